Source: an optimization exercise on an open RTL-to-GDS flow (aim: small area and few clock cycles). Production flows keep margins and buffers that such runs may drop.
In this exercise RTL edits were held to simulation tests only and were not proved equivalent to the original.
The runs stand in the order in which they began. Some may have run side by side, so a run need not build on the results above it, and the first need not be the original design.
Not every run is shown, and edits may drop behaviour that the tests do not exercise.
No activity file was given, so power comes from the tool's default toggle rates.

### design.v
module mtfd (
    input  wire        clk,
    input  wire        rst,
    input  wire        abort,
    input  wire        arm,
    input  wire        rx_fault,
    input  wire        rx_valid,
    input  wire        tick,
    input  wire [7:0]  rx_data,
    input  wire [31:0] timeout_load,
    input  wire [7:0]  pay_addr,
    output wire        ready,
    output wire [2:0]  st,
    output wire        busy,
    output wire        done,
    output wire        frame_valid,
    output wire [3:0]  flags,
    output wire [7:0]  r_len,
    output wire [15:0] r_cmd,
    output wire [7:0]  r_fcs,
    output wire [1:0]  r_class,
    output wire [7:0]  pay_data,
    output wire [31:0] budget,
    output wire        v_valid,
    output wire        v_malformed,
    output wire [7:0]  v_transport_rev,
    output wire [7:0]  v_product_id,
    output wire [7:0]  v_major,
    output wire [7:0]  v_minor,
    output wire [7:0]  v_patch,
    output wire [15:0] v_build_rev,
    output wire [1:0]  v_chip,
    output wire [1:0]  v_compat
);
    localparam [7:0] START_BYTE = 8'hFE;
    localparam [7:0] LEN_MAX_RX = 8'd250;
    localparam integer DEPTH = 254;   
    localparam [2:0] S_IDLE = 3'd0, S_AWAIT = 3'd1, S_SUCCESS = 3'd2,
                     S_TIMEOUT = 3'd3, S_PERR = 3'd4;
    localparam integer F_SKIP = 0, F_CSERR = 1, F_LENERR = 2, F_TRAIL = 3;
    reg [2:0]          st_q;
    reg [8:0]          blen_q;     
    reg [8:0]          rp_q;       
    reg [7:0]          acc_q;      
    reg [3:0]          flags_q;
    reg [31:0]         budget_q;
    reg                tick_pend_q;  
    reg [7:0]          fcs_q;
    reg [8*DEPTH-1:0]  buf_q;
    wire replaying = (st_q == S_AWAIT) && (rp_q != blen_q);
    assign ready = !replaying && !tick_pend_q;
    wire accept = ready && !rst;
    reg [2:0]  st_n;
    reg [8:0]  blen_n;
    reg [8:0]  rp_n;
    reg [7:0]  acc_n;
    reg [3:0]  flags_n;
    reg [31:0] budget_n;
    reg        tick_pend_n;
    reg [7:0]  fcs_n;
    reg        do_write;    
    reg        do_shift;    
    reg [8:0]  wr_idx;
    reg        proc;        
    reg        incoming;    
    reg [7:0]  b;
    reg [7:0]  cand_len;
    wire [7:0] replay_byte = buf_q[rp_q*8 +: 8];
    always @(*) begin
        st_n        = st_q;
        blen_n      = blen_q;
        rp_n        = rp_q;
        acc_n       = acc_q;
        flags_n     = flags_q;
        budget_n    = budget_q;
        tick_pend_n = tick_pend_q;
        fcs_n       = fcs_q;
        do_write    = 1'b0;
        do_shift    = 1'b0;
        wr_idx      = blen_q;
        proc        = 1'b0;
        incoming    = 1'b0;
        b           = rx_data;
        cand_len    = buf_q[15:8];
        if (rst) begin
            st_n        = S_IDLE;
            blen_n      = 9'd0;
            rp_n        = 9'd0;
            acc_n       = 8'd0;
            flags_n     = 4'd0;
            budget_n    = 32'd0;
            tick_pend_n = 1'b0;
        end else if (replaying) begin
            proc = 1'b1;
            b    = replay_byte;
        end else if (tick_pend_q) begin
            tick_pend_n = 1'b0;
            if (st_q == S_AWAIT) begin
                if (budget_q <= 32'd1) begin
                    budget_n = 32'd0;
                    st_n     = S_TIMEOUT;
                    blen_n   = 9'd0;
                    rp_n     = 9'd0;
                    acc_n    = 8'd0;
                end else begin
                    budget_n = budget_q - 32'd1;
                end
            end
        end else begin
            if (abort) begin
                st_n     = S_IDLE;
                blen_n   = 9'd0;
                rp_n     = 9'd0;
                acc_n    = 8'd0;
                flags_n  = 4'd0;
                budget_n = 32'd0;
            end
            if (arm) begin
                st_n     = S_AWAIT;
                blen_n   = 9'd0;
                rp_n     = 9'd0;
                acc_n    = 8'd0;
                flags_n  = 4'd0;
                budget_n = timeout_load;
            end
            if (rx_fault && st_n == S_AWAIT) begin
                st_n   = S_PERR;
                blen_n = 9'd0;
                rp_n   = 9'd0;
                acc_n  = 8'd0;
            end
            if (rx_valid) begin
                if (st_n == S_AWAIT) begin
                    proc     = 1'b1;
                    incoming = 1'b1;
                end else if (st_n == S_SUCCESS) begin
                    flags_n[F_TRAIL] = 1'b1;
                end
            end
        end
        if (proc) begin
            if (rp_n == 9'd0) begin
                if (b == START_BYTE) begin
                    if (incoming) begin
                        do_write = 1'b1;
                        wr_idx   = 9'd0;
                        blen_n   = 9'd1;
                    end
                    rp_n  = 9'd1;
                    acc_n = 8'd0;
                end else begin
                    flags_n[F_SKIP] = 1'b1;
                    if (!incoming) begin
                        do_shift = 1'b1;
                        blen_n   = blen_n - 9'd1;
                    end
                end
            end else if (rp_n == 9'd1 && b > LEN_MAX_RX) begin
                flags_n[F_LENERR] = 1'b1;
                flags_n[F_SKIP]   = 1'b1;
                do_shift = 1'b1;
                if (incoming) begin
                    do_write = 1'b1;
                    wr_idx   = blen_n - 9'd1;
                end else begin
                    blen_n = blen_n - 9'd1;
                end
                rp_n  = 9'd0;
                acc_n = 8'd0;
            end else begin
                cand_len = (rp_n == 9'd1) ? b : buf_q[15:8];
                if (rp_n == {1'b0, cand_len} + 9'd4) begin
                    if (b == acc_n) begin
                        fcs_n = b;
                        st_n  = S_SUCCESS;
                        if (!incoming && (rp_n + 9'd1 < blen_n))
                            flags_n[F_TRAIL] = 1'b1;
                        blen_n = 9'd0;
                        rp_n   = 9'd0;
                        acc_n  = 8'd0;
                    end else begin
                        flags_n[F_CSERR] = 1'b1;
                        flags_n[F_SKIP]  = 1'b1;
                        do_shift = 1'b1;
                        if (incoming) begin
                            do_write = 1'b1;
                            wr_idx   = blen_n - 9'd1;
                        end else begin
                            blen_n = blen_n - 9'd1;
                        end
                        rp_n  = 9'd0;
                        acc_n = 8'd0;
                    end
                end else begin
                    if (incoming) begin
                        do_write = 1'b1;
                        wr_idx   = blen_n;
                        blen_n   = blen_n + 9'd1;
                    end
                    rp_n  = rp_n + 9'd1;
                    acc_n = acc_n ^ b;
                end
            end
        end
        if (!rst && accept && tick) begin
            if (st_n == S_AWAIT) begin
                if (rp_n != blen_n) begin
                    tick_pend_n = 1'b1;
                end else if (budget_n <= 32'd1) begin
                    budget_n = 32'd0;
                    st_n     = S_TIMEOUT;
                    blen_n   = 9'd0;
                    rp_n     = 9'd0;
                    acc_n    = 8'd0;
                end else begin
                    budget_n = budget_n - 32'd1;
                end
            end
        end
        if (st_n != S_AWAIT)
            tick_pend_n = 1'b0;
    end
    always @(posedge clk) begin
        st_q        <= st_n;
        blen_q      <= blen_n;
        rp_q        <= rp_n;
        acc_q       <= acc_n;
        flags_q     <= flags_n;
        budget_q    <= budget_n;
        tick_pend_q <= tick_pend_n;
        fcs_q       <= fcs_n;
    end
    genvar gi;
    generate
        for (gi = 0; gi < DEPTH; gi = gi + 1) begin : g_buf
            wire [7:0] above;
            if (gi == DEPTH - 1) begin : g_top
                assign above = buf_q[gi*8 +: 8];
            end else begin : g_mid
                assign above = buf_q[(gi+1)*8 +: 8];
            end
            always @(posedge clk) begin
                if (do_write && wr_idx == gi)
                    buf_q[gi*8 +: 8] <= b;
                else if (do_shift)
                    buf_q[gi*8 +: 8] <= above;
            end
        end
    endgenerate
    assign st          = st_q;
    assign busy        = (st_q == S_AWAIT);
    assign done        = (st_q == S_SUCCESS) || (st_q == S_TIMEOUT) ||
                         (st_q == S_PERR);
    assign frame_valid = (st_q == S_SUCCESS);
    assign flags       = flags_q;
    assign budget      = budget_q;
    assign r_len = buf_q[15:8];
    assign r_cmd = {buf_q[23:16], buf_q[31:24]};
    assign r_fcs = fcs_q;
    assign r_class = (r_cmd == 16'h6102) ? 2'd3 :
                     (r_cmd == 16'h2102) ? 2'd2 :
                     (r_cmd == 16'h4100) ? 2'd1 : 2'd0;
    wire [8:0] pay_idx = {1'b0, pay_addr} + 9'd4;
    assign pay_data = (pay_idx < 9'd254) ? buf_q[pay_idx*8 +: 8] : 8'h00;
    wire is_vresp = frame_valid && (r_class == 2'd3);
    assign v_valid         = is_vresp && (r_len >= 8'd9);
    assign v_malformed     = is_vresp && (r_len <  8'd9);
    assign v_transport_rev = buf_q[39:32];
    assign v_product_id    = buf_q[47:40];
    assign v_major         = buf_q[55:48];
    assign v_minor         = buf_q[63:56];
    assign v_patch         = buf_q[71:64];
    assign v_build_rev     = {buf_q[87:80], buf_q[79:72]};
    assign v_chip = (v_product_id == 8'h00) ? 2'd2 :    
                    (v_product_id == 8'h01) ? 2'd3 :    
                    (v_product_id == 8'h02) ? 2'd1 :    
                                              2'd0;     
    assign v_compat = (v_product_id == 8'h00) ? 2'd2 :
                      (v_product_id == 8'h01 || v_product_id == 8'h02) ?
                          ((v_major >= 8'd2) ? 2'd1 : 2'd2) :
                          2'd0;
endmodule
### run.sh
#!/bin/bash
# synth_recipe.tcl (not shown) runs the flow's synth.tcl, then flattens the netlist and writes it again
# the make line also repeats each setting of config.mk as NAME=value (left out here)
make -C /OpenROAD-flow-scripts/flow DESIGN_CONFIG=/design/flow/config.mk WORK_HOME=/design/flow/orfs CLKGATE_MAP_FILE= SYNTH_SCRIPT=/design/flow/synth_recipe.tcl finish
### config.mk
export PLATFORM = sky130hd
export DESIGN_NAME = mtfd
export DESIGN_NICKNAME = mtfd
export VERILOG_FILES = /design/flow/design.v
export SDC_FILE = /design/flow/constraint.sdc
export NUM_CORES = 4
export LEC_CHECK = 0
export CAP_MARGIN = 20
export CORE_MARGIN = 2
export CORE_UTILIZATION = 40
export PLACE_DENSITY = 0.6
export SLEW_MARGIN = 20
### constraint.sdc
create_clock -name core_clock -period 12.0 [get_ports {clk}]
set_input_delay 2.4000 -clock core_clock [delete_from_list [all_inputs] [get_ports {clk}]]
set_output_delay 2.4000 -clock core_clock [all_outputs]
set_load 0.01 [all_outputs]
==> notes.md, run 1 <==
* Result of the run: timing/DRC/antenna clean
* M2 GR Usage: 0.456
- Max Root-Sink Buffers: 4
- Setup repair bufs after CTS: 0
* Io pins: 202
* Cell with the most instances after synthesis: sky130_fd_sc_hd__edfxtp_1
- Of the synthesized area, sequential elements account for 0.481.
- After synthesis, the share of flip-flops with an asynchronous set or reset is 0.
- Measured against its own limit, the worst slew margin works out to 0.145.
- Counting flops with a built-in enable in the synthesized netlist gives around 2000.
- STA classifies the critical path endpoint as a flop.
- The clock net in this run drives a total of 2106 sinks.
- The worst register-to-register path begins at rp_q[0].
- Number of global-route vias before repair: about 86000
* Pin count of the biggest net entering global routing: approximately 170
- Cell type with the highest aggregate area in the netlist: sky130_fd_sc_hd__edfxtp_1
- Worst hold slack across all endpoints: approximately 0.51 ns
- Max-Cap Viols: 0
- Most common library cells after synthesis: 2040 x sky130_fd_sc_hd__edfxtp_1, 1993 x sky130_fd_sc_hd__mux2_2, 1057 x sky130_fd_sc_hd__mux4_2, 477 x sky130_fd_sc_hd__clkbuf_1, 442 x sky130_fd_sc_hd__nand2_1
* End of the worst hold path: acc_q[3]
- Setup violations remaining at the end of the flow were counted as 0.
- Post_cts resized: 0
- Proportion of layout cells with a drive suffix above 1: 0.458
* Final slew viol count: 0
* Setup WS pre-CTS: 0.740 ns
- Maximum VDD drop: around 120 uV
* Most heavily used metal layer in global routing: met2
- In this run, post-CTS hold repair placed 0 buffers.
- The die covers 330000 sq um.
* #FFs+latches synth: 2106
- Of the available clock period, the critical path in the final layout requires 0.923.
- For this run, the number of Yosys warnings is 1.
- HPWL after detailed placement: about 350000 um
* Unrepaired setup endpoints after global routing: no
* First DRT Iteration DRCs: 12793
- Summed over all failing endpoints, the final setup total negative slack is 0 ns.
* Final critical path time including I/O delays and setup: 11.08 ns
- Initial DRT Pass Iterations: 8
* Worst-path maximum fanout: 65
- Clk Tree Root Cell: sky130_fd_sc_hd__clkbuf_16
* Average via count per standard cell: around 7
* Total DRC errors in the routed layout: 0
* R2r worst-path depth: 20
- Overall routed net length: 508000 um
- GRT Total Usage: 0.301
- Number of inserted filler cells in the final layout: approximately 29000
- Multi-input gate area: 63500 sq um
* Synthesized area divided by synthesized cell count: 15.3 sq um
- In this run the critical register-to-register path is captured at buf_q[1448].
- The count of buffers added on input and output ports is 201.
- For met3 alone, demand over resource in global routing was 0.0726.
- After clock tree synthesis, the clock-pin slew on the worst setup and hold paths is 0.07 ns.
- Global-route wire length before repair: approximately 710000 um
- Clock latency on the worst-skew pair: 0.97 ns
- Effective utilization at floorplan: 0.402
* Critical Path RT: 12.56 ns
- Synthesized Nets: 8595
- F_max: around 90 MHz
- Origin of the worst min-delay path: acc_q[3]
* Share of Yosys cell area claimed by the top area cell type: 0.471
- Setup skew after layout: 0.106 ns
- For flop-to-flop paths, the worst setup slack is between 0.9 and 1 ns.
- Crit Path Class: flop to flop
* Met1 Usage GRT: 0.405
* PwrDens: 155 nW/um^2
- By area the synthesized netlist is led by sky130_fd_sc_hd__edfxtp_1 47%, sky130_fd_sc_hd__mux4_2 18%, sky130_fd_sc_hd__mux2_2 17%.
- The mapped netlist covers ~130000 sq um.
* Leakage Power: 45.9 nW
- Once layout is done, the placed cells without fillers occupy 144000 sq um.
* Count of endpoints failing hold in the final timing report: 0
- Layout-stage area growth over the synthesis result: 10.6%
- The detail route stage leaves a number of antenna-violating nets equal to 0.
* Number of antenna violations at the first check in global routing: 33
- In this run the number of H-tree levels came out at 4.
* Number of buffers created by CTS: between 200 and 250
- In this run the cell area measured after placement is roughly 140000 sq um.
- Width of the die: 574 um
- Commonest register cell after synthesis: sky130_fd_sc_hd__edfxtp_1
* Cell variety after synth: between 100 and 150
* Global placer's final weighted congestion: 0.981
- Floorplan row count: 209
- NumNets Final: between 8000 and 9000
- Die Span Y: 574 um
- Data arrival time at the worst-slack endpoint: around 12 ns
* Instance count of the mapped netlist: 8520
- Wire length per cell after detailed routing: slightly below 40 um
- Total via count after detailed routing: 88521
* Slew @ Worst Pin: between 1 and 1.5 ns
- TritonCTS built the clock tree.
- The floorplan step defined a core boundary enclosing 324000 sq um.
* Grt ovf: 0
- The sequential cells in the finished layout cover a total of 62600 sq um.
* Hold path depth: 2
- STA classifies the critical path startpoint as a flop.
- Worst Hold Class: flop to flop
- Worst Setup Slack, final: 0.918 ns
cell type report:
| type | instances | share of cell area |
|---|---|---|
| multi-input cells | 5557 | 0.441 |
| flip-flops and latches | 2106 | 0.435 |
| clock buffers | 288 | 0.0427 |
| well taps | 4325 | 0.0376 |
| repair buffers | 457 | 0.0311 |
| clock inverters | 130 | 0.0107 |
| inverters | 41 | 0.00112 |
| diodes | 18 | 0.000313 |
cell usage in the layout, fill, tap and decap left out, types with 85 or more instances in the layout:
cell	netlist	routed
sky130_fd_sc_hd__buf_4	131	210
sky130_fd_sc_hd__mux2i_1	280	280
sky130_fd_sc_hd__nand2_1	442	438
sky130_fd_sc_hd__a22oi_1	159	159
sky130_fd_sc_hd__mux4_2	1057	1057
sky130_fd_sc_hd__nand2b_1	110	105
sky130_fd_sc_hd__nand3_1	88	85
sky130_fd_sc_hd__a21oi_1	119	118
sky130_fd_sc_hd__edfxtp_1	2040	2040
sky130_fd_sc_hd__clkbuf_16	0	237
sky130_fd_sc_hd__mux2_2	1993	1993
sky130_fd_sc_hd__clkdlybuf4s50_1	0	196
sky130_fd_sc_hd__nor2_1	173	167
sky130_fd_sc_hd__o21ai_0	150	146
registers in the layout, indices dropped and copies added (netlist names):
register / flops
acc_q: 8
blen_q: 9
budget_q: 32
buf_q: 2032
fcs_q: 8
flags_q: 4
rp_q: 9
st_q: 3
tick_pend_q: 1
metal layers:
layer	vias up	share of wire	wire length (um)
li1	34521	-	-
met1	46837	0.38	194000
met2	6108	0.45	227000
met4	18	0.057	29000
met3	1037	0.11	58200
met5	-	0.00023	115
metrics by stage:
stage	power, mW	utilization	std cells
3_5_place_dp	14.7	0.420	12483
3_3_place_gp	14.6	0.420	12482
6_report	22.2	0.444	12922
5_1_grt	22.7	0.444	12916
2_1_floorplan	12.6	-	8520
4_1_cts	22.1	0.444	12901
critical path: stages, from the launching register on:
cell	delay, ns
sky130_fd_sc_hd__dfxtp_4	0.96
sky130_fd_sc_hd__buf_4	0.30
sky130_fd_sc_hd__buf_4	0.55
sky130_fd_sc_hd__mux2i_1	0.18
sky130_fd_sc_hd__a22oi_1	0.42
sky130_fd_sc_hd__a31oi_1	0.14
sky130_fd_sc_hd__o21ai_0	0.21
sky130_fd_sc_hd__o21ai_1	0.52
sky130_fd_sc_hd__o211ai_1	0.46
sky130_fd_sc_hd__and2_4	0.78
sky130_fd_sc_hd__buf_4	0.92
sky130_fd_sc_hd__nand4_1	0.45
sky130_fd_sc_hd__nor3b_2	0.81
sky130_fd_sc_hd__a21oi_2	0.11
sky130_fd_sc_hd__a211oi_2	0.34
sky130_fd_sc_hd__nor2_1	0.09
sky130_fd_sc_hd__o22ai_1	0.39
sky130_fd_sc_hd__nand2b_2	0.42
sky130_fd_sc_hd__nor2_4	1.06
sky130_fd_sc_hd__nand2_1	0.67
sky130_fd_sc_hd__nand2_1	0.59
power breakdown:
part / internal (mW) / switching [mW]
Clock: 4.36 / 3.19
Combinational: 1.73 / 2.90
Sequential: 9.28 / 0.769
Total: 15.4 / 6.86
worst max path at each step:
stage | startpoint | endpoint | cells after the start
finish | rp_q[0] | buf_q[1448] | 20
global route | rp_q[0] | buf_q[1448] | 20
CTS | rp_q[0] | buf_q[1448] | 19
detailed placement | arm | buf_q[237] | 28
global placement | arm | buf_q[236] | 28
floorplan | arm | buf_q[1096] | 27
cell families after synthesis:
kind of cell,Yosys count,share of synthesized area
XOR/XNOR,37,0.00260
multiplexers,3394,0.383
flip-flops,2106,0.481
adder cells (fa/ha/maj),21,0.00200
buffers and inverters,857,0.0327
AND/OR/NAND/NOR,1313,0.0570
AO/OA/AOI/OAI,792,0.0419
Testbench counts, summed over its fixed seeds: cycles 29,144.
==> inputs of run 2 (changes only) <==
==> design.v (replaced) <==
module mtfd (
    input  wire        clk,
    input  wire        rst,
    input  wire        abort,
    input  wire        arm,
    input  wire        rx_fault,
    input  wire        rx_valid,
    input  wire        tick,
    input  wire [7:0]  rx_data,
    input  wire [31:0] timeout_load,
    input  wire [7:0]  pay_addr,
    output wire        ready,
    output wire [2:0]  st,
    output wire        busy,
    output wire        done,
    output wire        frame_valid,
    output wire [3:0]  flags,
    output wire [7:0]  r_len,
    output wire [15:0] r_cmd,
    output wire [7:0]  r_fcs,
    output wire [1:0]  r_class,
    output wire [7:0]  pay_data,
    output wire [31:0] budget,
    output wire        v_valid,
    output wire        v_malformed,
    output wire [7:0]  v_transport_rev,
    output wire [7:0]  v_product_id,
    output wire [7:0]  v_major,
    output wire [7:0]  v_minor,
    output wire [7:0]  v_patch,
    output wire [15:0] v_build_rev,
    output wire [1:0]  v_chip,
    output wire [1:0]  v_compat
);
    localparam [7:0] START_BYTE = 8'hFE;
    localparam [7:0] LEN_MAX_RX = 8'd250;
    localparam integer DEPTH = 253;
    localparam [2:0] S_IDLE = 3'd0, S_AWAIT = 3'd1, S_SUCCESS = 3'd2,
                     S_TIMEOUT = 3'd3, S_PERR = 3'd4;
    localparam integer F_SKIP = 0, F_CSERR = 1, F_LENERR = 2, F_TRAIL = 3;
    reg [2:0]          st_q;
    reg [8:0]          blen_q;     
    reg [8:0]          rp_q;       
    reg [7:0]          acc_q;      
    reg [8:0]          fe_q;       
    reg                fev_q;      
    reg [3:0]          flags_q;
    reg [31:0]         budget_q;
    reg                tick_pend_q;  
    reg [7:0]          len_q;      
    reg [15:0]         cmd_q;      
    reg [8*7-1:0]      vp_q;       
    reg [7:0]          fcs_q;
    reg [8*DEPTH-1:0]  buf_q;
    wire succ      = (st_q == S_SUCCESS);
    wire replaying = (st_q == S_AWAIT) && (rp_q != blen_q);
    assign ready = !replaying;
    wire accept = ready && !rst;
    wire [8:0] roff  = succ ? ({1'b0, pay_addr} + 9'd4) : rp_q;
    wire [8:0] rpos  = blen_q - 9'd1 - roff;
    wire [7:0] rbyte = buf_q[rpos*8 +: 8];
    reg [2:0]  st_n;
    reg [8:0]  blen_n;
    reg [8:0]  rp_n;
    reg [7:0]  acc_n;
    reg [8:0]  fe_n;
    reg        fev_n;
    reg [3:0]  flags_n;
    reg [31:0] budget_n;
    reg        tick_pend_n;
    reg [7:0]  fcs_n;
    reg        proc;        
    reg        incoming;    
    reg [7:0]  b;
    reg [8:0]  ball;        
    reg [7:0]  cand_len;
    reg        cut;         
    reg        tick_req;
    reg [8:0]  idx;         
    always @(*) begin
        st_n        = st_q;
        blen_n      = blen_q;
        rp_n        = rp_q;
        acc_n       = acc_q;
        fe_n        = fe_q;
        fev_n       = fev_q;
        flags_n     = flags_q;
        budget_n    = budget_q;
        fcs_n       = fcs_q;
        tick_pend_n = 1'b0;
        proc        = 1'b0;
        incoming    = 1'b0;
        b           = rbyte;
        ball        = blen_q;
        cand_len    = len_q;
        cut         = 1'b0;
        tick_req    = 1'b0;
        idx         = 9'd0;
        if (rst) begin
            st_n        = S_IDLE;
            blen_n      = 9'd0;
            rp_n        = 9'd0;
            acc_n       = 8'd0;
            fev_n       = 1'b0;
            flags_n     = 4'd0;
            budget_n    = 32'd0;
        end else if (replaying) begin
            proc     = 1'b1;
            tick_req = tick_pend_q;
        end else begin
            tick_req = tick;
            if (abort) begin
                st_n     = S_IDLE;
                blen_n   = 9'd0;
                rp_n     = 9'd0;
                acc_n    = 8'd0;
                fev_n    = 1'b0;
                flags_n  = 4'd0;
                budget_n = 32'd0;
            end
            if (arm) begin
                st_n     = S_AWAIT;
                blen_n   = 9'd0;
                rp_n     = 9'd0;
                acc_n    = 8'd0;
                fev_n    = 1'b0;
                flags_n  = 4'd0;
                budget_n = timeout_load;
            end
            if (rx_fault && st_n == S_AWAIT) begin
                st_n   = S_PERR;
                blen_n = 9'd0;
                rp_n   = 9'd0;
                acc_n  = 8'd0;
                fev_n  = 1'b0;
            end
            if (rx_valid) begin
                if (st_n == S_AWAIT) begin
                    proc     = 1'b1;
                    incoming = 1'b1;
                    b        = rx_data;
                    ball     = blen_n + 9'd1;
                end else if (st_n == S_SUCCESS) begin
                    flags_n[F_TRAIL] = 1'b1;
                end
            end
        end
        idx = rp_n;
        if (proc) begin
            if (rp_n == 9'd0) begin
                if (b == START_BYTE) begin
                    rp_n   = 9'd1;
                    blen_n = ball;
                end else begin
                    flags_n[F_SKIP] = 1'b1;
                    blen_n = ball - 9'd1;
                end
                acc_n = 8'd0;
                fev_n = 1'b0;
            end else begin
                if (!fev_n && b == START_BYTE) begin
                    fe_n  = rp_n;
                    fev_n = 1'b1;
                end
                if (rp_n == 9'd1)
                    cand_len = b;
                if (rp_n == 9'd1 && b > LEN_MAX_RX) begin
                    flags_n[F_LENERR] = 1'b1;
                    cut = 1'b1;
                end else if (rp_n == {1'b0, cand_len} + 9'd4) begin
                    if (b == acc_n) begin
                        fcs_n  = b;
                        st_n   = S_SUCCESS;
                        if (rp_n + 9'd1 != ball)
                            flags_n[F_TRAIL] = 1'b1;
                        blen_n = ball;
                        rp_n   = ball;
                    end else begin
                        flags_n[F_CSERR] = 1'b1;
                        cut = 1'b1;
                    end
                end else begin
                    blen_n = ball;
                    rp_n   = rp_n + 9'd1;
                    acc_n  = acc_n ^ b;
                end
                if (cut) begin
                    flags_n[F_SKIP] = 1'b1;
                    acc_n = 8'd0;
                    if (fev_n) begin
                        blen_n = ball - fe_n;
                        rp_n   = 9'd1;
                    end else begin
                        blen_n = ball - rp_n - 9'd1;
                        rp_n   = 9'd0;
                    end
                    fev_n = 1'b0;
                end
            end
        end
        if (tick_req && st_n == S_AWAIT) begin
            if (rp_n != blen_n) begin
                tick_pend_n = 1'b1;
            end else if (budget_n <= 32'd1) begin
                budget_n = 32'd0;
                st_n     = S_TIMEOUT;
                blen_n   = 9'd0;
                rp_n     = 9'd0;
                acc_n    = 8'd0;
                fev_n    = 1'b0;
            end else begin
                budget_n = budget_n - 32'd1;
            end
        end
    end
    always @(posedge clk) begin
        st_q        <= st_n;
        blen_q      <= blen_n;
        rp_q        <= rp_n;
        acc_q       <= acc_n;
        fe_q        <= fe_n;
        fev_q       <= fev_n;
        flags_q     <= flags_n;
        budget_q    <= budget_n;
        tick_pend_q <= tick_pend_n;
        fcs_q       <= fcs_n;
        if (proc) begin
            if (idx == 9'd1)  len_q        <= b;
            if (idx == 9'd2)  cmd_q[15:8]  <= b;
            if (idx == 9'd3)  cmd_q[7:0]   <= b;
            if (idx == 9'd4)  vp_q[7:0]    <= b;
            if (idx == 9'd5)  vp_q[15:8]   <= b;
            if (idx == 9'd6)  vp_q[23:16]  <= b;
            if (idx == 9'd7)  vp_q[31:24]  <= b;
            if (idx == 9'd8)  vp_q[39:32]  <= b;
            if (idx == 9'd9)  vp_q[47:40]  <= b;
            if (idx == 9'd10) vp_q[55:48]  <= b;
        end
    end
    wire shift_in = incoming;
    genvar gi;
    generate
        for (gi = 0; gi < DEPTH; gi = gi + 1) begin : g_buf
            if (gi == 0) begin : g_bot
                always @(posedge clk)
                    if (shift_in) buf_q[7:0] <= rx_data;
            end else begin : g_up
                always @(posedge clk)
                    if (shift_in) buf_q[gi*8 +: 8] <= buf_q[(gi-1)*8 +: 8];
            end
        end
    endgenerate
    assign st          = st_q;
    assign busy        = (st_q == S_AWAIT);
    assign done        = (st_q == S_SUCCESS) || (st_q == S_TIMEOUT) ||
                         (st_q == S_PERR);
    assign frame_valid = succ;
    assign flags       = flags_q;
    assign budget      = budget_q;
    assign r_len = len_q;
    assign r_cmd = cmd_q;
    assign r_fcs = fcs_q;
    assign r_class = (r_cmd == 16'h6102) ? 2'd3 :
                     (r_cmd == 16'h2102) ? 2'd2 :
                     (r_cmd == 16'h4100) ? 2'd1 : 2'd0;
    assign pay_data = rbyte;
    wire is_vresp = frame_valid && (r_class == 2'd3);
    assign v_valid         = is_vresp && (r_len >= 8'd9);
    assign v_malformed     = is_vresp && (r_len <  8'd9);
    assign v_transport_rev = vp_q[7:0];
    assign v_product_id    = vp_q[15:8];
    assign v_major         = vp_q[23:16];
    assign v_minor         = vp_q[31:24];
    assign v_patch         = vp_q[39:32];
    assign v_build_rev     = {vp_q[55:48], vp_q[47:40]};
    assign v_chip = (v_product_id == 8'h00) ? 2'd2 :    
                    (v_product_id == 8'h01) ? 2'd3 :    
                    (v_product_id == 8'h02) ? 2'd1 :    
                                              2'd0;     
    assign v_compat = (v_product_id == 8'h00) ? 2'd2 :
                      (v_product_id == 8'h01 || v_product_id == 8'h02) ?
                          ((v_major >= 8'd2) ? 2'd1 : 2'd2) :
                          2'd0;
endmodule
==> notes.md, run 2 <==
* Result of the run: timing/DRC/antenna clean (unchanged)
- The number of flip-flops under the largest register name is 2024 (was 2032).
* Std-Cell Core Area: 220000 sq um (was 324000 sq um)
- The switching share of total power is 0.319 (was 0.309).
- The endpoint required time on the critical path is 12.74 ns (was 12.56 ns).
- The net load switching power came to 7.02 mW (was 6.86 mW).
- The post-route clock period utilization came to 0.976 (was 0.923).
- The final count of negative-setup-slack endpoints came to 0 (unchanged).
- The transition time of the tightest slew-check pin was 1.19 ns (was 1.28 ns).
- The TritonCTS buffer count is 216 (was 235).
* Worst-path maximum fanout: 15 (was 65)
* Post-route cell area: 105000 sq um (was 144000 sq um)
- The horizontal die dimension is 475 um (was 574 um).
* Placed Area: 97700 sq um (was 136000 sq um)
- HPWL after detailed placement: 132000 um (was 351000 um)
- Commonest cells after routing, fill and taps aside: 2121 x sky130_fd_sc_hd__edfxtp_1, 504 x sky130_fd_sc_hd__mux4_2, 431 x sky130_fd_sc_hd__buf_4 (was 2040 x sky130_fd_sc_hd__edfxtp_1, 1993 x sky130_fd_sc_hd__mux2_2, 1057 x sky130_fd_sc_hd__mux4_2)
* Commonest register cell after synthesis: sky130_fd_sc_hd__edfxtp_1 (unchanged)
- The async set or reset register ratio after synthesis was 0 (unchanged).
* Synthesized cell area: 88800 sq um (was 130000 sq um)
* Highest-delay cell along the critical path: sky130_fd_sc_hd__fa_4 (was sky130_fd_sc_hd__nor2_4)
* Average via count per standard cell: 5.62 (was 6.85)
- The share of power burned in registers came to 0.390 (was 0.452).
* Leakage Power: 29.1 nW (was 45.9 nW)
* Number of antenna violations at the first check in global routing: 5 (was 33)
* Grt ovf: 0 (unchanged)
- Top Registers: buf_q: 2024 flops, vp_q: 56 flops, budget_q: 32 flops (was buf_q: 2032 flops, budget_q: 32 flops).
- The clock transition at the registers of the reported paths was 0.06 ns (was 0.07 ns).
* Commonest non-fill, non-tap cell in the layout: sky130_fd_sc_hd__edfxtp_1 (unchanged)
* Share of Yosys cell area claimed by the top area cell type: 0.717 (was 0.471)
* Data arrival time at the worst-slack endpoint: 12.46 ns (was 11.64 ns)
* Nature of the critical path endpoint: flop (unchanged)
- The final hold slack is 0.422 ns (was 0.506 ns).
- Max-Cap Viols: 0 (unchanged)
* Cell with the most instances after synthesis: sky130_fd_sc_hd__edfxtp_1 (unchanged)
- The remaining design rule violation count came to 0 (unchanged).
- Worst Hold Class: flop to flop (unchanged)
* GRT Total Usage: 0.182 (was 0.301)
- The number of rows in the core area was 172 (was 209).
- Cell variety after synth: 99 (was 102)
- The register ranked first by flip-flop count was buf_q (unchanged).
- Number of flops mapped to enable cells by yosys: 2121 (was 2040)
- The placer congestion estimate came to 0.914 (was 0.981).
* Global-route wire length before repair: 315000 um (was 707000 um)
- Overall routed net length: 208000 um (was 508000 um)
- Setup skew after layout: 0.0487 ns (was 0.106 ns)
- F_max: 85.4 MHz (was 90.2 MHz)
* Final slew viol count: 0 (unchanged)
- The pin count of the biggest net entering global routing was 186 (was 174).
- NumNets Final: 5476 (was 8473)
- The share of power burned in the clock network is 0.310 (was 0.340).
* Relative slew margins: 0.201 (was 0.145)
- Clock latency on the worst-skew pair: 0.87 ns (was 0.97 ns)
- Initial DRT Pass Iterations: 5 (was 8)
- The maximum cell stage delay along the critical path was 0.87 ns (was 1.06 ns).
- Clk sinks: 2188 (was 2106)
* Io pins: 202 (unchanged)
- Internal power of the cells: 15.0 mW (was 15.4 mW)
* Cell type with the highest aggregate area in the netlist: sky130_fd_sc_hd__edfxtp_1 (unchanged)
- Layout-stage area growth over the synthesis result: 18.4% (was 10.6%)
* Total number of yosys warnings: 1 (unchanged)
* Combinational group share of total power: 0.300 (was 0.208)
- The number of buffers added to fix hold violations after cts was 0 (unchanged).
* Die Span Y: 475 um (was 574 um)
- Maximum level of the CTS H-tree: 4 (unchanged)
- PwrDens: 210 nW/um^2 (was 155 nW/um^2)
* Critical path startpoint category: input pin (was flop)
- Effective utilization at floorplan: 0.403 (was 0.402)
* Instance count of the mapped netlist: 4747 (was 8520)
- The full die area was 226000 sq um (was 330000 sq um).
- Final critical path time including I/O delays and setup: 11.71 ns (was 11.08 ns)
- Total via count after detailed routing: 47950 (was 88521)
* Count of endpoints failing hold in the final timing report: 0 (unchanged)
* First DRT Iteration DRCs: 4751 (was 12793)
- The CTS tree is done (unchanged).
* I/O Buffers: 201 (unchanged)
- Wire length per cell after detailed routing: 24.4 um (was 39.3 um)
- The sequential share of the synthesized area came to 0.732 (was 0.481).
- Crit Path Class: input pin to flop (was flop to flop)
- Synthesized Nets: 4839 (was 8595)
- Number of global-route vias before repair: 48360 (was 85753)
* Most common library cells after synthesis: 2121 x sky130_fd_sc_hd__edfxtp_1, 504 x sky130_fd_sc_hd__mux4_2, 383 x sky130_fd_sc_hd__nand2_1, 133 x sky130_fd_sc_hd__nor2_1, 121 x sky130_fd_sc_hd__a21oi_1 (was 2040 x sky130_fd_sc_hd__edfxtp_1, 1993 x sky130_fd_sc_hd__mux2_2, 1057 x sky130_fd_sc_hd__mux4_2, 477 x sky130_fd_sc_hd__clkbuf_1, 442 x sky130_fd_sc_hd__nand2_1)
- Clk Tree Root Cell: sky130_fd_sc_hd__clkbuf_16 (unchanged)
* Proportion of layout cells with a drive suffix above 1: 0.256 (was 0.458)
- Post-route ant nets: 0 (unchanged)
- Max Root-Sink Buffers: 3 (was 4)
* #FFs+latches synth: 2188 (was 2106)
- Maximum VDD drop: 173 uV (was 118 uV)
* Ranking of synthesized cells by area: sky130_fd_sc_hd__edfxtp_1 72%, sky130_fd_sc_hd__mux4_2 13%, sky130_fd_sc_hd__nand2_1 1.6% (was sky130_fd_sc_hd__edfxtp_1 47%, sky130_fd_sc_hd__mux4_2 18%, sky130_fd_sc_hd__mux2_2 17%)
* Synthesized area divided by synthesized cell count: 18.7 sq um (was 15.3 sq um)
-- run 2: layer usage --
metal / share of wire / global-route usage
met5: 0.00013 / 0
met4: 0.023 / 0.0491
met3: 0.065 / 0.0320
met2: 0.46 / 0.275
met1: 0.45 / 0.272
-- run 2: worst max-delay path, delay by kind of cell --
kind | cells | cell delay [ns]
AOI/OAI and AO/OA | 18 | 3.49
xor gates and xnor gates | 1 | 0.11
adders and majority gates | 4 | 1.85
buffers and inverters | 6 | 1.36
muxes | 4 | 1.00
and+or+nand+nor | 9 | 2.23
-- run 2: repair_timing --
action	4_1_cts	5_1_grt
setup endpoints to repair	51	60
cloned	0	3
gates resized for setup	4	33
setup buffers	0	14
pin swaps	0	3
-- run 2: cell type report --
| type | instances | area (sq um) |
|---|---|---|
| multi-input cells | 2234 | 22700 |
| repair buffers | 693 | 6440 |
| fillers | 18314 | 115000 |
| inverters | 51 | 208 |
| clock buffers | 273 | 5680 |
| clock inverters | 128 | 1410 |
| flip-flops and latches | 2188 | 65000 |
| well taps | 2958 | 3700 |
| diodes | 1 | 2.50 |
-- run 2: logic make-up (layout without fill, tap and decap cells) --
group | count (synthesis) | after routing | synth area share
adders and majority gates | 38 | 38 | 0.00558
buffers and inverters | 326 | 1145 | 0.0175
AOI/OAI and AO/OA | 585 | 585 | 0.0468
xor gates and xnor gates | 67 | 67 | 0.00669
other | 0 | 1 | 0
DFF | 2188 | 2188 | 0.732
and+or+nand+nor | 916 | 917 | 0.0493
muxes | 627 | 627 | 0.142
-- run 2: worst paths after layout --
path | endpoint | from | slack [ns] | cells past startpoint
worst max-delay path | budget_q[7] | pay_addr[0] | 0.29 | 42
worst min-delay path | buf_q[700] | buf_q[692] | 0.42 | 0
worst max register to register | budget_q[7] | st_q[1] | 1.21 | 43
worst min register to register | buf_q[700] | buf_q[692] | 0.42 | 0
-- run 2: metrics by stage --
step / worst slack [ns] / util / TNS (ns) / cells / power [mW]
after floorplan: -2.17 / - / -119.47 / 4747 / 11.8
after global placement: -1.17 / 0.444 / -63.67 / 8106 / 15.3
after detailed placement: -1.06 / 0.444 / -56.34 / 8107 / 15.3
after CTS: 0.0155 / 0.476 / 0 / 8508 / 22.1
after global routing: -0.0795 / 0.478 / -0.941 / 8525 / 22.8
final: 0.286 / 0.478 / 0 / 8526 / 22.0
-- run 2: power by group through the flow --
| stage | logic [mW] | registers, mW | clock network (mW) |
|---|---|---|---|
| CTS | 6.54 | 8.60 | 6.98 |
| floorplan | 3.01 | 8.79 | 0 |
| finish | 6.61 | 8.60 | 6.83 |
| detailed placement | 6.51 | 8.76 | 0 |
| global placement | 6.51 | 8.76 | 0 |
| global route | 6.98 | 8.60 | 7.27 |
Testbench counts for the RTL of run 2, summed over its fixed seeds: cycles 26,644.
==> inputs of run 3 (changes only) <==
==> design.v (replaced) <==
module mtfd (
    input  wire        clk,
    input  wire        rst,
    input  wire        abort,
    input  wire        arm,
    input  wire        rx_fault,
    input  wire        rx_valid,
    input  wire        tick,
    input  wire [7:0]  rx_data,
    input  wire [31:0] timeout_load,
    input  wire [7:0]  pay_addr,
    output wire        ready,
    output wire [2:0]  st,
    output wire        busy,
    output wire        done,
    output wire        frame_valid,
    output wire [3:0]  flags,
    output wire [7:0]  r_len,
    output wire [15:0] r_cmd,
    output wire [7:0]  r_fcs,
    output wire [1:0]  r_class,
    output wire [7:0]  pay_data,
    output wire [31:0] budget,
    output wire        v_valid,
    output wire        v_malformed,
    output wire [7:0]  v_transport_rev,
    output wire [7:0]  v_product_id,
    output wire [7:0]  v_major,
    output wire [7:0]  v_minor,
    output wire [7:0]  v_patch,
    output wire [15:0] v_build_rev,
    output wire [1:0]  v_chip,
    output wire [1:0]  v_compat
);
    localparam [7:0] START_BYTE = 8'hFE;
    localparam [7:0] LEN_MAX_RX = 8'd250;
    localparam integer DEPTH = 253;
    localparam [2:0] S_IDLE = 3'd0, S_AWAIT = 3'd1, S_SUCCESS = 3'd2,
                     S_TIMEOUT = 3'd3, S_PERR = 3'd4;
    localparam integer F_SKIP = 0, F_CSERR = 1, F_LENERR = 2, F_TRAIL = 3;
    reg [2:0]          st_q;
    reg [7:0]          blen_q;     
    reg [7:0]          rp_q;       
    reg [7:0]          acc_q;      
    reg [3:0]          flags_q;
    reg [31:0]         budget_q;
    reg                tick_pend_q;  
    reg [7:0]          len_q;      
    reg [15:0]         cmd_q;      
    reg [8*7-1:0]      vp_q;       
    reg [3:0]          cf_q;       
    reg [7:0]          fe_q;       
    reg                fev_q;      
    reg [7:0]          snap_q;     
    reg [7:0]          lenb_q;     
    reg                bdone_q;    
    reg                fbv_q;      
    reg [1:0]          bpf_q;      
    reg [8*DEPTH-1:0]  buf_q;
    assign busy        = (st_q == S_AWAIT);
    assign frame_valid = (st_q == S_SUCCESS);
    assign done        = (st_q == S_SUCCESS) || (st_q == S_TIMEOUT) ||
                         (st_q == S_PERR);
    wire replaying = busy && (rp_q != blen_q);
    wire need_fill = frame_valid && (cf_q <= 4'd10) &&
                     ({4'd0, cf_q} < {1'b0, len_q} + 9'd4);
    assign ready = !replaying && !need_fill;
    wire fill = !replaying && (busy || need_fill) && (cf_q <= 4'd10) &&
                ({4'd0, cf_q} < rp_q);
    wire [7:0] roff  = replaying ? rp_q :
                       (frame_valid && !need_fill) ? (pay_addr + 8'd4) :
                       {4'd0, cf_q};
    wire [7:0] rpos  = blen_q + ~roff;       
    wire [7:0] rbyte = buf_q[rpos*8 +: 8];
    wire       word = !rst && ready;
    reg  [2:0] st_w;
    always @(*) begin
        st_w = st_q;
        if (abort) st_w = S_IDLE;
        if (arm)   st_w = S_AWAIT;
        if (rx_fault && st_w == S_AWAIT) st_w = S_PERR;
    end
    wire incoming = word && rx_valid && (st_w == S_AWAIT);
    wire proc     = !rst && (replaying || incoming);
    wire [7:0] b  = incoming ? rx_data : rbyte;
    wire       clr  = word && arm;                   
    wire [7:0] idx  = clr ? 8'd0 : rp_q;             
    wire [7:0] idx1 = idx + 8'd1;
    wire [7:0] ball = (clr ? 8'd0 : blen_q) + {7'd0, incoming};
    wire       isfe = (b == START_BYTE);
    wire       hunt   = (idx == 8'd0);
    wire [7:0] cl     = (idx == 8'd1) ? b : len_q;
    wire       lenerr = (idx == 8'd1) && (b > LEN_MAX_RX);
    wire       atfcs  = !lenerr && (idx == cl + 8'd4);
    wire       pass   = atfcs && (b == acc_q);
    wire       cut    = lenerr || (atfcs && !pass);
    wire [7:0] relb1 = idx1 - fe_q;              
    wire       b_len = (relb1 == 8'd2);          
    wire       b_fcs = !bdone_q && !b_len && (relb1 == lenb_q + 8'd5);
    wire       b_lenerr = b_len && (b > LEN_MAX_RX);
    wire       b_cserr  = b_fcs && (b != (acc_q ^ snap_q));
    reg  [7:0] fe_e, snap_e, lenb_e;
    reg  [1:0] bpf_e;
    reg        fev_e, fbv_e, bdone_e, newb;
    always @(*) begin
        fe_e    = fe_q;
        fev_e   = fev_q;
        snap_e  = snap_q;
        lenb_e  = b_len ? b : lenb_q;
        bdone_e = bdone_q || b_lenerr || b_fcs;
        fbv_e   = fbv_q;
        bpf_e   = bpf_q;
        newb    = !fev_q && isfe;
        if (fev_q) begin
            if ((b_lenerr || b_cserr) && !fbv_q) begin
                bpf_e = bpf_q | {b_cserr, b_lenerr};
                fev_e = 1'b0;
                newb  = isfe;
            end else if (isfe) begin
                fbv_e = 1'b1;
            end
        end
        if (newb) begin
            fe_e    = idx;
            fev_e   = 1'b1;
            snap_e  = acc_q ^ b;
            bdone_e = 1'b0;
            fbv_e   = 1'b0;
        end
    end
    reg [2:0]  st_n;
    reg [7:0]  blen_n;
    reg [7:0]  dsub;        
    reg [7:0]  rp_n;
    reg [7:0]  acc_n;
    reg [3:0]  flags_n;
    reg [31:0] budget_n;
    reg        tick_pend_n;
    reg [3:0]  cf_n;
    reg        fev_n;
    reg        swap;        
    reg        tick_req;
    always @(*) begin
        st_n        = st_q;
        rp_n        = rp_q;
        acc_n       = acc_q;
        flags_n     = flags_q;
        budget_n    = budget_q;
        cf_n        = cf_q;
        fev_n       = fev_q;
        dsub        = 8'd0;
        swap        = 1'b0;
        tick_pend_n = 1'b0;
        tick_req    = replaying ? tick_pend_q : (word && tick);
        if (fill)
            cf_n = cf_q + 4'd1;
        if (rst) begin
            st_n     = S_IDLE;
            flags_n  = 4'd0;
            budget_n = 32'd0;
        end else if (word) begin
            if (abort) begin
                flags_n  = 4'd0;
                budget_n = 32'd0;
            end
            if (arm) begin
                rp_n     = 8'd0;
                flags_n  = 4'd0;
                budget_n = timeout_load;
            end
            st_n = st_w;
            if (rx_valid && st_w == S_SUCCESS)
                flags_n[F_TRAIL] = 1'b1;
        end
        if (proc) begin
            if (hunt) begin
                if (isfe) begin
                    rp_n = 8'd1;
                end else begin
                    flags_n[F_SKIP] = 1'b1;
                    dsub = 8'd1;
                end
                acc_n = 8'd0;
                fev_n = 1'b0;
                cf_n  = 4'd2;
            end else if (pass) begin
                st_n = S_SUCCESS;
                if (idx1 != ball)
                    flags_n[F_TRAIL] = 1'b1;
                rp_n = ball;
            end else if (cut) begin
                flags_n[F_SKIP] = 1'b1;
                if (lenerr || bpf_e[0])
                    flags_n[F_LENERR] = 1'b1;
                if (atfcs || bpf_e[1])
                    flags_n[F_CSERR] = 1'b1;
                cf_n  = 4'd2;
                fev_n = 1'b0;
                acc_n = 8'd0;
                if (fev_e) begin
                    dsub = fe_e;
                    if (!bdone_e && !fbv_e) begin
                        swap  = 1'b1;
                        acc_n = acc_q ^ b ^ snap_e;
                        rp_n  = newb ? 8'd1 : relb1;
                    end else begin
                        rp_n  = 8'd1;
                    end
                end else begin
                    dsub = idx1;
                    rp_n = 8'd0;
                end
            end else begin
                rp_n  = idx1;
                acc_n = acc_q ^ b;
                fev_n = fev_e;
                if (idx == {4'd0, cf_q} && cf_q <= 4'd10)
                    cf_n = cf_q + 4'd1;
            end
        end
        blen_n = ball - dsub;
        if (tick_req && st_n == S_AWAIT) begin
            if (rp_n != blen_n) begin
                tick_pend_n = 1'b1;
            end else if (budget_n[31:1] == 31'd0) begin
                budget_n = 32'd0;
                st_n     = S_TIMEOUT;
            end else begin
                budget_n = budget_n - 32'd1;
            end
        end
    end
    wire       capw = fill || (proc && idx == {4'd0, cf_q} && cf_q <= 4'd10);
    wire [7:0] capd = fill ? rbyte : b;
    always @(posedge clk) begin
        st_q        <= st_n;
        blen_q      <= blen_n;
        rp_q        <= rp_n;
        acc_q       <= acc_n;
        flags_q     <= flags_n;
        budget_q    <= budget_n;
        tick_pend_q <= tick_pend_n;
        cf_q        <= cf_n;
        fev_q       <= fev_n;
        if (proc) begin
            fe_q   <= fe_e;
            snap_q <= snap_e;
            lenb_q <= lenb_e;
            bdone_q <= bdone_e;
            fbv_q  <= fbv_e;
            bpf_q  <= (hunt || cut) ? 2'd0 : bpf_e;
        end
        if (swap)
            len_q <= lenb_e;
        else if (proc && idx == 8'd1)
            len_q <= b;
        if (capw) begin
            case (cf_q)
                4'd2:  cmd_q[15:8] <= capd;
                4'd3:  cmd_q[7:0]  <= capd;
                4'd4:  vp_q[7:0]   <= capd;
                4'd5:  vp_q[15:8]  <= capd;
                4'd6:  vp_q[23:16] <= capd;
                4'd7:  vp_q[31:24] <= capd;
                4'd8:  vp_q[39:32] <= capd;
                4'd9:  vp_q[47:40] <= capd;
                4'd10: vp_q[55:48] <= capd;
                default: ;
            endcase
        end
    end
    genvar gi;
    generate
        for (gi = 0; gi < DEPTH; gi = gi + 1) begin : g_buf
            if (gi == 0) begin : g_bot
                always @(posedge clk)
                    if (incoming) buf_q[7:0] <= rx_data;
            end else begin : g_up
                always @(posedge clk)
                    if (incoming) buf_q[gi*8 +: 8] <= buf_q[(gi-1)*8 +: 8];
            end
        end
    endgenerate
    assign st     = st_q;
    assign flags  = flags_q;
    assign budget = budget_q;
    assign r_len = len_q;
    assign r_cmd = cmd_q;
    assign r_fcs = acc_q;
    assign r_class = (r_cmd == 16'h6102) ? 2'd3 :
                     (r_cmd == 16'h2102) ? 2'd2 :
                     (r_cmd == 16'h4100) ? 2'd1 : 2'd0;
    assign pay_data = rbyte;
    wire is_vresp = frame_valid && (r_class == 2'd3);
    assign v_valid         = is_vresp && (r_len >= 8'd9);
    assign v_malformed     = is_vresp && (r_len <  8'd9);
    assign v_transport_rev = vp_q[7:0];
    assign v_product_id    = vp_q[15:8];
    assign v_major         = vp_q[23:16];
    assign v_minor         = vp_q[31:24];
    assign v_patch         = vp_q[39:32];
    assign v_build_rev     = {vp_q[55:48], vp_q[47:40]};
    assign v_chip = (v_product_id == 8'h00) ? 2'd2 :    
                    (v_product_id == 8'h01) ? 2'd3 :    
                    (v_product_id == 8'h02) ? 2'd1 :    
                                              2'd0;     
    assign v_compat = (v_product_id == 8'h00) ? 2'd2 :
                      (v_product_id == 8'h01 || v_product_id == 8'h02) ?
                          ((v_major >= 8'd2) ? 2'd1 : 2'd2) :
                          2'd0;
endmodule
--- a/config.mk
+++ b/config.mk
@@ -9,4 +9,7 @@
 export CORE_MARGIN = 2
-export CORE_UTILIZATION = 40
-export PLACE_DENSITY = 0.6
+export CORE_UTILIZATION = 55
+export CTS_BUF_LIST = sky130_fd_sc_hd__clkbuf_8
+export CTS_CLUSTER_DIAMETER = 80
+export CTS_CLUSTER_SIZE = 15
+export PLACE_DENSITY = 0.7
 export SLEW_MARGIN = 20
==> notes.md, run 3 <==
* Most common library cells after synthesis: 2141 x sky130_fd_sc_hd__edfxtp_1, 450 x sky130_fd_sc_hd__mux4_2, 353 x sky130_fd_sc_hd__nand2_1, 180 x sky130_fd_sc_hd__mux2i_1, 164 x sky130_fd_sc_hd__nor2_1 (was 2121 x sky130_fd_sc_hd__edfxtp_1, 504 x sky130_fd_sc_hd__mux4_2, 383 x sky130_fd_sc_hd__nand2_1, 133 x sky130_fd_sc_hd__nor2_1, 121 x sky130_fd_sc_hd__a21oi_1)
* Count of endpoints failing hold in the final timing report: 0 (unchanged)
- Clk sinks: 2201 (was 2188)
- Slew @ Worst Pin: 1.20 ns (was 1.19 ns)
- The number of instances in the synthesized netlist was 4976 (was 4747).
* Worst Hold Class: flop to flop (unchanged)
- Total number of yosys warnings: 1 (unchanged)
- Total Neg Setup Slack: 0 ns (unchanged)
- The number of placed instances, taps included is 7393 (was 8107).
* Number of hold buffers added after cts: 0 (unchanged)
* F_max: 87.7 MHz (was 85.4 MHz)
- The share of final-layout standard cells stronger than drive strength 1 is 0.200 (was 0.256).
* Commonest cells after routing, fill and taps aside: 2141 x sky130_fd_sc_hd__edfxtp_1, 450 x sky130_fd_sc_hd__mux4_2, 350 x sky130_fd_sc_hd__nand2_1 (was 2121 x sky130_fd_sc_hd__edfxtp_1, 504 x sky130_fd_sc_hd__mux4_2, 431 x sky130_fd_sc_hd__buf_4)
- Max incr delay on CP: 0.93 ns (was 0.87 ns)
- The top cell type by total area after synthesis is sky130_fd_sc_hd__edfxtp_1 (unchanged).
* Ranking of synthesized cells by area: sky130_fd_sc_hd__edfxtp_1 71%, sky130_fd_sc_hd__mux4_2 11%, sky130_fd_sc_hd__mux2i_1 2.0% (was sky130_fd_sc_hd__edfxtp_1 72%, sky130_fd_sc_hd__mux4_2 13%, sky130_fd_sc_hd__nand2_1 1.6%)
- Cell with the most instances after synthesis: sky130_fd_sc_hd__edfxtp_1 (unchanged)
- Worst Setup Slack, final: 0.599 ns (was 0.286 ns)
- Setup repair after global routing left no endpoint under its margin.
- The global-route wire length before repair is 306000 um (was 315000 um).
- The max-slew violation count is 0 (unchanged).
- The leftover overflow at the end of global routing came to 0 (unchanged).
- Most heavily used metal layer in global routing: met1 (was met2)
* Post-route ant nets: 0 (unchanged)
- Synthesized area divided by synthesized cell count: 18.2 sq um (was 18.7 sq um)
* Total via count after detailed routing: 48139 (was 47950)
- The number of iterations in the first detailed-routing pass was 6 (was 5).
* Top Registers: buf_q: 2024 flops, vp_q: 56 flops, budget_q: 32 flops (unchanged)
* Commonest register cell after synthesis: sky130_fd_sc_hd__edfxtp_1 (unchanged)
- The number of levels the H-tree was split into was 4 (unchanged).
- NumNets Final: 5484 (was 5476)
- The met2 track utilization from global routing came to 0.366 (was 0.275).
- The initial standard-cell utilization of the core came to 0.555 (was 0.403).
* Most frequent cell on the critical path: sky130_fd_sc_hd__buf_4
- Max Root-Sink Buffers: 3 (unchanged)
- Global placer's final weighted congestion: 1.01 (was 0.914)
- The clock latency on the worst-skew pair came to 0.95 ns (was 0.87 ns).
- The share of power burned in the clock network is 0.144 (was 0.310).
- The number of maximum-capacitance constraint violations came to 0 (unchanged).
- The number of synthesized flops with an enable pin was 2141 (was 2121).
* Multi-input gate area: 23400 sq um (was 22700 sq um)
- The area used by sequential logic in the layout was 65500 sq um (was 65000 sq um).
- The clock skew is 0.0686 ns (was 0.0487 ns).
- Sw frac: 0.408 (was 0.319)
- Highest-delay cell along the critical path: sky130_fd_sc_hd__fa_4 (unchanged)
* Overall routed net length: 204000 um (was 208000 um)
- The met1 capacity usage during global routing is 0.373 (was 0.272).
* GRT Total Usage: 0.242 (was 0.182)
- Floorplan row count: 148 (was 172)
- The areal power density over the cells came to 255 nW/um^2 (was 210 nW/um^2).
- #FFs+latches synth: 2201 (was 2188)
- The register ranked first by flip-flop count is buf_q (unchanged).
* Final-report setup violation count: 0 (unchanged)
- Final Non-Filler Cells: 7606 (was 8526)
- Number of buffers created by CTS: 167 (was 216)
- Width of the die: 410 um (was 475 um)
- The largest voltage drop on the vdd net came to 363 uV (was 173 uV).
- The remaining design rule violation count was 0 (unchanged).
- Met3 usage in global routing: 0.0338 (was 0.0320)
- The full die area is 168000 sq um (was 226000 sq um).
* Crit Path Class: flop to flop (was input pin to flop)
- Setup WS pre-CTS: -0.186 ns (was -1.06 ns)
* Number of global-route vias before repair: 47657 (was 48360)
* Post-route cell area: 99500 sq um (was 105000 sq um)
* Std-Cell Core Area: 163000 sq um (was 220000 sq um)
* Layout-stage area growth over the synthesis result: 10.0% (was 18.4%)
- Relative slew margins: 0.202 (was 0.201)
- The async set or reset register ratio after synthesis was 0 (unchanged).
- The largest fanout of any net on the critical path is 65 (was 15).
- Switching power: 10.3 mW (was 7.02 mW)
* Combinational group share of total power: 0.509 (was 0.300)
- Register area share after synthesis: 0.724 (was 0.732)
- First DRT Iteration DRCs: 5743 (was 4751)
* Critical path startpoint category: flop (was input pin)
- Wire length per cell after detailed routing: 26.8 um (was 24.4 um)
- The most common cell after layout, fill and taps aside is sky130_fd_sc_hd__edfxtp_1 (unchanged).
- The clock root buffer is sky130_fd_sc_hd__clkbuf_8 (was sky130_fd_sc_hd__clkbuf_16).
* Number of antenna violations at the first check in global routing: 5 (unchanged)
- The core occupancy in the finished layout is 0.611 (was 0.478).
* Data arrival time at the worst-slack endpoint: 12.24 ns (was 12.46 ns)
- CTS tree: done (unchanged)
- I/O Buffers: 201 (unchanged)
- The portion of synthesized cell area occupied by the leading cell type is 0.711 (was 0.717).
- Synthesized cell area: 90500 sq um (was 88800 sq um)
* Die Span Y: 410 um (was 475 um)
- Final critical path time including I/O delays and setup: 11.40 ns (was 11.71 ns)
- The placement-stage cell area came to 96800 sq um (was 97700 sq um).
- The sort of element at the end of the critical path is a flop (unchanged).
- Average via count per standard cell: 6.33 (was 5.62)
- The half-perimeter wire length after placement came to 133000 um (was 132000 um).
* Cell variety after synth: 101 (was 99)
- The number of fill cells is 11665 (was 18314).
* Max reg flops: 2024 (unchanged)
* Synthesized Nets: 5072 (was 4839)
- The final hold slack is 0.424 ns (was 0.422 ns).
* Internal power of the cells: 15.0 mW (about the same)
- Sequential Power Share: 0.347 (was 0.390)
* Leakage Power: 26.5 nW (was 29.1 nW)
- Total design power: 25.4 mW (was 22.0 mW)
- The number of ports placed on the die boundary was 202 (unchanged).
- Pin count of the biggest net entering global routing: 197 (was 186)
* Result of the run: timing/DRC/antenna clean (unchanged)
- The endpoint required time on the critical path came to 12.84 ns (was 12.74 ns).
* Clock slew at reported path FFs: 0.10 ns (was 0.06 ns)
- The post-route clock period utilization was 0.950 (was 0.976).
## run 3: power groups by stage
stage	clock network [mW]	logic, mW	registers (mW)
after global placement	0	12.8	8.96
after CTS	3.76	12.9	8.79
final	3.65	12.9	8.79
after detailed placement	0	12.9	8.96
after floorplan	0	7.30	8.97
after global routing	3.99	13.6	8.80
## run 3: area by class of cell
cell class	instances	area share
Sequential cell	2201	0.658
Multi-Input combinational cell	2437	0.236
Timing Repair Buffer	525	0.0504
Tap cell	2175	0.0274
Clock buffer	168	0.0232
Clock inverter	41	0.00263
Inverter	56	0.00240
Antenna cell	3	0.0000755
## run 3: worst paths after layout
path	end	startpoint	depth (start not counted)	slack [ns]
worst min register to register	buf_q[1174]	buf_q[1166]	0	0.42
worst max register to register	budget_q[12]	len_q[3]	44	0.60
worst min-delay path	buf_q[1174]	buf_q[1166]	0	0.42
worst max-delay path	budget_q[12]	len_q[3]	44	0.60
## run 3: layer usage
layer | up-vias | wire, um
met5 | - | 0
met3 | 274 | 13400
li1 | 20957 | -
met2 | 1768 | 95100
met4 | 0 | 5220
met1 | 25140 | 90000
## run 3: repair_timing
action                                  in CTS  in global routing
endpoints found under the setup margin       0                 33
setup buffers                                0                  0
gates resized for setup                      0                  6
## run 3: logic make-up after synthesis
logic type / share of synthesized area
simple gates: 0.0525
flops: 0.724
compound gates: 0.0507
mux: 0.137
fa+ha+maj: 0.00592
buf+inv: 0.0186
xor+xnor: 0.0116
## run 3: critical path: cells and delay by family (launching register included)
kind	cells	cell delay, ns
and+or+nand+nor	17	3.10
AOI/OAI and AO/OA	12	2.55
adders and majority gates	4	1.90
buffers and inverters	7	1.88
muxes	3	0.88
DFF	1	0.53
xor gates and xnor gates	1	0.32
Testbench counts for the RTL of run 3, summed over its fixed seeds: cycles 25,086.
==> inputs of run 4 (changes only) <==
--- a/config.mk
+++ b/config.mk
@@ -9,3 +9,3 @@
 export CORE_MARGIN = 2
-export CORE_UTILIZATION = 55
+export CORE_UTILIZATION = 40
 export CTS_BUF_LIST = sky130_fd_sc_hd__clkbuf_8
@@ -13,3 +13,3 @@
 export CTS_CLUSTER_SIZE = 15
-export PLACE_DENSITY = 0.7
+export PLACE_DENSITY = 0.6
 export SLEW_MARGIN = 20
==> notes.md, run 4 <==
- Result of the run: timing/DRC/antenna clean (unchanged).
- Cell type with the highest aggregate area in the netlist: sky130_fd_sc_hd__edfxtp_1 (unchanged)
* Average via count per standard cell: 5.68 (was 6.33)
- The placement-stage cell area is 98600 sq um (was 96800 sq um).
- Top Registers: buf_q: 2024 flops, vp_q: 56 flops, budget_q: 32 flops (unchanged).
- Maximum VDD drop: 301 uV (was 363 uV)
- The areal power density over the cells came to 258 nW/um^2 (was 255 nW/um^2).
- The area growth from synthesis to layout is 12.1% (was 10.0%).
- Commonest cells after routing, fill and taps aside: 2141 x sky130_fd_sc_hd__edfxtp_1, 450 x sky130_fd_sc_hd__mux4_2, 362 x sky130_fd_sc_hd__buf_4 (was 2141 x sky130_fd_sc_hd__edfxtp_1, 450 x sky130_fd_sc_hd__mux4_2, 350 x sky130_fd_sc_hd__nand2_1)
- Register area share after synthesis: 0.724 (unchanged)
- The flip-flop and latch count after synthesis was 2201 (unchanged).
* R2r worst-path depth: 52 (was 44)
- The number of iterations in the first detailed-routing pass came to 5 (was 6).
- The TritonCTS buffer count came to 169 (was 167).
* Max incr delay on CP: 0.85 ns (was 0.93 ns)
- R2R Path End: budget_q[28] (was budget_q[12])
- Instance count of the mapped netlist: 4976 (unchanged)
- The largest fanout of any net on the critical path is 24 (was 65).
- Full die area: 230000 sq um (was 168000 sq um)
* Core utilization of the finished layout: 0.451 (was 0.611)
- Total design power: 26.1 mW (was 25.4 mW)
- The count of input and output buffers was 201 (unchanged).
* NumNets Final: 5576 (was 5484)
- Synthesized area divided by synthesized cell count: 18.2 sq um (unchanged)
- Width of the die: 480 um (was 410 um)
- The critical path launch point type is a flop (unchanged).
- Unrepaired setup endpoints after global routing: no (unchanged).
* Io pins: 202 (unchanged)
- The placeable core region came to 225000 sq um (was 163000 sq um).
- Max Root-Sink Buffers: 3 (unchanged)
* Total DRC errors in the routed layout: 0 (unchanged)
* Slew @ Worst Pin: 1.25 ns (was 1.20 ns)
- Number of flops mapped to enable cells by yosys: 2141 (unchanged)
* Cell variety after synth: 101 (unchanged)
* Global-route wire length before repair: 319000 um (was 306000 um)
* F_max: 89.2 MHz (was 87.7 MHz)
* Total via count after detailed routing: 48347 (was 48139)
- The CTS tree was done (unchanged).
- The most common cell after layout, fill and taps aside is sky130_fd_sc_hd__edfxtp_1 (unchanged).
* Wire length per cell after detailed routing: 25.1 um (was 26.8 um)
* Effective utilization at floorplan: 0.402 (was 0.555)
- Count of endpoints failing hold in the final timing report: 0 (unchanged)
- Relative slew margins: 0.167 (was 0.202)
- Final slew viol count: 0 (unchanged)
- GRT Total Usage: 0.183 (was 0.242)
- The number of stages on the worst hold path is 0 (unchanged).
- The total number of yosys warnings was 1 (unchanged).
* Critical Path RT: 12.92 ns (was 12.84 ns)
* Most common library cells after synthesis: 2141 x sky130_fd_sc_hd__edfxtp_1, 450 x sky130_fd_sc_hd__mux4_2, 353 x sky130_fd_sc_hd__nand2_1, 180 x sky130_fd_sc_hd__mux2i_1, 164 x sky130_fd_sc_hd__nor2_1 (unchanged)
- The arrival time at the worst endpoint is 12.13 ns (was 12.24 ns).
- Commonest register cell after synthesis: sky130_fd_sc_hd__edfxtp_1 (unchanged)
- Origin of the worst min-delay path: buf_q[1014] (was buf_q[1166])
* Clock latency on the worst-skew pair: 0.98 ns (was 0.95 ns)
- The cell with the largest stage delay on the worst path is sky130_fd_sc_hd__fa_4 (unchanged).
- The pin count of the biggest net entering global routing was 206 (was 197).
- The post-layout minimum cycle time is 11.21 ns (was 11.40 ns).
* Crit Path Class: flop to flop (unchanged)
* End of the worst hold path: buf_q[1022] (was buf_q[1174])
- The final hold slack is 0.414 ns (was 0.424 ns).
- Floorplan row count: 174 (was 148)
- First DRT Iteration DRCs: 5320 (was 5743)
- The clock transition at the registers of the reported paths was 0.11 ns (was 0.10 ns).
* Proportion of layout cells with a drive suffix above 1: 0.216 (was 0.200)
- The register ranked first by flip-flop count is buf_q (unchanged).
- Leakage Power: 27.0 nW (was 26.5 nW)
- The sort of element at the end of the critical path is a flop (unchanged).
* Share of synthesized flip-flops with an asynchronous set or reset: 0 (unchanged)
- The worst min-delay path class is flop to flop (unchanged).
* Synthesized cell area: 90500 sq um (unchanged)
- The die outline height came to 480 um (was 410 um).
- The most common cell in the synthesized netlist is sky130_fd_sc_hd__edfxtp_1 (unchanged).
* HPWL after detailed placement: 142000 um (was 133000 um)
- Clk Tree Root Cell: sky130_fd_sc_hd__clkbuf_8 (unchanged)
- The total wire length after detailed routing was 213000 um (was 204000 um).
* Max-Cap Viols: 0 (unchanged)
- The launching point of the worst reg2reg path is len_q[2] (was len_q[3]).
* Final-report setup violation count: 0 (unchanged)
- Most frequent cell on the critical path: sky130_fd_sc_hd__buf_4 (unchanged)
- The clock net sink count was 2201 (unchanged).
- The leftover overflow at the end of global routing was 0 (unchanged).
- Worst reg-to-reg setup slack: 0.79 ns (was 0.60 ns)
* Number of antenna violations at the first check in global routing: 7 (was 5)
- The aggregate negative setup slack is 0 ns (unchanged).
- Synthesized Nets: 5072 (unchanged)
* Ranking of synthesized cells by area: sky130_fd_sc_hd__edfxtp_1 71%, sky130_fd_sc_hd__mux4_2 11%, sky130_fd_sc_hd__mux2i_1 2.0% (unchanged)
- Number of global-route vias before repair: 48648 (was 47657)
- Share of Yosys cell area claimed by the top area cell type: 0.711 (unchanged)
- The finished layout cell area is 101000 sq um (was 99500 sq um).
- Final period util: 0.934 (was 0.950)
* Max reg flops: 2024 (unchanged)
- Global placer's final weighted congestion: 0.939 (was 1.01)
- Maximum level of the CTS H-tree: 4 (unchanged)
* Post-route ant nets: 0 (unchanged)
- The clock skew was 0.0719 ns (was 0.0686 ns).
run 4: repair_timing:
action                                 CTS  global route
setup buffers                            0             2
setup endpoints to repair                0            34
resized for setup                        0             6
endpoints found under the hold margin    0             0
hold buffers                             0             0
run 4: layout make-up:
cell class                      count  area [sq um]
Inverter                           56           239
Multi-Input combinational cell   2437         23500
Tap cell                         2992          3740
Timing Repair Buffer              615          5770
Fill cell                       19233        123000
Antenna cell                        5          12.5
Clock buffer                      176          2420
Sequential cell                  2201         65500
Clock inverter                     35           268
run 4: power breakdown:
part	total [mW]	switching [mW]	internal, mW
Combinational	13.5	8.17	5.38
Clock	3.79	2.41	1.39
Sequential	8.80	0.0817	8.72
run 4: per-layer routing:
layer	vias up	global-route usage	share of wire
met5	-	0	0.000061
met4	2	0.0486	0.024
met3	275	0.0294	0.058
met2	1431	0.277	0.46
met1	25495	0.274	0.46
li1	21144	-	-
run 4: how the worst max path moves through the flow:
stage	start	end	slack (ns)	cells after the start
2_1_floorplan	rst	budget_q[22]	-1.12	33
5_1_grt	len_q[2]	budget_q[28]	0.11	53
6_report	len_q[2]	budget_q[28]	0.79	52
3_3_place_gp	pay_addr[0]	budget_q[30]	-0.35	47
4_1_cts	len_q[2]	budget_q[28]	0.44	54
3_5_place_dp	pay_addr[2]	budget_q[28]	-0.24	46
run 4: critical path, delay by kind of cell, from the launching register on:
| kind | cells | cell delay [ns] |
|---|---|---|
| AOI/OAI and AO/OA | 17 | 3.33 |
| xor gates and xnor gates | 2 | 0.33 |
| adders and majority gates | 5 | 1.94 |
| buffers and inverters | 8 | 1.37 |
| DFF | 1 | 0.42 |
| muxes | 2 | 0.58 |
| and+or+nand+nor | 18 | 3.08 |
run 4: per-stage QoR:
stage / instances / setup WS (ns)
floorplan: 4976 / -1.12
global placement: 8297 / -0.355
detailed placement: 8297 / -0.242
CTS: 8508 / 0.437
global route: 8515 / 0.113
finish: 8517 / 0.792
run 4: kinds of logic (layout without fill, tap and decap cells):
group           count (synthesis)  count (layout)  share of synthesized area
compound gates                656             656                     0.0507
buf+inv                       338             882                     0.0186
flops                        2201            2201                      0.724
other cells                     0               5                          0
mux                           668             668                      0.137
simple gates                  973             973                     0.0525
fa+ha+maj                      41              41                    0.00592
xor+xnor                       99              99                     0.0116
==> inputs of run 5 (changes only) <==
==> flow/run.sh (new file) <==
#!/bin/bash
# The standard layout (standard.sh: ORFS with the standard synthesis),
# with two changes:
#  - the port buffers are buf_1 cells instead of ORFS's default choice;
#  - CTS inserts no dummy loads (same clustering as config.mk sets).
set -euo pipefail
export BUFFER_PORTS_ARGS="-buffer_cell sky130_fd_sc_hd__buf_1"
export CTS_ARGS="-sink_clustering_enable -repair_clock_nets -buf_list sky130_fd_sc_hd__clkbuf_8 -sink_clustering_size 15 -sink_clustering_max_diameter 80 -dont_use_dummy_load"
bash standard.sh > standard_flow.log 2>&1
==> standard.sh (new file) <==
#!/bin/bash
# synth_recipe.tcl (not shown) runs the flow's synth.tcl, then flattens the netlist and writes it again
# the make line also repeats each setting of config.mk as NAME=value (left out here)
make -C /OpenROAD-flow-scripts/flow DESIGN_CONFIG=/design/flow/config.mk WORK_HOME=/design/flow/orfs CLKGATE_MAP_FILE= SYNTH_SCRIPT=/design/flow/synth_recipe.tcl "${@:-finish}"
--- a/config.mk
+++ b/config.mk
@@ -9,3 +9,3 @@
 export CORE_MARGIN = 2
-export CORE_UTILIZATION = 40
+export CORE_UTILIZATION = 55
 export CTS_BUF_LIST = sky130_fd_sc_hd__clkbuf_8
@@ -13,3 +13,3 @@
 export CTS_CLUSTER_SIZE = 15
-export PLACE_DENSITY = 0.6
+export PLACE_DENSITY = 0.7
 export SLEW_MARGIN = 20
removed: run.sh
==> notes.md, run 5 <==
- Share of Yosys cell area claimed by the top area cell type: 0.711 (unchanged)
- Largest reg by FF count: buf_q (unchanged)
* Share of synthesized flip-flops with an asynchronous set or reset: 0 (unchanged)
* Total DRC errors in the routed layout: 0 (unchanged)
* First DRT Iteration DRCs: 6113 (was 5320)
- The number of fill cells came to 11872 (was 19233).
- The count of final hold-check violations is 0 (unchanged).
* Multi-input gate area: 23500 sq um (about the same)
- Most common library cells after synthesis: 2141 x sky130_fd_sc_hd__edfxtp_1, 450 x sky130_fd_sc_hd__mux4_2, 353 x sky130_fd_sc_hd__nand2_1, 180 x sky130_fd_sc_hd__mux2i_1, 164 x sky130_fd_sc_hd__nor2_1 (unchanged).
- Top Registers: buf_q: 2024 flops, vp_q: 56 flops, budget_q: 32 flops (unchanged).
- Die Span Y: 410 um (was 480 um)
- The number of buffer and inverter instances along the worst setup path was 8 (unchanged).
- The max-slew violation count was 0 (unchanged).
- Cell type with the highest aggregate area in the netlist: sky130_fd_sc_hd__edfxtp_1 (unchanged)
* Total via count after detailed routing: 48507 (was 48347)
- Global placer's final weighted congestion: 0.990 (was 0.939)
- Leakage Power: 25.6 nW (was 27.0 nW)
- The clock skew is 0.0750 ns (was 0.0719 ns).
- The largest fanout of any net on the critical path is 38 (was 24).
- The number of nets with antenna violations after detailed routing was 0 (unchanged).
* Maximum VDD drop: 251 uV (was 301 uV)
* Commonest non-fill, non-tap cell in the layout: sky130_fd_sc_hd__edfxtp_1 (unchanged)
* Floorplan row count: 148 (was 174)
- The mean routed wirelength per cell came to 27.0 um (was 25.1 um).
- Clock latency on the worst-skew pair: 0.93 ns (was 0.98 ns)
- Width of the die: 410 um (was 480 um)
- The transition time of the tightest slew-check pin came to 1.20 ns (was 1.25 ns).
- The initial standard-cell utilization of the core is 0.555 (was 0.402).
- The worst slew slack as a fraction of its limit is 0.203 (was 0.167).
* Unrepaired setup endpoints after global routing: no (unchanged)
- The most common cell in the synthesized netlist was sky130_fd_sc_hd__edfxtp_1 (unchanged).
* Worst path top cell family by delay: simple AND/OR/NAND/NOR gates (was compound AO/OA/AOI/OAI gates)
* CTS tree: done (unchanged)
* Worst hold slack across all endpoints: 0.394 ns (was 0.414 ns)
* Final critical path time including I/O delays and setup: 11.38 ns (was 11.21 ns)
- M2 GR Usage: 0.358 (was 0.277)
* Data arrival time at the worst-slack endpoint: 12.19 ns (was 12.13 ns)
* I/O Buffers: 201 (unchanged)
- Maximum level of the CTS H-tree: 4 (unchanged)
* Commonest register cell after synthesis: sky130_fd_sc_hd__edfxtp_1 (unchanged)
- The number of synthesized flops with an enable pin was 2141 (unchanged).
- Commonest cells after routing, fill and taps aside: 2141 x sky130_fd_sc_hd__edfxtp_1, 450 x sky130_fd_sc_hd__mux4_2, 349 x sky130_fd_sc_hd__nand2_1 (was 2141 x sky130_fd_sc_hd__edfxtp_1, 450 x sky130_fd_sc_hd__mux4_2, 362 x sky130_fd_sc_hd__buf_4).
- The startpoint-to-endpoint class of the critical path was flop to flop (unchanged).
- The post-route clock period utilization came to 0.948 (was 0.934).
- The flip-flop and latch count after synthesis was 2201 (unchanged).
- The TritonCTS buffer count came to 166 (was 169).
- The layer with the highest usage is met1 (was met2).
- The number of instances in the synthesized netlist came to 4976 (unchanged).
* Max Root-Sink Buffers: 3 (unchanged)
- Clk Tree Root Cell: sky130_fd_sc_hd__clkbuf_8 (unchanged)
* Layout-stage area growth over the synthesis result: 7.96% (was 12.1%)
* Grt ovf: 0 (unchanged)
* Synthesized cell area: 90500 sq um (unchanged)
* Register area share after synthesis: 0.724 (unchanged)
- The number of buffers added to fix hold violations after cts was 0 (unchanged).
- The final layout net count is 5447 (was 5576).
- The met3 capacity usage during global routing came to 0.0350 (was 0.0294).
* Max-Cap Viols: 0 (unchanged)
- Most frequent cell on the critical path: sky130_fd_sc_hd__buf_4 (unchanged)
- Total number of yosys warnings: 1 (unchanged)
* Synthesized area divided by synthesized cell count: 18.2 sq um (unchanged)
* Proportion of layout cells with a drive suffix above 1: 0.194 (was 0.216)
* PwrDens: 255 nW/um^2 (was 258 nW/um^2)
- The placeable core region was 163000 sq um (was 225000 sq um).
- FF/Latch Area: 65500 sq um (unchanged)
- Overall routed net length: 203000 um (was 213000 um)
- The final count of negative-setup-slack endpoints was 0 (unchanged).
- The sort of element at the end of the critical path is a flop (unchanged).
* Synthesized Nets: 5072 (unchanged)
* Global-route wire length before repair: 305000 um (was 319000 um)
- The distinct cell type count after synthesis was 101 (unchanged).
- GRT Total Usage: 0.241 (was 0.183)
- The number of iterations in the first detailed-routing pass came to 6 (was 5).
* Average via count per standard cell: 6.44 (was 5.68)
* Critical Path RT: 12.81 ns (was 12.92 ns)
* HPWL after detailed placement: 134000 um (was 142000 um)
* Max incr delay on CP: 0.61 ns (was 0.85 ns)
- Total Neg Setup Slack: 0 ns (unchanged)
- Ranking of synthesized cells by area: sky130_fd_sc_hd__edfxtp_1 71%, sky130_fd_sc_hd__mux4_2 11%, sky130_fd_sc_hd__mux2i_1 2.0% (unchanged).
- The met1 capacity usage during global routing was 0.373 (was 0.274).
- The worst min-delay path class is flop to flop (unchanged).
- The number of flip-flops under the largest register name is 2024 (unchanged).
- The clock net sink count is 2201 (unchanged).
- Io pins: 202 (unchanged)
* Number of global-route vias before repair: 47413 (was 48648)
* Highest-delay cell along the critical path: sky130_fd_sc_hd__or4_1 (was sky130_fd_sc_hd__fa_4)
* Pin count of the biggest net entering global routing: 200 (was 206)
- The maximum frequency from static timing analysis is 87.9 MHz (was 89.2 MHz).
- The full die area was 168000 sq um (was 230000 sq um).
- Result of the run: timing/DRC/antenna clean (unchanged).
- Clock slew at reported path FFs: 0.11 ns (about the same)
- Number of antenna violations at the first check in global routing: 8 (was 7)
- Critical path startpoint category: flop (unchanged)
## run 5: cell counts after synthesis
No cell type changed its count.
## run 5: stage by stage
| stage | cell area [sq um] | cells | power (mW) | worst slack, ns | utilization |
|---|---|---|---|---|---|
| after global placement | 95300 | 7356 | 21.5 | -0.103 | 0.585 |
| after floorplan | 90600 | 4976 | 16.3 | -1.12 | - |
| final | 97600 | 7530 | 24.9 | 0.620 | 0.599 |
| after detailed placement | 95300 | 7356 | 21.5 | 0.0320 | 0.585 |
| after CTS | 97600 | 7522 | 25.0 | 0.358 | 0.599 |
| after global routing | 97600 | 7527 | 25.9 | 0.0254 | 0.599 |
## run 5: cell families (layout without fill, tap and decap cells)
family,Yosys count,in the layout,share of synthesized area
muxes,668,668,0.137
DFF,2201,2201,0.724
xor gates and xnor gates,99,99,0.0116
other,0,6,0
buffers and inverters,338,711,0.0186
and+or+nand+nor,973,973,0.0525
AOI/OAI and AO/OA,656,656,0.0507
adders and majority gates,41,41,0.00592
## run 5: power by group
| group | internal, mW | total (mW) | switching (mW) |
|---|---|---|---|
| Combinational | 4.63 | 12.6 | 7.96 |
| Clock | 1.24 | 3.49 | 2.25 |
| Sequential | 8.72 | 8.79 | 0.0704 |
| Total | 14.6 | 24.9 | 10.3 |
## run 5: worst paths after layout
check	start	end	slack, ns	depth (start not counted)
hold reg to reg	buf_q[1326]	buf_q[1334]	0.39	0
setup reg to reg	len_q[3]	budget_q[15]	0.62	47
setup / recovery	len_q[3]	budget_q[15]	0.62	47
hold / removal	buf_q[1326]	buf_q[1334]	0.39	0
## run 5: repair_timing
item	4_1_cts	5_1_grt
resized for setup	0	7
setup buffers	0	2
setup endpoints to repair	0	33
## run 5: layout make-up
type | count | share of cell area
multi-input cells | 2437 | 0.241
well taps | 2175 | 0.0279
flip-flops and latches | 2201 | 0.671
repair buffers | 489 | 0.0349
diodes | 6 | 0.000154
clock buffers | 166 | 0.0234
inverters | 56 | 0.00245
## run 5: routing by layer
layer | vias to the layer above | wire (um)
li1 | 20830 | -
met1 | 25453 | 89800
met2 | 1929 | 93900
met3 | 295 | 14000
met4 | 0 | 5700
met5 | - | 0
==> inputs of run 6 (changes only) <==
==> run.sh (new file) <==
#!/bin/bash
# synth_recipe.tcl (not shown) runs the flow's synth.tcl, then flattens the netlist and writes it again
# the make line also repeats each setting of config.mk as NAME=value (left out here)
make -C /OpenROAD-flow-scripts/flow DESIGN_CONFIG=/design/flow/config.mk WORK_HOME=/design/flow/orfs CLKGATE_MAP_FILE= SYNTH_SCRIPT=/design/flow/synth_recipe.tcl finish
--- a/config.mk
+++ b/config.mk
@@ -9,3 +9,3 @@
 export CORE_MARGIN = 2
-export CORE_UTILIZATION = 55
+export CORE_UTILIZATION = 68
 export CTS_BUF_LIST = sky130_fd_sc_hd__clkbuf_8
@@ -13,3 +13,3 @@
 export CTS_CLUSTER_SIZE = 15
-export PLACE_DENSITY = 0.7
+export PLACE_DENSITY = 0.8
 export SLEW_MARGIN = 20
removed: flow/run.sh
removed: standard.sh
==> notes.md, run 6 <==
- The sum of internal, switching and leakage power came to 25.2 mW (was 24.9 mW).
- The number of buffer and inverter instances along the worst setup path came to 7 (was 8).
- The areal power density over the cells was 255 nW/um^2 (about the same).
* Clock slew at reported path FFs: 0.10 ns (was 0.11 ns)
- Unrepaired setup endpoints after global routing: no (unchanged)
* Number of antenna violations at the first check in global routing: 4 (was 8)
- The die outline height was 369 um (was 410 um).
- The number of ports placed on the die boundary came to 202 (unchanged).
- Max Root-Sink Buffers: 3 (unchanged)
- The number of iterations in the first detailed-routing pass was 8 (was 6).
* Worst-path maximum fanout: 27 (was 38)
* I/O Buffers: 201 (unchanged)
- The per-cell via count in the routed design was 6.88 (was 6.44).
- The leakage power is 26.3 nW (was 25.6 nW).
- The placer congestion estimate came to 1.01 (was 0.990).
- The met3 wire length came to 19100 um (was 14000 um).
- Top Registers: buf_q: 2024 flops, vp_q: 56 flops, budget_q: 32 flops (unchanged)
* Global-route wire length before repair: 307000 um (was 305000 um)
* Total DRC errors in the routed layout: 0 (unchanged)
- The core occupancy in the finished layout is 0.749 (was 0.599).
- Relative slew margins: 0.211 (was 0.203)
* Hold path depth: 0 (unchanged)
- The clock skew was 0.0594 ns (was 0.0750 ns).
* Maximum VDD drop: 307 uV (was 251 uV)
- First DRT Iteration DRCs: 6498 (was 6113)
- Commonest cells after routing, fill and taps aside: 2141 x sky130_fd_sc_hd__edfxtp_1, 450 x sky130_fd_sc_hd__mux4_2, 349 x sky130_fd_sc_hd__nand2_1 (unchanged).
- The post-route clock period utilization came to 0.963 (was 0.948).
- Total Neg Setup Slack: 0 ns (unchanged)
- The share of final-layout standard cells stronger than drive strength 1 is 0.197 (was 0.194).
- Number of hold buffers added after cts: 0 (unchanged)
- Pin count of the biggest net entering global routing: 208 (was 200)
* Number of flops mapped to enable cells by yosys: 2141 (unchanged)
* Std-Cell Core Area: 132000 sq um (was 163000 sq um)
- The commonest register cell after synthesis was sky130_fd_sc_hd__edfxtp_1 (unchanged).
* #FFs+latches synth: 2201 (unchanged)
- The startpoint-to-endpoint class of the critical path is flop to flop (unchanged).
- Worst reg2reg startpoint: len_q[3] (unchanged)
- The maximum cell stage delay along the critical path was 0.99 ns (was 0.61 ns).
- Effective utilization at floorplan: 0.686 (was 0.555)
- The via count of the first global-routing pass came to 48962 (was 47413).
* Max reg flops: 2024 (unchanged)
- Number of buffers created by CTS: 165 (was 166)
- The worst min-delay path class is flop to flop (unchanged).
- The sequential share of the synthesized area was 0.724 (unchanged).
- The per-instance average area after synthesis came to 18.2 sq um (unchanged).
- Critical Path RT: 12.86 ns (was 12.81 ns)
- Post-route ant nets: 0 (unchanged)
* Highest-delay cell along the critical path: sky130_fd_sc_hd__fa_4 (was sky130_fd_sc_hd__or4_1)
- The end of the worst register-to-register path is budget_q[9] (was budget_q[15]).
- Worst reg-to-reg setup slack: 0.45 ns (was 0.62 ns)
* GRT Total Usage: 0.302 (was 0.241)
- CTS tree: done (unchanged)
* Clk sinks: 2201 (unchanged)
- The register ranked first by flip-flop count was buf_q (unchanged).
- Final slew viol count: 0 (unchanged)
* Synthesized cell area: 90500 sq um (unchanged)
* Most common library cells after synthesis: 2141 x sky130_fd_sc_hd__edfxtp_1, 450 x sky130_fd_sc_hd__mux4_2, 353 x sky130_fd_sc_hd__nand2_1, 180 x sky130_fd_sc_hd__mux2i_1, 164 x sky130_fd_sc_hd__nor2_1 (unchanged)
- Origin of the worst min-delay path: buf_q[1135] (was buf_q[1326])
* Share of Yosys cell area claimed by the top area cell type: 0.711 (unchanged)
- The top cell type by total area after synthesis is sky130_fd_sc_hd__edfxtp_1 (unchanged).
- The async set or reset register ratio after synthesis is 0 (unchanged).
- The routed length on met2 came to 95900 um (was 93900 um).
* Count of endpoints failing hold in the final timing report: 0 (unchanged)
- Grt ovf: 0 (unchanged)
- The clock root buffer is sky130_fd_sc_hd__clkbuf_8 (unchanged).
- The maximum frequency from static timing analysis came to 86.6 MHz (was 87.9 MHz).
* Worst path top cell family by delay: compound AO/OA/AOI/OAI gates (was simple AND/OR/NAND/NOR gates)
- Overall routed net length: 204000 um (was 203000 um)
- The final count of negative-setup-slack endpoints was 0 (unchanged).
- Total via count after detailed routing: 49274 (was 48507)
* NumNets Final: 5460 (was 5447)
- The clock latency on the worst-skew pair was 0.93 ns (about the same).
* Synthesized Nets: 5072 (unchanged)
- The mean routed wirelength per cell is 28.5 um (was 27.0 um).
- The sort of element at the end of the critical path was a flop (unchanged).
- The worst hold endpoint is buf_q[1143] (was buf_q[1334]).
- Critical path startpoint category: flop (unchanged)
- Commonest non-fill, non-tap cell in the layout: sky130_fd_sc_hd__edfxtp_1 (unchanged)
* Data arrival time at the worst-slack endpoint: 12.41 ns (was 12.19 ns)
- Max-Cap Viols: 0 (unchanged)
- Met1 wire length: 81500 um (was 89800 um)
- Uppermost metal layer occupied by signal nets: met4 (unchanged)
* Width of the die: 369 um (was 410 um)
* Layout-stage area growth over the synthesis result: 9.13% (was 7.96%)
* Maximum level of the CTS H-tree: 4 (unchanged)
* R2r worst-path depth: 49 (was 47)
- The distinct cell type count after synthesis was 101 (unchanged).
* Ranking of synthesized cells by area: sky130_fd_sc_hd__edfxtp_1 71%, sky130_fd_sc_hd__mux4_2 11%, sky130_fd_sc_hd__mux2i_1 2.0% (unchanged)
- The transition time of the tightest slew-check pin came to 1.18 ns (was 1.20 ns).
- Result of the run: timing/DRC/antenna clean (unchanged).
- Cell with the most instances after synthesis: sky130_fd_sc_hd__edfxtp_1 (unchanged)
- Floorplan row count: 133 (was 148)
- Full die area: 136000 sq um (was 168000 sq um)
- Total number of yosys warnings: 1 (unchanged)
- Final critical path time including I/O delays and setup: 11.55 ns (was 11.38 ns)
- The number of instances in the synthesized netlist is 4976 (unchanged).
- The half-perimeter wire length after placement was 136000 um (was 134000 um).
## run 6: changes by cell type in the layout (fill, tap and decap cells not counted), sizes merged
| cell | previous run | this run |
|---|---|---|
| buf | 489 | 302 |
| bufinv | 0 | 2 |
| clkbuf | 166 | 170 |
| clkdlybuf4s50 | 0 | 201 |
| clkinv | 3 | 8 |
| clkinvlp | 0 | 5 |
| inv | 53 | 76 |
## run 6: kinds of logic after synthesis
| kind of cell | after synthesis | share of synthesized area |
|---|---|---|
| and+or+nand+nor | 973 | 0.0525 |
| DFF | 2201 | 0.724 |
| AOI/OAI and AO/OA | 656 | 0.0507 |
| buffers and inverters | 338 | 0.0186 |
| muxes | 668 | 0.137 |
| xor gates and xnor gates | 99 | 0.0116 |
| adders and majority gates | 41 | 0.00592 |
## run 6: cell type report
cell class                      instances  area (sq um)
Sequential cell                      2201         65500
Inverter                               56           239
Timing Repair Buffer                  503          4730
Fill cell                            7387         33100
Tap cell                             1755          2200
Clock inverter                         35           231
Clock buffer                          170          2340
Antenna cell                            6          15.0
Multi-Input combinational cell       2437         23500
## run 6: repair_timing
item                                    4_1_cts  5_1_grt
hold endpoints to repair                      0        0
gates resized for setup                       0       12
setup buffers                                 0        3
endpoints found under the setup margin        0       34
## run 6: worst max path at each step
| stage | cells past startpoint | to | start | slack, ns |
|---|---|---|---|---|
| after CTS | 50 | budget_q[9] | len_q[2] | 0.19 |
| after floorplan | 33 | budget_q[22] | rst | -1.12 |
| after global placement | 44 | budget_q[12] | pay_addr[0] | -0.32 |
| after global routing | 51 | budget_q[7] | len_q[3] | 0.02 |
| final | 49 | budget_q[9] | len_q[3] | 0.45 |
| after detailed placement | 44 | budget_q[9] | pay_addr[0] | -0.32 |
## run 6: through the flow
stage / hold slack, ns / std cells / worst slack, ns / cell area (sq um)
4_1_cts: 0.428 / 7154 / 0.188 / 98600
5_1_grt: 0.442 / 7162 / 0.0150 / 98700
3_3_place_gp: 0.422 / 6949 / -0.320 / 96000
3_5_place_dp: 0.427 / 6949 / -0.322 / 96000
6_report: 0.427 / 7163 / 0.447 / 98700
2_1_floorplan: 0.417 / 4976 / -1.12 / 90600
## run 6: power breakdown
part | leakage (nW) | total [mW] | switching [mW] | internal, mW
combinational | 10.5 | 12.7 | 7.90 | 4.83
clock | 1.39 | 3.64 | 2.30 | 1.33
sequential | 14.4 | 8.78 | 0.0698 | 8.71
## run 6: layer usage
| layer | GRT usage | up-vias |
|---|---|---|
| met4 | 0.110 | 0 |
| met3 | 0.0552 | 440 |
| met1 | 0.451 | 25272 |
| met5 | 0 | - |
| met2 | 0.459 | 2638 |
| li1 | - | 20924 |
==> inputs of run 7 (changes only) <==
--- a/design.v
+++ b/design.v
@@ -36,3 +36,3 @@
     localparam [7:0] LEN_MAX_RX = 8'd250;
-    localparam integer DEPTH = 253;
+    localparam integer DEPTH = 256;
     localparam [2:0] S_IDLE = 3'd0, S_AWAIT = 3'd1, S_SUCCESS = 3'd2,
@@ -58,3 +58,10 @@
     reg [1:0]          bpf_q;      
-    reg [8*DEPTH-1:0]  buf_q;
+    reg [8*DEPTH-1:0]  ring_q;     
+    reg [7:0]          ph_q;       
+    reg [7:0]          m_q;        
+    reg                held_q;     
+    reg [7:0]          h_q;
+    reg                cp_q;       
+    reg [7:0]          cj_q;       
+    reg [7:0]          mn_q;       
     assign busy        = (st_q == S_AWAIT);
@@ -66,10 +73,19 @@
                      ({4'd0, cf_q} < {1'b0, len_q} + 9'd4);
-    assign ready = !replaying && !need_fill;
-    wire fill = !replaying && (busy || need_fill) && (cf_q <= 4'd10) &&
+    assign ready = !replaying && !need_fill && !held_q;
+    wire fill = !replaying && !held_q && (busy || need_fill) &&
+                (cf_q <= 4'd10) &&
                 ({4'd0, cf_q} < rp_q);
-    wire [7:0] roff  = replaying ? rp_q :
+    wire [7:0] base  = ph_q - m_q;
+    wire [7:0] cj    = cp_q ? cj_q : 8'd1;
+    wire [7:0] roff  = held_q ? cj :
+                       replaying ? rp_q :
                        (frame_valid && !need_fill) ? (pay_addr + 8'd4) :
                        {4'd0, cf_q};
-    wire [7:0] rpos  = blen_q + ~roff;       
-    wire [7:0] rbyte = buf_q[rpos*8 +: 8];
+    wire [7:0] rpos  = base - roff;
+    wire [7:0] rbyte = ring_q[rpos*8 +: 8];
+    wire [7:0] blen1 = blen_q - 8'd1;
+    wire       h_fit = (base + 8'd1 == blen1);          
+    wire [7:0] wcost = blen1 - base - 8'd1;             
+    wire       copy  = held_q && (cp_q || (!h_fit && blen1 <= wcost));
+    wire       h_put = held_q && (copy ? (cj == blen1) : h_fit);
     wire       word = !rst && ready;
@@ -83,3 +99,3 @@
     wire incoming = word && rx_valid && (st_w == S_AWAIT);
-    wire proc     = !rst && (replaying || incoming);
+    wire proc     = !rst && !held_q && (replaying || incoming);
     wire [7:0] b  = incoming ? rx_data : rbyte;
@@ -90,2 +106,4 @@
     wire       isfe = (b == START_BYTE);
+    wire       empty = clr || (blen_q == 8'd0);
+    wire       fit   = empty || (base + 8'd1 == blen_q);
     wire       hunt   = (idx == 8'd0);
@@ -235,2 +253,23 @@
     always @(posedge clk) begin
+        ph_q <= rst ? 8'd0 : ph_q + 8'd1;
+        if (rst) begin
+            held_q <= 1'b0;
+            cp_q   <= 1'b0;
+        end else if (held_q) begin
+            if (h_put) begin
+                held_q <= 1'b0;
+                cp_q   <= 1'b0;
+                if (copy) m_q <= cp_q ? mn_q : ph_q;
+            end else if (copy) begin
+                cp_q <= 1'b1;
+                cj_q <= cj + 8'd1;
+                if (!cp_q) mn_q <= ph_q;
+            end
+        end else if (proc) begin
+            m_q <= (incoming && empty ? ph_q + 8'd1 : m_q) + dsub;
+            if (incoming && !fit) begin
+                h_q    <= rx_data;
+                held_q <= (st_n == S_AWAIT) && (blen_n != 8'd0);
+            end
+        end
         st_q        <= st_n;
@@ -271,14 +310,9 @@
     end
-    genvar gi;
-    generate
-        for (gi = 0; gi < DEPTH; gi = gi + 1) begin : g_buf
-            if (gi == 0) begin : g_bot
-                always @(posedge clk)
-                    if (incoming) buf_q[7:0] <= rx_data;
-            end else begin : g_up
-                always @(posedge clk)
-                    if (incoming) buf_q[gi*8 +: 8] <= buf_q[(gi-1)*8 +: 8];
-            end
-        end
-    endgenerate
+    wire [7:0] ring_in = (held_q && h_put) ? h_q :
+                         held_q ? rbyte :
+                         rx_data;
+    wire       ring_w  = held_q ? (copy || h_put) : (proc && incoming && fit);
+    always @(posedge clk)
+        ring_q <= {ring_q[8*DEPTH-9:0],
+                   ring_w ? ring_in : ring_q[8*DEPTH-1 -: 8]};
     assign st     = st_q;
--- a/config.mk
+++ b/config.mk
@@ -9,3 +9,3 @@
 export CORE_MARGIN = 2
-export CORE_UTILIZATION = 68
+export CORE_UTILIZATION = 55
 export CTS_BUF_LIST = sky130_fd_sc_hd__clkbuf_8
@@ -13,3 +13,3 @@
 export CTS_CLUSTER_SIZE = 15
-export PLACE_DENSITY = 0.8
+export PLACE_DENSITY = 0.7
 export SLEW_MARGIN = 20
==> notes.md, run 7 <==
- Result of the run: timing/DRC/antenna clean (unchanged)
* Most frequent cell on the critical path: sky130_fd_sc_hd__nor2_1
- The TritonCTS buffer count is 170 (was 165).
- Register area share after synthesis: 0.626 (was 0.724)
- The clock transition at the registers of the reported paths is 0.11 ns (was 0.10 ns).
- Number of global-route vias before repair: 45718 (was 48962)
- Global placer's final weighted congestion: 0.969 (was 1.01)
- Worst Hold Class: flop to flop (unchanged)
- Start point of the critical path: pay_addr[3] (was len_q[3])
- Ranking of synthesized cells by area: sky130_fd_sc_hd__dfxtp_1 57%, sky130_fd_sc_hd__mux4_2 16%, sky130_fd_sc_hd__edfxtp_1 6.0% (was sky130_fd_sc_hd__edfxtp_1 71%, sky130_fd_sc_hd__mux4_2 11%, sky130_fd_sc_hd__mux2i_1 2.0%)
* Share of Yosys cell area claimed by the top area cell type: 0.566 (was 0.711)
* First DRT Iteration DRCs: 3423 (was 6498)
* Floorplan row count: 135 (was 133)
- Max-Cap Viols: 0 (unchanged)
* Most common library cells after synthesis: 2118 x sky130_fd_sc_hd__dfxtp_1, 521 x sky130_fd_sc_hd__mux4_2, 493 x sky130_fd_sc_hd__nand2_1, 219 x sky130_fd_sc_hd__nor2_1, 149 x sky130_fd_sc_hd__edfxtp_1 (was 2141 x sky130_fd_sc_hd__edfxtp_1, 450 x sky130_fd_sc_hd__mux4_2, 353 x sky130_fd_sc_hd__nand2_1, 180 x sky130_fd_sc_hd__mux2i_1, 164 x sky130_fd_sc_hd__nor2_1)
- The register ranked first by flip-flop count is ring_q (was buf_q).
* Number of inserted filler cells in the final layout: 10161 (was 7387)
- #FFs+latches synth: 2267 (was 2201)
- The commonest register cell after synthesis was sky130_fd_sc_hd__dfxtp_1 (was sky130_fd_sc_hd__edfxtp_1).
* Placed cells: 7536 (was 6949)
* Share of synthesized flip-flops with an asynchronous set or reset: 0 (unchanged)
- Synthesized area divided by synthesized cell count: 13.9 sq um (was 18.2 sq um)
* NumNets Final: 6068 (was 5460)
- The maximum frequency from static timing analysis was 87.2 MHz (was 86.6 MHz).
* Io pins: 202 (unchanged)
- The cell area after technology mapping was 74900 sq um (was 90500 sq um).
* Maximum VDD drop: 195 uV (was 307 uV)
* Total DRC errors in the routed layout: 0 (unchanged)
- The initial antenna violation count was 9 (was 4).
- Wire length per cell after detailed routing: 22.7 um (was 28.5 um)
* Setup skew after layout: 0.0676 ns (was 0.0594 ns)
- The aggregate negative setup slack came to 0 ns (unchanged).
* Cell with the most instances after synthesis: sky130_fd_sc_hd__dfxtp_1 (was sky130_fd_sc_hd__edfxtp_1)
- The post-layout minimum cycle time came to 11.46 ns (was 11.55 ns).
* Crit Path Class: input pin to flop (was flop to flop)
- The clock latency on the worst-skew pair is 0.97 ns (was 0.93 ns).
- Width of the die: 373 um (was 369 um)
* Multi-input gate area: 26200 sq um (was 23500 sq um)
- The CTS tree was done (unchanged).
* Commonest non-fill, non-tap cell in the layout: sky130_fd_sc_hd__dfxtp_1 (was sky130_fd_sc_hd__edfxtp_1)
- The number of buffers added to fix hold violations after cts was 0 (unchanged).
* Total via count after detailed routing: 44741 (was 49274)
- The count of final hold-check violations came to 0 (unchanged).
- PwrDens: 224 nW/um^2 (was 255 nW/um^2)
- The number of levels the H-tree was split into was 4 (unchanged).
- Pin count of the biggest net entering global routing: 83 (was 208)
- Instance count of the mapped netlist: 5372 (was 4976)
- Worst reg-to-reg setup slack: 0.71 ns (was 0.45 ns)
- The cell with the largest stage delay on the worst path is sky130_fd_sc_hd__clkdlybuf4s50_1 (was sky130_fd_sc_hd__fa_4).
- HPWL after detailed placement: 124000 um (was 136000 um)
* Data arrival time at the worst-slack endpoint: 12.34 ns (was 12.41 ns)
- Layout-stage area growth over the synthesis result: 13.0% (was 9.13%)
- The number of synthesized flops with an enable pin came to 149 (was 2141).
* Top Registers: ring_q: 2048 flops, vp_q: 56 flops, budget_q: 32 flops (was buf_q: 2024 flops, vp_q: 56 flops, budget_q: 32 flops)
- Critical path startpoint category: input pin (was flop)
- The full die area was 139000 sq um (was 136000 sq um).
- Overall routed net length: 176000 um (was 204000 um)
- Cell variety after synth: 122 (was 101)
* Average via count per standard cell: 5.77 (was 6.88)
* Synthesized Nets: 5506 (was 5072)
- The share of final-layout standard cells stronger than drive strength 1 was 0.221 (was 0.197).
- Die Span Y: 373 um (was 369 um)
- The clock net sink count came to 2267 (was 2201).
* Commonest cells after routing, fill and taps aside: 2118 x sky130_fd_sc_hd__dfxtp_1, 521 x sky130_fd_sc_hd__mux4_2, 492 x sky130_fd_sc_hd__nand2_1 (was 2141 x sky130_fd_sc_hd__edfxtp_1, 450 x sky130_fd_sc_hd__mux4_2, 349 x sky130_fd_sc_hd__nand2_1)
- The number of iterations in the first detailed-routing pass came to 6 (was 8).
- The initial standard-cell utilization of the core is 0.554 (was 0.686).
- Final period util: 0.955 (was 0.963)
- The overall fraction of global-route tracks in use is 0.252 (was 0.302).
* Crit path to: budget_q[26] (was budget_q[9])
- Slew @ Worst Pin: 1.05 ns (was 1.18 ns)
* Relative slew margins: 0.300 (was 0.211)
- The placeable core region was 135000 sq um (was 132000 sq um).
- Unrepaired setup endpoints after global routing: no (unchanged)
- The final hold slack was 0.316 ns (was 0.427 ns).
- The number of standard cells in the final layout excluding fillers came to 7757 (was 7163).
- Total design power: 18.9 mW (was 25.2 mW)
* Max reg flops: 2048 (was 2024)
- The clock root buffer is sky130_fd_sc_hd__clkbuf_8 (unchanged).
- The area used by sequential logic in the layout is 46900 sq um (was 65500 sq um).
* Origin of the worst min-delay path: ring_q[1768] (was buf_q[1135])
* Leakage Power: 32.2 nW (was 26.3 nW)
- Cell type with the highest aggregate area in the netlist: sky130_fd_sc_hd__dfxtp_1 (was sky130_fd_sc_hd__edfxtp_1)
* Global-route wire length before repair: 272000 um (was 307000 um)
- The endpoint required time on the critical path came to 12.88 ns (was 12.86 ns).
- Nature of the critical path endpoint: flop (unchanged)
* R2r worst-path depth: 50 (was 49)
- The total number of yosys warnings was 1 (unchanged).
- The max-slew violation count was 0 (unchanged).
- I/O Buffers: 201 (unchanged)
- Worst reg2reg startpoint: len_q[3] (unchanged)
- Grt ovf: 0 (unchanged)
- Max Root-Sink Buffers: 3 (unchanged)
- Final-report setup violation count: 0 (unchanged)
- Max incr delay on CP: 0.64 ns (was 0.99 ns)
- Post-route ant nets: 0 (unchanged)
- R2R Path End: budget_q[26] (was budget_q[9])
- The largest fanout of any net on the critical path is 16 (was 27).
==> run 7: cells by family after synthesis <==
| group | Yosys count | synth area share |
|---|---|---|
| simple gates | 1178 | 0.0751 |
| compound gates | 613 | 0.0599 |
| mux | 672 | 0.178 |
| buf+inv | 394 | 0.0272 |
| xor+xnor | 169 | 0.0206 |
| flops | 2267 | 0.626 |
| fa+ha+maj | 79 | 0.0138 |
==> run 7: area by class of cell <==
class,instances,share of cell area
inverters,105,0.00466
diodes,5,0.000148
repair buffers,679,0.0741
clock buffers,173,0.0281
multi-input cells,2711,0.309
flip-flops and latches,2267,0.554
clock inverters,36,0.00311
well taps,1781,0.0263
==> run 7: per-stage QoR <==
step                instance area [sq um]  utilization  setup WS [ns]
floorplan                           74900            -          0.106
global placement                    81800        0.605         -0.580
detailed placement                  81800        0.605         -0.593
CTS                                 84400        0.624          0.330
global route                        84600        0.625        0.00889
finish                              84600        0.625          0.539
==> run 7: worst min path at each step <==
stage,to,slack (ns),cells after the start
floorplan,ring_q[1008],0.33,0
global placement,ring_q[543],0.33,0
detailed placement,ring_q[274],0.33,0
CTS,ring_q[1776],0.31,0
global route,ring_q[1299],0.32,0
finish,ring_q[1776],0.32,0
==> run 7: worst max-delay path, delay by kind of cell <==
family	cells	cell delay, ns
xor gates and xnor gates	3	0.59
and+or+nand+nor	15	2.65
AOI/OAI and AO/OA	21	3.87
buffers and inverters	7	1.65
adders and majority gates	4	1.16
==> run 7: where the power goes <==
group	internal, mW	switching (mW)	total, mW
Sequential	7.74	0.0841	7.82
Combinational	3.21	4.23	7.44
Clock	1.33	2.33	3.66
==> run 7: repair_timing <==
item | in CTS | in global routing
setup endpoints to repair | 0 | 35
gates resized for setup | 0 | 14
setup buffers | 0 | 5
==> run 7: routing by layer <==
metal | vias up | part of all wire | GRT usage | wire length (um)
met5 | - | 0.00016 | 0 | 28
met4 | 4 | 0.040 | 0.0989 | 7010
met3 | 362 | 0.049 | 0.0365 | 8530
met2 | 1193 | 0.46 | 0.399 | 81100
met1 | 22513 | 0.45 | 0.353 | 79100
li1 | 20669 | - | - | -
Testbench counts for the RTL of run 7, summed over its fixed seeds: cycles 25,212.
==> inputs of run 8 (changes only) <==
==> flow/run.sh (new file) <==
#!/bin/bash
# The standard layout (standard.sh: ORFS with the standard synthesis),
# with two changes:
#  - the port buffers are buf_1 cells instead of ORFS's default choice;
#  - CTS inserts no dummy loads (same clustering as config.mk sets).
set -euo pipefail
export BUFFER_PORTS_ARGS="-buffer_cell sky130_fd_sc_hd__buf_1"
export CTS_ARGS="-sink_clustering_enable -repair_clock_nets -buf_list sky130_fd_sc_hd__clkbuf_8 -sink_clustering_size 15 -sink_clustering_max_diameter 80 -dont_use_dummy_load"
bash standard.sh > standard_flow.log 2>&1
==> standard.sh (new file) <==
#!/bin/bash
# synth_recipe.tcl (not shown) runs the flow's synth.tcl, then flattens the netlist and writes it again
# the make line also repeats each setting of config.mk as NAME=value (left out here)
make -C /OpenROAD-flow-scripts/flow DESIGN_CONFIG=/design/flow/config.mk WORK_HOME=/design/flow/orfs CLKGATE_MAP_FILE= SYNTH_SCRIPT=/design/flow/synth_recipe.tcl "${@:-finish}"
--- a/config.mk
+++ b/config.mk
@@ -9,3 +9,3 @@
 export CORE_MARGIN = 2
-export CORE_UTILIZATION = 55
+export CORE_UTILIZATION = 62
 export CTS_BUF_LIST = sky130_fd_sc_hd__clkbuf_8
@@ -13,3 +13,3 @@
 export CTS_CLUSTER_SIZE = 15
-export PLACE_DENSITY = 0.7
+export PLACE_DENSITY = 0.75
 export SLEW_MARGIN = 20
removed: run.sh
==> notes.md, run 8 <==
- The top cell type by total area after synthesis was sky130_fd_sc_hd__dfxtp_1 (unchanged).
* Max reg flops: 2048 (unchanged)
* Wire length per cell after detailed routing: 23.0 um (was 22.7 um)
- Nature of the critical path endpoint: flop (unchanged)
- The routed via count was 44208 (was 44741).
- The CTS tree was done (unchanged).
- Commonest register cell after synthesis: sky130_fd_sc_hd__dfxtp_1 (unchanged)
- The half-perimeter wire length after placement was 120000 um (was 124000 um).
- The final hold slack is 0.313 ns (was 0.316 ns).
- The post-route clock period utilization is 0.955 (about the same).
- Most common library cells after synthesis: 2118 x sky130_fd_sc_hd__dfxtp_1, 521 x sky130_fd_sc_hd__mux4_2, 493 x sky130_fd_sc_hd__nand2_1, 219 x sky130_fd_sc_hd__nor2_1, 149 x sky130_fd_sc_hd__edfxtp_1 (unchanged).
- Synthesized Nets: 5506 (unchanged)
- Io pins: 202 (unchanged)
* Critical Path RT: 12.78 ns (was 12.88 ns)
- Register area share after synthesis: 0.626 (unchanged)
* Worst-path maximum fanout: 8 (was 16)
* Cell variety after synth: 122 (unchanged)
- The areal power density over the cells is 222 nW/um^2 (was 224 nW/um^2).
- Commonest cells after routing, fill and taps aside: 2118 x sky130_fd_sc_hd__dfxtp_1, 521 x sky130_fd_sc_hd__mux4_2, 492 x sky130_fd_sc_hd__nand2_1 (unchanged)
* Number of inserted filler cells in the final layout: 8458 (was 10161)
* Pin count of the biggest net entering global routing: 90 (was 83)
* Crit Path Class: flop to flop (was input pin to flop)
* Total DRC errors in the routed layout: 0 (unchanged)
- The horizontal die dimension came to 352 um (was 373 um).
- Cell with the most instances after synthesis: sky130_fd_sc_hd__dfxtp_1 (unchanged)
- First DRT Iteration DRCs: 3592 (was 3423)
- Core utilization of the finished layout: 0.681 (was 0.625)
- The clock net sink count was 2267 (unchanged).
- The clock tree buffer depth came to 3 (unchanged).
- The maximum cell stage delay along the critical path came to 0.82 ns (was 0.64 ns).
- The number of iterations in the first detailed-routing pass is 6 (unchanged).
* Number of antenna violations at the first check in global routing: 6 (was 9)
- Layout-stage area growth over the synthesis result: 8.91% (was 13.0%)
* Global placer's final weighted congestion: 1.00 (was 0.969)
- GRT Total Usage: 0.277 (was 0.252)
- Top Registers: ring_q: 2048 flops, vp_q: 56 flops, budget_q: 32 flops (unchanged).
- Share of synthesized flip-flops with an asynchronous set or reset: 0 (unchanged)
* Highest-delay cell along the critical path: sky130_fd_sc_hd__fa_4 (was sky130_fd_sc_hd__clkdlybuf4s50_1)
- The placeable core region was 120000 sq um (was 135000 sq um).
* Worst reg2reg startpoint: len_q[2] (was len_q[3])
- The TritonCTS buffer count came to 170 (unchanged).
- Multi-input gate area: 26200 sq um (about the same)
* #FFs+latches synth: 2267 (unchanged)
* Share of Yosys cell area claimed by the top area cell type: 0.566 (unchanged)
- Maximum level of the CTS H-tree: 4 (unchanged)
- The worst min-delay path class is flop to flop (unchanged).
- Global-route wire length before repair: 262000 um (was 272000 um)
- Most frequent cell on the critical path: sky130_fd_sc_hd__buf_4 (was sky130_fd_sc_hd__nor2_1)
* Critical path startpoint category: flop (was input pin)
- Slew @ Worst Pin: 1.23 ns (was 1.05 ns)
* Number of hold buffers added after cts: 0 (unchanged)
- Synthesized area divided by synthesized cell count: 13.9 sq um (unchanged)
* Proportion of layout cells with a drive suffix above 1: 0.201 (was 0.221)
- The number of maximum-capacitance constraint violations was 0 (unchanged).
* I/O Buffers: 201 (unchanged)
- Final-report setup violation count: 0 (unchanged)
- Post-route ant nets: 0 (unchanged)
- NumNets Final: 5928 (was 6068)
* Start point of the critical path: len_q[2] (was pay_addr[3])
* Average via count per standard cell: 5.97 (was 5.77)
* Ranking of synthesized cells by area: sky130_fd_sc_hd__dfxtp_1 57%, sky130_fd_sc_hd__mux4_2 16%, sky130_fd_sc_hd__edfxtp_1 6.0% (unchanged)
- Origin of the worst min-delay path: ring_q[341] (was ring_q[1768])
- The full die area is 124000 sq um (was 139000 sq um).
- Overall routed net length: 170000 um (was 176000 um)
- Clock slew at reported path FFs: 0.09 ns (was 0.11 ns)
* Result of the run: timing/DRC/antenna clean (unchanged)
* Clk Tree Root Cell: sky130_fd_sc_hd__clkbuf_8 (unchanged)
* Count of endpoints failing hold in the final timing report: 0 (unchanged)
- The clock skew was 0.0665 ns (was 0.0676 ns).
* Final critical path time including I/O delays and setup: 11.46 ns (about the same)
* Leakage Power: 30.7 nW (was 32.2 nW)
* Effective utilization at floorplan: 0.625 (was 0.554)
* Total number of yosys warnings: 1 (unchanged)
- The cell area after technology mapping came to 74900 sq um (unchanged).
- The worst slew slack as a fraction of its limit came to 0.181 (was 0.300).
* Die Span Y: 352 um (was 373 um)
- Commonest non-fill, non-tap cell in the layout: sky130_fd_sc_hd__dfxtp_1 (unchanged)
- F_max: 87.2 MHz (about the same)
* Number of flops mapped to enable cells by yosys: 149 (unchanged)
- Largest reg by FF count: ring_q (unchanged)
- Clock latency on the worst-skew pair: 0.91 ns (was 0.97 ns)
* Instance count of the mapped netlist: 5372 (unchanged)
- The largest voltage drop on the vdd net is 185 uV (was 195 uV).
- The area used by sequential logic in the layout is 46900 sq um (unchanged).
- Number of global-route vias before repair: 44697 (was 45718)
- The max-slew violation count is 0 (unchanged).
- Data arrival time at the worst-slack endpoint: 12.24 ns (was 12.34 ns)
- The leftover overflow at the end of global routing is 0 (unchanged).
- The number of rows in the core area was 127 (was 135).
-- run 8: final cells by class --
| class | instances | area share |
|---|---|---|
| multi-input cells | 2711 | 0.321 |
| well taps | 1612 | 0.0247 |
| clock buffers | 170 | 0.0287 |
| inverters | 105 | 0.00483 |
| diodes | 6 | 0.000184 |
| flip-flops and latches | 2267 | 0.575 |
| repair buffers | 539 | 0.0460 |
-- run 8: metal layers --
| layer | share of wire | vias to the layer above | GRT usage | wire length [um] |
|---|---|---|---|---|
| met5 | 0.000076 | - | 0 | 13 |
| met4 | 0.035 | 2 | 0.0977 | 5930 |
| met3 | 0.065 | 326 | 0.0515 | 11000 |
| met1 | 0.45 | 22116 | 0.394 | 76000 |
| li1 | - | 20335 | - | - |
| met2 | 0.45 | 1429 | 0.429 | 77300 |
-- run 8: where the power goes --
group / internal (mW) / total (mW) / leakage [nW] / switching [mW]
sequential: 7.74 / 7.83 / 18.4 / 0.0868
clock: 1.27 / 3.48 / 1.22 / 2.21
combinational: 2.76 / 6.81 / 11.0 / 4.05
total: 11.8 / 18.1 / 30.7 / 6.35
-- run 8: stage by stage --
stage,cells,area (sq um),worst slack [ns],TNS (ns),power [mW]
final,7410,81600,0.537,0,18.1
after global routing,7409,81600,-0.00317,-0.00317,18.9
after CTS,7394,81400,0.153,0,18.2
after detailed placement,7224,79100,-0.407,-11.27,14.8
after global placement,7224,79000,-0.281,-6.90,14.7
after floorplan,5372,74900,0.106,0,12.4
-- run 8: cell families after synthesis --
| logic type | count (synthesis) | share of synthesized area |
|---|---|---|
| adders and majority gates | 79 | 0.0138 |
| buffers and inverters | 394 | 0.0272 |
| xor gates and xnor gates | 169 | 0.0206 |
| muxes | 672 | 0.178 |
| AOI/OAI and AO/OA | 613 | 0.0599 |
| and+or+nand+nor | 1178 | 0.0751 |
| DFF | 2267 | 0.626 |
-- run 8: final timing paths --
kind              slack (ns)     endpoint  cells after the start
setup / recovery        0.54  budget_q[7]                     54
hold / removal          0.31  ring_q[349]                      0
setup reg to reg        0.54  budget_q[7]                     54
hold reg to reg         0.31  ring_q[349]                      0
-- run 8: worst max-delay path, delay by kind of cell (launching register included) --
family	cells	cell delay [ns]
AO/OA/AOI/OAI	24	4.29
XOR/XNOR	2	0.35
adder cells (fa/ha/maj)	5	1.84
buffers and inverters	9	1.59
flip-flops	1	0.51
multiplexers	3	0.82
AND/OR/NAND/NOR	11	1.94
-- run 8: what timing repair did --
item	in CTS	in global routing
setup endpoints to repair	0	35
gates resized for setup	0	14
setup buffers	0	10
==> inputs of run 9 (changes only) <==
--- a/flow/run.sh
+++ b/flow/run.sh
@@ -7,3 +7,3 @@
 export BUFFER_PORTS_ARGS="-buffer_cell sky130_fd_sc_hd__buf_1"
-export CTS_ARGS="-sink_clustering_enable -repair_clock_nets -buf_list sky130_fd_sc_hd__clkbuf_8 -sink_clustering_size 15 -sink_clustering_max_diameter 80 -dont_use_dummy_load"
+export CTS_ARGS="-sink_clustering_enable -repair_clock_nets -buf_list sky130_fd_sc_hd__clkbuf_8 -sink_clustering_size 18 -sink_clustering_max_diameter 60 -dont_use_dummy_load"
 bash standard.sh > standard_flow.log 2>&1
--- a/config.mk
+++ b/config.mk
@@ -9,7 +9,7 @@
 export CORE_MARGIN = 2
-export CORE_UTILIZATION = 62
+export CORE_UTILIZATION = 70
 export CTS_BUF_LIST = sky130_fd_sc_hd__clkbuf_8
-export CTS_CLUSTER_DIAMETER = 80
-export CTS_CLUSTER_SIZE = 15
-export PLACE_DENSITY = 0.75
+export CTS_CLUSTER_DIAMETER = 60
+export CTS_CLUSTER_SIZE = 18
+export PLACE_DENSITY = 0.8
 export SLEW_MARGIN = 20
==> notes.md, run 9 <==
- Result of the run: timing/DRC/antenna clean (unchanged)
- Sequential Power Share: 0.429 (was 0.432)
* Post-route ant nets: 0 (unchanged)
* Internal power of the cells: 11.7 mW (was 11.8 mW)
* Largest family of logic cells by synthesized area: multiplexers (unchanged)
- Max reg flops: 2048 (unchanged)
- The mean routed wirelength per cell was 25.9 um (was 23.0 um).
- Placed cells: 7025 (was 7224)
- Total via count after detailed routing: 45743 (was 44208)
- Share of Yosys cell area claimed by the top area cell type: 0.566 (unchanged)
- The maximum cell stage delay along the critical path was 0.91 ns (was 0.82 ns).
- The post-route clock period utilization was 0.958 (was 0.955).
- The cell area after technology mapping came to 74900 sq um (unchanged).
- Top Registers: ring_q: 2048 flops, vp_q: 56 flops, budget_q: 32 flops (unchanged).
- Most common library cells after synthesis: 2118 x sky130_fd_sc_hd__dfxtp_1, 521 x sky130_fd_sc_hd__mux4_2, 493 x sky130_fd_sc_hd__nand2_1, 219 x sky130_fd_sc_hd__nor2_1, 149 x sky130_fd_sc_hd__edfxtp_1 (unchanged)
* R2R Path End: budget_q[7] (unchanged)
- Global-route wire length before repair: 275000 um (was 262000 um)
- Global placer's final weighted congestion: 1.01 (was 1.00)
- The number of ports placed on the die boundary is 202 (unchanged).
- Cell type with the highest aggregate area in the netlist: sky130_fd_sc_hd__dfxtp_1 (unchanged)
- Effective utilization at floorplan: 0.709 (was 0.625)
- The proportion of power drawn by combinational gates was 0.388 (was 0.376).
- Number of antenna violations at the first check in global routing: 8 (was 6)
- The critical path launch point type is a flop (unchanged).
* CTS tree: done (unchanged)
* Post-route cell area: 81300 sq um (was 81600 sq um)
* Data arrival time at the worst-slack endpoint: 12.22 ns (was 12.24 ns)
- Most frequent cell on the critical path: sky130_fd_sc_hd__buf_4 (unchanged)
- Overall routed net length: 186000 um (was 170000 um)
* Number of flops mapped to enable cells by yosys: 149 (unchanged)
- The count of cells along the worst register-to-register path was 47 (was 54).
* Relative slew margins: 0.180 (was 0.181)
* Worst Hold Class: flop to flop (unchanged)
- Maximum VDD drop: 221 uV (was 185 uV)
- Placed Area: 78900 sq um (was 79100 sq um)
* HPWL after detailed placement: 126000 um (was 120000 um)
- Highest-delay cell along the critical path: sky130_fd_sc_hd__fa_4 (unchanged)
- The switching share of total power was 0.357 (was 0.350).
- The number of iterations in the first detailed-routing pass is 6 (unchanged).
- The horizontal die dimension came to 331 um (was 352 um).
* Max Root-Sink Buffers: 3 (unchanged)
* NumNets Final: 5935 (was 5928)
- Total number of yosys warnings: 1 (unchanged)
- The number of instances in the synthesized netlist is 5372 (unchanged).
- Floorplan row count: 119 (was 127)
* Simple-gate portion of the synthesized area: 0.0751 (unchanged)
* Hold path depth: 0 (unchanged)
* Slew @ Worst Pin: 1.21 ns (was 1.23 ns)
- Layout-stage area growth over the synthesis result: 8.58% (was 8.91%)
- I/O Buffers: 201 (unchanged)
- Final Non-Filler Cells: 7193 (was 7410)
* Setup skew after layout: 0.134 ns (was 0.0665 ns)
- Synthesized Nets: 5506 (unchanged)
* Worst-path maximum fanout: 115 (was 8)
- The register ranked first by flip-flop count is ring_q (unchanged).
- The adder-cell share of the synthesized area is 0.0138 (unchanged).
* Register area share after synthesis: 0.626 (unchanged)
- Worst Setup Slack, final: 0.508 ns (was 0.537 ns)
- The share of final-layout standard cells stronger than drive strength 1 came to 0.205 (was 0.201).
- The pin count of the biggest net entering global routing was 116 (was 90).
* Worst reg2reg startpoint: len_q[2] (unchanged)
- Full die area: 110000 sq um (was 124000 sq um)
* Power share of the clock group: 0.183 (was 0.192)
* Die Span Y: 331 um (was 352 um)
- Commonest register cell after synthesis: sky130_fd_sc_hd__dfxtp_1 (unchanged)
- End of the worst hold path: ring_q[1731] (was ring_q[349])
- Maximum level of the CTS H-tree: 4 (unchanged)
- Clk sinks: 2267 (unchanged)
- The clock root buffer is sky130_fd_sc_hd__clkbuf_8 (unchanged).
- The multiplexer area fraction after synthesis was 0.178 (unchanged).
- Compound-Gate Fraction of Synth Area: 0.0599 (unchanged)
- The overall fraction of global-route tracks in use came to 0.333 (was 0.277).
- The final count of negative-setup-slack endpoints is 0 (unchanged).
- The via count of the first global-routing pass was 46100 (was 44697).
* Synthesized area divided by synthesized cell count: 13.9 sq um (unchanged)
* Final slew viol count: 0 (unchanged)
- The per-cell via count in the routed design is 6.36 (was 5.97).
- Origin of the worst min-delay path: ring_q[1723] (was ring_q[341])
- The number of fill cells was 6218 (was 8458).
- The startpoint-to-endpoint class of the critical path is flop to flop (unchanged).
- Ranking of synthesized cells by area: sky130_fd_sc_hd__dfxtp_1 57%, sky130_fd_sc_hd__mux4_2 16%, sky130_fd_sc_hd__edfxtp_1 6.0% (unchanged)
- Cell with the most instances after synthesis: sky130_fd_sc_hd__dfxtp_1 (unchanged)
* Share of synthesized flip-flops with an asynchronous set or reset: 0 (unchanged)
- Setup WS pre-CTS: -0.444 ns (was -0.407 ns)
- The leakage power came to 30.7 nW (about the same).
* Commonest cells after routing, fill and taps aside: 2117 x sky130_fd_sc_hd__dfxtp_1, 521 x sky130_fd_sc_hd__mux4_2, 491 x sky130_fd_sc_hd__nand2_1 (was 2118 x sky130_fd_sc_hd__dfxtp_1, 521 x sky130_fd_sc_hd__mux4_2, 492 x sky130_fd_sc_hd__nand2_1)
- First DRT Iteration DRCs: 4204 (was 3592)
- Switching power: 6.52 mW (was 6.35 mW)
- The clock latency on the worst-skew pair was 0.91 ns (about the same).
- XOR/XNOR share of the synthesized area: 0.0206 (unchanged)
* Worst reg-to-reg setup slack: 0.51 ns (was 0.54 ns)
- Commonest non-fill, non-tap cell in the layout: sky130_fd_sc_hd__dfxtp_1 (unchanged)
* Clock slew at reported path FFs: 0.11 ns (was 0.09 ns)
- The post-layout minimum cycle time came to 11.49 ns (was 11.46 ns).
- Number of buffers created by CTS: 151 (was 170)
* Worst hold slack across all endpoints: 0.226 ns (was 0.313 ns)
- The sort of element at the end of the critical path was a flop (unchanged).
- Total Neg Setup Slack: 0 ns (unchanged)
- Grt ovf: 0 (unchanged)
- Std-Cell Core Area: 106000 sq um (was 120000 sq um)
* PwrDens: 224 nW/um^2 (was 222 nW/um^2)
- The flip-flop and latch count after synthesis came to 2267 (unchanged).
- The maximum frequency from static timing analysis is 87.0 MHz (was 87.2 MHz).
- The number of maximum-capacitance constraint violations was 0 (unchanged).
- Critical Path RT: 12.72 ns (was 12.78 ns)
- Cell variety after synth: 122 (unchanged)
- The remaining design rule violation count is 0 (unchanged).
- The count of final hold-check violations came to 0 (unchanged).
-- run 9: cell types whose count changed in the layout (fill, tap and decap cells not counted), moves of 3 or more --
cell and delta:
sky130_fd_sc_hd__nor3_2 +5, sky130_fd_sc_hd__clkbuf_8 -19, sky130_fd_sc_hd__buf_4 +22, sky130_fd_sc_hd__nor3_1 -5
sky130_fd_sc_hd__diode_2 -3, sky130_fd_sc_hd__buf_6 +4
-- run 9: worst max-delay path by stage --
stage,start,end
2_1_floorplan,pay_addr[0],budget_q[1]
3_3_place_gp,pay_addr[0],budget_q[9]
3_5_place_dp,pay_addr[0],budget_q[7]
4_1_cts,len_q[2],budget_q[7]
5_1_grt,len_q[2],budget_q[7]
6_report,len_q[2],budget_q[7]
-- run 9: cell families after synthesis --
logic type / Yosys count
buffers and inverters: 394
XOR/XNOR: 169
AO/OA/AOI/OAI: 613
multiplexers: 672
flip-flops: 2267
AND/OR/NAND/NOR: 1178
adder cells (fa/ha/maj): 79
-- run 9: area by class of cell --
class	instances	area, sq um	area share
Sequential cell	2267	46900	0.576
Multi-Input combinational cell	2711	26300	0.323
Tap cell	1391	1740	0.0214
Inverter	105	394	0.00485
Antenna cell	3	7.51	0.0000923
Clock buffer	151	2080	0.0256
Timing Repair Buffer	565	3950	0.0486
-- run 9: per-stage QoR --
stage | util | total power [mW]
global route | 0.769 | 18.9
finish | 0.769 | 18.2
CTS | 0.766 | 18.0
floorplan | - | 12.4
global placement | 0.747 | 14.7
detailed placement | 0.747 | 14.8
-- run 9: power groups by stage --
stage / Clock, mW / Sequential [mW] / Combinational (mW)
finish: 3.34 / 7.83 / 7.07
global route: 3.61 / 7.84 / 7.44
CTS: 3.36 / 7.83 / 6.86
detailed placement: 0 / 8.00 / 6.81
global placement: 0 / 8.00 / 6.74
floorplan: 0 / 7.95 / 4.44
-- run 9: per-layer routing --
layer | GRT usage | vias up | wire (um)
li1 | - | 20339 | -
met1 | 0.453 | 23010 | 75800
met2 | 0.533 | 1959 | 88100
met3 | 0.0621 | 431 | 13900
met4 | 0.133 | 4 | 8100
met5 | 0 | - | 33
-- run 9: what timing repair did --
action,CTS,global route
gates resized for setup,0,39
setup buffers,0,12
setup endpoints to repair,0,35
hold buffers,0,0
-- run 9: critical path, delay by kind of cell (launching register included) --
family	cells	cell delay, ns
xor gates and xnor gates	1	0.15
muxes	5	1.75
and+or+nand+nor	10	1.35
DFF	1	0.46
AOI/OAI and AO/OA	18	3.74
adders and majority gates	5	2.02
buffers and inverters	8	1.60
==> inputs of run 10 (changes only) <==
--- a/design.v
+++ b/design.v
@@ -84,3 +84,5 @@
     wire [7:0] rpos  = base - roff;
-    wire [7:0] rbyte = ring_q[rpos*8 +: 8];
+    wire [DEPTH-1:0] rsel = {{(DEPTH-1){1'b0}}, 1'b1} << rpos;   
+    wire [7:0] rbyte;
+    mtfd_rmux u_rmux (.d(ring_q), .sel(rsel), .y(rbyte));
     wire [7:0] blen1 = blen_q - 8'd1;
@@ -345 +347,35 @@
 endmodule
+module mtfd_rmux (
+    input  wire [2047:0] d,
+    input  wire [255:0]  sel,
+    output wire [7:0]    y
+);
+    wire [8*85-1:0] gb;      
+    genvar g, k;
+    generate
+        for (g = 0; g < 85; g = g + 1) begin : g_grp
+            for (k = 0; k < 8; k = k + 1) begin : g_bit
+                mtfd_aoi3 u_aoi (
+                    .a0(d[(3*g)*8 + k]),   .s0(sel[3*g]),
+                    .a1(d[(3*g+1)*8 + k]), .s1(sel[3*g+1]),
+                    .a2(d[(3*g+2)*8 + k]), .s2(sel[3*g+2]),
+                    .yb(gb[g*8 + k]));
+            end
+        end
+    endgenerate
+    wire [7:0] last = d[255*8 +: 8] & {8{sel[255]}};
+    reg  [7:0] r;
+    integer i;
+    always @(*) begin
+        r = last;
+        for (i = 0; i < 85; i = i + 1)
+            r = r | ~gb[i*8 +: 8];
+    end
+    assign y = r;
+endmodule
+module mtfd_aoi3 (
+    input  wire a0, s0, a1, s1, a2, s2,
+    output wire yb
+);
+    assign yb = ~((a0 & s0) | (a1 & s1) | (a2 & s2));
+endmodule
--- a/flow/run.sh
+++ b/flow/run.sh
@@ -7,3 +7,3 @@
 export BUFFER_PORTS_ARGS="-buffer_cell sky130_fd_sc_hd__buf_1"
-export CTS_ARGS="-sink_clustering_enable -repair_clock_nets -buf_list sky130_fd_sc_hd__clkbuf_8 -sink_clustering_size 18 -sink_clustering_max_diameter 60 -dont_use_dummy_load"
+export CTS_ARGS="-sink_clustering_enable -repair_clock_nets -buf_list sky130_fd_sc_hd__clkbuf_8 -sink_clustering_size 15 -sink_clustering_max_diameter 80 -dont_use_dummy_load"
 bash standard.sh > standard_flow.log 2>&1
--- a/config.mk
+++ b/config.mk
@@ -9,7 +9,8 @@
 export CORE_MARGIN = 2
-export CORE_UTILIZATION = 70
+export CORE_UTILIZATION = 62
 export CTS_BUF_LIST = sky130_fd_sc_hd__clkbuf_8
-export CTS_CLUSTER_DIAMETER = 60
-export CTS_CLUSTER_SIZE = 18
-export PLACE_DENSITY = 0.8
+export CTS_CLUSTER_DIAMETER = 80
+export CTS_CLUSTER_SIZE = 15
+export PLACE_DENSITY = 0.75
 export SLEW_MARGIN = 20
+export SYNTH_HIERARCHICAL = 1
==> notes.md, run 10 <==
- Result of the run: failed layout checks (was timing/DRC/antenna clean).
- Layout violations: setup timing
* Largest reg by FF count: ring_q (unchanged)
* Placed Area: 75000 sq um (was 78900 sq um)
- The endpoint required time on the critical path was 12.78 ns (was 12.72 ns).
* Number of hold buffers added after cts: 0 (unchanged)
- Unrepaired setup endpoints after global routing: yes
- Io pins: 202 (unchanged)
- The number of flip-flops under the largest register name is 2048 (unchanged).
- The violation count after the first detailed-routing iteration is 8089 (was 4204).
- The internal cell power was 10.4 mW (was 11.7 mW).
* Sequential Power Share: 0.527 (was 0.429)
- The top cell type by total area after synthesis is sky130_fd_sc_hd__dfxtp_1 (unchanged).
* F_max: 79.9 MHz (was 87.0 MHz)
* Total DRC errors in the routed layout: 0 (unchanged)
* Final-report setup violation count: 34 (was 0)
* PwrDens: 187 nW/um^2 (was 224 nW/um^2)
* Power share of the clock group: 0.236 (was 0.183)
- The overall fraction of global-route tracks in use came to 0.346 (was 0.333).
- The proportion of power drawn by combinational gates was 0.236 (was 0.388).
- Crit Path Class: flop to flop (unchanged)
* Core utilization of the finished layout: 0.737 (was 0.769)
* Cell variety after synth: 111 (was 122)
- The number of instances in the synthesized netlist was 5007 (was 5372).
- The transition time of the tightest slew-check pin is 1.14 ns (was 1.21 ns).
* Multi-input gate area: 19200 sq um (was 26300 sq um)
* Leakage Power: 30.1 nW (was 30.7 nW)
- CTS tree: done (unchanged)
* Share of synthesized flip-flops with an asynchronous set or reset: 0 (unchanged)
* HPWL after detailed placement: 144000 um (was 126000 um)
- Width of the die: 331 um (about the same)
- Grt ovf: 0 (unchanged)
- The critical path launch point type is a flop (unchanged).
- Cell with the most instances after synthesis: sky130_fd_sc_hd__dfxtp_1 (unchanged)
- The net load switching power came to 4.33 mW (was 6.52 mW).
- Data arrival time at the worst-slack endpoint: 13.30 ns (was 12.22 ns)
* Post-route ant nets: 0 (unchanged)
- The final layout net count is 6219 (was 5935).
* Worst hold slack across all endpoints: 0.306 ns (was 0.226 ns)
- The maximum cell stage delay along the critical path came to 0.60 ns (was 0.91 ns).
* Floorplan row count: 120 (was 119)
- The area growth from synthesis to layout is 18.4% (was 8.58%).
* Ranking of synthesized cells by area: sky130_fd_sc_hd__dfxtp_1 64%, sky130_fd_sc_hd__a222oi_1 10%, sky130_fd_sc_hd__edfxtp_1 6.7% (was sky130_fd_sc_hd__dfxtp_1 57%, sky130_fd_sc_hd__mux4_2 16%, sky130_fd_sc_hd__edfxtp_1 6.0%)
- Number of flops mapped to enable cells by yosys: 149 (unchanged)
- Pin count of the biggest net entering global routing: 47 (was 116)
- The worst setup slack before clock tree synthesis is -1.98 ns (was -0.444 ns).
* Synthesized Nets: 5139 (was 5506)
* Commonest non-fill, non-tap cell in the layout: sky130_fd_sc_hd__dfxtp_1 (unchanged)
- The cell area after technology mapping came to 66400 sq um (was 74900 sq um).
- The per-instance average area after synthesis is 13.3 sq um (was 13.9 sq um).
- Most common library cells after synthesis: 2118 x sky130_fd_sc_hd__dfxtp_1, 680 x sky130_fd_sc_hd__a222oi_1, 421 x sky130_fd_sc_hd__nor2_1, 177 x sky130_fd_sc_hd__nand4_1, 170 x sky130_fd_sc_hd__nand2_1 (was 2118 x sky130_fd_sc_hd__dfxtp_1, 521 x sky130_fd_sc_hd__mux4_2, 493 x sky130_fd_sc_hd__nand2_1, 219 x sky130_fd_sc_hd__nor2_1, 149 x sky130_fd_sc_hd__edfxtp_1).
- The switching share of total power came to 0.295 (was 0.357).
* Worst-path maximum fanout: 12 (was 115)
- Top Registers: ring_q: 2048 flops, vp_q: 56 flops, budget_q: 32 flops (unchanged).
- The worst-case setup margin in the final layout is -0.523 ns (was 0.508 ns).
* Count of endpoints failing hold in the final timing report: 0 (unchanged)
* Final period util: 1.04 (was 0.958)
- Nature of the critical path endpoint: flop (unchanged)
- The flip-flop and latch count after synthesis is 2267 (unchanged).
- The clock root buffer is sky130_fd_sc_hd__clkbuf_8 (unchanged).
- Share of Yosys cell area claimed by the top area cell type: 0.639 (was 0.566)
- The number of fill cells is 7012 (was 6218).
- The clock skew came to 0.0962 ns (was 0.134 ns).
- The routed via count is 48787 (was 45743).
- The number of levels the H-tree was split into came to 4 (unchanged).
* Effective utilization at floorplan: 0.622 (was 0.709)
* Most frequent cell on the critical path: sky130_fd_sc_hd__buf_4 (unchanged)
* Commonest register cell after synthesis: sky130_fd_sc_hd__dfxtp_1 (unchanged)
* Highest-delay cell along the critical path: sky130_fd_sc_hd__or4_4 (was sky130_fd_sc_hd__fa_4)
* Die Span Y: 331 um (about the same)
- The sequential share of the synthesized area came to 0.706 (was 0.626).
- Global placer's final weighted congestion: 1.01 (about the same)
* Final slew viol count: 0 (unchanged)
- Relative slew margins: 0.241 (was 0.180)
* Number of global-route vias before repair: 47252 (was 46100)
- Clock latency on the worst-skew pair: 0.90 ns (was 0.91 ns)
- Clock slew at reported path FFs: 0.10 ns (was 0.11 ns)
- Number of antenna violations at the first check in global routing: 10 (was 8)
- The TritonCTS buffer count came to 170 (was 151).
* I/O Buffers: 201 (unchanged)
- Maximum VDD drop: 113 uV (was 221 uV)
- Proportion of layout cells with a drive suffix above 1: 0.200 (was 0.205)
- Commonest cells after routing, fill and taps aside: 2117 x sky130_fd_sc_hd__dfxtp_1, 760 x sky130_fd_sc_hd__buf_4, 680 x sky130_fd_sc_hd__a222oi_1 (was 2117 x sky130_fd_sc_hd__dfxtp_1, 521 x sky130_fd_sc_hd__mux4_2, 491 x sky130_fd_sc_hd__nand2_1)
* Average via count per standard cell: 6.51 (was 6.36)
* Worst Hold Class: flop to flop (unchanged)
- The aggregate negative setup slack was -13.80 ns (was 0 ns).
- The total wire length after detailed routing is 195000 um (was 186000 um).
* Final critical path time including I/O delays and setup: 12.52 ns (was 11.49 ns)
- The placeable core region was 107000 sq um (was 106000 sq um).
- The number of iterations in the first detailed-routing pass is 14 (was 6).
- Post-route cell area: 78500 sq um (was 81300 sq um)
- The total number of yosys warnings is 8 (was 1).
* Wire length per cell after detailed routing: 26.0 um (was 25.9 um)
- The clock net sink count is 2267 (unchanged).
- Max Root-Sink Buffers: 3 (unchanged)
- The full die area came to 110000 sq um (about the same).
- FF/Latch Area: 46900 sq um (unchanged)
- Global-route wire length before repair: 287000 um (was 275000 um)
- Max-Cap Viols: 0 (unchanged)
==> run 10: cell type report <==
class / count / area share
multi-input cells: 2513 / 0.245
flip-flops and latches: 2267 / 0.597
well taps: 1403 / 0.0223
inverters: 96 / 0.00462
repair buffers: 1039 / 0.101
diodes: 6 / 0.000191
clock buffers: 170 / 0.0298
==> run 10: worst max-delay path, delay by kind of cell (launching register included) <==
family / cells / cell delay (ns)
fa+ha+maj: 4 / 0.90
flops: 1 / 0.42
mux: 2 / 0.60
compound gates: 21 / 4.40
buf+inv: 12 / 2.00
xor+xnor: 4 / 0.77
simple gates: 20 / 3.34
==> run 10: cell families (layout without fill, tap and decap cells) <==
| family | after synthesis | in the layout | share of synthesized area |
|---|---|---|---|
| AO/OA/AOI/OAI | 1106 | 1106 | 0.147 |
| XOR/XNOR | 176 | 176 | 0.0232 |
| adder cells (fa/ha/maj) | 78 | 78 | 0.0153 |
| buffers and inverters | 227 | 1305 | 0.0135 |
| flip-flops | 2267 | 2267 | 0.706 |
| multiplexers | 70 | 70 | 0.0119 |
| other | 0 | 6 | 0 |
| AND/OR/NAND/NOR | 1083 | 1083 | 0.0827 |
==> run 10: worst paths after layout <==
| path | startpoint | end | slack, ns | cells after the start |
|---|---|---|---|---|
| hold reg to reg | ring_q[1321] | ring_q[1329] | 0.31 | 0 |
| setup reg to reg | len_q[2] | budget_q[28] | -0.52 | 63 |
| hold / removal | ring_q[1321] | ring_q[1329] | 0.31 | 0 |
| setup / recovery | len_q[2] | budget_q[28] | -0.52 | 63 |
==> run 10: layer usage <==
metal | GRT usage | wire length, um
met1 | 0.462 | 78100
met3 | 0.0598 | 17500
met5 | 0 | 0
met2 | 0.550 | 89300
met4 | 0.162 | 10000
==> run 10: metrics by stage <==
step,power [mW],std cells
finish,14.7,7494
global route,15.2,7489
detailed placement,11.1,7261
global placement,11.1,7261
CTS,14.6,7467
floorplan,9.58,5007
==> run 10: modules after synthesis, one instance, submodules excluded <==
module     flip-flops and latches  cell area (sq um)  cells inside
mtfd                         2267              58000          4095
mtfd_rmux                       0               1540           232
mtfd_aoi3                       0               10.0             1
==> run 10: power by group through the flow <==
stage          clock network (mW)  logic [mW]  registers (mW)
6_report                     3.47        3.47            7.75
5_1_grt                      3.77        3.66            7.76
4_1_cts                      3.51        3.30            7.74
3_5_place_dp                    0        3.22            7.92
3_3_place_gp                    0        3.16            7.92
2_1_floorplan                   0        1.68            7.90
==> run 10: what timing repair did <==
item | 4_1_cts | 5_1_grt
gates resized for setup | 78 | 57
pin swaps | 53 | 50
setup buffers | 35 | 18
endpoints found under the setup margin | 38 | 37
cloned | 2 | 3
Testbench counts for the RTL of run 10, summed over its fixed seeds: cycles 25,212.
==> inputs of run 11 (changes only) <==
--- a/design.v
+++ b/design.v
@@ -59,4 +59,6 @@
     reg [8*DEPTH-1:0]  ring_q;     
-    reg [7:0]          ph_q;       
-    reg [7:0]          m_q;        
+    reg [7:0]          base_q;     
+    reg [7:0]          base4_q;    
+    reg                rep_q;      
+    reg                nf_q;       
     reg                held_q;     
@@ -65,3 +67,2 @@
     reg [7:0]          cj_q;       
-    reg [7:0]          mn_q;       
     assign busy        = (st_q == S_AWAIT);
@@ -70,5 +71,4 @@
                          (st_q == S_PERR);
-    wire replaying = busy && (rp_q != blen_q);
-    wire need_fill = frame_valid && (cf_q <= 4'd10) &&
-                     ({4'd0, cf_q} < {1'b0, len_q} + 9'd4);
+    wire replaying = rep_q;
+    wire need_fill = nf_q;
     assign ready = !replaying && !need_fill && !held_q;
@@ -77,9 +77,10 @@
                 ({4'd0, cf_q} < rp_q);
-    wire [7:0] base  = ph_q - m_q;
+    wire [7:0] base  = base_q;
     wire [7:0] cj    = cp_q ? cj_q : 8'd1;
+    wire       payrd = !held_q && !replaying && frame_valid && !need_fill;
     wire [7:0] roff  = held_q ? cj :
                        replaying ? rp_q :
-                       (frame_valid && !need_fill) ? (pay_addr + 8'd4) :
+                       payrd ? pay_addr :
                        {4'd0, cf_q};
-    wire [7:0] rpos  = base - roff;
+    wire [7:0] rpos  = (payrd ? base4_q : base) - roff;
     wire [DEPTH-1:0] rsel = {{(DEPTH-1){1'b0}}, 1'b1} << rpos;   
@@ -162,2 +163,3 @@
     reg        tick_req;
+    reg        pending;     
     always @(*) begin
@@ -241,4 +243,11 @@
         blen_n = ball - dsub;
+        if (proc)
+            pending = hunt ? (ball != 8'd1) :
+                      (cut && fev_e && (bdone_e || fbv_e)) ?
+                          (ball - fe_q != 8'd1) :
+                      (idx1 != ball);
+        else
+            pending = rep_q;
         if (tick_req && st_n == S_AWAIT) begin
-            if (rp_n != blen_n) begin
+            if (pending) begin
                 tick_pend_n = 1'b1;
@@ -252,2 +261,7 @@
     end
+    wire [7:0] len_n = swap ? lenb_e : (proc && idx == 8'd1) ? b : len_q;
+    wire [7:0] base_n = (held_q && !rst) ?
+                            (h_put ? blen1 : base_q + 8'd1) :
+                            (proc && incoming && empty ? 8'hFF : base_q) +
+                                8'd1 - dsub;
     wire       capw = fill || (proc && idx == {4'd0, cf_q} && cf_q <= 4'd10);
@@ -255,3 +269,4 @@
     always @(posedge clk) begin
-        ph_q <= rst ? 8'd0 : ph_q + 8'd1;
+        base_q  <= base_n;
+        base4_q <= base_n - 8'd4;
         if (rst) begin
@@ -263,3 +278,2 @@
                 cp_q   <= 1'b0;
-                if (copy) m_q <= cp_q ? mn_q : ph_q;
             end else if (copy) begin
@@ -267,7 +281,5 @@
                 cj_q <= cj + 8'd1;
-                if (!cp_q) mn_q <= ph_q;
             end
-        end else if (proc) begin
-            m_q <= (incoming && empty ? ph_q + 8'd1 : m_q) + dsub;
-            if (incoming && !fit) begin
+        end else begin
+            if (proc && incoming && !fit) begin
                 h_q    <= rx_data;
@@ -293,6 +305,6 @@
         end
-        if (swap)
-            len_q <= lenb_e;
-        else if (proc && idx == 8'd1)
-            len_q <= b;
+        len_q <= len_n;
+        rep_q <= (st_n == S_AWAIT) && pending;
+        nf_q  <= (st_n == S_SUCCESS) && (cf_n <= 4'd10) &&
+                 ({4'd0, cf_n} < {1'b0, len_n} + 9'd4);
         if (capw) begin
==> notes.md, run 11 <==
- Result of the run: timing/DRC/antenna clean (was failed layout checks).
- The number of buffers added to fix hold violations after cts was 0 (unchanged).
- The TritonCTS buffer count came to 170 (unchanged).
- The core occupancy in the finished layout came to 0.688 (was 0.737).
- The flip-flop and latch count after synthesis is 2259 (was 2267).
* Final-report setup violation count: 0 (was 34)
- Proportion of layout cells with a drive suffix above 1: 0.0961 (was 0.200)
- Final slew viol count: 0 (unchanged)
* Setup WS pre-CTS: -0.619 ns (was -1.98 ns)
- The top cell type by total area after synthesis is sky130_fd_sc_hd__dfxtp_1 (unchanged).
* Global-route wire length before repair: 284000 um (was 287000 um)
- The areal power density over the cells came to 191 nW/um^2 (was 187 nW/um^2).
- Slew @ Worst Pin: 1.17 ns (was 1.14 ns)
- The die outline height is 330 um (was 331 um).
* Setup skew after layout: 0.0845 ns (was 0.0962 ns)
- The initial antenna violation count was 7 (was 10).
- Relative slew margins: 0.215 (was 0.241)
- Floorplan row count: 119 (was 120)
- Maximum VDD drop: 165 uV (was 113 uV)
- The number of maximum-capacitance constraint violations came to 0 (unchanged).
- Clock latency on the worst-skew pair: 0.90 ns (about the same)
* Width of the die: 330 um (was 331 um)
* Pin count of the biggest net entering global routing: 47 (unchanged)
- The commonest register cell after synthesis is sky130_fd_sc_hd__dfxtp_1 (unchanged).
- The total wire length after detailed routing came to 194000 um (was 195000 um).
- Std-Cell Core Area: 105000 sq um (was 107000 sq um)
* F_max: 87.0 MHz (was 79.9 MHz)
- Crit Path Class: input pin to flop (was flop to flop)
- Placed Area: 70100 sq um (was 75000 sq um)
- The overall fraction of global-route tracks in use was 0.347 (was 0.346).
- The distinct cell type count after synthesis came to 95 (was 111).
- Data arrival time at the worst-slack endpoint: 12.24 ns (was 13.30 ns)
- The number of buffer and inverter instances along the worst setup path is 12 (unchanged).
- The area growth from synthesis to layout came to 10.1% (was 18.4%).
- Count of endpoints failing hold in the final timing report: 0 (unchanged)
- The most common cell after layout, fill and taps aside was sky130_fd_sc_hd__dfxtp_1 (unchanged).
- I/O Buffers: 201 (unchanged)
* Synthesized cell area: 65900 sq um (was 66400 sq um)
* Total via count after detailed routing: 46462 (was 48787)
- The total number of yosys warnings is 8 (unchanged).
- The clock root buffer was sky130_fd_sc_hd__clkbuf_8 (unchanged).
- Total Neg Setup Slack: 0 ns (was -13.80 ns)
- The register ranked first by flip-flop count is ring_q (unchanged).
- The number of synthesized flops with an enable pin is 125 (was 149).
- The number of levels the H-tree was split into came to 4 (unchanged).
- The portion of synthesized cell area occupied by the leading cell type is 0.648 (was 0.639).
- Worst Hold Class: flop to flop (unchanged)
* Clock slew at reported path FFs: 0.09 ns (was 0.10 ns)
* Full die area: 109000 sq um (was 110000 sq um)
* Post-route ant nets: 0 (unchanged)
* Cell with the most instances after synthesis: sky130_fd_sc_hd__dfxtp_1 (unchanged)
* Leakage Power: 26.6 nW (was 30.1 nW)
- Final period util: 0.958 (was 1.04)
- The most used cell along the critical path is sky130_fd_sc_hd__buf_4 (unchanged).
* Critical path startpoint category: input pin (was flop)
* Max reg flops: 2048 (unchanged)
* Clk sinks: 2259 (was 2267)
- Most common library cells after synthesis: 2134 x sky130_fd_sc_hd__dfxtp_1, 680 x sky130_fd_sc_hd__a222oi_1, 412 x sky130_fd_sc_hd__nor2_1, 205 x sky130_fd_sc_hd__nand2_1, 177 x sky130_fd_sc_hd__nand4_1 (was 2118 x sky130_fd_sc_hd__dfxtp_1, 680 x sky130_fd_sc_hd__a222oi_1, 421 x sky130_fd_sc_hd__nor2_1, 177 x sky130_fd_sc_hd__nand4_1, 170 x sky130_fd_sc_hd__nand2_1).
- Top Registers: ring_q: 2048 flops, vp_q: 56 flops, budget_q: 32 flops (unchanged)
- The initial standard-cell utilization of the core was 0.625 (was 0.622).
- The clock tree buffer depth came to 3 (unchanged).
- Number of global-route vias before repair: 44434 (was 47252)
- The number of instances in the synthesized netlist was 5028 (was 5007).
- The number of iterations in the first detailed-routing pass is 14 (unchanged).
- NumNets Final: 5705 (was 6219)
- The per-instance average area after synthesis is 13.1 sq um (was 13.3 sq um).
* Io pins: 202 (unchanged)
* Grt ovf: 0 (unchanged)
- Global placer's final weighted congestion: 1.04 (was 1.01)
* Nature of the critical path endpoint: flop (unchanged)
- The post-layout minimum cycle time was 11.49 ns (was 12.52 ns).
- Worst-path maximum fanout: 8 (was 12)
* CTS tree: done (unchanged)
- Total DRC errors in the routed layout: 0 (unchanged)
* Critical Path RT: 12.75 ns (was 12.78 ns)
- First DRT Iteration DRCs: 8238 (was 8089)
- Wire length per cell after detailed routing: 27.9 um (was 26.0 um)
* Post-route cell area: 72600 sq um (was 78500 sq um)
- Commonest cells after routing, fill and taps aside: 2133 x sky130_fd_sc_hd__dfxtp_1, 680 x sky130_fd_sc_hd__a222oi_1, 407 x sky130_fd_sc_hd__nor2_1 (was 2117 x sky130_fd_sc_hd__dfxtp_1, 760 x sky130_fd_sc_hd__buf_4, 680 x sky130_fd_sc_hd__a222oi_1)
- Ranking of synthesized cells by area: sky130_fd_sc_hd__dfxtp_1 65%, sky130_fd_sc_hd__a222oi_1 10%, sky130_fd_sc_hd__edfxtp_1 5.7% (was sky130_fd_sc_hd__dfxtp_1 64%, sky130_fd_sc_hd__a222oi_1 10%, sky130_fd_sc_hd__edfxtp_1 6.7%).
- The worst-case setup margin in the final layout was 0.505 ns (was -0.523 ns).
- The maximum cell stage delay along the critical path is 0.82 ns (was 0.60 ns).
* Average via count per standard cell: 6.68 (was 6.51)
- The sequential share of the synthesized area is 0.705 (was 0.706).
* Share of synthesized flip-flops with an asynchronous set or reset: 0 (unchanged)
- The synthesized net count came to 5163 (was 5139).
- The kind of cell with the highest combined delay on the critical path is compound AO/OA/AOI/OAI gates (unchanged).
- HPWL after detailed placement: 142000 um (was 144000 um)
- Highest-delay cell along the critical path: sky130_fd_sc_hd__a222oi_1 (was sky130_fd_sc_hd__or4_4)
==> run 11: changes by cell type in the layout (fill, tap and decap cells not counted), moves of 16 or more <==
cell | previous run | this run
sky130_fd_sc_hd__nand3_1 | 42 | 60
sky130_fd_sc_hd__mux2_2 | 47 | 14
sky130_fd_sc_hd__o21ai_1 | 22 | 5
sky130_fd_sc_hd__o21ai_0 | 64 | 120
sky130_fd_sc_hd__buf_12 | 63 | 2
sky130_fd_sc_hd__edfxtp_1 | 149 | 125
sky130_fd_sc_hd__buf_4 | 760 | 273
sky130_fd_sc_hd__nand2_1 | 164 | 200
sky130_fd_sc_hd__a21oi_1 | 82 | 102
sky130_fd_sc_hd__dfxtp_1 | 2117 | 2133
==> run 11: power by group <==
part	switching, mW	internal [mW]
combinational	1.74	0.883
clock	2.21	1.27
sequential	0.101	7.66
==> run 11: logic make-up after synthesis <==
kind of cell / synth area share
adders and majority gates: 0.0163
DFF: 0.705
xor gates and xnor gates: 0.0233
buffers and inverters: 0.0115
and+or+nand+nor: 0.0850
muxes: 0.00739
AOI/OAI and AO/OA: 0.151
==> run 11: cell type report <==
| class | count | area [sq um] |
|---|---|---|
| sequential | 2259 | 46500 |
| fill | 7649 | 32900 |
| multi-input combinational | 2574 | 18800 |
| timing repair buffer | 476 | 2840 |
| clock buffer | 170 | 2340 |
| tap | 1391 | 1740 |
| inverter | 89 | 334 |
| antenna | 1 | 2.50 |
==> run 11: final timing paths <==
check,cells after the start,startpoint,slack [ns],endpoint
setup / recovery,54,pay_addr[0],0.51,base4_q[7]
setup reg to reg,55,rep_q,0.67,base4_q[7]
hold / removal,0,ring_q[1311],0.29,ring_q[1319]
hold reg to reg,0,ring_q[1311],0.29,ring_q[1319]
==> run 11: metrics by stage <==
stage	instances	power (mW)	hold WS [ns]
final	6960	13.9	0.288
after global routing	6960	14.3	0.289
after CTS	6955	13.8	0.280
after detailed placement	6785	10.4	0.336
after global placement	6785	10.4	0.331
after floorplan	5028	9.36	0.330
==> run 11: metal layers <==
layer  vias up  GRT usage  wire [um]
met4         8      0.164       9970
li1      20581          -          -
met5         -          0         48
met1     22804      0.467      78900
met3       456     0.0619      16800
met2      2613      0.550      88300
==> run 11: worst reg2reg max path: cells and delay by family (launching register included) <==
family,cells,cell delay [ns]
AO/OA/AOI/OAI,19,3.81
AND/OR/NAND/NOR,15,3.66
buffers and inverters,12,1.78
adder cells (fa/ha/maj),4,0.86
XOR/XNOR,5,0.80
flip-flops,1,0.31
==> run 11: Yosys stat by module (local to each module, per instance) <==
module,times used,cell area (sq um),cells inside
mtfd_aoi3,680,10.0,1
mtfd,1,57600,4116
mtfd_rmux,1,1540,232
==> run 11: what timing repair did <==
item	4_1_cts	5_1_grt
setup buffers	0	4
resized for setup	0	26
endpoints found under the setup margin	0	12
Testbench counts for the RTL of run 11, summed over its fixed seeds: cycles 25,212.
==> inputs of run 12 (changes only) <==
--- a/design.v
+++ b/design.v
@@ -85,5 +85,3 @@
     wire [7:0] rpos  = (payrd ? base4_q : base) - roff;
-    wire [DEPTH-1:0] rsel = {{(DEPTH-1){1'b0}}, 1'b1} << rpos;   
-    wire [7:0] rbyte;
-    mtfd_rmux u_rmux (.d(ring_q), .sel(rsel), .y(rbyte));
+    wire [7:0] rbyte = ring_q[rpos*8 +: 8];
     wire [7:0] blen1 = blen_q - 8'd1;
@@ -359,35 +357 @@
 endmodule
-module mtfd_rmux (
-    input  wire [2047:0] d,
-    input  wire [255:0]  sel,
-    output wire [7:0]    y
-);
-    wire [8*85-1:0] gb;      
-    genvar g, k;
-    generate
-        for (g = 0; g < 85; g = g + 1) begin : g_grp
-            for (k = 0; k < 8; k = k + 1) begin : g_bit
-                mtfd_aoi3 u_aoi (
-                    .a0(d[(3*g)*8 + k]),   .s0(sel[3*g]),
-                    .a1(d[(3*g+1)*8 + k]), .s1(sel[3*g+1]),
-                    .a2(d[(3*g+2)*8 + k]), .s2(sel[3*g+2]),
-                    .yb(gb[g*8 + k]));
-            end
-        end
-    endgenerate
-    wire [7:0] last = d[255*8 +: 8] & {8{sel[255]}};
-    reg  [7:0] r;
-    integer i;
-    always @(*) begin
-        r = last;
-        for (i = 0; i < 85; i = i + 1)
-            r = r | ~gb[i*8 +: 8];
-    end
-    assign y = r;
-endmodule
-module mtfd_aoi3 (
-    input  wire a0, s0, a1, s1, a2, s2,
-    output wire yb
-);
-    assign yb = ~((a0 & s0) | (a1 & s1) | (a2 & s2));
-endmodule
--- a/config.mk
+++ b/config.mk
@@ -15,2 +15 @@
 export SLEW_MARGIN = 20
-export SYNTH_HIERARCHICAL = 1
==> notes.md, run 12 <==
* Result of the run: timing/DRC/antenna clean (unchanged)
- Post-route cell area: 78300 sq um (was 72600 sq um)
* Commonest cells after routing, fill and taps aside: 2134 x sky130_fd_sc_hd__dfxtp_1, 513 x sky130_fd_sc_hd__mux4_2, 441 x sky130_fd_sc_hd__nand2_1 (was 2133 x sky130_fd_sc_hd__dfxtp_1, 680 x sky130_fd_sc_hd__a222oi_1, 407 x sky130_fd_sc_hd__nor2_1)
- Post-route ant nets: 0 (unchanged)
- Total number of yosys warnings: 1 (was 8)
- Average via count per standard cell: 6.04 (was 6.68)
* Count of endpoints failing hold in the final timing report: 0 (unchanged)
- The number of buffers added to fix hold violations after cts came to 0 (unchanged).
- The worst slew slack as a fraction of its limit is 0.178 (was 0.215).
- Pin count of the biggest net entering global routing: 82 (was 47)
* Worst Hold Class: flop to flop (unchanged)
* Placed Area: 75900 sq um (was 70100 sq um)
- NumNets Final: 5607 (was 5705)
- The sequential share of the synthesized area was 0.632 (was 0.705).
- Ranking of synthesized cells by area: sky130_fd_sc_hd__dfxtp_1 58%, sky130_fd_sc_hd__mux4_2 16%, sky130_fd_sc_hd__edfxtp_1 5.1% (was sky130_fd_sc_hd__dfxtp_1 65%, sky130_fd_sc_hd__a222oi_1 10%, sky130_fd_sc_hd__edfxtp_1 5.7%)
- Total DRC errors in the routed layout: 0 (unchanged)
- The leftover overflow at the end of global routing came to 0 (unchanged).
* Total Neg Setup Slack: 0 ns (unchanged)
- Width of the die: 348 um (was 330 um)
- Global placer's final weighted congestion: 0.988 (was 1.04)
- The number of levels the H-tree was split into came to 4 (unchanged).
- F_max: 88.5 MHz (was 87.0 MHz)
- Overall routed net length: 165000 um (was 194000 um)
* R2R Path End: base4_q[7] (unchanged)
- The number of buffer and inverter instances along the worst setup path is 5 (was 12).
- Effective utilization at floorplan: 0.624 (was 0.625)
* I/O Buffers: 201 (unchanged)
- Share of synthesized flip-flops with an asynchronous set or reset: 0 (unchanged)
* Highest-delay cell along the critical path: sky130_fd_sc_hd__fa_4 (was sky130_fd_sc_hd__a222oi_1)
- Post_cts resized: 0 (unchanged)
- The mean routed wirelength per cell was 23.6 um (was 27.9 um).
- The number of stages on the worst hold path is 0 (unchanged).
- The largest voltage drop on the vdd net was 406 uV (was 165 uV).
- The areal power density over the cells came to 258 nW/um^2 (was 191 nW/um^2).
- Clock latency on the worst-skew pair: 0.94 ns (was 0.90 ns)
* Cell variety after synth: 112 (was 95)
* Core utilization of the finished layout: 0.664 (was 0.688)
- Setup repair bufs after CTS: 0 (unchanged)
* End of the worst hold path: ring_q[1456] (was ring_q[1319])
- Cell with the most instances after synthesis: sky130_fd_sc_hd__dfxtp_1 (unchanged)
- The clock tree buffer depth is 3 (unchanged).
* Commonest non-fill, non-tap cell in the layout: sky130_fd_sc_hd__dfxtp_1 (unchanged)
- Synthesized area divided by synthesized cell count: 14.0 sq um (was 13.1 sq um)
- Initial DRT Pass Iterations: 6 (was 14)
- Floorplan row count: 126 (was 119)
- Share of Yosys cell area claimed by the top area cell type: 0.581 (was 0.648)
* Io pins: 202 (unchanged)
* Synthesized Nets: 5377 (was 5163)
- Proportion of layout cells with a drive suffix above 1: 0.171 (was 0.0961)
- Final slew viol count: 0 (unchanged)
- Final period util: 0.942 (was 0.958)
- Worst reg2reg startpoint: st_q[1] (was rep_q)
* Crit Path Class: input pin to flop (unchanged)
- Layout-stage area growth over the synthesis result: 6.46% (was 10.1%)
- The cell area after technology mapping was 73600 sq um (was 65900 sq um).
- Largest reg by FF count: ring_q (unchanged)
- Number of antenna violations at the first check in global routing: 4 (was 7)
- Clock slew at reported path FFs: 0.10 ns (was 0.09 ns)
- The maximum cell stage delay along the critical path is 0.97 ns (was 0.82 ns).
* Leakage Power: 28.9 nW (was 26.6 nW)
* Clk Tree Root Cell: sky130_fd_sc_hd__clkbuf_8 (unchanged)
- The final count of negative-setup-slack endpoints came to 0 (unchanged).
- Setup repair after global routing left no endpoint under its margin.
* Critical Path RT: 12.73 ns (was 12.75 ns)
- Cell type with the highest aggregate area in the netlist: sky130_fd_sc_hd__dfxtp_1 (unchanged)
- The clock net sink count was 2259 (unchanged).
- Worst-path maximum fanout: 65 (was 8)
- Worst reg-to-reg setup slack: 0.97 ns (was 0.67 ns)
* Total design power: 20.2 mW (was 13.9 mW)
- Max-Cap Viols: 0 (unchanged)
* Most frequent cell on the critical path: sky130_fd_sc_hd__a21oi_1 (was sky130_fd_sc_hd__buf_4)
* Commonest register cell after synthesis: sky130_fd_sc_hd__dfxtp_1 (unchanged)
- The via count of the first global-routing pass is 42665 (was 44434).
- The number of instances in the synthesized netlist is 5236 (was 5028).
* Number of flops mapped to enable cells by yosys: 125 (unchanged)
* CTS tree: done (unchanged)
* Number of buffers created by CTS: 170 (unchanged)
- Worst path top cell family by delay: compound AO/OA/AOI/OAI gates (unchanged)
* HPWL after detailed placement: 112000 um (was 142000 um)
- Std-Cell Core Area: 118000 sq um (was 105000 sq um)
* First DRT Iteration DRCs: 3496 (was 8238)
- The count of cells along the worst register-to-register path is 47 (was 55).
* Data arrival time at the worst-slack endpoint: 12.03 ns (was 12.24 ns)
- The critical path launch point type was an input pin (unchanged).
- Final critical path time including I/O delays and setup: 11.30 ns (was 11.49 ns)
* Nature of the critical path endpoint: flop (unchanged)
- The hold path startpoint was ring_q[1448] (was ring_q[1311]).
- The die outline height was 348 um (was 330 um).
- The flip-flop and latch count after synthesis was 2259 (unchanged).
- The clock skew is 0.110 ns (was 0.0845 ns).
* Top Registers: ring_q: 2048 flops, vp_q: 56 flops, budget_q: 32 flops (unchanged)
* Full die area: 121000 sq um (was 109000 sq um)
- Slew @ Worst Pin: 1.22 ns (was 1.17 ns)
- Most common library cells after synthesis: 2134 x sky130_fd_sc_hd__dfxtp_1, 513 x sky130_fd_sc_hd__mux4_2, 441 x sky130_fd_sc_hd__nand2_1, 168 x sky130_fd_sc_hd__nor2_1, 160 x sky130_fd_sc_hd__a21oi_1 (was 2134 x sky130_fd_sc_hd__dfxtp_1, 680 x sky130_fd_sc_hd__a222oi_1, 412 x sky130_fd_sc_hd__nor2_1, 205 x sky130_fd_sc_hd__nand2_1, 177 x sky130_fd_sc_hd__nand4_1)
* Global-route wire length before repair: 255000 um (was 284000 um)
- The number of flip-flops under the largest register name is 2048 (unchanged).
* GRT Total Usage: 0.273 (was 0.347)
* Total via count after detailed routing: 42337 (was 46462)
-- run 12: worst register-to-register path, delay by kind of cell (launching register included) --
kind	cells	cell delay [ns]
compound gates	18	3.00
simple gates	13	2.95
fa+ha+maj	5	2.06
mux	3	0.94
buf+inv	4	0.74
xor+xnor	4	0.69
flops	1	0.51
-- run 12: worst max-delay path by stage --
| stage | start | depth (start not counted) | endpoint |
|---|---|---|---|
| 6_report | pay_addr[0] | 46 | base4_q[7] |
| 5_1_grt | pay_addr[0] | 46 | base4_q[7] |
| 4_1_cts | pay_addr[0] | 46 | base4_q[7] |
| 3_5_place_dp | pay_addr[0] | 46 | base4_q[7] |
| 3_3_place_gp | pay_addr[0] | 46 | base4_q[7] |
| 2_1_floorplan | pay_addr[0] | 49 | base4_q[7] |
-- run 12: power breakdown --
group          leakage [nW]  switching, mW  total [mW]  internal [mW]
Sequential             18.3          0.105        7.96           7.85
Clock                  1.22           2.23        3.50           1.27
Combinational          9.37           5.65        8.75           3.10
Total                  28.9           7.99        20.2           12.2
-- run 12: cell type report --
| type | count | area (sq um) |
|---|---|---|
| diodes | 5 | 12.5 |
| clock buffers | 170 | 2340 |
| fillers | 8333 | 39600 |
| inverters | 86 | 324 |
| multi-input cells | 2602 | 25000 |
| flip-flops and latches | 2259 | 46500 |
| well taps | 1536 | 1920 |
| repair buffers | 347 | 2190 |
-- run 12: logic make-up after synthesis --
family	after synthesis	synth area share
adder cells (fa/ha/maj)	87	0.0154
buffers and inverters	375	0.0292
AND/OR/NAND/NOR	1057	0.0680
XOR/XNOR	147	0.0178
AO/OA/AOI/OAI	642	0.0585
multiplexers	669	0.179
flip-flops	2259	0.632
-- run 12: stage by stage --
stage	std cells	hold WS, ns	worst slack (ns)
finish	7005	0.273	0.700
CTS	7000	0.277	0.994
detailed placement	6830	0.331	0.0580
floorplan	5236	0.322	0.750
global route	7004	0.276	0.0661
global placement	6830	0.327	0.0680
-- run 12: layer usage --
metal | wire length, um | global-route usage | part of all wire | up-vias
met4 | 5520 | 0.0951 | 0.033 | 2
met5 | 7 | 0 | 0.000042 | -
met2 | 74100 | 0.417 | 0.45 | 1370
li1 | - | - | - | 19330
met1 | 75400 | 0.396 | 0.46 | 21328
met3 | 10300 | 0.0488 | 0.062 | 307
Testbench counts for the RTL of run 12, summed over its fixed seeds: cycles 25,212.

re-timing with driven ports:
In the flow no input, the clock included, has a driving cell. The finished layouts below were timed again as built, in two steps.
Step 1 assumes that a clkbuf_16 drives the clock port and a buf_2 every other input.
Step 2 also shifts input and output timing later by t, the mid clock arrival at the registers, as if the neighbouring blocks saw the same clock.
Three values: ideal, step 1, step 2; two values: the first two.
run	shift t [ns]	slack for setup (ns)	worst setup path after step 2	worst register clock-pin slew, ns	worst data-port slew with drivers (ns)
run 1	1.030	0.918 / 0.918 / 0.434	input to register	0.07 / 0.07	0.16
run 2	0.934	0.286 / 0.316 / -0.619	input to register	0.07 / 0.07	0.13
run 3	0.990	0.599 / 0.599 / -0.095	input to register	0.12 / 0.12	0.06
run 4	1.038	0.792 / 0.792 / -0.099	input to register	0.11 / 0.11	0.06
run 5	0.976	0.620 / 0.620 / 0.092	input to register	0.11 / 0.11	0.06
run 6	0.978	0.447 / 0.447 / -0.151	input to register	0.11 / 0.11	0.07
run 7	1.012	0.539 / 0.581 / -0.431	input to register	0.12 / 0.12	0.14
run 8	0.950	0.537 / 0.537 / -0.115	input to register	0.11 / 0.11	0.14
run 9	0.915	0.508 / 0.508 / -0.260	input to register	0.12 / 0.12	0.17
run 10	0.918	-0.523 / -0.523 / -1.304	input to register	0.12 / 0.12	0.09
run 11	0.935	0.505 / 0.549 / -0.386	input to register	0.11 / 0.11	0.10
run 12	0.951	0.700 / 0.706 / -0.245	input to register	0.11 / 0.11	0.15
With both steps, setup timing fails in 9 of these runs, where it was met with ideal ports. The setup slack of run 7, which loses most, moves by +0.042 ns with the drivers and by -0.970 ns with both steps.
